What follows belongs to an exercise in optimizing a design on an open flow for small area; a production flow would make more cautious choices.
RTL that was checked went through simulation tests only; none was proved equivalent to the original.
The runs stand in the order in which they began. Some may have run side by side, so a run need not build on the results above it, and the first need not be the original design.
Not every run is shown, and edits may drop behaviour that the tests do not exercise.
Function not checked in runs 1 to 4: the RTL went through the layout flow alone.
No activity file was given, so power comes from the tool's default toggle rates.

==> flow/design.v <==
module midi_decoder #(
    parameter N_PORTS   = 8,
    parameter SYSEX_CAP = 16
) (
    input  wire                     clk,
    input  wire                     rst,
    input  wire                     dec_valid,
    input  wire                     dec_ctrl,
    input  wire [7:0]               dec_data,
    output reg                      ev_valid,
    output reg  [2:0]               ev_cls,
    output reg  [3:0]               ev_kind,
    output reg  [7:0]               ev_status,
    output reg  [3:0]               ev_chan,
    output reg  [6:0]               ev_d1,
    output reg  [6:0]               ev_d2,
    output reg                      ev_has_d2,
    output reg  [13:0]              ev_val,
    output reg                      ev_eox,
    output reg  [3:0]               ev_port,
    output reg  [4:0]               ev_len,
    output reg  [SYSEX_CAP*8-1:0]   ev_raw,
    output wire [7:0]               dstat
);
    localparam [2:0] CLS_CV = 3'd0, CLS_SC = 3'd1, CLS_RT = 3'd2, CLS_SX = 3'd3, CLS_PS = 3'd5;
    localparam [2:0] C_RESET = 3'd0, C_RX_ERROR = 3'd1, C_IN_ROUTE_RESET = 3'd2, C_DSTAT_CLEAR = 3'd3;
    reg [7:0] rs;
    reg [4:0] pos;
    reg [4:0] expl;
    reg [7:0] buf_q [0:SYSEX_CAP-1];
    reg [3:0] in_port;
    reg       st_trunc, st_abort, st_range;
    assign dstat = {5'b0, st_range, st_abort, st_trunc};
    reg [7:0] rs_n;
    reg [4:0] pos_n;
    reg [4:0] expl_n;
    reg [7:0] buf_n [0:SYSEX_CAP-1];
    reg [3:0] in_port_n;
    reg       st_trunc_n, st_abort_n, st_range_n;
    reg        emit;
    reg [2:0]  e_cls;
    reg [7:0]  e_status;
    reg [4:0]  e_len;
    reg        e_eox;
    reg [3:0]  e_port;
    reg [7:0]  frame [0:SYSEX_CAP-1];
    wire [7:0] b       = dec_data;
    wire       sx_open = (pos != 5'd0) && (buf_q[0] == 8'hF0);
    reg [3:0] resolved;
    always @(*) begin
        if (b[6:0] == 7'h00 || b[6:0] == 7'h7F)
            resolved = 4'd1;
        else if (b[6:0] <= N_PORTS)
            resolved = b[3:0];
        else
            resolved = 4'd0;
    end
    integer i;
    always @(*) begin
        rs_n       = rs;
        pos_n      = pos;
        expl_n     = expl;
        in_port_n  = in_port;
        st_trunc_n = st_trunc;
        st_abort_n = st_abort;
        st_range_n = st_range;
        for (i = 0; i < SYSEX_CAP; i = i + 1) begin
            buf_n[i] = buf_q[i];
            frame[i] = buf_q[i];
        end
        emit     = 1'b0;
        e_cls    = CLS_CV;
        e_status = 8'h00;
        e_len    = 5'd0;
        e_eox    = 1'b0;
        e_port   = in_port;
        if (dec_valid && dec_ctrl) begin
            case (dec_data[2:0])
                C_RESET: begin
                    rs_n       = 8'h00;
                    pos_n      = 5'd0;
                    expl_n     = 5'd0;
                    in_port_n  = 4'd1;
                    st_trunc_n = 1'b0;
                    st_abort_n = 1'b0;
                    st_range_n = 1'b0;
                    for (i = 0; i < SYSEX_CAP; i = i + 1)
                        buf_n[i] = 8'h00;
                end
                C_RX_ERROR: begin
                    pos_n = 5'd0;
                    rs_n  = 8'h00;
                end
                C_IN_ROUTE_RESET: in_port_n = 4'd1;
                C_DSTAT_CLEAR: begin
                    st_trunc_n = 1'b0;
                    st_abort_n = 1'b0;
                    st_range_n = 1'b0;
                end
                default: ;   
            endcase
        end else if (dec_valid) begin
            if (b >= 8'hF8) begin
                emit     = 1'b1;
                e_cls    = CLS_RT;
                e_status = b;
                e_len    = 5'd1;
                frame[0] = b;
            end else if (b[7]) begin
                if (sx_open && b != 8'hF7)
                    st_abort_n = 1'b1;
                if (b <= 8'hEF) begin
                    rs_n     = b;
                    buf_n[0] = b;
                    pos_n    = 5'd1;
                    expl_n   = (b[7:4] == 4'hC || b[7:4] == 4'hD) ? 5'd2 : 5'd3;
                end else if (b == 8'hF0) begin
                    rs_n     = 8'h00;
                    buf_n[0] = 8'hF0;
                    pos_n    = 5'd1;
                    expl_n   = SYSEX_CAP;
                end else if (b == 8'hF7) begin
                    if (sx_open) begin
                        buf_n[pos[3:0]] = 8'hF7;
                        frame[pos[3:0]] = 8'hF7;
                        emit       = 1'b1;
                        e_cls      = CLS_SX;
                        e_status   = 8'hF0;
                        e_len      = pos + 5'd1;
                        e_eox      = 1'b1;
                    end
                    pos_n = 5'd0;
                    rs_n  = 8'h00;
                end else begin
                    rs_n = 8'h00;
                    if (b == 8'hF6) begin
                        pos_n    = 5'd0;
                        emit     = 1'b1;
                        e_cls    = CLS_SC;
                        e_status = 8'hF6;
                        e_len    = 5'd1;
                        frame[0] = 8'hF6;
                    end else begin
                        buf_n[0] = b;
                        pos_n    = 5'd1;
                        expl_n   = (b == 8'hF2) ? 5'd3 : 5'd2;
                    end
                end
            end else if (pos != 5'd0) begin
                buf_n[pos[3:0]] = b;
                frame[pos[3:0]] = b;
                pos_n      = pos + 5'd1;
                if (sx_open) begin
                    if (pos + 5'd1 == SYSEX_CAP) begin
                        emit       = 1'b1;
                        e_cls      = CLS_SX;
                        e_status   = 8'hF0;
                        e_len      = SYSEX_CAP;
                        st_trunc_n = 1'b1;
                        pos_n      = 5'd0;
                    end
                end else if (pos + 5'd1 == expl) begin
                    e_status = buf_q[0];
                    e_len    = expl;
                    pos_n    = (rs != 8'h00) ? 5'd1 : 5'd0;
                    if (buf_q[0] <= 8'hEF) begin
                        emit  = 1'b1;
                        e_cls = CLS_CV;
                    end else if (buf_q[0] == 8'hF5) begin
                        if (resolved == 4'd0) begin
                            st_range_n = 1'b1;
                        end else begin
                            emit      = 1'b1;
                            e_cls     = CLS_PS;
                            in_port_n = resolved;
                            e_port    = resolved;
                        end
                    end else begin
                        emit  = 1'b1;
                        e_cls = CLS_SC;
                    end
                end
            end
        end
    end
    reg [3:0]  r_kind;
    reg [3:0]  r_chan;
    reg [6:0]  r_d1, r_d2;
    reg        r_has_d2;
    reg [13:0] r_val;
    always @(*) begin
        r_kind   = (e_cls == CLS_CV) ? e_status[7:4] : (e_cls == CLS_SX) ? 4'd0 : e_status[3:0];
        r_chan   = (e_cls == CLS_CV) ? e_status[3:0] : 4'd0;
        r_d1     = 7'd0;
        r_d2     = 7'd0;
        r_has_d2 = 1'b0;
        r_val    = 14'd0;
        if ((e_cls == CLS_CV || e_cls == CLS_SC || e_cls == CLS_PS) && e_len >= 5'd2)
            r_d1 = frame[1][6:0];
        if ((e_cls == CLS_CV || e_cls == CLS_SC) && e_len == 5'd3) begin
            r_d2     = frame[2][6:0];
            r_has_d2 = 1'b1;
        end
        if ((e_cls == CLS_CV && r_kind == 4'hE) || (e_cls == CLS_SC && r_kind == 4'h2))
            r_val = {r_d2, r_d1} - 14'd8192;
        else if (e_cls == CLS_SC && (r_kind == 4'h1 || r_kind == 4'h3 || r_kind == 4'h4))
            r_val = {7'd0, r_d1};
    end
    always @(posedge clk) begin
        if (rst) begin
            rs        <= 8'h00;
            pos       <= 5'd0;
            expl      <= 5'd0;
            in_port   <= 4'd1;
            st_trunc  <= 1'b0;
            st_abort  <= 1'b0;
            st_range  <= 1'b0;
            for (i = 0; i < SYSEX_CAP; i = i + 1)
                buf_q[i] <= 8'h00;
            ev_valid  <= 1'b0;
            ev_cls    <= 3'd0;
            ev_kind   <= 4'd0;
            ev_status <= 8'h00;
            ev_chan   <= 4'd0;
            ev_d1     <= 7'd0;
            ev_d2     <= 7'd0;
            ev_has_d2 <= 1'b0;
            ev_val    <= 14'd0;
            ev_eox    <= 1'b0;
            ev_port   <= 4'd1;
            ev_len    <= 5'd0;
            ev_raw    <= {SYSEX_CAP*8{1'b0}};
        end else begin
            rs       <= rs_n;
            pos      <= pos_n;
            expl     <= expl_n;
            in_port  <= in_port_n;
            st_trunc <= st_trunc_n;
            st_abort <= st_abort_n;
            st_range <= st_range_n;
            for (i = 0; i < SYSEX_CAP; i = i + 1)
                buf_q[i] <= buf_n[i];
            ev_valid <= emit;
            if (emit) begin
                ev_cls    <= e_cls;
                ev_kind   <= r_kind;
                ev_status <= e_status;
                ev_chan   <= r_chan;
                ev_d1     <= r_d1;
                ev_d2     <= r_d2;
                ev_has_d2 <= r_has_d2;
                ev_val    <= r_val;
                ev_eox    <= e_eox;
                ev_port   <= e_port;
                ev_len    <= e_len;
                for (i = 0; i < SYSEX_CAP; i = i + 1)
                    ev_raw[i*8 +: 8] <= frame[i];
            end
        end
    end
endmodule
module midi_encoder #(
    parameter N_PORTS = 8,
    parameter SX_MAX  = 16,
    parameter EXT_CC  = 1
) (
    input  wire                     clk,
    input  wire                     rst,
    input  wire                     enc_valid,
    input  wire                     enc_ctrl,
    input  wire [2:0]               enc_code,
    input  wire [2:0]               cmd_cls,
    input  wire [3:0]               cmd_kind,
    input  wire [3:0]               cmd_chan,
    input  wire [7:0]               cmd_d1,
    input  wire [7:0]               cmd_d2,
    input  wire [15:0]              cmd_val,
    input  wire [15:0]              cmd_param,
    input  wire [4:0]               cmd_port,
    input  wire [4:0]               cmd_sx_len,
    input  wire [SX_MAX*8-1:0]      cmd_sx_data,
    output reg  [4:0]               tx_len,
    output reg  [(SX_MAX+2)*8-1:0]  tx_bytes,
    output wire [7:0]               estat
);
    localparam OUT_MAX = SX_MAX + 2;
    localparam [2:0] CLS_CV = 3'd0, CLS_SC = 3'd1, CLS_RT = 3'd2, CLS_SX = 3'd3, CLS_X14 = 3'd4;
    localparam [2:0] C_RESET = 3'd0, C_WRITE_ERROR = 3'd1, C_IDLE_EXPIRED = 3'd2,
                     C_SUBS_EDGE = 3'd3, C_ESTAT_CLEAR = 3'd4;
    reg [7:0] rs_out;
    reg       last_known;   
    reg [3:0] last_port;    
    reg       st_reject;
    assign estat = {7'b0, st_reject};
    reg sel_ok;
    always @(*) begin
        case (cmd_cls)
            CLS_CV:  sel_ok = (cmd_kind >= 4'h8 && cmd_kind <= 4'hE);
            CLS_SC:  sel_ok = (cmd_kind == 4'h1 || cmd_kind == 4'h2 || cmd_kind == 4'h3 || cmd_kind == 4'h6);
            CLS_RT:  sel_ok = (cmd_kind >= 4'h8 && cmd_kind != 4'hD);
            CLS_SX:  sel_ok = (cmd_kind == 4'h0) && (cmd_sx_len <= SX_MAX);
            CLS_X14: sel_ok = (EXT_CC != 0) && (cmd_kind <= 4'h2) &&
                              (cmd_kind != 4'h0 || cmd_param <= 16'd31);
            default: sel_ok = 1'b0;
        endcase
    end
    wire port_ok = (N_PORTS == 1) || (cmd_port >= 5'd1 && cmd_port <= N_PORTS);
    wire accept  = sel_ok && port_ok;
    wire [13:0] v14     = cmd_val[13:0];
    wire [13:0] w14     = v14 + 14'd8192;
    wire [13:0] p14     = cmd_param[13:0];
    wire [7:0]  cv_stat = {cmd_kind, cmd_chan};
    wire [7:0]  cc_stat = {4'hB, cmd_chan};
    wire pfx = (N_PORTS != 1) && (!last_known || last_port != cmd_port[3:0]);
    wire [7:0] rs_seen = pfx ? 8'h00 : rs_out;
    reg [7:0] body [0:SX_MAX-1];
    reg [4:0] body_len;
    reg [7:0] rs_after;
    integer i;
    always @(*) begin
        for (i = 0; i < SX_MAX; i = i + 1)
            body[i] = 8'h00;
        body_len = 5'd0;
        rs_after = rs_seen;
        case (cmd_cls)
            CLS_CV: begin
                rs_after = cv_stat;
                if (cv_stat != rs_seen) begin
                    body[0] = cv_stat;
                    body_len = 5'd1;
                end
                if (cmd_kind == 4'hE) begin
                    body[body_len[3:0]]        = {1'b0, w14[6:0]};
                    body[body_len[3:0] + 4'd1] = {1'b0, w14[13:7]};
                    body_len              = body_len + 5'd2;
                end else if (cmd_kind == 4'hC || cmd_kind == 4'hD) begin
                    body[body_len[3:0]] = {1'b0, cmd_d1[6:0]};
                    body_len       = body_len + 5'd1;
                end else begin
                    body[body_len[3:0]]        = {1'b0, cmd_d1[6:0]};
                    body[body_len[3:0] + 4'd1] = {1'b0, cmd_d2[6:0]};
                    body_len              = body_len + 5'd2;
                end
            end
            CLS_SC: begin
                rs_after = 8'h00;
                body[0]  = {4'hF, cmd_kind};
                case (cmd_kind)
                    4'h2: begin
                        body[1]  = {1'b0, w14[6:0]};
                        body[2]  = {1'b0, w14[13:7]};
                        body_len = 5'd3;
                    end
                    4'h6: body_len = 5'd1;
                    default: begin
                        body[1]  = {1'b0, cmd_val[6:0]};
                        body_len = 5'd2;
                    end
                endcase
            end
            CLS_RT: begin
                body[0]  = {4'hF, cmd_kind};
                body_len = 5'd1;
            end
            CLS_SX: begin
                rs_after = 8'h00;
                for (i = 0; i < SX_MAX; i = i + 1)
                    body[i] = cmd_sx_data[i*8 +: 8];
                body_len = cmd_sx_len;
            end
            default: begin   
                rs_after = cc_stat;
                body[0]  = cc_stat;
                if (cmd_kind == 4'h0) begin
                    body[1]  = {3'b000, cmd_param[4:0]};
                    body[2]  = {1'b0, v14[13:7]};
                    body[3]  = {3'b001, cmd_param[4:0]};
                    body[4]  = {1'b0, v14[6:0]};
                    body_len = 5'd5;
                end else begin
                    body[1]  = (cmd_kind == 4'h1) ? 8'h63 : 8'h65;
                    body[2]  = {1'b0, p14[13:7]};
                    body[3]  = (cmd_kind == 4'h1) ? 8'h62 : 8'h64;
                    body[4]  = {1'b0, p14[6:0]};
                    body[5]  = 8'h06;
                    body[6]  = {1'b0, v14[13:7]};
                    body[7]  = 8'h26;
                    body[8]  = {1'b0, v14[6:0]};
                    body_len = 5'd9;
                end
            end
        endcase
    end
    reg [7:0] outb [0:OUT_MAX-1];
    reg [4:0] out_len;
    always @(*) begin
        for (i = 0; i < OUT_MAX; i = i + 1)
            outb[i] = 8'h00;
        if (pfx) begin
            outb[0] = 8'hF5;
            outb[1] = {3'b000, cmd_port};
            for (i = 0; i < SX_MAX; i = i + 1)
                outb[i + 2] = body[i];
            out_len = body_len + 5'd2;
        end else begin
            for (i = 0; i < SX_MAX; i = i + 1)
                outb[i] = body[i];
            out_len = body_len;
        end
    end
    always @(posedge clk) begin
        if (rst) begin
            rs_out     <= 8'h00;
            last_known <= 1'b0;
            last_port  <= 4'd0;
            st_reject  <= 1'b0;
            tx_len     <= 5'd0;
            tx_bytes   <= {OUT_MAX*8{1'b0}};
        end else begin
            tx_len <= 5'd0;
            if (enc_valid && enc_ctrl) begin
                case (enc_code)
                    C_RESET: begin
                        rs_out     <= 8'h00;
                        last_known <= 1'b0;
                        st_reject  <= 1'b0;
                    end
                    C_WRITE_ERROR: begin
                        rs_out     <= 8'h00;
                        last_known <= 1'b0;
                    end
                    C_IDLE_EXPIRED, C_SUBS_EDGE: last_known <= 1'b0;
                    C_ESTAT_CLEAR: st_reject <= 1'b0;
                    default: ;   
                endcase
            end else if (enc_valid) begin
                if (!accept) begin
                    st_reject <= 1'b1;
                end else begin
                    rs_out <= rs_after;
                    if (pfx) begin
                        last_known <= 1'b1;
                        last_port  <= cmd_port[3:0];
                    end
                    tx_len <= out_len;
                    for (i = 0; i < OUT_MAX; i = i + 1)
                        tx_bytes[i*8 +: 8] <= outb[i];
                end
            end
        end
    end
endmodule
module midi_framer (
    input  wire         clk,
    input  wire         rst,
    input  wire         dec_valid,
    input  wire         dec_ctrl,
    input  wire [7:0]   dec_data,
    output wire         ev_valid,
    output wire [2:0]   ev_cls,
    output wire [3:0]   ev_kind,
    output wire [7:0]   ev_status,
    output wire [3:0]   ev_chan,
    output wire [6:0]   ev_d1,
    output wire [6:0]   ev_d2,
    output wire         ev_has_d2,
    output wire [13:0]  ev_val,
    output wire         ev_eox,
    output wire [3:0]   ev_port,
    output wire [4:0]   ev_len,
    output wire [127:0] ev_raw,
    output wire [7:0]   dstat,
    input  wire         enc_valid,
    input  wire         enc_ctrl,
    input  wire [2:0]   enc_code,
    input  wire [2:0]   cmd_cls,
    input  wire [3:0]   cmd_kind,
    input  wire [3:0]   cmd_chan,
    input  wire [7:0]   cmd_d1,
    input  wire [7:0]   cmd_d2,
    input  wire [15:0]  cmd_val,
    input  wire [15:0]  cmd_param,
    input  wire [4:0]   cmd_port,
    input  wire [4:0]   cmd_sx_len,
    input  wire [127:0] cmd_sx_data,
    output wire [4:0]   tx_len,
    output wire [143:0] tx_bytes,
    output wire [7:0]   estat
);
    midi_decoder #(.N_PORTS(8), .SYSEX_CAP(16)) u_dec (
        .clk(clk), .rst(rst),
        .dec_valid(dec_valid), .dec_ctrl(dec_ctrl), .dec_data(dec_data),
        .ev_valid(ev_valid), .ev_cls(ev_cls), .ev_kind(ev_kind), .ev_status(ev_status),
        .ev_chan(ev_chan), .ev_d1(ev_d1), .ev_d2(ev_d2), .ev_has_d2(ev_has_d2),
        .ev_val(ev_val), .ev_eox(ev_eox), .ev_port(ev_port), .ev_len(ev_len),
        .ev_raw(ev_raw), .dstat(dstat)
    );
    midi_encoder #(.N_PORTS(8), .SX_MAX(16), .EXT_CC(1)) u_enc (
        .clk(clk), .rst(rst),
        .enc_valid(enc_valid), .enc_ctrl(enc_ctrl), .enc_code(enc_code),
        .cmd_cls(cmd_cls), .cmd_kind(cmd_kind), .cmd_chan(cmd_chan),
        .cmd_d1(cmd_d1), .cmd_d2(cmd_d2), .cmd_val(cmd_val), .cmd_param(cmd_param),
        .cmd_port(cmd_port), .cmd_sx_len(cmd_sx_len), .cmd_sx_data(cmd_sx_data),
        .tx_len(tx_len), .tx_bytes(tx_bytes), .estat(estat)
    );
endmodule
==> flow/run.sh <==
#!/bin/bash
# synth_recipe.tcl (not shown) runs the flow's synth.tcl, then flattens the netlist and writes it again
# the make line also repeats each setting of config.mk as NAME=value (left out here)
make -C /OpenROAD-flow-scripts/flow DESIGN_CONFIG=/design/flow/config.mk WORK_HOME=/design/flow/orfs CLKGATE_MAP_FILE= SYNTH_SCRIPT=/design/flow/synth_recipe.tcl finish
==> flow/config.mk <==
export PLATFORM = sky130hd
export DESIGN_NAME = midi_framer
export DESIGN_NICKNAME = midi_framer
export VERILOG_FILES = /design/flow/design.v
export SDC_FILE = /design/flow/constraint.sdc
export NUM_CORES = 4
export LEC_CHECK = 0
export CAP_MARGIN = 20
export CORE_MARGIN = 2
export CORE_UTILIZATION = 40
export PLACE_DENSITY = 0.6
export SLEW_MARGIN = 20
==> flow/constraint.sdc <==
create_clock -name core_clock -period 10.0 [get_ports {clk}]
set_input_delay 2.0000 -clock core_clock [delete_from_list [all_inputs] [get_ports {clk}]]
set_output_delay 2.0000 -clock core_clock [all_outputs]
set_load 0.01 [all_outputs]
==> out/results.ini, run 1 <==
[status]
status=timing/DRC/antenna clean

[yosys]
avgSynthCellArea_um2=7.74
synth_common_cells=dfxtp_1 (501), nor2_1 (494), a21oi_1 (402)
yosys_warnings=7
yosysMostFrequentCell=dfxtp_1
netlist_area_um2=24000
synth-edff-count=0
synth_largest_area_cell=dfxtp_1
synth_top_cell_area_share=0.417
synth-main-ff-cell=dfxtp_1
syn_inst=3103
synth-seq-cells=501
yosysSeqAreaShare=0.417
yosys-top-cells-area=dfxtp_1 (42%), a21oi_1 (8.4%), nor2_1 (7.7%), nand2_1 (5.7%), nor3_1 (3.4%)
synth_cell_types=102
async_flop_share=0

[job]
cap_violations=0

[sta]
fin_crit_sh=0.588
fin_setup_tns_ns=0
rsz0062_at_grt=false
finalWorstSetupSlack_ns=4.12
setup_viol=0
slew_violations=0
clock_skew_ns=0.0311
fmax_mhz=170
slew_headroom=0.266
worst_slew_pin_slew_ns=1.10
period_needed_ns=5.88
hold_viol=0
holdWs_ns=0.451

[grt]
overflow=0
antenna_found_initial=4
grt_start_max_net_pins=156
grt_pass1_wl_um=162000
track_usage=0.341
grt_pass1_vias=24130

[clock_tree]
hold_buffers=0
cts_setup_buffers=0
cts_buffers=56
cts.reportedPaths.clkPinSlew_ns=0.07
cts_resized=0
clock_sinks=501
clock_latency_ns=0.63
clk_path_buf_depth=3
cts_max_level=2
root_buffer=clkbuf_16
cts_tree=built

[worst_hold_path]
hold_path_depth=2
min_from=u_dec.ev_raw[107]
hold_class=flip-flop to flip-flop
hold_end=u_dec.ev_raw[107]

[setup_path]
crit_arrival_ns=6.35
path_buf_inv=5
r2r_cells=11
critPathRequiredTime_ns=10.48
cp_slowest_stage_delay_ns=0.78
critPathLaunchType=input pin
rrSetupSlack_ns=5.14
crit_chain=clkdlybuf4s50_1 > buf_4 > inv_1 > a211oi_1 > a2111oi_4 > o21a_2 > a21oi_4 > buf_4 > buf_4 > nor2_1 > a21oi_1 > nor2_1
crit_cells=12
rr_startpoint=u_dec.pos[0]
slowest_stage=buf_4
r2r-end=u_dec.ev_raw[27]
path_common_cell=buf_4
crit_path_max_fanout=81
critPathCaptureType=flip-flop
cp_top_family=buffers and inverters
path_class=input pin to flip-flop

[power_and_ir_drop]
seqPwrFrac=0.429
powerDensity_nw_per_um2=149
combPwrFrac=0.102
internal-power_w=0.00350
peakVddDrop_mv=0.149
clkPwrFrac=0.469
switchingPower_w=0.00122
leakage_nw=11.0
p_sw_frac=0.259

[placement]
port_buffers=549
placed_area_um2=29800
place_congestion=0.991
place_hpwl_um=79900
dpl_worst_slack_ns=3.59

[finish]
areaGrowthSynthToFinish_pct=32.1
seqCellArea_um2=10000
nets=3719
fillers=5687
fin_util=0.536
drive_above_1_share=0.0630
fin_area_um2=31700
multi_input_area_um2=12800

[die]
rows=89
die_w_um=249
pin_count=566
die-area_um2=62100
core_um2=59200
initial_utilization=0.406
die_y_um=249

[drt]
ant_nets=0
route.vias.total=26031
wl_um=111000
drtIter0Drc=3041
wl_per_cell_um=25.7
via_per_inst=6.03
drc_errors=0
drt-pass1-iter-count=7

placed cells by master (no fill, tap or decap), types with 12 or more instances in the layout:
cell and count:
conb_1 12, nand3_1 107, a31oi_1 40, nor4_1 16
clkinv_2 12, inv_1 28, nor2_1 488, o211ai_1 21
clkbuf_16 56, mux2i_1 61, clkdlybuf4s50_1 548, or3_1 14
a21o_1 18, clkbuf_8 14, buf_4 45, dfxtp_1 501
a211oi_1 67, a32oi_1 16, nand2_1 360, mux2_2 16
a21oi_1 402, a221oi_1 21, and3_1 16, o21ai_0 112
nor3_1 162, a22oi_1 72, a311oi_1 25, nand4_1 15
o22ai_1 13
tightest hold or removal path, stage by stage (launching register included):
cell and delay, ns:
dfxtp_1 0.31, nand2_1 0.05, a21oi_1 0.05
flip-flops by register name, summed over array words and instances, names as in the netlist, 7 cells and up:
| signal | flops |
|---|---|
| u_dec.ev_d2 | 7 |
| u_dec.ev_raw | 128 |
| u_dec.ev_d1 | 7 |
| u_dec.rs | 8 |
| u_dec.ev_status | 8 |
| u_enc.tx_bytes | 144 |
| u_dec.ev_val | 14 |
| u_enc.rs_out | 8 |
| u_dec.buf_q | 128 |
layout make-up:
class	instances	area share
Inverter	30	0.00355
Clock buffer	76	0.0509
Antenna cell	2	0.000158
Multi-Input combinational cell	2313	0.403
Timing Repair Buffer	596	0.185
Tap cell	773	0.0305
Sequential cell	501	0.316
Clock inverter	25	0.0112
worst max path at each step:
| stage | startpoint | endpoint | slack (ns) |
|---|---|---|---|
| final | dec_data[7] | u_dec.ev_raw[27] | 4.12 |
| after global routing | dec_data[7] | u_dec.ev_raw[27] | 3.91 |
| after CTS | dec_data[7] | u_dec.ev_raw[27] | 4.23 |
| after detailed placement | dec_data[7] | u_dec.ev_raw[27] | 3.59 |
| after global placement | dec_data[7] | u_dec.ev_raw[27] | 3.60 |
| after floorplan | cmd_port[0] | u_enc.tx_len[2] | 5.51 |
metal layers:
metal / share of wire / vias to the layer above / GRT usage
met2: 0.46 / 1300 / 0.551
li1: - / 11908 / -
met3: 0.091 / 194 / 0.0732
met4: 0.037 / 4 / 0.124
met1: 0.41 / 12625 / 0.448
met5: 0.00024 / - / 0
power groups by stage:
stage | clock, W | sequential, W | combinational, W
after global routing | 0.00233 | 0.00203 | 0.000506
after global placement | 0 | 0.00207 | 0.000466
after CTS | 0.00224 | 0.00203 | 0.000471
after floorplan | 0 | 0.00207 | 0.000231
after detailed placement | 0 | 0.00207 | 0.000468
final | 0.00221 | 0.00203 | 0.000482
cells by family (layout without fill, tap and decap cells):
family                   Yosys count  count (layout)  synth area share
AND/OR/NAND/NOR                 1261            1261             0.232
AO/OA/AOI/OAI                    935             935             0.251
flip-flops                       501             501             0.417
buffers and inverters            300             727            0.0548
multiplexers                      77              77            0.0329
XOR/XNOR                          21              21           0.00823
adder cells (fa/ha/maj)            7               7           0.00364
other                              1              14          0.000156
stage by stage:
step                      cells  total power (W)
after detailed placement   4213          0.00254
after CTS                  4314          0.00474
after floorplan            3114          0.00230
after global placement     4213          0.00254
final                      4316          0.00472
after global routing       4316          0.00486
==> inputs of run 2 (changes only) <==
==> flow/design.v (replaced) <==
module midi_decoder #(
    parameter N_PORTS   = 8,
    parameter SYSEX_CAP = 16
) (
    input  wire                     clk,
    input  wire                     rst,
    input  wire                     dec_valid,
    input  wire                     dec_ctrl,
    input  wire [7:0]               dec_data,
    output reg                      ev_valid,
    output wire [2:0]               ev_cls,
    output wire [3:0]               ev_kind,
    output wire [7:0]               ev_status,
    output wire [3:0]               ev_chan,
    output wire [6:0]               ev_d1,
    output wire [6:0]               ev_d2,
    output wire                     ev_has_d2,
    output wire [13:0]              ev_val,
    output wire                     ev_eox,
    output wire [3:0]               ev_port,
    output wire [4:0]               ev_len,
    output wire [SYSEX_CAP*8-1:0]   ev_raw,
    output wire [7:0]               dstat
);
    reg       open;              
    reg [3:0] pos;               
    reg [6:0] s0;                
    reg [6:0] bq [1:15];         
    reg [2:0] port_q;            
    reg       st_trunc, st_abort, st_range;
    reg       rt;                
    reg [2:0] rt_lo;             
    reg       eox;               
    assign dstat = {5'b0, st_range, st_abort, st_trunc};
    wire [7:0] b       = dec_data;
    wire       step    = dec_valid && !dec_ctrl;
    wire       ctl     = dec_valid && dec_ctrl;
    wire       s_sx    = (s0 == 7'h70);
    wire       sx_open = open && s_sx;
    wire       s_cv    = (s0[6:4] != 3'b111);
    wire       s_cd    = (s0[6:5] == 2'b10);             
    wire       last    = s_cv ? (s_cd ? (pos == 4'd1) : (pos == 4'd2))
                              : ((s0[3:0] == 4'h2) ? (pos == 4'd2) : (pos == 4'd1));
    wire       p_one   = (b[6:0] == 7'h00) || (b[6:0] == 7'h7F);
    wire       p_in    = (b[6:4] == 3'b000) && (b[3] ? (b[2:0] == 3'b000) : (b[2:0] != 3'b000));
    wire       p_ok    = p_one || p_in;
    wire [2:0] p_new   = p_one ? 3'd1 : b[2:0];
    wire       is_rt   = step && (b[7:3] == 5'b11111);
    wire       is_st   = step && b[7] && !is_rt;                  
    wire       is_f7   = is_st && (b[6:0] == 7'h77);
    wire       is_f6   = is_st && (b[6:0] == 7'h76);
    wire       is_dat  = step && !b[7] && open;
    wire       dat_sx  = is_dat && s_sx;
    wire       sx_full = dat_sx && (pos == 4'd15);
    wire       fin     = is_dat && !s_sx && last;
    wire       fin_ps  = fin && (s0 == 7'h75);
    wire       ps_ok   = fin_ps && p_ok;
    wire       emit    = is_rt || (is_f7 && sx_open) || is_f6 || sx_full ||
                         (fin && !(fin_ps && !p_ok));
    integer i;
    always @(posedge clk) begin
        for (i = 1; i < 16; i = i + 1)
            if (pos == i)
                bq[i] <= b[6:0];
        if (is_st && !is_f7)
            s0 <= b[6:0];
        if (is_st && !is_f7 && !is_f6)
            pos <= 4'd1;
        else if (is_dat && !sx_full && !(is_f7))
            pos <= (fin) ? 4'd1 : pos + 4'd1;
        rt    <= is_rt;
        rt_lo <= b[2:0];
        eox   <= is_f7;
        if (rst) begin
            open     <= 1'b0;
            port_q   <= 3'd1;
            st_trunc <= 1'b0;
            st_abort <= 1'b0;
            st_range <= 1'b0;
            ev_valid <= 1'b0;
        end else begin
            ev_valid <= emit;
            if (ctl) begin
                case (b[2:0])
                    3'd0: begin
                        open     <= 1'b0;
                        port_q   <= 3'd1;
                        st_trunc <= 1'b0;
                        st_abort <= 1'b0;
                        st_range <= 1'b0;
                    end
                    3'd1: open <= 1'b0;
                    3'd2: port_q <= 3'd1;
                    3'd3: begin
                        st_trunc <= 1'b0;
                        st_abort <= 1'b0;
                        st_range <= 1'b0;
                    end
                    default: ;
                endcase
            end else begin
                if (is_st && sx_open && !is_f7)
                    st_abort <= 1'b1;
                if (is_st)
                    open <= !(is_f7 || is_f6);
                else if (sx_full || (fin && !s_cv))
                    open <= 1'b0;
                if (sx_full)
                    st_trunc <= 1'b1;
                if (fin_ps && !p_ok)
                    st_range <= 1'b1;
                if (ps_ok)
                    port_q <= p_new;
            end
        end
    end
    wire [6:0] st  = rt ? {4'b1111, rt_lo} : s0;
    wire       c_cv = (st[6:4] != 3'b111);
    wire       c_sx = (st == 7'h70);
    wire       c_ps = (st == 7'h75);
    wire       c_rt = (st[6:3] == 4'b1111);
    wire       c_f6 = (st == 7'h76);
    wire       c_cd = (st[6:5] == 2'b10);
    wire       c_f2 = (st == 7'h72);
    wire       c_val1 = (st == 7'h71) || (st == 7'h73) || (st == 7'h74);
    wire       c_pb = (st[6:4] == 3'b110) || c_f2;
    assign ev_status = {1'b1, st};
    assign ev_cls    = c_cv ? 3'd0 : c_sx ? 3'd3 : c_ps ? 3'd5 : c_rt ? 3'd2 : 3'd1;
    assign ev_kind   = c_cv ? {1'b1, st[6:4]} : c_sx ? 4'd0 : st[3:0];
    assign ev_chan   = c_cv ? st[3:0] : 4'd0;
    wire   has_d1    = !(c_sx || c_rt || c_f6);
    assign ev_has_d2 = (c_cv && !c_cd) || c_f2;
    assign ev_d1     = has_d1 ? bq[1] : 7'd0;
    assign ev_d2     = ev_has_d2 ? bq[2] : 7'd0;
    assign ev_val    = c_pb ? {~bq[2][6], bq[2][5:0], bq[1]} :
                       c_val1 ? {7'd0, bq[1]} : 14'd0;
    assign ev_eox    = c_sx && eox;
    assign ev_port   = {port_q == 3'd0, port_q};
    assign ev_len    = c_sx ? {1'b0, pos} + 5'd1 :
                       (c_rt || c_f6) ? 5'd1 :
                       ev_has_d2 ? 5'd3 : 5'd2;
    genvar g;
    assign ev_raw[7:0] = ev_status;
    generate
        for (g = 1; g < 16; g = g + 1) begin : g_raw
            assign ev_raw[g*8 +: 8] = {eox && (pos == g), bq[g]};
        end
    endgenerate
endmodule
module midi_encoder #(
    parameter N_PORTS = 8,
    parameter SX_MAX  = 16,
    parameter EXT_CC  = 1
) (
    input  wire                     clk,
    input  wire                     rst,
    input  wire                     enc_valid,
    input  wire                     enc_ctrl,
    input  wire [2:0]               enc_code,
    input  wire [2:0]               cmd_cls,
    input  wire [3:0]               cmd_kind,
    input  wire [3:0]               cmd_chan,
    input  wire [7:0]               cmd_d1,
    input  wire [7:0]               cmd_d2,
    input  wire [15:0]              cmd_val,
    input  wire [15:0]              cmd_param,
    input  wire [4:0]               cmd_port,
    input  wire [4:0]               cmd_sx_len,
    input  wire [SX_MAX*8-1:0]      cmd_sx_data,
    output reg  [4:0]               tx_len,
    output wire [(SX_MAX+2)*8-1:0]  tx_bytes,
    output wire [7:0]               estat
);
    localparam [2:0] CLS_CV = 3'd0, CLS_SC = 3'd1, CLS_RT = 3'd2, CLS_SX = 3'd3, CLS_X14 = 3'd4;
    reg [2:0] rs_k;         
    reg [3:0] rs_c;         
    reg [3:0] last_port;    
    reg       st_reject;
    reg       pfx_q;        
    reg [7:0] body_q [0:15];
    assign estat = {7'b0, st_reject};
    reg sel_ok;
    always @(*) begin
        case (cmd_cls)
            CLS_CV:  sel_ok = cmd_kind[3] && (cmd_kind[2:0] != 3'b111);
            CLS_SC:  sel_ok = (cmd_kind == 4'h1 || cmd_kind == 4'h2 || cmd_kind == 4'h3 || cmd_kind == 4'h6);
            CLS_RT:  sel_ok = cmd_kind[3] && (cmd_kind[2:0] != 3'b101);
            CLS_SX:  sel_ok = (cmd_kind == 4'h0) && (!cmd_sx_len[4] || cmd_sx_len[3:0] == 4'h0);
            CLS_X14: sel_ok = (cmd_kind[3:2] == 2'b00) && (cmd_kind[1:0] != 2'b11) &&
                              (cmd_kind[1:0] != 2'b00 || cmd_param[15:5] == 11'd0);
            default: sel_ok = 1'b0;
        endcase
    end
    wire port_ok = (cmd_port[4:3] == 2'b00) ? (cmd_port[2:0] != 3'b000) : (cmd_port == 5'd8);
    wire accept  = sel_ok && port_ok;
    wire [6:0] w_lo = cmd_val[6:0];
    wire [6:0] w_hi = {~cmd_val[13], cmd_val[12:7]};
    wire [6:0] v_hi = cmd_val[13:7];
    wire [6:0] v_lo = cmd_val[6:0];
    wire [6:0] p_hi = cmd_param[13:7];
    wire [6:0] p_lo = cmd_param[6:0];
    wire pfx   = (last_port != cmd_port[3:0]);
    wire same  = !pfx && (rs_k == cmd_kind[2:0]) && (rs_c == cmd_chan);    
    wire k_pb  = (cmd_kind[2:0] == 3'b110);
    wire k_one = (cmd_kind[2:1] == 2'b10);                                  
    wire x_cc  = (cmd_kind[1:0] == 2'b00);
    wire x_nr  = cmd_kind[0];
    reg [7:0] body [0:15];
    reg [4:0] body_len;
    integer i;
    always @(*) begin
        for (i = 0; i < 16; i = i + 1)
            body[i] = cmd_sx_data[i*8 +: 8];
        body_len = cmd_sx_len;
        case (cmd_cls)
            CLS_CV: begin
                if (!same) begin
                    body[0] = {cmd_kind, cmd_chan};
                    body[1] = {1'b0, k_pb ? w_lo : cmd_d1[6:0]};
                    body[2] = {1'b0, k_pb ? w_hi : cmd_d2[6:0]};
                    body_len = k_one ? 5'd2 : 5'd3;
                end else begin
                    body[0] = {1'b0, k_pb ? w_lo : cmd_d1[6:0]};
                    body[1] = {1'b0, k_pb ? w_hi : cmd_d2[6:0]};
                    body_len = k_one ? 5'd1 : 5'd2;
                end
            end
            CLS_SC: begin
                body[0] = {4'hF, cmd_kind};
                body[1] = {1'b0, w_lo};
                body[2] = {1'b0, w_hi};
                body_len = cmd_kind[2] ? 5'd1 : (cmd_kind[1:0] == 2'b10) ? 5'd3 : 5'd2;
            end
            CLS_RT: begin
                body[0] = {4'hF, cmd_kind};
                body_len = 5'd1;
            end
            CLS_SX: ;
            default: begin   
                body[0] = {4'hB, cmd_chan};
                if (x_cc) begin
                    body[1] = {3'b000, cmd_param[4:0]};
                    body[2] = {1'b0, v_hi};
                    body[3] = {3'b001, cmd_param[4:0]};
                    body[4] = {1'b0, v_lo};
                    body_len = 5'd5;
                end else begin
                    body[1] = x_nr ? 8'h63 : 8'h65;
                    body[2] = {1'b0, p_hi};
                    body[3] = x_nr ? 8'h62 : 8'h64;
                    body[4] = {1'b0, p_lo};
                    body_len = 5'd9;
                end
                body[5] = 8'h06;
                body[6] = {1'b0, v_hi};
                body[7] = 8'h26;
                body[8] = {1'b0, v_lo};
            end
        endcase
    end
    wire go = enc_valid && !enc_ctrl && accept;
    always @(posedge clk) begin
        for (i = 0; i < 16; i = i + 1)
            body_q[i] <= body[i];
        pfx_q <= pfx;
        if (rst) begin
            rs_k      <= 3'b111;
            last_port <= 4'd0;
            st_reject <= 1'b0;
            tx_len    <= 5'd0;
        end else begin
            tx_len <= go ? body_len + (pfx ? 5'd2 : 5'd0) : 5'd0;
            if (enc_valid && enc_ctrl) begin
                case (enc_code)
                    3'd0: begin
                        rs_k      <= 3'b111;
                        last_port <= 4'd0;
                        st_reject <= 1'b0;
                    end
                    3'd1: begin
                        rs_k      <= 3'b111;
                        last_port <= 4'd0;
                    end
                    3'd2, 3'd3: last_port <= 4'd0;
                    3'd4: st_reject <= 1'b0;
                    default: ;
                endcase
            end else if (enc_valid) begin
                if (!accept)
                    st_reject <= 1'b1;
                else begin
                    last_port <= cmd_port[3:0];
                    case (cmd_cls)
                        CLS_CV:  begin rs_k <= cmd_kind[2:0]; rs_c <= cmd_chan; end
                        CLS_RT:  if (pfx) rs_k <= 3'b111;
                        CLS_X14: begin rs_k <= 3'b011; rs_c <= cmd_chan; end
                        default: rs_k <= 3'b111;
                    endcase
                end
            end
        end
    end
    genvar g;
    assign tx_bytes[7:0]   = pfx_q ? 8'hF5 : body_q[0];
    assign tx_bytes[15:8]  = pfx_q ? {4'h0, last_port} : body_q[1];
    generate
        for (g = 2; g < 16; g = g + 1) begin : g_tx
            assign tx_bytes[g*8 +: 8] = pfx_q ? body_q[g-2] : body_q[g];
        end
    endgenerate
    assign tx_bytes[135:128] = body_q[14];
    assign tx_bytes[143:136] = body_q[15];
endmodule
module midi_framer (
    input  wire         clk,
    input  wire         rst,
    input  wire         dec_valid,
    input  wire         dec_ctrl,
    input  wire [7:0]   dec_data,
    output wire         ev_valid,
    output wire [2:0]   ev_cls,
    output wire [3:0]   ev_kind,
    output wire [7:0]   ev_status,
    output wire [3:0]   ev_chan,
    output wire [6:0]   ev_d1,
    output wire [6:0]   ev_d2,
    output wire         ev_has_d2,
    output wire [13:0]  ev_val,
    output wire         ev_eox,
    output wire [3:0]   ev_port,
    output wire [4:0]   ev_len,
    output wire [127:0] ev_raw,
    output wire [7:0]   dstat,
    input  wire         enc_valid,
    input  wire         enc_ctrl,
    input  wire [2:0]   enc_code,
    input  wire [2:0]   cmd_cls,
    input  wire [3:0]   cmd_kind,
    input  wire [3:0]   cmd_chan,
    input  wire [7:0]   cmd_d1,
    input  wire [7:0]   cmd_d2,
    input  wire [15:0]  cmd_val,
    input  wire [15:0]  cmd_param,
    input  wire [4:0]   cmd_port,
    input  wire [4:0]   cmd_sx_len,
    input  wire [127:0] cmd_sx_data,
    output wire [4:0]   tx_len,
    output wire [143:0] tx_bytes,
    output wire [7:0]   estat
);
    midi_decoder #(.N_PORTS(8), .SYSEX_CAP(16)) u_dec (
        .clk(clk), .rst(rst),
        .dec_valid(dec_valid), .dec_ctrl(dec_ctrl), .dec_data(dec_data),
        .ev_valid(ev_valid), .ev_cls(ev_cls), .ev_kind(ev_kind), .ev_status(ev_status),
        .ev_chan(ev_chan), .ev_d1(ev_d1), .ev_d2(ev_d2), .ev_has_d2(ev_has_d2),
        .ev_val(ev_val), .ev_eox(ev_eox), .ev_port(ev_port), .ev_len(ev_len),
        .ev_raw(ev_raw), .dstat(dstat)
    );
    midi_encoder #(.N_PORTS(8), .SX_MAX(16), .EXT_CC(1)) u_enc (
        .clk(clk), .rst(rst),
        .enc_valid(enc_valid), .enc_ctrl(enc_ctrl), .enc_code(enc_code),
        .cmd_cls(cmd_cls), .cmd_kind(cmd_kind), .cmd_chan(cmd_chan),
        .cmd_d1(cmd_d1), .cmd_d2(cmd_d2), .cmd_val(cmd_val), .cmd_param(cmd_param),
        .cmd_port(cmd_port), .cmd_sx_len(cmd_sx_len), .cmd_sx_data(cmd_sx_data),
        .tx_len(tx_len), .tx_bytes(tx_bytes), .estat(estat)
    );
endmodule
==> out/results.ini, run 2 <==
[status]
status=timing/DRC/antenna clean

[yosys]
synth_largest_area_cell=edfxtp_1
synth_cell_types=75  ; -26%
synth-edff-count=116  ; +116
avgSynthCellArea_um2=12.0  ; +54%
yosys-top-cells-area=edfxtp_1 (30%), dfxtp_1 (27%), mux2_2 (13%), mux2i_1 (2.9%), nor2_1 (2.2%)
yosysSeqAreaShare=0.570  ; +0.153
synth-main-ff-cell=dfxtp_1
syn_inst=978  ; -68%
synth_common_cells=dfxtp_1 (159), mux2_2 (140), edfxtp_1 (116)
synth_top_cell_area_share=0.298  ; -0.119
yosysMostFrequentCell=dfxtp_1
yosys_warnings=5  ; -2
synth-seq-cells=275  ; -45%
netlist_area_um2=11700  ; -51%
async_flop_share=0  ; unchanged

[finish]
largest_register_ffs=128  ; -11%
areaGrowthSynthToFinish_pct=57.2
fillers=2390  ; -58%
nets=1728  ; -54%
fin_util=0.639  ; +0.103
final_common_cell=clkdlybuf4s50_1
layout_common_cells=clkdlybuf4s50_1 (546), dfxtp_1 (158), mux2_2 (140), edfxtp_1 (116), nor2_1 (70)
drive_above_1_share=0.147  ; +0.0839
largest_register=u_enc.body_q
stdcell_count=1923  ; -55%
top_regs=u_enc.body_q x128, u_dec.bq x105, u_dec.s0 x7

[power_and_ir_drop]
internal-power_w=0.00210  ; -40%
peakVddDrop_mv=0.140  ; -6.3%
combPwrFrac=0.153  ; +0.051
powerDensity_nw_per_um2=152  ; +1.9%
seqPwrFrac=0.447  ; +0.018
clkPwrFrac=0.400  ; -0.069
p_total_w=0.00279  ; -41%
leakage_nw=6.93  ; -37%
switchingPower_w=0.000682  ; -44%
p_sw_frac=0.245  ; -0.0145

[die]
die-area_um2=30600  ; -51%
die_y_um=175  ; -30%
pin_count=566  ; unchanged
core_um2=28800  ; -51%
initial_utilization=0.406  ; +0.000655
die_w_um=175  ; -30%
rows=62  ; -30%

[clock_tree]
cts_tree=built
clk_path_buf_depth=3  ; unchanged
cts_setup_buffers=0  ; unchanged
clock_latency_ns=0.58  ; -0.05 ns
hold_buffers=0  ; unchanged
cts_resized=0  ; unchanged
root_buffer=clkbuf_16
clock_sinks=275  ; -45%
cts_buffers=31  ; -45%
cts.reportedPaths.clkPinSlew_ns=0.06  ; about the same
cts_max_level=1  ; -1

[drt]
drc_errors=0  ; unchanged
route.vias.total=9751  ; -63%
via_per_inst=5.07  ; -16%
wl_per_cell_um=24.5  ; -4.6%
wl_um=47100  ; -58%
drt-pass1-iter-count=8  ; +1
drtIter0Drc=725  ; -76%
ant_nets=0  ; unchanged

[setup_path]
path_class=flip-flop to output pin
crit_path_max_fanout=85  ; +4.9%
rr_startpoint=u_enc.last_port[2]
r2r_cells=13  ; +2
r2r-end=u_enc.tx_len[3]
rrSetupSlack_ns=7.04  ; +1.90 ns
critPathLaunchType=flip-flop
critPathCaptureType=output pin
crit_arrival_ns=3.32  ; -3.03 ns
critPathRequiredTime_ns=8.00  ; -2.48 ns

[sta]
fin_setup_tns_ns=0  ; unchanged
hold_viol=0  ; unchanged
fmax_mhz=188  ; +10%
finalWorstSetupSlack_ns=4.68  ; +0.557 ns
slew_violations=0  ; unchanged
fin_crit_sh=0.532  ; -0.0557
period_needed_ns=5.32  ; -0.557 ns
rsz0062_at_grt=false
clock_skew_ns=0.0118  ; -0.0193 ns
setup_viol=0  ; unchanged
slew_headroom=0.281  ; +0.0156
worst_slew_pin_slew_ns=1.08  ; -0.0200 ns

[grt]
overflow=0  ; unchanged
track_usage=0.295  ; -0.0458
grt_start_max_net_pins=86  ; -45%
grt_pass1_wl_um=66300  ; -59%
grt_pass1_vias=9745  ; -60%
antenna_found_initial=10  ; +6

[placement]
place_hpwl_um=36900  ; -54%
dp.cells=1858  ; -56%
dpl_worst_slack_ns=4.70  ; +1.10 ns
place_congestion=0.903  ; -8.9%
port_buffers=547  ; -0.36%

[job]
cap_violations=0  ; unchanged

[worst_hold_path]
min_from=u_dec.st_abort
hold_path_depth=2  ; unchanged
hold_class=flip-flop to flip-flop
hold_end=u_dec.st_abort

## run 2: cell type report
cell class / count / area (µm²) / share of cell area
Inverter: 19 / 71.3 / 0.00388
Timing Repair Buffer: 559 / 5560 / 0.302
Clock buffer: 45 / 860 / 0.0468
Multi-Input combinational cell: 621 / 4600 / 0.250
Sequential cell: 275 / 6670 / 0.363
Tap cell: 384 / 480 / 0.0261
Clock inverter: 13 / 128 / 0.00694
Antenna cell: 7 / 17.5 / 0.000953
## run 2: routing by layer
layer	routed length [µm]	up-vias	track usage
met3	4020	98	0.0827
met5	26	-	0
met1	16700	4636	0.321
li1	-	4548	-
met4	2250	4	0.138
met2	24100	465	0.530
## run 2: worst max path at each step
stage | startpoint | to | slack, ns
finish | u_enc.pfx_q | tx_bytes[94] | 4.68
floorplan | cmd_kind[2] | u_enc.tx_len[3] | 5.78
CTS | u_enc.pfx_q | tx_bytes[97] | 4.66
detailed placement | cmd_kind[1] | u_enc.tx_len[3] | 4.70
global placement | cmd_kind[1] | u_enc.tx_len[3] | 4.64
global route | u_enc.pfx_q | tx_bytes[97] | 4.56
## run 2: power by group through the flow
stage | clock network [W] | registers, W | logic (W)
after floorplan | 0 | 0.00126 | 0.000168
after global placement | 0 | 0.00127 | 0.000427
after detailed placement | 0 | 0.00127 | 0.000427
after CTS | 0.00113 | 0.00125 | 0.000430
after global routing | 0.00117 | 0.00125 | 0.000451
final | 0.00111 | 0.00125 | 0.000427
## run 2: per-stage QoR
step	area (µm²)	hold WS (ns)
global route	18400	0.482
global placement	17400	0.444
finish	18400	0.460
CTS	18400	0.461
detailed placement	17400	0.453
floorplan	11700	0.432
## run 2: cells by family after synthesis
family | Yosys count | synth area share
AOI/OAI and AO/OA | 122 | 0.0712
other | 2 | 0.000642
xor gates and xnor gates | 21 | 0.0157
buffers and inverters | 94 | 0.0406
DFF | 275 | 0.570
muxes | 175 | 0.165
and+or+nand+nor | 282 | 0.129
adders and majority gates | 7 | 0.00749
## run 2: critical path: stages (launching register included)
cell	delay, ns
dfxtp_4	0.74
buf_4	0.89
mux2_2	0.46
clkdlybuf4s50_1	0.56
==> inputs of run 3 (changes only) <==
--- a/flow/design.v
+++ b/flow/design.v
@@ -201,61 +201,43 @@
     wire [6:0] p_lo = cmd_param[6:0];
     wire pfx   = (last_port != cmd_port[3:0]);
     wire same  = !pfx && (rs_k == cmd_kind[2:0]) && (rs_c == cmd_chan);    
-    wire k_pb  = (cmd_kind[2:0] == 3'b110);
+    wire c_sx  = cmd_cls[1] && cmd_cls[0];
+    wire c_x   = cmd_cls[2];
+    wire c_cv  = (cmd_cls == CLS_CV);
+    wire c_sc  = !cmd_cls[1] && cmd_cls[0];
     wire k_one = (cmd_kind[2:1] == 2'b10);                                  
-    wire x_cc  = (cmd_kind[1:0] == 2'b00);
+    wire x_cc  = !cmd_kind[1] && !cmd_kind[0];
     wire x_nr  = cmd_kind[0];
+    wire omit  = c_cv && same;
+    wire       use_w = (c_cv && cmd_kind[2:0] == 3'b110) || c_sc;
+    wire [6:0] a     = use_w ? w_lo : cmd_d1[6:0];
+    wire [6:0] c     = use_w ? w_hi : cmd_d2[6:0];
+    wire [7:0] stat  = {1'b1, c_x ? 3'b011 : c_cv ? cmd_kind[2:0] : 3'b111,
+                        (c_x || c_cv) ? cmd_chan : cmd_kind};
     reg [7:0] body [0:15];
     reg [4:0] body_len;
     integer i;
     always @(*) begin
         for (i = 0; i < 16; i = i + 1)
             body[i] = cmd_sx_data[i*8 +: 8];
-        body_len = cmd_sx_len;
+        if (!c_sx) begin
+            body[0] = omit ? {1'b0, a} : stat;
+            body[1] = c_x ? (x_cc ? {3'b000, cmd_param[4:0]} : x_nr ? 8'h63 : 8'h65) :
+                      omit ? {1'b0, c} : {1'b0, a};
+            body[2] = c_x ? {1'b0, x_cc ? v_hi : p_hi} : {1'b0, c};
+            body[3] = x_cc ? {3'b001, cmd_param[4:0]} : x_nr ? 8'h62 : 8'h64;
+            body[4] = {1'b0, x_cc ? v_lo : p_lo};
+            body[5] = 8'h06;
+            body[6] = {1'b0, v_hi};
+            body[7] = 8'h26;
+            body[8] = {1'b0, v_lo};
+        end
         case (cmd_cls)
-            CLS_CV: begin
-                if (!same) begin
-                    body[0] = {cmd_kind, cmd_chan};
-                    body[1] = {1'b0, k_pb ? w_lo : cmd_d1[6:0]};
-                    body[2] = {1'b0, k_pb ? w_hi : cmd_d2[6:0]};
-                    body_len = k_one ? 5'd2 : 5'd3;
-                end else begin
-                    body[0] = {1'b0, k_pb ? w_lo : cmd_d1[6:0]};
-                    body[1] = {1'b0, k_pb ? w_hi : cmd_d2[6:0]};
-                    body_len = k_one ? 5'd1 : 5'd2;
-                end
-            end
-            CLS_SC: begin
-                body[0] = {4'hF, cmd_kind};
-                body[1] = {1'b0, w_lo};
-                body[2] = {1'b0, w_hi};
-                body_len = cmd_kind[2] ? 5'd1 : (cmd_kind[1:0] == 2'b10) ? 5'd3 : 5'd2;
-            end
-            CLS_RT: begin
-                body[0] = {4'hF, cmd_kind};
-                body_len = 5'd1;
-            end
-            CLS_SX: ;
-            default: begin   
-                body[0] = {4'hB, cmd_chan};
-                if (x_cc) begin
-                    body[1] = {3'b000, cmd_param[4:0]};
-                    body[2] = {1'b0, v_hi};
-                    body[3] = {3'b001, cmd_param[4:0]};
-                    body[4] = {1'b0, v_lo};
-                    body_len = 5'd5;
-                end else begin
-                    body[1] = x_nr ? 8'h63 : 8'h65;
-                    body[2] = {1'b0, p_hi};
-                    body[3] = x_nr ? 8'h62 : 8'h64;
-                    body[4] = {1'b0, p_lo};
-                    body_len = 5'd9;
-                end
-                body[5] = 8'h06;
-                body[6] = {1'b0, v_hi};
-                body[7] = 8'h26;
-                body[8] = {1'b0, v_lo};
-            end
+            CLS_CV:  body_len = (k_one ? 5'd2 : 5'd3) - {4'd0, omit};
+            CLS_SC:  body_len = cmd_kind[2] ? 5'd1 : (cmd_kind[1:0] == 2'b10) ? 5'd3 : 5'd2;
+            CLS_RT:  body_len = 5'd1;
+            CLS_SX:  body_len = cmd_sx_len;
+            default: body_len = x_cc ? 5'd5 : 5'd9;
         endcase
     end
     wire go = enc_valid && !enc_ctrl && accept;
==> flow/flow/run.sh (new file) <==
#!/bin/bash
# Own layout flow: the standard flow (standard.sh, unchanged synthesis,
# floorplan, power grid and routing), with two changes to how the layout is made:
#  - every input and output port still gets its own buffer, but a 1x buffer
#    (sky130_fd_sc_hd__buf_1) instead of the larger cell buffer_ports picks;
#  - the clock tree uses clkbuf_8 buffers with larger sink clusters and no dummy
#    loads.
# ORFS writes each step's full log under orfs/logs/; make's own output goes to
# standard.log in this folder.
set -uo pipefail
export BUFFER_PORTS_ARGS="-buffer_cell sky130_fd_sc_hd__buf_1"
export CTS_ARGS="-sink_clustering_enable -repair_clock_nets -dont_use_dummy_load -buf_list sky130_fd_sc_hd__clkbuf_8 -sink_clustering_size 12 -sink_clustering_max_diameter 50"
bash standard.sh > standard.log 2>&1
==> flow/standard.sh (new file) <==
#!/bin/bash
# synth_recipe.tcl (not shown) runs the flow's synth.tcl, then flattens the netlist and writes it again
# the make line also repeats each setting of config.mk as NAME=value (left out here)
make -C /OpenROAD-flow-scripts/flow DESIGN_CONFIG=/design/flow/config.mk WORK_HOME=/design/flow/orfs CLKGATE_MAP_FILE= SYNTH_SCRIPT=/design/flow/synth_recipe.tcl "${@:-finish}"
removed: flow/run.sh
==> out/results.ini, run 3 <==
[status]
status=timing/DRC/antenna clean

[clock_tree]
cts_buffers=35  ; +13%
hold_buffers=0  ; unchanged
cts_resized=0  ; unchanged
clock_sinks=275  ; unchanged
clk_path_buf_depth=3  ; unchanged
cts_max_level=2  ; +1
cts.reportedPaths.clkPinSlew_ns=0.06  ; about the same
clock_latency_ns=0.52  ; -0.06 ns
cts_setup_buffers=0  ; unchanged
root_buffer=clkbuf_8
cts_tree=built

[grt]
grt_start_max_net_pins=91  ; +5.8%
grt_pass1_vias=9433  ; -3.2%
track_usage=0.274  ; -0.0214
antenna_found_initial=1  ; -9
overflow=0  ; unchanged
grt_pass1_wl_um=61800  ; -6.7%

[finish]
seqCellArea_um2=6670  ; unchanged
final_common_cell=buf_1
areaGrowthSynthToFinish_pct=23.7
nets=1788  ; +3.5%
fillers=2737  ; +15%
drive_above_1_share=0.127  ; -0.0197
layout_common_cells=buf_1 (547), dfxtp_1 (158), nand2_1 (132), mux2_2 (127), edfxtp_1 (116)
multi_input_area_um2=4580  ; -0.33%
largest_register=u_enc.body_q
largest_register_ffs=128  ; unchanged
top_regs=u_enc.body_q x128, u_dec.bq x105, u_dec.s0 x7
fin_area_um2=14400  ; -21%

[sta]
fmax_mhz=205  ; +9.3%
fin_setup_tns_ns=0  ; unchanged
setup_viol=0  ; unchanged
period_needed_ns=4.87  ; -0.454 ns
rsz0062_at_grt=false
slew_headroom=0.266  ; -0.0154
hold_viol=0  ; unchanged
clock_skew_ns=0.0363  ; +0.0245 ns
slew_violations=0  ; unchanged
fin_crit_sh=0.487  ; -0.0454
worst_slew_pin_slew_ns=1.10  ; +0.0231 ns

[yosys]
syn_inst=1037  ; +6.0%
synth_top_cell_area_share=0.298  ; +0.000543
synth-edff-count=116  ; unchanged
async_flop_share=0  ; unchanged
netlist_area_um2=11700  ; -0.18%
avgSynthCellArea_um2=11.3  ; -5.9%
yosys-top-cells-area=edfxtp_1 (30%), dfxtp_1 (27%), mux2_2 (12%), nand2_1 (4.2%), and2_1 (2.2%)
synth_largest_area_cell=edfxtp_1
synth_common_cells=dfxtp_1 (159), nand2_1 (132), mux2_2 (127)
synth-main-ff-cell=dfxtp_1
yosysSeqAreaShare=0.571  ; +0.00104
yosysMostFrequentCell=dfxtp_1
synth_cell_types=60  ; -20%
synth-seq-cells=275  ; unchanged
yosys_warnings=5  ; unchanged

[die]
core_um2=28700  ; -0.27%
rows=62  ; unchanged
pin_count=566  ; unchanged
die_w_um=175  ; about the same
die-area_um2=30600  ; -0.18%
die_y_um=175  ; about the same
initial_utilization=0.407  ; about the same

[setup_path]
critPathRequiredTime_ns=8.00  ; about the same
rr_startpoint=u_enc.last_port[0]
rrSetupSlack_ns=7.30  ; +0.26 ns
crit_chain=buf_4 > mux2_2 > buf_1
crit_path_max_fanout=90  ; +5.9%
path_buf_inv=2  ; unchanged
path_class=flip-flop to output pin
r2r-end=u_enc.tx_len[3]
crit_arrival_ns=2.87  ; -0.45 ns
cp_top_family=buffers and inverters
critPathCaptureType=output pin
cp_slowest_stage_delay_ns=0.91  ; +0.02 ns
r2r_cells=12  ; -1
slowest_stage=buf_4
critPathLaunchType=flip-flop

[power_and_ir_drop]
p_sw_frac=0.268  ; +0.0230
combPwrFrac=0.137  ; -0.016
peakVddDrop_mv=0.0953  ; -32%
switchingPower_w=0.000601  ; -12%
leakage_nw=5.28  ; -24%
powerDensity_nw_per_um2=156  ; +2.6%
internal-power_w=0.00164  ; -22%
clkPwrFrac=0.306  ; -0.094
seqPwrFrac=0.557  ; +0.110

[drt]
ant_nets=0  ; unchanged
drtIter0Drc=774  ; +6.8%
route.vias.total=10022  ; +2.8%
via_per_inst=5.13  ; +1.3%
drc_errors=0  ; unchanged
wl_per_cell_um=22.6  ; -7.7%
drt-pass1-iter-count=5  ; -3
wl_um=44200  ; -6.3%

[worst_hold_path]
hold_path_depth=2  ; unchanged
min_from=u_dec.st_trunc
hold_end=u_dec.st_trunc
hold_class=flip-flop to flip-flop

[placement]
place_hpwl_um=34300  ; -7.1%
place_congestion=0.972  ; +7.7%
port_buffers=547  ; unchanged
placed_area_um2=13900  ; -20%

[job]
cap_violations=0  ; unchanged

## run 3: worst max path at each step
stage / startpoint / to / slack [ns] / depth (start not counted)
global placement: cmd_kind[0] / u_enc.rs_c[0] / 4.85 / 7
detailed placement: cmd_kind[0] / u_enc.rs_c[1] / 4.87 / 7
finish: u_enc.pfx_q / tx_bytes[90] / 5.13 / 3
global route: u_dec.s0[2] / ev_val[3] / 4.93 / 6
CTS: u_dec.s0[2] / ev_val[2] / 5.13 / 6
floorplan: cmd_cls[1] / u_enc.tx_len[3] / 5.78 / 13
## run 3: kinds of logic after synthesis
family	after synthesis	synth area share
AO/OA/AOI/OAI	110	0.0599
XOR/XNOR	19	0.0143
adder cells (fa/ha/maj)	7	0.00750
buffers and inverters	93	0.0407
flip-flops	275	0.571
multiplexers	147	0.140
other	2	0.000643
AND/OR/NAND/NOR	384	0.166
## run 3: stage by stage
step,hold WS (ns),worst slack (ns),total power [W],util,std cells
after global placement,0.443,4.85,0.00157,0.486,1914
after global routing,0.498,4.93,0.00233,0.503,1949
after detailed placement,0.452,4.87,0.00158,0.486,1914
final,0.463,5.13,0.00225,0.503,1952
after CTS,0.463,5.13,0.00226,0.503,1949
after floorplan,0.432,5.78,0.00143,-,1049
## run 3: final cells by class
cell class	count	share of cell area
inverters	11	0.00286
repair buffers	563	0.151
well taps	384	0.0333
clock buffers	35	0.0334
diodes	3	0.000520
multi-input cells	681	0.317
flip-flops and latches	275	0.462
## run 3: power by group through the flow
stage / clock [W] / combinational (W) / sequential (W)
after floorplan: 0 / 0.000169 / 0.00126
after global placement: 0 / 0.000302 / 0.00127
after detailed placement: 0 / 0.000303 / 0.00127
after CTS: 0.000702 / 0.000305 / 0.00125
after global routing: 0.000743 / 0.000332 / 0.00126
final: 0.000686 / 0.000308 / 0.00125
## run 3: worst min-delay path: cells and delay by family (launching register included)
family | cells | cell delay, ns
simple gates | 1 | 0.05
compound gates | 1 | 0.05
flops | 1 | 0.31
## run 3: metal layers
layer,track usage,part of all wire,vias to the layer above,wire [µm]
met4,0.0583,0.018,2,786
li1,-,-,4659,-
met5,0,0.00029,-,13
met1,0.373,0.43,4805,19100
met3,0.102,0.11,55,4800
met2,0.418,0.44,501,19400
==> inputs of run 4 (changes only) <==
==> flow/flow/run.sh (replaced) <==
#!/bin/bash
# Own layout flow: the standard flow (standard.sh, unchanged synthesis,
# floorplan, power grid and routing), with two changes to how the layout is made:
#  - every input and output port still gets its own buffer, but a 1x buffer
#    (sky130_fd_sc_hd__buf_1) instead of the larger cell buffer_ports picks;
#  - the clock tree uses clkbuf_16 buffers with larger sink clusters and no dummy
#    loads.
# ORFS writes each step's full log under orfs/logs/; make's own output goes to
# standard.log in this folder.
set -uo pipefail
export BUFFER_PORTS_ARGS="-buffer_cell sky130_fd_sc_hd__buf_1"
export CTS_ARGS="-sink_clustering_enable -repair_clock_nets -dont_use_dummy_load -buf_list sky130_fd_sc_hd__clkbuf_16 -sink_clustering_size 20 -sink_clustering_max_diameter 80"
bash standard.sh > standard.log 2>&1
==> out/results.ini, run 4 <==
[sta]
fin_setup_tns_ns=0  ; unchanged
period_needed_ns=4.91  ; +0.0418 ns
hold_viol=0  ; unchanged
slew_headroom=0.262  ; -0.00382
rsz0062_at_grt=false
clock_skew_ns=0.0427  ; +0.00647 ns
slew_violations=0  ; unchanged
setup_viol=0  ; unchanged
worst_slew_pin_slew_ns=1.11  ; +0.00573 ns
fmax_mhz=204  ; -0.85%
fin_crit_sh=0.491  ; +0.00418

[clock_tree]
clk_path_buf_depth=3  ; unchanged
cts.reportedPaths.clkPinSlew_ns=0.09  ; +0.03 ns
root_buffer=clkbuf_16
clock_sinks=275  ; unchanged
cts_setup_buffers=0  ; unchanged
hold_buffers=0  ; unchanged
cts_buffers=19  ; -46%
cts_max_level=1  ; -1
cts_tree=built
clock_latency_ns=0.51  ; about the same
cts_resized=0  ; unchanged

[setup_path]
critPathCaptureType=output pin
cp_top_family=buffers and inverters
slowest_stage=buf_4
crit_path_max_fanout=90  ; unchanged
cp_slowest_stage_delay_ns=0.91  ; about the same
crit_chain=buf_4 > mux2_2 > buf_1
path_buf_inv=2  ; unchanged
crit_arrival_ns=2.91  ; +0.04 ns
critPathLaunchType=flip-flop
critPathRequiredTime_ns=8.00  ; about the same
path_class=flip-flop to output pin

[yosys]
yosys-top-cells-area=edfxtp_1 (30%), dfxtp_1 (27%), mux2_2 (12%), nand2_1 (4.2%), and2_1 (2.2%)
synth-main-ff-cell=dfxtp_1
synth_top_cell_area_share=0.298  ; unchanged
yosysSeqAreaShare=0.571  ; unchanged
synth-edff-count=116  ; unchanged
async_flop_share=0  ; unchanged
synth_largest_area_cell=edfxtp_1
syn_inst=1037  ; unchanged
yosysMostFrequentCell=dfxtp_1
yosys_warnings=5  ; unchanged
synth-seq-cells=275  ; unchanged
synth_cell_types=60  ; unchanged
avgSynthCellArea_um2=11.3  ; unchanged
synth_common_cells=dfxtp_1 (159), nand2_1 (132), mux2_2 (127)
netlist_area_um2=11700  ; unchanged

[drt]
drt-pass1-iter-count=5  ; unchanged
wl_um=43800  ; -0.83%
route.vias.total=9907  ; -1.1%
drc_errors=0  ; unchanged
wl_per_cell_um=22.6  ; about the same
drtIter0Drc=763  ; -1.4%
via_per_inst=5.12  ; -0.23%
ant_nets=0  ; unchanged

[grt]
antenna_found_initial=1  ; unchanged
grt_pass1_wl_um=61500  ; -0.59%
grt_pass1_vias=9338  ; -1.0%
overflow=0  ; unchanged
track_usage=0.271  ; -0.00298
grt_start_max_net_pins=91  ; unchanged

[die]
die_y_um=175  ; unchanged
pin_count=566  ; unchanged
die_w_um=175  ; unchanged
core_um2=28700  ; unchanged
die-area_um2=30600  ; unchanged
rows=62  ; unchanged
initial_utilization=0.407  ; unchanged

[power_and_ir_drop]
leakage_nw=5.26  ; -0.33%
powerDensity_nw_per_um2=157  ; +0.72%
peakVddDrop_mv=0.0910  ; -4.5%

[finish]
final_common_cell=buf_1
largest_register=u_enc.body_q
nets=1772  ; -0.89%
largest_register_ffs=128  ; unchanged
stdcell_count=1934  ; -0.92%
layout_common_cells=buf_1 (547), dfxtp_1 (158), nand2_1 (132), mux2_2 (127), edfxtp_1 (116)
fillers=2735  ; -0.073%
drive_above_1_share=0.118  ; -0.00902
areaGrowthSynthToFinish_pct=23.6  ; about the same
top_regs=u_enc.body_q x128, u_dec.bq x105, u_dec.s0 x7

[placement]
dp.cells=1914  ; unchanged
place_congestion=0.972  ; unchanged
port_buffers=547  ; unchanged
place_hpwl_um=34300  ; unchanged

[worst_hold_path]
hold_class=flip-flop to flip-flop

[job]
cap_violations=0  ; unchanged

[status]
status=timing/DRC/antenna clean

-- run 4: cell count changes in the layout (fill, tap and decap cells not counted) --
cell,delta
clkbuf_8,-35
diode_2,-2
clkbuf_16,+19
-- run 4: cells by family after synthesis --
group	Yosys count	share of synthesized area
simple gates	384	0.166
other cells	2	0.000643
xor+xnor	19	0.0143
compound gates	110	0.0599
mux	147	0.140
buf+inv	93	0.0407
flops	275	0.571
fa+ha+maj	7	0.00750
-- run 4: where the power goes --
part	total (W)	switching, W	internal, W	leakage [nW]
clock	0.000702	0.000365	0.000337	0.234
sequential	0.00125	0.0000354	0.00122	2.38
combinational	0.000307	0.000191	0.000117	2.65
total	0.00226	0.000591	0.00167	5.26
-- run 4: cell type report --
class	instances	area [µm²]	share of cell area
sequential	275	6670	0.462
multi-input combinational	681	4580	0.318
timing repair buffer	563	2170	0.151
tap	384	480	0.0333
clock buffer	19	475	0.0330
inverter	11	41.3	0.00286
antenna	1	2.50	0.000173
-- run 4: stage by stage --
stage / total power (W) / hold slack (ns) / utilization / instance area (µm²) / setup slack [ns]
2_1_floorplan: 0.00143 / 0.432 / - / 11700 / 5.78
3_5_place_dp: 0.00158 / 0.452 / 0.486 / 13900 / 4.87
6_report: 0.00226 / 0.465 / 0.503 / 14400 / 5.09
5_1_grt: 0.00234 / 0.499 / 0.502 / 14400 / 4.90
3_3_place_gp: 0.00157 / 0.443 / 0.486 / 13900 / 4.85
4_1_cts: 0.00227 / 0.464 / 0.502 / 14400 / 5.12
-- run 4: final timing paths --
path                 startpoint              end  slack (ns)  depth (start not counted)
max                 u_enc.pfx_q     tx_bytes[91]        5.09                          3
min              u_dec.st_trunc   u_dec.st_trunc        0.46                          2
max reg2reg  u_enc.last_port[0]  u_enc.tx_len[3]        7.29                         12
min reg2reg      u_dec.st_trunc   u_dec.st_trunc        0.46                          2
-- run 4: per-layer routing --
layer  GRT usage  wire length [µm]
met2       0.419             19500
met5           0                13
met4      0.0472               665
met3       0.101              5020
met1       0.368             18600
-- run 4: worst reg2reg max path: stages (launching register included) --
cell and delay, ns:
dfxtp_1 0.34, xnor2_1 0.20, nand4_1 0.30, nor3_4 0.25, buf_4 0.33, ha_1 0.21
nor2_1 0.05, a21oi_1 0.12, nor2_1 0.06, ha_1 0.25, ha_1 0.20, xor2_1 0.16
nor3b_1 0.17
==> inputs of run 5 (changes only) <==
--- a/flow/design.v
+++ b/flow/design.v
@@ -177,7 +177,10 @@
     reg [3:0] last_port;    
     reg       st_reject;
     reg       pfx_q;        
-    reg [7:0] body_q [0:15];
+    reg       pfn_q;        
+    reg [7:0] body_n [0:8];     
+    reg [7:0] body_q [9:15];    
+    integer i;
     assign estat = {7'b0, st_reject};
     reg sel_ok;
     always @(*) begin
@@ -209,29 +212,59 @@
     wire x_cc  = !cmd_kind[1] && !cmd_kind[0];
     wire x_nr  = cmd_kind[0];
     wire omit  = c_cv && same;
-    wire       use_w = (c_cv && cmd_kind[2:0] == 3'b110) || c_sc;
-    wire [6:0] a     = use_w ? w_lo : cmd_d1[6:0];
-    wire [6:0] c     = use_w ? w_hi : cmd_d2[6:0];
-    wire [7:0] stat  = {1'b1, c_x ? 3'b011 : c_cv ? cmd_kind[2:0] : 3'b111,
-                        (c_x || c_cv) ? cmd_chan : cmd_kind};
-    reg [7:0] body [0:15];
+    wire pb    = c_cv && (cmd_kind[2:0] == 3'b110);                       
+    wire [7:0] stat = {1'b1, c_x ? 3'b011 : c_cv ? cmd_kind[2:0] : 3'b111,
+                       (c_x || c_cv) ? cmd_chan : cmd_kind};
+    wire ns    = !c_sx;
+    wire s0_v  = ns && omit && pb;
+    wire s0_d  = ns && omit && !pb;
+    wire s0_s  = ns && !omit;
+    wire s1_xc = ns && c_x && x_cc;
+    wire s1_x1 = ns && c_x && !x_cc && x_nr;
+    wire s1_x2 = ns && c_x && !x_cc && !x_nr;
+    wire s1_wh = ns && !c_x && omit && pb;
+    wire s1_d2 = ns && !c_x && omit && !pb;
+    wire s1_vl = ns && !c_x && ((!omit && pb) || c_sc);
+    wire s1_d1 = ns && !c_x && !omit && !pb && !c_sc;
+    wire s2_vh = ns && c_x && x_cc;
+    wire s2_ph = ns && c_x && !x_cc;
+    wire s2_wh = ns && !c_x && (pb || c_sc);
+    wire s2_d2 = ns && !c_x && !(pb || c_sc);
+    wire s3_xc = ns && x_cc;
+    wire s3_x1 = ns && !x_cc && x_nr;
+    wire s3_x2 = ns && !x_cc && !x_nr;
+    wire [7:0] sx [0:15];
+    genvar g;
+    generate
+        for (g = 0; g < 16; g = g + 1) begin : g_sx
+            assign sx[g] = cmd_sx_data[g*8 +: 8];
+        end
+    endgenerate
+    wire [7:0] d1 = {1'b0, cmd_d1[6:0]};
+    wire [7:0] d2 = {1'b0, cmd_d2[6:0]};
+    wire [7:0] vl = {1'b0, v_lo};
+    wire [7:0] vh = {1'b0, v_hi};
+    wire [7:0] wh = {1'b0, w_hi};
+    wire [7:0] pl = {1'b0, p_lo};
+    wire [7:0] ph = {1'b0, p_hi};
+    wire [7:0] pc = {3'b000, cmd_param[4:0]};
+    reg [7:0] body [0:8];
+    always @(*) begin
+        body[0] = ({8{c_sx}} & sx[0]) | ({8{s0_v}} & vl) | ({8{s0_d}} & d1) | ({8{s0_s}} & stat);
+        body[1] = ({8{c_sx}} & sx[1]) | ({8{s1_xc}} & pc) | ({8{s1_x1}} & 8'h63) | ({8{s1_x2}} & 8'h65) |
+                  ({8{s1_wh}} & wh) | ({8{s1_d2}} & d2) | ({8{s1_vl}} & vl) | ({8{s1_d1}} & d1);
+        body[2] = ({8{c_sx}} & sx[2]) | ({8{s2_vh}} & vh) | ({8{s2_ph}} & ph) | ({8{s2_wh}} & wh) |
+                  ({8{s2_d2}} & d2);
+        body[3] = ({8{c_sx}} & sx[3]) | ({8{s3_xc}} & (pc | 8'h20)) | ({8{s3_x1}} & 8'h62) |
+                  ({8{s3_x2}} & 8'h64);
+        body[4] = c_sx ? sx[4] : x_cc ? vl : pl;
+        body[5] = c_sx ? sx[5] : 8'h06;
+        body[6] = c_sx ? sx[6] : vh;
+        body[7] = c_sx ? sx[7] : 8'h26;
+        body[8] = c_sx ? sx[8] : vl;
+    end
     reg [4:0] body_len;
-    integer i;
     always @(*) begin
-        for (i = 0; i < 16; i = i + 1)
-            body[i] = cmd_sx_data[i*8 +: 8];
-        if (!c_sx) begin
-            body[0] = omit ? {1'b0, a} : stat;
-            body[1] = c_x ? (x_cc ? {3'b000, cmd_param[4:0]} : x_nr ? 8'h63 : 8'h65) :
-                      omit ? {1'b0, c} : {1'b0, a};
-            body[2] = c_x ? {1'b0, x_cc ? v_hi : p_hi} : {1'b0, c};
-            body[3] = x_cc ? {3'b001, cmd_param[4:0]} : x_nr ? 8'h62 : 8'h64;
-            body[4] = {1'b0, x_cc ? v_lo : p_lo};
-            body[5] = 8'h06;
-            body[6] = {1'b0, v_hi};
-            body[7] = 8'h26;
-            body[8] = {1'b0, v_lo};
-        end
         case (cmd_cls)
             CLS_CV:  body_len = (k_one ? 5'd2 : 5'd3) - {4'd0, omit};
             CLS_SC:  body_len = cmd_kind[2] ? 5'd1 : (cmd_kind[1:0] == 2'b10) ? 5'd3 : 5'd2;
@@ -242,9 +275,12 @@
     end
     wire go = enc_valid && !enc_ctrl && accept;
     always @(posedge clk) begin
-        for (i = 0; i < 16; i = i + 1)
-            body_q[i] <= body[i];
+        for (i = 0; i < 9; i = i + 1)
+            body_n[i] <= ~body[i];
+        for (i = 9; i < 16; i = i + 1)
+            body_q[i] <= sx[i];
         pfx_q <= pfx;
+        pfn_q <= !pfx;
         if (rst) begin
             rs_k      <= 3'b111;
             last_port <= 4'd0;
@@ -282,12 +318,21 @@
             end
         end
     end
-    genvar g;
-    assign tx_bytes[7:0]   = pfx_q ? 8'hF5 : body_q[0];
-    assign tx_bytes[15:8]  = pfx_q ? {4'h0, last_port} : body_q[1];
+    wire [7:0] bo [0:15];
+    generate
+        for (g = 0; g < 16; g = g + 1) begin : g_bo
+            if (g < 9) begin : g_inv
+                assign bo[g] = ~body_n[g];
+            end else begin : g_true
+                assign bo[g] = body_q[g];
+            end
+        end
+    endgenerate
+    assign tx_bytes[7:0]   = ({8{pfx_q}} & 8'hF5) | ({8{pfn_q}} & bo[0]);
+    assign tx_bytes[15:8]  = ({8{pfx_q}} & {4'h0, last_port}) | ({8{pfn_q}} & bo[1]);
     generate
         for (g = 2; g < 16; g = g + 1) begin : g_tx
-            assign tx_bytes[g*8 +: 8] = pfx_q ? body_q[g-2] : body_q[g];
+            assign tx_bytes[g*8 +: 8] = ({8{pfx_q}} & bo[g-2]) | ({8{pfn_q}} & bo[g]);
         end
     endgenerate
     assign tx_bytes[135:128] = body_q[14];
--- a/flow/flow/run.sh
+++ b/flow/flow/run.sh
@@ -9,5 +9,5 @@
 # standard.log in this folder.
 set -uo pipefail
 export BUFFER_PORTS_ARGS="-buffer_cell sky130_fd_sc_hd__buf_1"
-export CTS_ARGS="-sink_clustering_enable -repair_clock_nets -dont_use_dummy_load -buf_list sky130_fd_sc_hd__clkbuf_16 -sink_clustering_size 20 -sink_clustering_max_diameter 80"
+export CTS_ARGS="-sink_clustering_enable -repair_clock_nets -dont_use_dummy_load -buf_list sky130_fd_sc_hd__clkbuf_16 -sink_clustering_size 30 -sink_clustering_max_diameter 120"
 bash standard.sh > standard.log 2>&1
==> out/results.ini, run 5 <==
[placement]
port_buffers=547  ; unchanged
place_congestion=0.961  ; -1.2%
dpl_worst_slack_ns=4.77  ; -0.0924 ns
place_hpwl_um=35600  ; +3.9%
placed_area_um2=13400  ; -3.8%

[power_and_ir_drop]
switchingPower_w=0.000571  ; -3.4%
powerDensity_nw_per_um2=155  ; -1.1%
peakVddDrop_mv=0.115  ; +27%
combPwrFrac=0.140  ; +0.004
p_sw_frac=0.268  ; +0.00651
clkPwrFrac=0.270  ; -0.041
leakage_nw=4.69  ; -11%
seqPwrFrac=0.590  ; +0.037
p_total_w=0.00213  ; -5.7%
internal-power_w=0.00156  ; -6.6%

[die]
die_w_um=171  ; -2.2%
die_y_um=171  ; -2.2%
rows=61  ; -1.6%
core_um2=27600  ; -3.7%
die-area_um2=29200  ; -4.3%
initial_utilization=0.404  ; -0.00290
pin_count=566  ; unchanged

[grt]
overflow=0  ; unchanged
antenna_found_initial=0  ; -1
grt_pass1_vias=9242  ; -1.0%
grt_start_max_net_pins=79  ; -13%
grt_pass1_wl_um=62300  ; +1.4%
track_usage=0.294  ; +0.0233

[sta]
fin_setup_tns_ns=0  ; unchanged
finalWorstSetupSlack_ns=5.09  ; -0.00362 ns
slew_headroom=0.307  ; +0.0455
worst_slew_pin_slew_ns=1.04  ; -0.0682 ns
period_needed_ns=4.91  ; +0.00362 ns
setup_viol=0  ; unchanged
hold_viol=0  ; unchanged
clock_skew_ns=0.0552  ; +0.0125 ns
fmax_mhz=204  ; about the same
slew_violations=0  ; unchanged
rsz0062_at_grt=false
fin_crit_sh=0.491  ; about the same

[setup_path]
critPathRequiredTime_ns=8.00  ; about the same
critPathLaunchType=flip-flop
path_class=flip-flop to output pin
crit_chain=or3_4 > o21ai_0 > nand2_1 > nor3b_1 > a21oi_1 > nor2b_1 > buf_1
crit_arrival_ns=2.91  ; about the same
slowest_stage=nor3b_1
cp_slowest_stage_delay_ns=0.60  ; -0.31 ns
critPathCaptureType=output pin
crit_path_max_fanout=8  ; -91%

[drt]
route.vias.total=10087  ; +1.8%
wl_per_cell_um=23.9  ; +5.7%
wl_um=45200  ; +3.2%
drc_errors=0  ; unchanged
drtIter0Drc=941  ; +23%
via_per_inst=5.35  ; +4.4%
ant_nets=0  ; unchanged
drt-pass1-iter-count=5  ; unchanged

[yosys]
synth-edff-count=116  ; unchanged
synth_comb_area_leader=compound AO/OA/AOI/OAI gates
yosys_warnings=6  ; +1
synth-xor-area-share=0.0149  ; +0.000661
yosysMostFrequentCell=dfxtp_1
synth_top_cell_area_share=0.312  ; +0.0138
synth_cell_types=71  ; +18%
synth-main-ff-cell=dfxtp_1
synth-simple-area-share=0.135  ; -0.0308
syn_inst=1011  ; -2.5%
async_flop_share=0  ; unchanged
synth-seq-cells=276  ; +0.36%
netlist_area_um2=11200  ; -4.4%
synth_fa_ha_area_frac=0.00785  ; +0.000348
synthMuxAreaShare=0.0337  ; -0.106
yosys-top-cells-area=edfxtp_1 (31%), dfxtp_1 (29%), a22o_1 (3.3%), o22ai_1 (3.2%), nand2_1 (3.0%)
synth_common_cells=dfxtp_1 (160), edfxtp_1 (116), nand2_1 (88)
synth-compound-area-share=0.162  ; +0.102
yosysSeqAreaShare=0.599  ; +0.0283
avgSynthCellArea_um2=11.0  ; -2.0%
synth_largest_area_cell=edfxtp_1

[finish]
fin_area_um2=13700  ; -4.7%
layout_common_cells=buf_1 (547), dfxtp_1 (158), edfxtp_1 (116), nand2_1 (88), nor2_1 (71)
n_antenna_cell=0  ; -1
largest_register=u_dec.bq
drive_above_1_share=0.0411  ; -0.0771
fin_util=0.498  ; -0.00493
largest_register_ffs=105  ; -18%
areaGrowthSynthToFinish_pct=23.3
top_regs=u_dec.bq x105, u_enc.body_n x72, u_enc.body_q x56
final_common_cell=buf_1
nets=1732  ; -2.3%
fillers=2653  ; -3.0%

[job]
cap_violations=0  ; unchanged

[clock_tree]
cts_resized=0  ; unchanged
cts_setup_buffers=0  ; unchanged
cts_buffers=13  ; -6
hold_buffers=0  ; unchanged
cts.reportedPaths.clkPinSlew_ns=0.11  ; +0.02 ns
cts_tree=built
clock_latency_ns=0.50  ; about the same
root_buffer=clkbuf_16
clk_path_buf_depth=3  ; unchanged
clock_sinks=276  ; +0.36%
cts_max_level=1  ; unchanged

[worst_hold_path]
hold_class=flip-flop to flip-flop

[status]
status=timing/DRC/antenna clean

-- run 5: per-stage QoR --
| stage | cells | hold slack (ns) |
|---|---|---|
| floorplan | 1023 | 0.442 |
| CTS | 1887 | 0.481 |
| finish | 1887 | 0.480 |
| global placement | 1874 | 0.454 |
| global route | 1887 | 0.520 |
| detailed placement | 1874 | 0.460 |
-- run 5: power groups by stage --
stage | logic (W) | registers (W) | clock network [W]
after floorplan | 0.000154 | 0.00127 | 0
after global placement | 0.000296 | 0.00128 | 0
after detailed placement | 0.000297 | 0.00128 | 0
after CTS | 0.000298 | 0.00126 | 0.000589
after global routing | 0.000321 | 0.00126 | 0.000624
final | 0.000299 | 0.00126 | 0.000574
-- run 5: layout make-up --
cell class              count  area, µm²  area share
multi-input cells         638       4020       0.292
repair buffers            562       2170       0.158
flip-flops and latches    276       6690       0.487
well taps                 378        473      0.0344
clock buffers              13        325      0.0237
inverters                  20       75.1     0.00546
-- run 5: layer usage --
layer	vias up	GRT usage	wire, µm
met4	0	0.185	3180
met3	94	0.0509	3530
li1	4648	-	-
met1	4798	0.316	15400
met2	547	0.534	23000
met5	-	0	0
-- run 5: final timing paths --
path | start | end | slack [ns] | depth (start not counted)
min | u_enc.st_reject | u_enc.st_reject | 0.48 | 2
max reg2reg | u_dec.pos[0] | u_dec.port_q[2] | 6.98 | 8
min reg2reg | u_enc.st_reject | u_enc.st_reject | 0.48 | 2
max | u_dec.s0[2] | ev_val[6] | 5.09 | 7
-- run 5: logic make-up after synthesis --
kind of cell	count (synthesis)
adders and majority gates	7
DFF	276
muxes	36
xor gates and xnor gates	19
other	2
and+or+nand+nor	299
AOI/OAI and AO/OA	263
buffers and inverters	109
-- run 5: worst max-delay path: cells and delay by family (launching register included) --
family                 cells  cell delay [ns]
buffers and inverters      1             0.17
DFF                        1             0.52
AOI/OAI and AO/OA          2             0.44
and+or+nand+nor            4             1.31
==> inputs of run 6 (changes only) <==
==> flow/flow/run.sh (replaced) <==
#!/bin/bash
# Own layout flow: the standard flow (standard.sh, unchanged synthesis,
# floorplan, power grid and routing), with two changes to how the layout is made:
#  - every input and output port still gets its own buffer, but a 1x buffer
#    (sky130_fd_sc_hd__buf_1) instead of the larger cell buffer_ports picks;
#  - the clock tree uses clkbuf_8 buffers with larger sink clusters and no dummy
#    loads.
# ORFS writes each step's full log under orfs/logs/; make's own output goes to
# standard.log in this folder.
set -uo pipefail
export BUFFER_PORTS_ARGS="-buffer_cell sky130_fd_sc_hd__buf_1"
export CTS_ARGS="-sink_clustering_enable -repair_clock_nets -dont_use_dummy_load -buf_list sky130_fd_sc_hd__clkbuf_8 -sink_clustering_size 18 -sink_clustering_max_diameter 80"
bash standard.sh > standard.log 2>&1
==> out/results.ini, run 6 <==
[grt]
antenna_found_initial=0  ; unchanged
grt_start_max_net_pins=79  ; unchanged
grt_pass1_vias=9313  ; +0.77%
track_usage=0.296  ; +0.00165
grt_pass1_wl_um=62700  ; +0.59%
overflow=0  ; unchanged

[die]
die_y_um=171  ; unchanged
pin_count=566  ; unchanged
rows=61  ; unchanged
initial_utilization=0.404  ; unchanged
die-area_um2=29200  ; unchanged
die_w_um=171  ; unchanged
core_um2=27600  ; unchanged

[yosys]
synth_top_cell_area_share=0.312  ; unchanged
synth_cell_types=71  ; unchanged
synth_largest_area_cell=edfxtp_1
synth-edff-count=116  ; unchanged
yosysSeqAreaShare=0.599  ; unchanged
syn_inst=1011  ; unchanged
synth-main-ff-cell=dfxtp_1
yosys_warnings=6  ; unchanged
yosys-top-cells-area=edfxtp_1 (31%), dfxtp_1 (29%), a22o_1 (3.3%), o22ai_1 (3.2%), nand2_1 (3.0%)
avgSynthCellArea_um2=11.0  ; unchanged
synth_common_cells=dfxtp_1 (160), edfxtp_1 (116), nand2_1 (88)
synth-seq-cells=276  ; unchanged
netlist_area_um2=11200  ; unchanged
async_flop_share=0  ; unchanged
yosysMostFrequentCell=dfxtp_1

[power_and_ir_drop]
peakVddDrop_mv=0.105  ; -8.7%
leakage_nw=4.66  ; -0.50%
powerDensity_nw_per_um2=152  ; -2.1%

[setup_path]
path_class=flip-flop to output pin
crit_chain=or3_4 > o21ai_0 > nand2_1 > nor3b_1 > a21oi_1 > nor2b_1 > buf_1
crit_arrival_ns=2.98  ; +0.07 ns
slowest_stage=nor3b_1
critPathRequiredTime_ns=8.00  ; about the same
cp_slowest_stage_delay_ns=0.60  ; about the same
cp_top_family=simple AND/OR/NAND/NOR gates
path_buf_inv=1  ; unchanged
crit_path_max_fanout=8  ; unchanged
rrSetupSlack_ns=6.98  ; about the same
critPathCaptureType=output pin
critPathLaunchType=flip-flop

[drt]
via_per_inst=5.34  ; about the same
drt-pass1-iter-count=5  ; unchanged
wl_per_cell_um=24.0  ; about the same
ant_nets=0  ; unchanged
drc_errors=0  ; unchanged
drtIter0Drc=888  ; -5.6%
route.vias.total=10114  ; +0.27%
wl_um=45400  ; +0.40%

[finish]
layout_common_cells=buf_1 (547), dfxtp_1 (158), edfxtp_1 (116), nand2_1 (88), nor2_1 (71)
largest_register=u_dec.bq
nets=1738  ; +0.35%
areaGrowthSynthToFinish_pct=22.7
drive_above_1_share=0.0449  ; +0.00380
largest_register_ffs=105  ; unchanged
final_common_cell=buf_1
n_antenna_cell=0  ; unchanged
top_regs=u_dec.bq x105, u_enc.body_n x72, u_enc.body_q x56

[clock_tree]
cts_tree=built
clock_latency_ns=0.55  ; +0.05 ns
hold_buffers=0  ; unchanged
root_buffer=clkbuf_8
clock_sinks=276  ; unchanged
clk_path_buf_depth=3  ; unchanged
cts_max_level=1  ; unchanged
cts_resized=0  ; unchanged
cts.reportedPaths.clkPinSlew_ns=0.11  ; about the same
cts_setup_buffers=0  ; unchanged
cts_buffers=19  ; +6

[placement]
port_buffers=547  ; unchanged
place_congestion=0.961  ; unchanged
place_hpwl_um=35600  ; unchanged

[sta]
setup_viol=0  ; unchanged
clock_skew_ns=0.0228  ; -0.0324 ns
slew_violations=0  ; unchanged
worst_slew_pin_slew_ns=1.05  ; +0.0107 ns
slew_headroom=0.300  ; -0.00714
holdWs_ns=0.479  ; -0.000955 ns
rsz0062_at_grt=false
fin_setup_tns_ns=0  ; unchanged
fin_crit_sh=0.498  ; +0.00652
fmax_mhz=201  ; -1.3%
hold_viol=0  ; unchanged
period_needed_ns=4.98  ; +0.0652 ns

[status]
status=timing/DRC/antenna clean

[job]
cap_violations=0  ; unchanged

[worst_hold_path]
hold_class=flip-flop to flip-flop

## run 6: stage by stage
stage	power, W	setup WS (ns)	util	instances	area, µm²
3_3_place_gp	0.00158	4.86	0.485	1874	13400
4_1_cts	0.00209	4.94	0.495	1893	13700
6_report	0.00208	5.02	0.495	1893	13700
2_1_floorplan	0.00142	5.78	-	1023	11200
5_1_grt	0.00215	4.70	0.495	1893	13700
3_5_place_dp	0.00158	4.77	0.486	1874	13400
## run 6: worst min-delay path, cell delays in order, from the launching register on
cell,delay (ns)
dfxtp_1,0.32
o31ai_1,0.06
a21oi_1,0.05
## run 6: worst paths after layout
path                            depth (start not counted)       startpoint               to
worst min-delay path                                    2  u_enc.st_reject  u_enc.st_reject
worst min register to register                          2  u_enc.st_reject  u_enc.st_reject
worst max-delay path                                    7      u_dec.s0[2]        ev_val[6]
worst max register to register                          8     u_dec.pos[0]  u_dec.port_q[2]
## run 6: logic make-up after synthesis
logic type / count (synthesis) / synth area share
DFF: 276 / 0.599
muxes: 36 / 0.0337
xor gates and xnor gates: 19 / 0.0149
buffers and inverters: 109 / 0.0462
adders and majority gates: 7 / 0.00785
AOI/OAI and AO/OA: 263 / 0.162
and+or+nand+nor: 299 / 0.135
other: 2 / 0.000673
## run 6: area by class of cell
type / count / area (µm²)
repair buffers: 562 / 2170
inverters: 20 / 75.1
multi-input cells: 638 / 4020
fillers: 2669 / 13900
clock buffers: 19 / 262
well taps: 378 / 473
flip-flops and latches: 276 / 6690
## run 6: power breakdown
part,internal [W],switching (W)
combinational,0.000105,0.000194
sequential,0.00122,0.0000395
clock,0.000172,0.000347
## run 6: layer usage
metal,GRT usage,part of all wire
met2,0.528,0.50
met1,0.319,0.34
met3,0.0516,0.073
met5,0,0
met4,0.202,0.079
==> inputs of run 7 (changes only) <==
==> flow/flow/run.sh (replaced) <==
#!/bin/bash
# Own layout flow: the standard flow (standard.sh: the standard synthesis,
# floorplan, power grid, placement, routing), with these changes to how the
# layout is made:
#  - every input and output port still gets its own buffer, but a 1x buffer
#    (sky130_fd_sc_hd__buf_1) instead of the larger cell buffer_ports picks;
#  - the clock tree uses small clock buffers in small sink clusters and no
#    dummy loads;
#  - constant outputs keep the tie cells synthesis gave them (no tie fanout
#    repair);
#  - after global routing, cells off the critical paths are downsized
#    (repair_timing -recover_power).
# ORFS writes each step's full log under orfs/logs/; make's own output goes to
# standard.log in this folder.
set -uo pipefail
export BUFFER_PORTS_ARGS="-buffer_cell sky130_fd_sc_hd__buf_1"
export CTS_ARGS="-sink_clustering_enable -repair_clock_nets -dont_use_dummy_load -buf_list sky130_fd_sc_hd__clkbuf_4 -sink_clustering_size 10 -sink_clustering_max_diameter 60"
export SKIP_REPAIR_TIE_FANOUT=1
export RECOVER_POWER=100
bash standard.sh > standard.log 2>&1
==> out/results.ini, run 7 <==
[status]
status=finished with violations
so.violations=capacitance limit, slew limit

[yosys]
synth-seq-cells=276  ; unchanged
synth-main-ff-cell=dfxtp_1
async_flop_share=0  ; unchanged
avgSynthCellArea_um2=11.0  ; unchanged
synth_top_cell_area_share=0.312  ; unchanged
yosys-top-cells-area=edfxtp_1 (31%), dfxtp_1 (29%), a22o_1 (3.3%), o22ai_1 (3.2%), nand2_1 (3.0%)
netlist_area_um2=11200  ; unchanged
syn_inst=1011  ; unchanged
yosys_warnings=6  ; unchanged
synth_common_cells=dfxtp_1 (160), edfxtp_1 (116), nand2_1 (88)
yosysSeqAreaShare=0.599  ; unchanged
synth_largest_area_cell=edfxtp_1
synth-edff-count=116  ; unchanged
yosysMostFrequentCell=dfxtp_1
synth_cell_types=71  ; unchanged

[job]
cap_violations=3  ; +3

[finish]
multi_input_area_um2=3940  ; -2.0%
final_common_cell=buf_1
largest_register_ffs=105  ; unchanged
areaGrowthSynthToFinish_pct=21.9
fillers=2705  ; +1.3%
nets=1746  ; +0.46%
largest_register=u_dec.bq
seqCellArea_um2=6690  ; about the same
layout_common_cells=buf_1 (533), dfxtp_1 (159), edfxtp_1 (116), nand2_1 (88), nor2_1 (71)
top_regs=u_dec.bq x105, u_enc.body_n x72, u_enc.body_q x56
drive_above_1_share=0.0414  ; -0.00352

[setup_path]
critPathLaunchType=input pin
critPathRequiredTime_ns=10.26  ; +2.26 ns
path_class=input pin to flip-flop
crit_arrival_ns=7.44  ; +4.46 ns
crit_path_max_fanout=78  ; +70
critPathCaptureType=flip-flop

[clock_tree]
clk_path_buf_depth=3  ; unchanged
hold_buffers=0  ; unchanged
cts_setup_buffers=0  ; unchanged
clock_sinks=276  ; unchanged
cts_resized=0  ; unchanged
cts_buffers=35  ; +16
clock_latency_ns=0.64  ; +0.09 ns
root_buffer=clkbuf_4
cts_tree=built
cts.reportedPaths.clkPinSlew_ns=0.10  ; about the same
cts_max_level=2  ; +1

[die]
core_um2=27600  ; unchanged
die-area_um2=29200  ; unchanged
die_y_um=171  ; unchanged
rows=61  ; unchanged
initial_utilization=0.404  ; unchanged
pin_count=566  ; unchanged
die_w_um=171  ; unchanged

[drt]
route.vias.total=10240  ; +1.2%
drtIter0Drc=912  ; +2.7%
drc_errors=0  ; unchanged
via_per_inst=5.38  ; +0.61%
wl_per_cell_um=24.1  ; +0.55%
drt-pass1-iter-count=7  ; +2
ant_nets=0  ; unchanged
wl_um=45900  ; +1.2%

[sta]
period_needed_ns=7.18  ; +2.20 ns
rsz0062_at_grt=false
setup_viol=0  ; unchanged
fin_setup_tns_ns=0  ; unchanged
fmax_mhz=139  ; -31%
worst_slew_pin_slew_ns=3.96  ; +2.91 ns
fin_crit_sh=0.718  ; +0.220
finalWorstSetupSlack_ns=2.82  ; -2.20 ns
holdWs_ns=0.487  ; +0.00788 ns
hold_viol=0  ; unchanged
slew_violations=182  ; +182
slew_headroom=-1.64  ; -1.94
clock_skew_ns=0.0603  ; +0.0374 ns

[grt]
grt_start_max_net_pins=79  ; unchanged
grt_pass1_wl_um=63200  ; +0.74%
grt_pass1_vias=9494  ; +1.9%
antenna_found_initial=4  ; +4
track_usage=0.300  ; +0.00429
overflow=0  ; unchanged

[placement]
port_buffers=547  ; unchanged
place_hpwl_um=36000  ; +0.95%
dpl_worst_slack_ns=5.15  ; +0.376 ns
place_congestion=0.980  ; +2.0%

[worst_hold_path]
hold_class=flip-flop to flip-flop

[power_and_ir_drop]
peakVddDrop_mv=0.0870  ; -17%
powerDensity_nw_per_um2=153  ; +0.74%
leakage_nw=4.58  ; -1.7%

==> run 7: path summary, 6_finish.rpt <==
kind	slack, ns	start	depth (start not counted)	end
worst min register to register	0.49	u_enc.st_reject	2	u_enc.st_reject
worst max register to register	5.98	u_dec.pos[0]	8	u_dec.port_q[2]
worst min-delay path	0.49	u_enc.st_reject	2	u_enc.st_reject
worst max-delay path	2.82	cmd_cls[0]	9	u_enc.rs_c[1]
==> run 7: cell type report <==
cell class,count,share of cell area
sequential,276,0.492
clock buffer,35,0.0193
timing repair buffer,566,0.158
multi-input combinational,626,0.290
inverter,20,0.00552
tap,378,0.0348
antenna,4,0.000736
==> run 7: cells by family (layout without fill, tap and decap cells) <==
kind of cell,after synthesis,count (layout),share of synthesized area
buf+inv,109,621,0.0462
fa+ha+maj,7,7,0.00785
compound gates,263,263,0.162
flops,276,276,0.599
mux,36,36,0.0337
simple gates,299,299,0.135
xor+xnor,19,19,0.0149
other cells,2,6,0.000673
==> run 7: report_power, final <==
part | internal, W | switching (W) | total [W]
Clock | 0.000162 | 0.000356 | 0.000518
Combinational | 0.000104 | 0.000198 | 0.000302
Sequential | 0.00122 | 0.0000380 | 0.00126
Total | 0.00149 | 0.000592 | 0.00208
==> run 7: layer usage <==
layer | vias to the layer above | GRT usage | part of all wire
met3 | 112 | 0.0564 | 0.069
met1 | 4881 | 0.328 | 0.36
met5 | - | 0 | 0
met2 | 536 | 0.534 | 0.50
li1 | 4711 | - | -
met4 | 0 | 0.190 | 0.070
==> run 7: critical path, cell delays in order <==
cell      delay, ns
buf_1          0.07
clkbuf_1       0.87
and2_2         0.28
clkbuf_1       2.76
nand4_1        0.20
o211a_1        0.34
a21oi_2        0.34
nand2b_1       0.22
nor2_1         0.33
==> run 7: stage by stage <==
step | area (µm²) | utilization | power (W) | instances
detailed placement | 13400 | 0.485 | 0.00158 | 1866
floorplan | 11200 | - | 0.00142 | 1011
CTS | 13700 | 0.494 | 0.00209 | 1901
global placement | 13400 | 0.485 | 0.00158 | 1866
finish | 13600 | 0.492 | 0.00208 | 1905
global route | 13600 | 0.492 | 0.00216 | 1902
==> inputs of run 8 (changes only) <==
--- a/flow/flow/run.sh
+++ b/flow/flow/run.sh
@@ -14,7 +14,7 @@
 # standard.log in this folder.
 set -uo pipefail
 export BUFFER_PORTS_ARGS="-buffer_cell sky130_fd_sc_hd__buf_1"
-export CTS_ARGS="-sink_clustering_enable -repair_clock_nets -dont_use_dummy_load -buf_list sky130_fd_sc_hd__clkbuf_4 -sink_clustering_size 10 -sink_clustering_max_diameter 60"
+export CTS_ARGS="-sink_clustering_enable -repair_clock_nets -dont_use_dummy_load -buf_list sky130_fd_sc_hd__clkbuf_8 -sink_clustering_size 18 -sink_clustering_max_diameter 80"
 export SKIP_REPAIR_TIE_FANOUT=1
 export RECOVER_POWER=100
 bash standard.sh > standard.log 2>&1
==> out/results.ini, run 8 <==
[sta]
holdWs_ns=0.487  ; -0.000326 ns
clock_skew_ns=0.0240  ; -0.0362 ns
fin_crit_sh=0.725  ; +0.00692
worst_slew_pin_slew_ns=3.96  ; -0.00646 ns
slew_headroom=-1.64  ; +0.00431
rsz0062_at_grt=false
slew_violations=137  ; -25%
fin_setup_tns_ns=0  ; unchanged
period_needed_ns=7.25  ; +0.0692 ns
setup_viol=0  ; unchanged
finalWorstSetupSlack_ns=2.75  ; -0.0692 ns
hold_viol=0  ; unchanged
fmax_mhz=138  ; -0.96%

[status]
status=finished with violations
so.violations=capacitance limit, slew limit

[power_and_ir_drop]
powerDensity_nw_per_um2=152  ; -0.21%
p_total_w=0.00208  ; about the same
leakage_nw=4.56  ; -0.43%
peakVddDrop_mv=0.101  ; +16%

[clock_tree]
cts.reportedPaths.clkPinSlew_ns=0.09  ; about the same
cts_max_level=1  ; -1
clock_sinks=276  ; unchanged
root_buffer=clkbuf_8
clock_latency_ns=0.54  ; -0.10 ns
cts_buffers=19  ; -46%
hold_buffers=0  ; unchanged
cts_resized=0  ; unchanged
cts_setup_buffers=0  ; unchanged
clk_path_buf_depth=3  ; unchanged
cts_tree=built

[die]
die_w_um=171  ; unchanged
rows=61  ; unchanged
die_y_um=171  ; unchanged
die-area_um2=29200  ; unchanged
initial_utilization=0.404  ; unchanged
core_um2=27600  ; unchanged
pin_count=566  ; unchanged

[drt]
wl_um=45800  ; -0.26%
wl_per_cell_um=24.3  ; +0.64%
drtIter0Drc=913  ; +0.11%
ant_nets=0  ; unchanged
route.vias.total=10151  ; -0.87%
drc_errors=0  ; unchanged
via_per_inst=5.38  ; about the same
drt-pass1-iter-count=7  ; unchanged

[finish]
drive_above_1_share=0.0332  ; -0.00819
top_regs=u_dec.bq x105, u_enc.body_n x72, u_enc.body_q x56
nets=1730  ; -0.92%
largest_register_ffs=105  ; unchanged
final_common_cell=buf_1
layout_common_cells=buf_1 (532), dfxtp_1 (158), edfxtp_1 (116), nand2_1 (88), nor2_1 (71)
areaGrowthSynthToFinish_pct=22.0
fillers=2686  ; -0.70%
largest_register=u_dec.bq

[setup_path]
rr_startpoint=u_dec.pos[0]
critPathCaptureType=flip-flop
critPathRequiredTime_ns=10.20  ; -0.06 ns
r2r-end=u_dec.port_q[2]
r2r_cells=8  ; unchanged
path_class=input pin to flip-flop
crit_path_max_fanout=78  ; unchanged
rrSetupSlack_ns=6.47  ; +0.49 ns
critPathLaunchType=input pin
crit_arrival_ns=7.45  ; about the same

[placement]
dpl_worst_slack_ns=5.15  ; unchanged
port_buffers=547  ; unchanged
place_hpwl_um=36000  ; unchanged
place_congestion=0.980  ; unchanged

[yosys]
yosysMostFrequentCell=dfxtp_1
synth-edff-count=116  ; unchanged
yosys-top-cells-area=edfxtp_1 (31%), dfxtp_1 (29%), a22o_1 (3.3%), o22ai_1 (3.2%), nand2_1 (3.0%)
avgSynthCellArea_um2=11.0  ; unchanged
async_flop_share=0  ; unchanged
synth-seq-cells=276  ; unchanged
yosysSeqAreaShare=0.599  ; unchanged
synth_largest_area_cell=edfxtp_1
synth_top_cell_area_share=0.312  ; unchanged
synth_cell_types=71  ; unchanged
synth-main-ff-cell=dfxtp_1
netlist_area_um2=11200  ; unchanged
synth_common_cells=dfxtp_1 (160), edfxtp_1 (116), nand2_1 (88)
syn_inst=1011  ; unchanged
yosys_warnings=6  ; unchanged

[job]
cap_violations=2  ; -1

[grt]
overflow=0  ; unchanged
grt_pass1_vias=9419  ; -0.79%
use_met1=0.325  ; -0.00296
top_usage_layer=met2
use_met3=0.0534  ; -0.00301
track_usage=0.297  ; -0.00309
grt_start_max_net_pins=79  ; unchanged
antenna_found_initial=4  ; unchanged
use_met2=0.539  ; +0.00473
grt_pass1_wl_um=62700  ; -0.68%

[worst_hold_path]
hold_class=flip-flop to flip-flop
hold_end=u_enc.st_reject
min_from=u_enc.st_reject
hold_path_depth=2  ; unchanged

[run 8: cell counts after synthesis]
Identical to the previous run, type by type.
[run 8: how the worst max path moves through the flow]
| stage | startpoint | cells after the start | slack, ns | endpoint |
|---|---|---|---|---|
| floorplan | cmd_kind[1] | 13 | 5.78 | u_enc.tx_len[3] |
| global placement | cmd_cls[0] | 9 | 5.15 | u_enc.rs_c[0] |
| detailed placement | cmd_cls[0] | 9 | 5.15 | u_enc.rs_c[0] |
| CTS | u_dec.s0[2] | 7 | 5.06 | ev_val[2] |
| global route | cmd_cls[0] | 9 | 2.42 | u_enc.rs_c[3] |
| finish | cmd_cls[0] | 9 | 2.75 | u_enc.rs_c[2] |
[run 8: logic make-up (layout without fill, tap and decap cells)]
kind of cell | Yosys count | after routing | share of synthesized area
AND/OR/NAND/NOR | 299 | 299 | 0.135
flip-flops | 276 | 276 | 0.599
AO/OA/AOI/OAI | 263 | 263 | 0.162
buffers and inverters | 109 | 605 | 0.0462
multiplexers | 36 | 36 | 0.0337
XOR/XNOR | 19 | 19 | 0.0149
adder cells (fa/ha/maj) | 7 | 7 | 0.00785
other | 2 | 5 | 0.000673
[run 8: critical path, stage by stage]
cell and delay (ns):
buf_1 0.07, clkbuf_1 0.88, and2_2 0.28, clkbuf_1 2.76
nand4_1 0.20, o211a_1 0.34, a21oi_2 0.34, nand2b_1 0.22
nor2_1 0.33
[run 8: area by class of cell]
type                       instances  area, µm²  share of cell area
sequential                       276       6690               0.491
multi-input combinational        626       3950               0.290
timing repair buffer             566       2150               0.158
tap                              378        473              0.0347
clock buffer                      19        262              0.0192
inverter                          20       75.1             0.00552
antenna                            3       7.51            0.000552
[run 8: per-stage QoR]
step | utilization | cells | cell area (µm²)
2_1_floorplan | - | 1011 | 11200
3_3_place_gp | 0.485 | 1866 | 13400
3_5_place_dp | 0.485 | 1866 | 13400
4_1_cts | 0.494 | 1885 | 13700
5_1_grt | 0.492 | 1885 | 13600
6_report | 0.493 | 1888 | 13600
[run 8: report_power, final]
part / leakage, nW / switching (W) / internal (W) / total (W)
clock network: 0.137 / 0.000343 / 0.000172 / 0.000515
registers: 2.39 / 0.0000384 / 0.00122 / 0.00126
logic: 2.04 / 0.000199 / 0.000104 / 0.000303
[run 8: per-layer routing]
layer | routed length (µm) | up-vias
met5 | 0 | -
met4 | 2920 | 0
met3 | 3300 | 84
met2 | 23200 | 514
met1 | 16400 | 4905
li1 | - | 4648
==> inputs of run 9 (changes only) <==
==> flow/flow/run.sh (replaced) <==
#!/bin/bash
# Own layout flow: the standard flow (standard.sh: the standard synthesis,
# floorplan, power grid, placement, routing), with these changes to how the
# layout is made:
#  - every input and output port still gets its own buffer, but a 1x buffer
#    (sky130_fd_sc_hd__buf_1) instead of the larger cell buffer_ports picks;
#  - the clock tree uses small clock buffers (clkbuf_4) in small sink clusters
#    and no dummy loads;
#  - constant outputs keep the tie cells synthesis gave them (no tie fanout
#    repair).
# ORFS writes each step's full log under orfs/logs/; make's own output goes to
# standard.log in this folder.
set -uo pipefail
export BUFFER_PORTS_ARGS="-buffer_cell sky130_fd_sc_hd__buf_1"
export CTS_ARGS="-sink_clustering_enable -repair_clock_nets -dont_use_dummy_load -buf_list sky130_fd_sc_hd__clkbuf_4 -sink_clustering_size 10 -sink_clustering_max_diameter 60"
export SKIP_REPAIR_TIE_FANOUT=1
bash standard.sh > standard.log 2>&1
==> out/results.ini, run 9 <==
[clock_tree]
cts.reportedPaths.clkPinSlew_ns=0.10  ; about the same
clk_path_buf_depth=3  ; unchanged
hold_buffers=0  ; unchanged
cts_tree=built
clock_latency_ns=0.65  ; +0.11 ns
cts_buffers=35  ; +16
clock_sinks=276  ; unchanged
root_buffer=clkbuf_4
cts_max_level=2  ; +1
cts_resized=0  ; unchanged
cts_setup_buffers=0  ; unchanged

[setup_path]
crit_path_max_fanout=8  ; -90%
critPathRequiredTime_ns=8.00  ; -2.20 ns
path_class=flip-flop to output pin
crit_arrival_ns=2.94  ; -4.51 ns
critPathLaunchType=flip-flop
critPathCaptureType=output pin

[grt]
grt_start_max_net_pins=79  ; unchanged
use_met3=0.0564  ; +0.00301
antenna_found_initial=4  ; unchanged
top_usage_layer=met2
overflow=0  ; unchanged
use_met2=0.534  ; -0.00473
use_met1=0.328  ; +0.00296
grt_pass1_vias=9494  ; +0.80%
track_usage=0.300  ; +0.00309
grt_pass1_wl_um=63200  ; +0.68%

[yosys]
synth-edff-count=116  ; unchanged
syn_inst=1011  ; unchanged
avgSynthCellArea_um2=11.0  ; unchanged
yosysMostFrequentCell=dfxtp_1
yosys-top-cells-area=edfxtp_1 (31%), dfxtp_1 (29%), a22o_1 (3.3%), o22ai_1 (3.2%), nand2_1 (3.0%)
yosysSeqAreaShare=0.599  ; unchanged
synth_common_cells=dfxtp_1 (160), edfxtp_1 (116), nand2_1 (88)
netlist_area_um2=11200  ; unchanged
synth-main-ff-cell=dfxtp_1
synth_largest_area_cell=edfxtp_1
synth-seq-cells=276  ; unchanged
synth_top_cell_area_share=0.312  ; unchanged
yosys_warnings=6  ; unchanged
async_flop_share=0  ; unchanged
synth_cell_types=71  ; unchanged

[sta]
rsz0062_at_grt=false
worst_slew_pin_slew_ns=1.03  ; -2.92 ns
fmax_mhz=203  ; +47%
fin_setup_tns_ns=0  ; unchanged
period_needed_ns=4.94  ; -2.31 ns
clock_skew_ns=0.0631  ; +0.0390 ns
slew_headroom=0.307  ; +1.95
fin_crit_sh=0.494  ; -0.231
hold_viol=0  ; unchanged
holdWs_ns=0.487  ; +0.000582 ns
setup_viol=0  ; unchanged
slew_violations=0  ; -100%

[die]
initial_utilization=0.404  ; unchanged
die_w_um=171  ; unchanged
die-area_um2=29200  ; unchanged
core_um2=27600  ; unchanged
pin_count=566  ; unchanged
die_y_um=171  ; unchanged
rows=61  ; unchanged

[placement]
port_buffers=547  ; unchanged
place_hpwl_um=36000  ; unchanged
place_congestion=0.980  ; unchanged

[drt]
drc_errors=0  ; unchanged
wl_um=46000  ; +0.42%
drt-pass1-iter-count=6  ; -1
drtIter0Drc=973  ; +6.6%
ant_nets=0  ; unchanged
wl_per_cell_um=24.1  ; -0.47%
via_per_inst=5.37  ; about the same
route.vias.total=10239  ; +0.87%

[job]
cap_violations=0  ; -2

[status]
status=timing/DRC/antenna clean

[finish]
largest_register=u_dec.bq
layout_common_cells=buf_1 (547), dfxtp_1 (158), edfxtp_1 (116), nand2_1 (88), nor2_1 (71)
top_regs=u_dec.bq x105, u_enc.body_n x72, u_enc.body_q x56
final_common_cell=buf_1
drive_above_1_share=0.0571  ; +0.0239
nets=1746  ; +0.92%
areaGrowthSynthToFinish_pct=22.6
largest_register_ffs=105  ; unchanged
fillers=2696  ; +0.37%

[power_and_ir_drop]
powerDensity_nw_per_um2=152  ; -0.18%
peakVddDrop_mv=0.0873  ; -13%
leakage_nw=4.67  ; +2.3%

[worst_hold_path]
hold_class=flip-flop to flip-flop

[run 9: cell types whose count changed in the layout (fill, tap and decap cells not counted), sizes merged]
cell | previous run | this run
buf | 539 | 566
clkbuf | 46 | 35
diode | 3 | 4
[run 9: through the flow]
stage | instance area [µm²] | setup slack [ns] | cells | power (W) | utilization
2_1_floorplan | 11200 | 5.78 | 1011 | 0.00142 | -
3_3_place_gp | 13400 | 5.15 | 1866 | 0.00158 | 0.485
3_5_place_dp | 13400 | 5.15 | 1866 | 0.00158 | 0.485
4_1_cts | 13700 | 4.99 | 1901 | 0.00209 | 0.494
5_1_grt | 13700 | 4.70 | 1902 | 0.00216 | 0.495
6_report | 13700 | 5.06 | 1905 | 0.00208 | 0.495
[run 9: cell type report]
class | instances | area [µm²] | share of cell area
Sequential cell | 276 | 6690 | 0.489
Multi-Input combinational cell | 626 | 3970 | 0.290
Timing Repair Buffer | 566 | 2200 | 0.161
Tap cell | 378 | 473 | 0.0346
Clock buffer | 35 | 263 | 0.0192
Inverter | 20 | 75.1 | 0.00549
Antenna cell | 4 | 10.0 | 0.000732
[run 9: cells by family after synthesis]
family          after synthesis  share of synthesized area
simple gates                299                      0.135
flops                       276                      0.599
compound gates              263                      0.162
buf+inv                     109                     0.0462
mux                          36                     0.0337
xor+xnor                     19                     0.0149
fa+ha+maj                     7                    0.00785
other cells                   2                   0.000673
[run 9: worst paths after layout]
check	startpoint	endpoint	slack (ns)	cells after the start
hold reg to reg	u_enc.st_reject	u_enc.st_reject	0.49	2
hold / removal	u_enc.st_reject	u_enc.st_reject	0.49	2
setup reg to reg	u_dec.pos[0]	u_dec.port_q[2]	6.94	8
setup / recovery	u_dec.s0[2]	ev_val[2]	5.06	7
[run 9: layer usage]
layer,wire length [µm],vias up
met5,0,-
met4,3140,0
met3,3190,103
met2,23100,521
met1,16500,4913
li1,-,4702
[run 9: critical path, cell delays in order (launching register included)]
cell and delay [ns]:
edfxtp_1 0.51, or3_4 0.39, o21ai_0 0.15, nand2_1 0.08
nor3b_1 0.58, a21oi_1 0.27, nor2b_1 0.19, buf_1 0.16
[run 9: report_power, final]
part / internal (W) / total (W) / leakage, nW / switching (W)
clock: 0.000162 / 0.000521 / 0.161 / 0.000358
sequential: 0.00122 / 0.00126 / 2.39 / 0.0000379
combinational: 0.000106 / 0.000304 / 2.12 / 0.000198
total: 0.00149 / 0.00208 / 4.67 / 0.000595
==> inputs of run 10 (changes only) <==
--- a/flow/design.v
+++ b/flow/design.v
@@ -35,12 +35,13 @@
     wire [7:0] b       = dec_data;
     wire       step    = dec_valid && !dec_ctrl;
     wire       ctl     = dec_valid && dec_ctrl;
-    wire       s_sx    = (s0 == 7'h70);
+    wire       s_sys   = (s0[6:4] == 3'b111);
+    wire       s_sx    = s_sys && (s0[2:0] == 3'b000);
     wire       sx_open = open && s_sx;
-    wire       s_cv    = (s0[6:4] != 3'b111);
+    wire       s_cv    = !s_sys;
     wire       s_cd    = (s0[6:5] == 2'b10);             
     wire       last    = s_cv ? (s_cd ? (pos == 4'd1) : (pos == 4'd2))
-                              : ((s0[3:0] == 4'h2) ? (pos == 4'd2) : (pos == 4'd1));
+                              : ((s0[2:0] == 3'b010) ? (pos == 4'd2) : (pos == 4'd1));
     wire       p_one   = (b[6:0] == 7'h00) || (b[6:0] == 7'h7F);
     wire       p_in    = (b[6:4] == 3'b000) && (b[3] ? (b[2:0] == 3'b000) : (b[2:0] != 3'b000));
     wire       p_ok    = p_one || p_in;
@@ -53,7 +54,7 @@
     wire       dat_sx  = is_dat && s_sx;
     wire       sx_full = dat_sx && (pos == 4'd15);
     wire       fin     = is_dat && !s_sx && last;
-    wire       fin_ps  = fin && (s0 == 7'h75);
+    wire       fin_ps  = fin && s_sys && (s0[2:0] == 3'b101);
     wire       ps_ok   = fin_ps && p_ok;
     wire       emit    = is_rt || (is_f7 && sx_open) || is_f6 || sx_full ||
                          (fin && !(fin_ps && !p_ok));
@@ -114,16 +115,17 @@
             end
         end
     end
-    wire [6:0] st  = rt ? {4'b1111, rt_lo} : s0;
-    wire       c_cv = (st[6:4] != 3'b111);
-    wire       c_sx = (st == 7'h70);
-    wire       c_ps = (st == 7'h75);
-    wire       c_rt = (st[6:3] == 4'b1111);
-    wire       c_f6 = (st == 7'h76);
-    wire       c_cd = (st[6:5] == 2'b10);
-    wire       c_f2 = (st == 7'h72);
-    wire       c_val1 = (st == 7'h71) || (st == 7'h73) || (st == 7'h74);
-    wire       c_pb = (st[6:4] == 3'b110) || c_f2;
+    wire [6:0] st   = rt ? {4'b1111, rt_lo} : s0;
+    wire       c_sys = (s0[6:4] == 3'b111);
+    wire       c_rt = rt;
+    wire       c_cv = !rt && !c_sys;
+    wire       c_sx = !rt && c_sys && (s0[2:0] == 3'b000);
+    wire       c_ps = !rt && c_sys && (s0[2:0] == 3'b101);
+    wire       c_f6 = !rt && c_sys && (s0[2:1] == 2'b11);
+    wire       c_cd = !rt && (s0[6:5] == 2'b10);
+    wire       c_f2 = !rt && c_sys && (s0[2:0] == 3'b010);
+    wire       c_val1 = !rt && c_sys && ((s0[2:0] == 3'b001) || (s0[2:0] == 3'b011) || (s0[2:0] == 3'b100));
+    wire       c_pb = !rt && ((s0[6:4] == 3'b110) || (c_sys && (s0[2:0] == 3'b010)));
     assign ev_status = {1'b1, st};
     assign ev_cls    = c_cv ? 3'd0 : c_sx ? 3'd3 : c_ps ? 3'd5 : c_rt ? 3'd2 : 3'd1;
     assign ev_kind   = c_cv ? {1'b1, st[6:4]} : c_sx ? 4'd0 : st[3:0];
==> out/results.ini, run 10 <==
[setup_path]
critPathRequiredTime_ns=8.00  ; about the same
rrSetupSlack_ns=7.01  ; +0.07 ns
r2r_cells=13  ; +5
critPathCaptureType=output pin
path_class=flip-flop to output pin
crit_arrival_ns=3.27  ; +0.33 ns
crit_path_max_fanout=57  ; +49
critPathLaunchType=flip-flop
rr_startpoint=u_enc.last_port[0]
r2r-end=u_enc.tx_len[3]

[die]
die-area_um2=29400  ; +0.48%
pin_count=566  ; unchanged
initial_utilization=0.405  ; +0.000875
core_um2=27700  ; +0.28%
die_w_um=171  ; +0.24%
die_y_um=171  ; +0.24%
rows=61  ; unchanged

[grt]
track_usage=0.304  ; +0.00391
overflow=0  ; unchanged
grt_pass1_wl_um=64300  ; +1.7%
top_usage_layer=met2
use_met3=0.0630  ; +0.00660
use_met1=0.330  ; +0.00160
use_met2=0.556  ; +0.0212
grt_pass1_vias=9769  ; +2.9%
grt_start_max_net_pins=80  ; +1.3%
antenna_found_initial=1  ; -3

[finish]
areaGrowthSynthToFinish_pct=21.7
fillers=2740  ; +1.6%
final_common_cell=buf_1
layout_common_cells=buf_1 (547), dfxtp_1 (159), nand2_1 (118), edfxtp_1 (116), nor2_1 (64)
top_regs=u_dec.bq x105, u_enc.body_n x72, u_enc.body_q x56
nets=1767  ; +1.2%
drive_above_1_share=0.0499  ; -0.00725
fin_area_um2=13600  ; -0.24%
stdcell_count=1923  ; +0.94%
largest_register_ffs=105  ; unchanged
fin_util=0.492  ; -0.00254
largest_register=u_dec.bq

[drt]
drtIter0Drc=880  ; -9.6%
wl_per_cell_um=24.2  ; +0.19%
route.vias.total=10397  ; +1.5%
drt-pass1-iter-count=7  ; +1
ant_nets=0  ; unchanged
via_per_inst=5.41  ; +0.59%
drc_errors=0  ; unchanged
wl_um=46500  ; +1.1%

[power_and_ir_drop]
powerDensity_nw_per_um2=152  ; about the same
internal-power_w=0.00148  ; -0.45%
combPwrFrac=0.143  ; -0.003
clkPwrFrac=0.253  ; +0.003
p_sw_frac=0.288  ; +0.00220
peakVddDrop_mv=0.0678  ; -22%
switchingPower_w=0.000598  ; +0.62%
leakage_nw=4.65  ; -0.25%
seqPwrFrac=0.604  ; about the same

[yosys]
synth-main-ff-cell=dfxtp_1
async_flop_share=0  ; unchanged
synth_top_cell_area_share=0.311  ; -0.00153
synth-edff-count=116  ; unchanged
synth_common_cells=dfxtp_1 (160), nand2_1 (118), edfxtp_1 (116)
synth_cell_types=64  ; -9.9%
synth-seq-cells=276  ; unchanged
synth_largest_area_cell=edfxtp_1
avgSynthCellArea_um2=10.8  ; -2.2%
yosysSeqAreaShare=0.596  ; -0.00294
syn_inst=1039  ; +2.8%
yosys-top-cells-area=edfxtp_1 (31%), dfxtp_1 (29%), nand2_1 (4.0%), a22o_1 (3.3%), o22ai_1 (3.2%)
yosysMostFrequentCell=dfxtp_1
netlist_area_um2=11200  ; +0.49%
yosys_warnings=6  ; unchanged

[sta]
slew_violations=0  ; unchanged
fin_setup_tns_ns=0  ; unchanged
slew_headroom=0.257  ; -0.0503
clock_skew_ns=0.0878  ; +0.0247 ns
fmax_mhz=190  ; -6.3%
setup_viol=0  ; unchanged
finalWorstSetupSlack_ns=4.73  ; -0.334 ns
period_needed_ns=5.27  ; +0.334 ns
hold_viol=0  ; unchanged
worst_slew_pin_slew_ns=1.11  ; +0.0810 ns
rsz0062_at_grt=false
fin_crit_sh=0.527  ; +0.0334

[worst_hold_path]
min_from=u_dec.st_range
hold_path_depth=2  ; unchanged
hold_class=flip-flop to flip-flop
hold_end=u_dec.st_range

[placement]
place_hpwl_um=36500  ; +1.5%
port_buffers=547  ; unchanged
dpl_worst_slack_ns=4.82  ; -0.329 ns
placed_area_um2=13400  ; -0.15%
dp.cells=1887  ; +1.1%
place_congestion=0.959  ; -2.1%

[clock_tree]
cts_resized=0  ; unchanged
clock_sinks=276  ; unchanged
cts.reportedPaths.clkPinSlew_ns=0.12  ; +0.02 ns
clock_latency_ns=0.68  ; +0.03 ns
cts_tree=built
root_buffer=clkbuf_4
cts_max_level=2  ; unchanged
hold_buffers=0  ; unchanged
cts_setup_buffers=0  ; unchanged
clk_path_buf_depth=3  ; unchanged
cts_buffers=35  ; unchanged

[job]
cap_violations=0  ; unchanged

[status]
status=timing/DRC/antenna clean

run 10: power by group through the flow:
| stage | Combinational (W) | Sequential [W] | Clock [W] |
|---|---|---|---|
| after floorplan | 0.000153 | 0.00126 | 0 |
| after global placement | 0.000296 | 0.00128 | 0 |
| after detailed placement | 0.000296 | 0.00128 | 0 |
| after CTS | 0.000298 | 0.00125 | 0.000539 |
| after global routing | 0.000319 | 0.00126 | 0.000581 |
| final | 0.000298 | 0.00125 | 0.000526 |
run 10: layer usage:
| layer | up-vias | part of all wire | wire length, µm |
|---|---|---|---|
| met5 | - | 0 | 0 |
| met4 | 0 | 0.059 | 2760 |
| li1 | 4756 | - | - |
| met2 | 550 | 0.51 | 23900 |
| met1 | 5004 | 0.35 | 16400 |
| met3 | 87 | 0.075 | 3490 |
run 10: worst max-delay path by stage:
stage                     cells past startpoint   startpoint               to  slack [ns]
after floorplan                              15   cmd_cls[2]  u_enc.tx_len[3]        5.73
after global routing                          4  u_enc.pfn_q     tx_bytes[11]        4.53
after CTS                                     4  u_enc.pfn_q     tx_bytes[11]        4.74
after detailed placement                      7  cmd_kind[1]    u_enc.rs_c[1]        4.82
final                                         4  u_enc.pfn_q     tx_bytes[11]        4.73
after global placement                        7  cmd_kind[1]    u_enc.rs_c[1]        4.90
run 10: cell type report:
class	count	area (µm²)	share of cell area
sequential	276	6690	0.490
multi-input combinational	657	4000	0.293
timing repair buffer	561	2160	0.158
tap	378	473	0.0347
clock buffer	35	263	0.0193
inverter	15	56.3	0.00413
antenna	1	2.50	0.000183
run 10: cell families (layout without fill, tap and decap cells):
family / after synthesis / count (layout) / synth area share
flops: 276 / 276 / 0.596
buf+inv: 106 / 611 / 0.0471
compound gates: 264 / 264 / 0.160
other cells: 2 / 3 / 0.000670
fa+ha+maj: 7 / 7 / 0.00781
simple gates: 341 / 341 / 0.151
xor+xnor: 18 / 18 / 0.0141
mux: 25 / 25 / 0.0228
run 10: stage by stage:
stage / hold WS, ns / total power (W)
final: 0.477 / 0.00208
after global routing: 0.498 / 0.00216
after CTS: 0.483 / 0.00209
after detailed placement: 0.465 / 0.00158
after global placement: 0.460 / 0.00158
after floorplan: 0.435 / 0.00142
run 10: critical path, stage by stage (launching register included):
cell     delay (ns)
dfxtp_2        1.07
inv_2          0.36
buf_4          0.43
o21ai_0        0.47
buf_1          0.21
==> inputs of run 11 (changes only) <==
==> flow/flow/run.sh (replaced) <==
#!/bin/bash
# Own layout flow: the standard flow (standard.sh: the standard synthesis,
# floorplan, power grid, placement, routing), with these changes to how the
# layout is made:
#  - every input and output port still gets its own buffer, but a 1x buffer
#    (sky130_fd_sc_hd__buf_1) instead of the larger cell buffer_ports picks;
#  - the clock tree uses clkbuf_8 clock buffers
#    and no dummy loads;
#  - constant outputs keep the tie cells synthesis gave them (no tie fanout
#    repair).
# ORFS writes each step's full log under orfs/logs/; make's own output goes to
# standard.log in this folder.
set -uo pipefail
export BUFFER_PORTS_ARGS="-buffer_cell sky130_fd_sc_hd__buf_1"
export CTS_ARGS="-sink_clustering_enable -repair_clock_nets -dont_use_dummy_load -buf_list sky130_fd_sc_hd__clkbuf_8 -sink_clustering_size 22 -sink_clustering_max_diameter 60"
export SKIP_REPAIR_TIE_FANOUT=1
bash standard.sh > standard.log 2>&1
--- a/flow/config.mk
+++ b/flow/config.mk
@@ -8,5 +8,5 @@
 export CAP_MARGIN = 20
 export CORE_MARGIN = 2
 export CORE_UTILIZATION = 40
-export PLACE_DENSITY = 0.6
+export PLACE_DENSITY = 0.85
 export SLEW_MARGIN = 20
==> out/results.ini, run 11 <==
[status]
status=timing/DRC/antenna clean

[drt]
ant_nets=0  ; unchanged
via_per_inst=5.52  ; +2.1%
drc_errors=0  ; unchanged
route.vias.total=10546  ; +1.4%
wl_per_cell_um=24.0  ; -0.63%
drt-pass1-iter-count=5  ; -2
drtIter0Drc=1092  ; +24%
wl_um=45900  ; -1.3%

[sta]
period_needed_ns=4.69  ; -0.584 ns
clock_skew_ns=0.0739  ; -0.0139 ns
worst_slew_pin_slew_ns=1.11  ; -0.00774 ns
rsz0062_at_grt=false
fin_crit_sh=0.469  ; -0.0584
hold_viol=0  ; unchanged
fin_setup_tns_ns=0  ; unchanged
setup_viol=0  ; unchanged
slew_headroom=0.262  ; +0.00516
slew_violations=0  ; unchanged
fmax_mhz=213  ; +12%

[yosys]
syn_inst=1039  ; unchanged
synth_cell_types=64  ; unchanged
synth_common_cells=dfxtp_1 (160), nand2_1 (118), edfxtp_1 (116)
yosys_warnings=6  ; unchanged
synth-edff-count=116  ; unchanged
synth-compound-area-share=0.160  ; unchanged
synth-simple-area-share=0.151  ; unchanged
synth-xor-area-share=0.0141  ; unchanged
yosys-top-cells-area=edfxtp_1 (31%), dfxtp_1 (29%), nand2_1 (4.0%), a22o_1 (3.3%), o22ai_1 (3.2%)
netlist_area_um2=11200  ; unchanged
synth_largest_area_cell=edfxtp_1
yosysMostFrequentCell=dfxtp_1
synth-seq-cells=276  ; unchanged
synth_comb_area_leader=compound AO/OA/AOI/OAI gates
yosysSeqAreaShare=0.596  ; unchanged
avgSynthCellArea_um2=10.8  ; unchanged
synth_fa_ha_area_frac=0.00781  ; unchanged
async_flop_share=0  ; unchanged
synth_top_cell_area_share=0.311  ; unchanged
synthMuxAreaShare=0.0228  ; unchanged
synth-main-ff-cell=dfxtp_1

[grt]
overflow=0  ; unchanged
grt_start_max_net_pins=81  ; +1.3%
antenna_found_initial=0  ; -1
use_met3=0.0486  ; -0.0145
use_met1=0.307  ; -0.0227
use_met2=0.531  ; -0.0242
grt_pass1_vias=9709  ; -0.61%
grt_pass1_wl_um=62800  ; -2.3%
track_usage=0.296  ; -0.00830
top_usage_layer=met2

[placement]
place_hpwl_um=36400  ; -0.14%
port_buffers=547  ; unchanged
place_congestion=0.969  ; +1.0%

[finish]
top_regs=u_dec.bq x105, u_enc.body_n x72, u_enc.body_q x56
fin_util=0.495  ; +0.00235
largest_register_ffs=105  ; unchanged
largest_register=u_dec.bq
nets=1756  ; -0.62%
n_antenna_cell=0  ; -1
fillers=2551  ; -6.9%
final_common_cell=buf_1
areaGrowthSynthToFinish_pct=22.3
drive_above_1_share=0.0431  ; -0.00682
layout_common_cells=buf_1 (547), dfxtp_1 (159), nand2_1 (118), edfxtp_1 (116), nor2_1 (64)

[die]
die_y_um=171  ; unchanged
die_w_um=171  ; unchanged
rows=61  ; unchanged
pin_count=566  ; unchanged
die-area_um2=29400  ; unchanged
core_um2=27700  ; unchanged
initial_utilization=0.405  ; unchanged

[setup_path]
crit_path_max_fanout=71  ; +25%
path_class=flip-flop to output pin
rr_startpoint=u_dec.pos[0]
critPathRequiredTime_ns=8.00  ; about the same
cp_slowest_stage_delay_ns=1.06  ; about the same
crit_chain=inv_2 > buf_4 > o22ai_1 > buf_1
rrSetupSlack_ns=7.01  ; about the same
critPathCaptureType=output pin
critPathLaunchType=flip-flop
slowest_stage=dfxtp_2
crit_arrival_ns=2.69  ; -0.58 ns
r2r-end=u_dec.port_q[2]
r2r_cells=8  ; -5

[worst_hold_path]
hold_path_depth=2  ; unchanged
hold_class=flip-flop to flip-flop
min_from=u_enc.st_reject
hold_end=u_enc.st_reject

[clock_tree]
clock_latency_ns=0.56  ; -0.12 ns
cts_max_level=1  ; -1
cts_setup_buffers=0  ; unchanged
cts.reportedPaths.clkPinSlew_ns=0.07  ; -0.05 ns
cts_resized=0  ; unchanged
cts_buffers=24  ; -31%
cts_tree=built
root_buffer=clkbuf_8
clock_sinks=276  ; unchanged
hold_buffers=0  ; unchanged
clk_path_buf_depth=3  ; unchanged

[power_and_ir_drop]
leakage_nw=4.67  ; +0.24%
peakVddDrop_mv=0.105  ; +55%
powerDensity_nw_per_um2=154  ; +1.2%

[job]
cap_violations=0  ; unchanged

[run 11: worst max path at each step]
stage                               endpoint  slack [ns]  cells after the start         from
final                           tx_bytes[58]        5.31                      4  u_enc.pfn_q
after detailed placement     u_enc.tx_len[3]        5.28                     14  cmd_kind[1]
after floorplan              u_enc.tx_len[3]        5.73                     15   cmd_cls[2]
after global routing               ev_val[2]        5.07                      6  u_dec.s0[2]
after global placement    u_enc.body_n[2][5]        5.28                      6   cmd_cls[0]
after CTS                          ev_val[5]        5.34                      6  u_dec.s0[2]
[run 11: per-layer routing]
metal,routed length [µm],share of wire,vias to the layer above
met2,23100,0.50,691
met1,14900,0.32,5018
met4,4210,0.092,0
li1,-,-,4714
met5,0,0,-
met3,3730,0.081,123
[run 11: final cells by class]
| class | instances | area, µm² | share of cell area |
|---|---|---|---|
| inverters | 15 | 56.3 | 0.00411 |
| multi-input cells | 657 | 4000 | 0.292 |
| well taps | 378 | 473 | 0.0345 |
| flip-flops and latches | 276 | 6690 | 0.488 |
| clock buffers | 24 | 330 | 0.0241 |
| repair buffers | 561 | 2160 | 0.157 |
[run 11: cell families (layout without fill, tap and decap cells)]
family                     count (synthesis)  after routing
AOI/OAI and AO/OA                        264            264
xor gates and xnor gates                  18             18
adders and majority gates                  7              7
buffers and inverters                    106            600
DFF                                      276            276
muxes                                     25             25
other                                      2              2
and+or+nand+nor                          341            341
[run 11: metrics by stage]
step / hold WS [ns] / worst slack (ns) / std cells / instance area [µm²] / total power, W
2_1_floorplan: 0.435 / 5.73 / 1039 / 11200 / 0.00142
3_3_place_gp: 0.454 / 5.28 / 1887 / 13400 / 0.00157
3_5_place_dp: 0.458 / 5.28 / 1887 / 13400 / 0.00157
4_1_cts: 0.471 / 5.34 / 1911 / 13700 / 0.00212
5_1_grt: 0.506 / 5.07 / 1911 / 13700 / 0.00218
6_report: 0.471 / 5.31 / 1911 / 13700 / 0.00211
[run 11: power breakdown]
group	total [W]	leakage, nW	internal (W)	switching [W]
clock network	0.000559	0.173	0.000214	0.000345
registers	0.00126	2.39	0.00122	0.0000405
logic	0.000297	2.10	0.000101	0.000195
[run 11: critical path, delay by kind of cell (launching register included)]
kind / cells / cell delay (ns)
compound gates: 1 / 0.39
buf+inv: 3 / 0.68
flops: 1 / 1.06
==> inputs of run 12 (changes only) <==
==> flow/flow/run.sh (replaced) <==
#!/bin/bash
# Own layout flow: the standard flow (standard.sh: the standard synthesis,
# floorplan, power grid, placement, routing), with these changes to how the
# layout is made:
#  - every input and output port still gets its own buffer, but a 1x buffer
#    (sky130_fd_sc_hd__buf_1) instead of the larger cell buffer_ports picks;
#  - the clock tree uses small clock buffers (clkbuf_2, clkbuf_4) in small sink clusters
#    and no dummy loads;
#  - constant outputs keep the tie cells synthesis gave them (no tie fanout
#    repair).
# ORFS writes each step's full log under orfs/logs/; make's own output goes to
# standard.log in this folder.
set -uo pipefail
export BUFFER_PORTS_ARGS="-buffer_cell sky130_fd_sc_hd__buf_1"
export CTS_ARGS="-sink_clustering_enable -repair_clock_nets -dont_use_dummy_load -buf_list {sky130_fd_sc_hd__clkbuf_2 sky130_fd_sc_hd__clkbuf_4} -sink_clustering_size 8 -sink_clustering_max_diameter 50"
export SKIP_REPAIR_TIE_FANOUT=1
bash standard.sh > standard.log 2>&1
--- a/flow/config.mk
+++ b/flow/config.mk
@@ -8,5 +8,5 @@
 export CAP_MARGIN = 20
 export CORE_MARGIN = 2
 export CORE_UTILIZATION = 40
-export PLACE_DENSITY = 0.85
+export PLACE_DENSITY = 0.6
 export SLEW_MARGIN = 20
==> out/results.ini, run 12 <==
[status]
status=timing/DRC/antenna clean

[clock_tree]
clock_latency_ns=0.68  ; +0.12 ns
cts_buffers=44  ; +83%
cts_tree=built
root_buffer=clkbuf_4
hold_buffers=0  ; unchanged
cts.reportedPaths.clkPinSlew_ns=0.09  ; +0.02 ns
clk_path_buf_depth=3  ; unchanged
cts_resized=0  ; unchanged
cts_max_level=2  ; +1
cts_setup_buffers=0  ; unchanged
clock_sinks=276  ; unchanged

[yosys]
synth_cell_types=64  ; unchanged
syn_inst=1039  ; unchanged
avgSynthCellArea_um2=10.8  ; unchanged
synth-main-ff-cell=dfxtp_1
synth_largest_area_cell=edfxtp_1
netlist_area_um2=11200  ; unchanged
yosys_warnings=6  ; unchanged
synth_top_cell_area_share=0.311  ; unchanged
yosysSeqAreaShare=0.596  ; unchanged
yosys-top-cells-area=edfxtp_1 (31%), dfxtp_1 (29%), nand2_1 (4.0%), a22o_1 (3.3%), o22ai_1 (3.2%)
synth-seq-cells=276  ; unchanged
yosysMostFrequentCell=dfxtp_1
async_flop_share=0  ; unchanged
synth-edff-count=116  ; unchanged
synth_common_cells=dfxtp_1 (160), nand2_1 (118), edfxtp_1 (116)

[die]
die-area_um2=29400  ; unchanged
rows=61  ; unchanged
core_um2=27700  ; unchanged
initial_utilization=0.405  ; unchanged
die_y_um=171  ; unchanged
die_w_um=171  ; unchanged
pin_count=566  ; unchanged

[sta]
rsz0062_at_grt=false
setup_viol=0  ; unchanged
period_needed_ns=5.24  ; +0.558 ns
clock_skew_ns=0.0717  ; -0.00214 ns
fin_crit_sh=0.524  ; +0.0558
holdWs_ns=0.472  ; +0.000396 ns
fin_setup_tns_ns=0  ; unchanged
fmax_mhz=191  ; -11%
hold_viol=0  ; unchanged
slew_headroom=0.260  ; -0.00207
worst_slew_pin_slew_ns=1.11  ; +0.00311 ns
slew_violations=0  ; unchanged

[setup_path]
crit_arrival_ns=3.24  ; +0.55 ns
critPathRequiredTime_ns=8.00  ; about the same
crit_start=u_enc.pfn_q
r2r-end=u_enc.tx_len[3]
rrSetupSlack_ns=7.09  ; +0.08 ns
cp-endpoint=tx_bytes[11]
path_class=flip-flop to output pin
rr_startpoint=u_enc.last_port[0]
crit_path_max_fanout=57  ; -20%
critPathLaunchType=flip-flop
critPathCaptureType=output pin
r2r_cells=13  ; +5

[power_and_ir_drop]
peakVddDrop_mv=0.0727  ; -31%
powerDensity_nw_per_um2=155  ; +0.61%
leakage_nw=4.70  ; +0.65%

[placement]
place_hpwl_um=36500  ; +0.14%
dp.cells=1887  ; unchanged
place_congestion=0.959  ; -1.0%
port_buffers=547  ; unchanged

[grt]
antenna_found_initial=1  ; +1
top_usage_layer=met2
overflow=0  ; unchanged
use_met3=0.0621  ; +0.0136
grt_pass1_vias=9879  ; +1.8%
track_usage=0.304  ; +0.00830
use_met2=0.563  ; +0.0312
use_met1=0.325  ; +0.0180
grt_start_max_net_pins=80  ; -1.2%
grt_pass1_wl_um=64500  ; +2.7%

[drt]
drtIter0Drc=812  ; -26%
drc_errors=0  ; unchanged
route.vias.total=10449  ; -0.92%
wl_per_cell_um=24.1  ; about the same
drt-pass1-iter-count=6  ; +1
via_per_inst=5.41  ; -2.0%
wl_um=46500  ; +1.2%
ant_nets=0  ; unchanged

[finish]
stdcell_count=1932  ; +1.1%
nets=1776  ; +1.1%
areaGrowthSynthToFinish_pct=22.3  ; about the same
top_regs=u_dec.bq x105, u_enc.body_n x72, u_enc.body_q x56
largest_register_ffs=105  ; unchanged
drive_above_1_share=0.0554  ; +0.0123
final_common_cell=buf_1
largest_register=u_dec.bq
layout_common_cells=buf_1 (547), dfxtp_1 (159), nand2_1 (118), edfxtp_1 (116), nor2_1 (64)
fin_util=0.495  ; about the same
fillers=2727  ; +6.9%

[worst_hold_path]
min_from=u_dec.st_range
hold_class=flip-flop to flip-flop

[job]
cap_violations=0  ; unchanged

## run 12: cell counts after synthesis
No cell type changed its count.
## run 12: worst min path at each step
stage	to	cells after the start	slack (ns)
2_1_floorplan	u_dec.st_range	2	0.44
3_3_place_gp	u_dec.st_range	2	0.46
3_5_place_dp	u_enc.st_reject	2	0.47
4_1_cts	u_enc.st_reject	2	0.48
5_1_grt	u_enc.st_reject	2	0.49
6_report	u_dec.st_range	2	0.47
## run 12: through the flow
step                      total power, W  instance area, µm²  setup slack, ns
final                            0.00213               13700             4.76
after global routing             0.00221               13700             4.56
after CTS                        0.00214               13700             4.75
after detailed placement         0.00158               13400             4.82
after global placement           0.00158               13400             4.90
after floorplan                  0.00142               11200             5.73
## run 12: critical path, cell delays in order, from the launching register on
cell     delay (ns)
dfxtp_2        1.05
inv_2          0.35
buf_4          0.43
o21ai_0        0.48
buf_1          0.21
## run 12: layer usage
metal,wire length (µm),part of all wire,vias to the layer above
met5,0,0,-
met2,24000,0.52,559
met3,3690,0.079,103
met1,16000,0.34,5018
li1,-,-,4769
met4,2830,0.061,0
## run 12: layout make-up
type	instances	area, µm²	share of cell area
Sequential cell	276	6690	0.488
Inverter	15	56.3	0.00411
Clock buffer	44	330	0.0241
Tap cell	378	473	0.0345
Multi-Input combinational cell	657	4000	0.292
Timing Repair Buffer	561	2160	0.157
Antenna cell	1	2.50	0.000183
## run 12: where the power goes
group	internal (W)	switching, W	total, W
sequential	0.00122	0.0000379	0.00125
clock	0.000201	0.000372	0.000574
combinational	0.000101	0.000197	0.000298
## run 12: logic make-up after synthesis
logic type / Yosys count / share of synthesized area
AO/OA/AOI/OAI: 264 / 0.160
XOR/XNOR: 18 / 0.0141
adder cells (fa/ha/maj): 7 / 0.00781
buffers and inverters: 106 / 0.0471
flip-flops: 276 / 0.596
multiplexers: 25 / 0.0228
other: 2 / 0.000670
AND/OR/NAND/NOR: 341 / 0.151
==> inputs of run 13 (changes only) <==
==> flow/flow/run.sh (replaced) <==
#!/bin/bash
# Own layout flow: the standard flow (standard.sh: the standard synthesis,
# floorplan, power grid, placement, routing), with these changes to how the
# layout is made:
#  - every input and output port still gets its own buffer, but a 1x buffer
#    (sky130_fd_sc_hd__buf_1) instead of the larger cell buffer_ports picks;
#  - before global placement, cells are set to their 1x drive strength
#    (downsize.tcl); placement's repair_design sizes up where needed;
#  - the clock tree uses small clock buffers (clkbuf_4) in small sink clusters
#    and no dummy loads;
#  - constant outputs keep the tie cells synthesis gave them (no tie fanout
#    repair).
# ORFS writes each step's full log under orfs/logs/; make's own output goes to
# standard.log in this folder.
set -uo pipefail
here="$(cd "$(dirname "$0")" && pwd)"
export BUFFER_PORTS_ARGS="-buffer_cell sky130_fd_sc_hd__buf_1"
export PRE_GLOBAL_PLACE_TCL="$here/downsize.tcl"
export CTS_ARGS="-sink_clustering_enable -repair_clock_nets -dont_use_dummy_load -buf_list sky130_fd_sc_hd__clkbuf_4 -sink_clustering_size 10 -sink_clustering_max_diameter 60"
export SKIP_REPAIR_TIE_FANOUT=1
bash standard.sh > standard.log 2>&1
==> flow/flow/downsize.tcl (new file) <==
# Set every combinational cell and flip-flop to its 1x drive strength before
# global placement; placement's repair_design sizes up again where slew,
# capacitance or fanout need it.
set db [ord::get_db]
set block [ord::get_db_block]
set n 0
foreach inst [$block getInsts] {
  set m [$inst getMaster]
  set name [$m getName]
  if {[regexp {^(sky130_fd_sc_hd__[a-z0-9]+)_([0-9]+)$} $name -> base drv]} {
    if {$drv > 1 && ![regexp {tap|fill|decap|conb|clkbuf|diode} $base]} {
      set new [$db findMaster ${base}_1]
      if {$new ne "NULL" && [$new getWidth] < [$m getWidth]} {
        $inst swapMaster $new
        incr n
      }
    }
  }
}
puts "downsize: $n cells set to 1x drive"
==> out/results.ini, run 13 <==
[die]
rows=61  ; unchanged
initial_utilization=0.405  ; unchanged
pin_count=566  ; unchanged
die-area_um2=29400  ; unchanged
core_um2=27700  ; unchanged
die_w_um=171  ; unchanged
die_y_um=171  ; unchanged

[yosys]
synth_top_cell_area_share=0.311  ; unchanged
netlist_area_um2=11200  ; unchanged
async_flop_share=0  ; unchanged
yosysMostFrequentCell=dfxtp_1
yosysSeqAreaShare=0.596  ; unchanged
yosys-top-cells-area=edfxtp_1 (31%), dfxtp_1 (29%), nand2_1 (4.0%), a22o_1 (3.3%), o22ai_1 (3.2%)
yosys_warnings=6  ; unchanged
avgSynthCellArea_um2=10.8  ; unchanged
synth-main-ff-cell=dfxtp_1
synth-seq-cells=276  ; unchanged
synth_common_cells=dfxtp_1 (160), nand2_1 (118), edfxtp_1 (116)
synth_largest_area_cell=edfxtp_1
syn_inst=1039  ; unchanged
synth_cell_types=64  ; unchanged
synth-edff-count=116  ; unchanged

[drt]
m1WireLength_um=16300  ; +2.0%
drtIter0Drc=927  ; +14%
wl_per_cell_um=23.9  ; -0.77%
highest_layer=met4
wl_met2_um=23600  ; -1.5%
drt-pass1-iter-count=5  ; -1
ant_nets=0  ; unchanged
route.vias.total=10294  ; -1.5%
wl_met3_um=3210  ; -13%
drc_errors=0  ; unchanged
via_per_inst=5.35  ; -1.1%
wl_um=45900  ; -1.1%

[power_and_ir_drop]
leakage_nw=4.66  ; -0.84%
peakVddDrop_mv=0.0761  ; +4.6%
powerDensity_nw_per_um2=153  ; -1.6%

[grt]
grt_pass1_vias=9661  ; -2.2%
track_usage=0.300  ; -0.00371
grt_pass1_wl_um=63300  ; -1.8%
antenna_found_initial=1  ; unchanged
grt_start_max_net_pins=81  ; +1.3%
overflow=0  ; unchanged

[finish]
top_regs=u_dec.bq x105, u_enc.body_n x72, u_enc.body_q x56
nets=1769  ; -0.39%
areaGrowthSynthToFinish_pct=21.1
layout_common_cells=buf_1 (547), dfxtp_1 (159), nand2_1 (118), edfxtp_1 (116), nor2_1 (64)
fillers=2764  ; +1.4%
largest_register=u_dec.bq
fin_area_um2=13600  ; -1.0%
drive_above_1_share=0.0440  ; -0.0114
largest_register_ffs=105  ; unchanged
final_common_cell=buf_1

[clock_tree]
cts.reportedPaths.clkPinSlew_ns=0.09  ; about the same
clock_latency_ns=0.65  ; -0.03 ns
cts_setup_buffers=0  ; unchanged
hold_buffers=0  ; unchanged
root_buffer=clkbuf_4
cts_max_level=2  ; unchanged
clk_path_buf_depth=3  ; unchanged
cts_buffers=37  ; -16%
clock_sinks=276  ; unchanged
cts_tree=built
cts_resized=0  ; unchanged

[worst_hold_path]
hold_end=u_enc.st_reject
hold_class=flip-flop to flip-flop
hold_path_depth=2  ; unchanged
min_from=u_enc.st_reject

[setup_path]
path_class=input pin to flip-flop
crit_arrival_ns=5.33  ; +2.09 ns
critPathCaptureType=flip-flop
critPathLaunchType=input pin
rr_startpoint=u_enc.last_port[2]
r2r-end=u_enc.tx_len[3]
critPathRequiredTime_ns=10.29  ; +2.29 ns
r2r_cells=13  ; unchanged
crit_path_max_fanout=15  ; -74%
rrSetupSlack_ns=7.21  ; +0.12 ns

[sta]
slew_violations=0  ; unchanged
fin_crit_sh=0.504  ; -0.0205
worst_slew_pin_slew_ns=1.12  ; +0.0128 ns
fin_setup_tns_ns=0  ; unchanged
clock_skew_ns=0.0730  ; +0.00126 ns
fmax_mhz=198  ; +4.1%
slew_headroom=0.246  ; -0.0143
setup_viol=0  ; unchanged
rsz0062_at_grt=false
period_needed_ns=5.04  ; -0.205 ns
hold_viol=0  ; unchanged

[placement]
placed_area_um2=13300  ; -0.64%
place_congestion=0.940  ; -2.0%
port_buffers=547  ; unchanged
place_hpwl_um=36200  ; -0.68%

[status]
status=timing/DRC/antenna clean

[job]
cap_violations=0  ; unchanged

run 13: cell counts after synthesis:
Identical to the previous run, type by type.
run 13: where the power goes:
part	switching, W	internal, W	total, W
Combinational	0.000194	0.000100	0.000294
Sequential	0.0000388	0.00122	0.00126
Clock	0.000350	0.000171	0.000521
run 13: cells by family after synthesis:
logic type,after synthesis,share of synthesized area
AOI/OAI and AO/OA,264,0.160
xor gates and xnor gates,18,0.0141
adders and majority gates,7,0.00781
buffers and inverters,106,0.0471
DFF,276,0.596
muxes,25,0.0228
other,2,0.000670
and+or+nand+nor,341,0.151
run 13: worst max-delay path by stage:
stage	startpoint	to	slack, ns	cells past startpoint
floorplan	cmd_cls[2]	u_enc.tx_len[3]	5.73	15
global placement	cmd_kind[0]	u_enc.rs_c[1]	4.49	7
detailed placement	cmd_kind[0]	u_enc.rs_c[1]	4.48	7
CTS	u_enc.pfn_q	tx_bytes[7]	5.11	4
global route	cmd_kind[0]	u_enc.rs_c[0]	4.75	7
finish	cmd_kind[0]	u_enc.rs_c[1]	4.96	7
run 13: per-layer routing:
metal / track usage / vias to the layer above
li1: - / 4756
met1: 0.326 / 4894
met2: 0.553 / 554
met3: 0.0543 / 90
met4: 0.163 / 0
met5: 0 / -
run 13: cell type report:
class / instances / area [µm²] / share of cell area
repair buffers: 561 / 2160 / 0.159
inverters: 15 / 56.3 / 0.00415
clock buffers: 37 / 278 / 0.0205
diodes: 1 / 2.50 / 0.000184
multi-input cells: 657 / 3920 / 0.289
well taps: 378 / 473 / 0.0348
flip-flops and latches: 276 / 6690 / 0.493
run 13: worst max-delay path: stages:
cell	delay (ns)
buf_1	0.44
or2_0	0.90
a31oi_1	0.16
a2111oi_1	0.70
o311ai_1	0.44
or2_1	0.41
nor2_1	0.28
run 13: per-stage QoR:
stage | total power (W) | cells | setup slack [ns] | utilization | hold slack (ns)
final | 0.00207 | 1925 | 4.96 | 0.490 | 0.472
after global routing | 0.00216 | 1925 | 4.75 | 0.490 | 0.510
after CTS | 0.00209 | 1924 | 5.11 | 0.490 | 0.472
after detailed placement | 0.00157 | 1887 | 4.48 | 0.480 | 0.463
after global placement | 0.00157 | 1887 | 4.49 | 0.480 | 0.460
after floorplan | 0.00142 | 1039 | 5.73 | - | 0.435
==> inputs of run 14 (changes only) <==
--- a/flow/design.v
+++ b/flow/design.v
@@ -180,6 +180,8 @@
     reg       st_reject;
     reg       pfx_q;        
     reg       pfn_q;        
+    reg       omit_q;       
+    reg       keep_q;       
     reg [7:0] body_n [0:8];     
     reg [7:0] body_q [9:15];    
     integer i;
@@ -218,16 +220,12 @@
     wire [7:0] stat = {1'b1, c_x ? 3'b011 : c_cv ? cmd_kind[2:0] : 3'b111,
                        (c_x || c_cv) ? cmd_chan : cmd_kind};
     wire ns    = !c_sx;
-    wire s0_v  = ns && omit && pb;
-    wire s0_d  = ns && omit && !pb;
-    wire s0_s  = ns && !omit;
+    wire s0_s  = ns;
     wire s1_xc = ns && c_x && x_cc;
     wire s1_x1 = ns && c_x && !x_cc && x_nr;
     wire s1_x2 = ns && c_x && !x_cc && !x_nr;
-    wire s1_wh = ns && !c_x && omit && pb;
-    wire s1_d2 = ns && !c_x && omit && !pb;
-    wire s1_vl = ns && !c_x && ((!omit && pb) || c_sc);
-    wire s1_d1 = ns && !c_x && !omit && !pb && !c_sc;
+    wire s1_vl = ns && !c_x && (pb || c_sc);
+    wire s1_d1 = ns && !c_x && !pb && !c_sc;
     wire s2_vh = ns && c_x && x_cc;
     wire s2_ph = ns && c_x && !x_cc;
     wire s2_wh = ns && !c_x && (pb || c_sc);
@@ -252,9 +250,9 @@
     wire [7:0] pc = {3'b000, cmd_param[4:0]};
     reg [7:0] body [0:8];
     always @(*) begin
-        body[0] = ({8{c_sx}} & sx[0]) | ({8{s0_v}} & vl) | ({8{s0_d}} & d1) | ({8{s0_s}} & stat);
+        body[0] = ({8{c_sx}} & sx[0]) | ({8{s0_s}} & stat);
         body[1] = ({8{c_sx}} & sx[1]) | ({8{s1_xc}} & pc) | ({8{s1_x1}} & 8'h63) | ({8{s1_x2}} & 8'h65) |
-                  ({8{s1_wh}} & wh) | ({8{s1_d2}} & d2) | ({8{s1_vl}} & vl) | ({8{s1_d1}} & d1);
+                  ({8{s1_vl}} & vl) | ({8{s1_d1}} & d1);
         body[2] = ({8{c_sx}} & sx[2]) | ({8{s2_vh}} & vh) | ({8{s2_ph}} & ph) | ({8{s2_wh}} & wh) |
                   ({8{s2_d2}} & d2);
         body[3] = ({8{c_sx}} & sx[3]) | ({8{s3_xc}} & (pc | 8'h20)) | ({8{s3_x1}} & 8'h62) |
@@ -283,6 +281,8 @@
             body_q[i] <= sx[i];
         pfx_q <= pfx;
         pfn_q <= !pfx;
+        omit_q <= omit;
+        keep_q <= !pfx && !omit;
         if (rst) begin
             rs_k      <= 3'b111;
             last_port <= 4'd0;
@@ -330,8 +330,8 @@
             end
         end
     endgenerate
-    assign tx_bytes[7:0]   = ({8{pfx_q}} & 8'hF5) | ({8{pfn_q}} & bo[0]);
-    assign tx_bytes[15:8]  = ({8{pfx_q}} & {4'h0, last_port}) | ({8{pfn_q}} & bo[1]);
+    assign tx_bytes[7:0]   = ({8{pfx_q}} & 8'hF5) | ({8{omit_q}} & bo[1]) | ({8{keep_q}} & bo[0]);
+    assign tx_bytes[15:8]  = ({8{pfx_q}} & {4'h0, last_port}) | ({8{omit_q}} & bo[2]) | ({8{keep_q}} & bo[1]);
     generate
         for (g = 2; g < 16; g = g + 1) begin : g_tx
             assign tx_bytes[g*8 +: 8] = ({8{pfx_q}} & bo[g-2]) | ({8{pfn_q}} & bo[g]);
==> out/results.ini, run 14 <==
[finish]
largest_register_ffs=105  ; unchanged
final_common_cell=buf_1
largest_register=u_dec.bq
nets=1702  ; -3.8%
layout_common_cells=buf_1 (547), dfxtp_1 (160), edfxtp_1 (116), nand2_1 (93), o22ai_1 (67)
drive_above_1_share=0.0480  ; +0.00402
top_regs=u_dec.bq x105, u_enc.body_n x72, u_enc.body_q x56
fin_area_um2=13300  ; -1.7%
areaGrowthSynthToFinish_pct=22.1

[job]
cap_violations=0  ; unchanged

[setup_path]
path_class=flip-flop to output pin
crit_path_max_fanout=65  ; +50
cp_top_family=flip-flops
critPathCaptureType=output pin
critPathRequiredTime_ns=8.00  ; -2.29 ns
path_buf_inv=3  ; +2
cp_slowest_stage_delay_ns=0.95  ; +0.05 ns
critPathLaunchType=flip-flop
crit_chain=inv_2 > buf_4 > o21ai_0 > buf_1
slowest_stage=dfxtp_2
crit_arrival_ns=2.96  ; -2.37 ns

[sta]
period_needed_ns=4.96  ; -0.0833 ns
clock_skew_ns=0.0559  ; -0.0171 ns
fin_crit_sh=0.496  ; -0.00833
worst_slew_pin_slew_ns=1.08  ; -0.0388 ns
holdWs_ns=0.485  ; +0.0126 ns
fin_setup_tns_ns=0  ; unchanged
hold_viol=0  ; unchanged
fmax_mhz=202  ; +1.7%
slew_headroom=0.277  ; +0.0316
rsz0062_at_grt=false
slew_violations=0  ; unchanged
setup_viol=0  ; unchanged

[placement]
placed_area_um2=13000  ; -1.8%
port_buffers=547  ; unchanged
place_congestion=0.968  ; +2.9%
place_hpwl_um=33600  ; -7.2%

[drt]
wl_met2_um=22300  ; -5.6%
wl_per_cell_um=23.7  ; -0.80%
highest_layer=met4
wl_um=43200  ; -6.1%
wl_met3_um=3240  ; +0.90%
drtIter0Drc=971  ; +4.7%
via_per_inst=5.49  ; +2.6%
drc_errors=0  ; unchanged
drt-pass1-iter-count=8  ; +3
route.vias.total=10003  ; -2.8%
ant_nets=0  ; unchanged
m1WireLength_um=16100  ; -1.2%

[yosys]
synth_largest_area_cell=edfxtp_1
synth-edff-count=116  ; unchanged
synth-seq-cells=278  ; +0.72%
syn_inst=964  ; -7.2%
yosysMostFrequentCell=dfxtp_1
synth_cell_types=70  ; +9.4%
synth-main-ff-cell=dfxtp_1
yosys_warnings=6  ; unchanged
async_flop_share=0  ; unchanged
synth_top_cell_area_share=0.319  ; +0.00804
synth_common_cells=dfxtp_1 (162), edfxtp_1 (116), nand2_1 (93)
yosys-top-cells-area=edfxtp_1 (32%), dfxtp_1 (30%), o22ai_1 (3.8%), a22o_1 (3.6%), nand2_1 (3.2%)
netlist_area_um2=10900  ; -2.5%
yosysSeqAreaShare=0.616  ; +0.0191
avgSynthCellArea_um2=11.3  ; +5.1%

[grt]
grt_pass1_wl_um=59600  ; -5.8%
overflow=0  ; unchanged
grt_start_max_net_pins=69  ; -15%
grt_pass1_vias=9321  ; -3.5%
track_usage=0.283  ; -0.0169
antenna_found_initial=3  ; +2

[die]
die_w_um=169  ; -1.2%
rows=60  ; -1.6%
pin_count=566  ; unchanged
core_um2=26900  ; -3.0%
die-area_um2=28700  ; -2.5%
initial_utilization=0.407  ; +0.00197
die_y_um=169  ; -1.2%

[clock_tree]
cts_buffers=37  ; unchanged
cts.reportedPaths.clkPinSlew_ns=0.11  ; +0.02 ns
clock_latency_ns=0.63  ; -0.02 ns
cts_tree=built
root_buffer=clkbuf_4
clk_path_buf_depth=3  ; unchanged
clock_sinks=278  ; +0.72%
cts_setup_buffers=0  ; unchanged
hold_buffers=0  ; unchanged
cts_max_level=2  ; unchanged
cts_resized=0  ; unchanged

[worst_hold_path]
hold_class=flip-flop to flip-flop

[power_and_ir_drop]
seqPwrFrac=0.611  ; +0.005
p_sw_frac=0.278  ; -0.00337
combPwrFrac=0.135  ; -0.007
peakVddDrop_mv=0.0828  ; +8.8%
internal-power_w=0.00150  ; +0.68%
powerDensity_nw_per_um2=156  ; +1.9%
switchingPower_w=0.000577  ; -0.99%
leakage_nw=4.62  ; -0.71%
clkPwrFrac=0.254  ; +0.002

[status]
status=timing/DRC/antenna clean

==> run 14: changes by cell type in the layout (fill, tap and decap cells not counted), moves of 6 or more <==
| cell | previous run | this run |
|---|---|---|
| a21oi_1 | 44 | 36 |
| and2_1 | 46 | 35 |
| and3_1 | 8 | 16 |
| inv_1 | 13 | 19 |
| nand2_1 | 118 | 93 |
| nand2b_1 | 10 | 4 |
| nand3_1 | 20 | 11 |
| nor2_1 | 64 | 55 |
| nor3_1 | 23 | 16 |
| o21ai_0 | 54 | 30 |
| o221ai_1 | 0 | 11 |
| o22ai_1 | 57 | 67 |
==> run 14: logic make-up after synthesis <==
family / synth area share
other cells: 0.000687
compound gates: 0.165
simple gates: 0.123
mux: 0.0271
buf+inv: 0.0461
fa+ha+maj: 0.00802
flops: 0.616
xor+xnor: 0.0144
==> run 14: worst paths after layout <==
path	startpoint	end	slack, ns	cells after the start
worst min register to register	u_dec.st_abort	u_dec.st_abort	0.48	2
worst min-delay path	u_dec.st_abort	u_dec.st_abort	0.48	2
worst max-delay path	u_enc.pfx_q	tx_bytes[83]	5.04	4
worst max register to register	u_enc.last_port[0]	u_enc.tx_len[3]	7.08	12
==> run 14: per-layer routing <==
| metal | global-route usage | vias up |
|---|---|---|
| li1 | - | 4562 |
| met1 | 0.337 | 4841 |
| met2 | 0.511 | 523 |
| met3 | 0.0515 | 77 |
| met4 | 0.105 | 0 |
| met5 | 0 | - |
==> run 14: worst min-delay path, cell delays in order, from the launching register on <==
cell     delay (ns)
dfxtp_1        0.32
o21ai_0        0.07
a21oi_1        0.06
==> run 14: cell type report <==
type | instances | area (µm²)
clock buffer | 37 | 278
inverter | 21 | 78.8
tap | 341 | 427
timing repair buffer | 560 | 2150
multi-input combinational | 583 | 3670
sequential | 278 | 6730
antenna | 3 | 7.51
fill | 2577 | 13500
==> run 14: through the flow <==
stage / power, W / utilization / setup slack [ns] / std cells
3_3_place_gp: 0.00157 / 0.486 / 5.21 / 1783
4_1_cts: 0.00209 / 0.496 / 4.86 / 1820
6_report: 0.00208 / 0.496 / 5.04 / 1823
5_1_grt: 0.00216 / 0.496 / 4.87 / 1822
2_1_floorplan: 0.00143 / - / 6.13 / 964
3_5_place_dp: 0.00157 / 0.486 / 5.20 / 1783
==> run 14: power by group through the flow <==
stage | Clock [W] | Combinational (W) | Sequential (W)
after floorplan | 0 | 0.000151 | 0.00128
after global placement | 0 | 0.000279 | 0.00129
after detailed placement | 0 | 0.000280 | 0.00129
after CTS | 0.000548 | 0.000281 | 0.00127
after global routing | 0.000586 | 0.000301 | 0.00127
final | 0.000527 | 0.000281 | 0.00127
==> inputs of run 15 (changes only) <==
--- a/flow/design.v
+++ b/flow/design.v
@@ -35,13 +35,12 @@
     wire [7:0] b       = dec_data;
     wire       step    = dec_valid && !dec_ctrl;
     wire       ctl     = dec_valid && dec_ctrl;
-    wire       s_sys   = (s0[6:4] == 3'b111);
-    wire       s_sx    = s_sys && (s0[2:0] == 3'b000);
+    wire       s_sx    = (s0 == 7'h70);
     wire       sx_open = open && s_sx;
-    wire       s_cv    = !s_sys;
+    wire       s_cv    = (s0[6:4] != 3'b111);
     wire       s_cd    = (s0[6:5] == 2'b10);             
-    wire       last    = s_cv ? (s_cd ? (pos == 4'd1) : (pos == 4'd2))
-                              : ((s0[2:0] == 3'b010) ? (pos == 4'd2) : (pos == 4'd1));
+    wire       last    = s_cv ? (s_cd ? (pos == 4'd2) : (pos == 4'd3))
+                              : ((s0[3:0] == 4'h2) ? (pos == 4'd3) : (pos == 4'd2));
     wire       p_one   = (b[6:0] == 7'h00) || (b[6:0] == 7'h7F);
     wire       p_in    = (b[6:4] == 3'b000) && (b[3] ? (b[2:0] == 3'b000) : (b[2:0] != 3'b000));
     wire       p_ok    = p_one || p_in;
@@ -52,23 +51,23 @@
     wire       is_f6   = is_st && (b[6:0] == 7'h76);
     wire       is_dat  = step && !b[7] && open;
     wire       dat_sx  = is_dat && s_sx;
-    wire       sx_full = dat_sx && (pos == 4'd15);
+    wire       sx_full = dat_sx && (pos == 4'd0);
     wire       fin     = is_dat && !s_sx && last;
-    wire       fin_ps  = fin && s_sys && (s0[2:0] == 3'b101);
+    wire       fin_ps  = fin && (s0 == 7'h75);
     wire       ps_ok   = fin_ps && p_ok;
     wire       emit    = is_rt || (is_f7 && sx_open) || is_f6 || sx_full ||
                          (fin && !(fin_ps && !p_ok));
     integer i;
     always @(posedge clk) begin
         for (i = 1; i < 16; i = i + 1)
-            if (pos == i)
+            if (pos == ((i + 1) % 16))
                 bq[i] <= b[6:0];
         if (is_st && !is_f7)
             s0 <= b[6:0];
         if (is_st && !is_f7 && !is_f6)
-            pos <= 4'd1;
+            pos <= 4'd2;
         else if (is_dat && !sx_full && !(is_f7))
-            pos <= (fin) ? 4'd1 : pos + 4'd1;
+            pos <= (fin) ? 4'd2 : pos + 4'd1;
         rt    <= is_rt;
         rt_lo <= b[2:0];
         eox   <= is_f7;
@@ -115,17 +114,16 @@
             end
         end
     end
-    wire [6:0] st   = rt ? {4'b1111, rt_lo} : s0;
-    wire       c_sys = (s0[6:4] == 3'b111);
-    wire       c_rt = rt;
-    wire       c_cv = !rt && !c_sys;
-    wire       c_sx = !rt && c_sys && (s0[2:0] == 3'b000);
-    wire       c_ps = !rt && c_sys && (s0[2:0] == 3'b101);
-    wire       c_f6 = !rt && c_sys && (s0[2:1] == 2'b11);
-    wire       c_cd = !rt && (s0[6:5] == 2'b10);
-    wire       c_f2 = !rt && c_sys && (s0[2:0] == 3'b010);
-    wire       c_val1 = !rt && c_sys && ((s0[2:0] == 3'b001) || (s0[2:0] == 3'b011) || (s0[2:0] == 3'b100));
-    wire       c_pb = !rt && ((s0[6:4] == 3'b110) || (c_sys && (s0[2:0] == 3'b010)));
+    wire [6:0] st  = rt ? {4'b1111, rt_lo} : s0;
+    wire       c_cv = (st[6:4] != 3'b111);
+    wire       c_sx = (st == 7'h70);
+    wire       c_ps = (st == 7'h75);
+    wire       c_rt = (st[6:3] == 4'b1111);
+    wire       c_f6 = (st == 7'h76);
+    wire       c_cd = (st[6:5] == 2'b10);
+    wire       c_f2 = (st == 7'h72);
+    wire       c_val1 = (st == 7'h71) || (st == 7'h73) || (st == 7'h74);
+    wire       c_pb = (st[6:4] == 3'b110) || c_f2;
     assign ev_status = {1'b1, st};
     assign ev_cls    = c_cv ? 3'd0 : c_sx ? 3'd3 : c_ps ? 3'd5 : c_rt ? 3'd2 : 3'd1;
     assign ev_kind   = c_cv ? {1'b1, st[6:4]} : c_sx ? 4'd0 : st[3:0];
@@ -138,14 +136,14 @@
                        c_val1 ? {7'd0, bq[1]} : 14'd0;
     assign ev_eox    = c_sx && eox;
     assign ev_port   = {port_q == 3'd0, port_q};
-    assign ev_len    = c_sx ? {1'b0, pos} + 5'd1 :
+    assign ev_len    = c_sx ? {pos == 4'd0, pos} :
                        (c_rt || c_f6) ? 5'd1 :
                        ev_has_d2 ? 5'd3 : 5'd2;
     genvar g;
     assign ev_raw[7:0] = ev_status;
     generate
         for (g = 1; g < 16; g = g + 1) begin : g_raw
-            assign ev_raw[g*8 +: 8] = {eox && (pos == g), bq[g]};
+            assign ev_raw[g*8 +: 8] = {eox && (pos == ((g + 1) % 16)), bq[g]};
         end
     endgenerate
 endmodule
--- a/flow/flow/run.sh
+++ b/flow/flow/run.sh
@@ -6,7 +6,7 @@
 #    (sky130_fd_sc_hd__buf_1) instead of the larger cell buffer_ports picks;
 #  - before global placement, cells are set to their 1x drive strength
 #    (downsize.tcl); placement's repair_design sizes up where needed;
-#  - the clock tree uses small clock buffers (clkbuf_4) in small sink clusters
+#  - the clock tree uses clkbuf_8 clock buffers in sink clusters of at most 18
 #    and no dummy loads;
 #  - constant outputs keep the tie cells synthesis gave them (no tie fanout
 #    repair).
@@ -16,6 +16,6 @@
 here="$(cd "$(dirname "$0")" && pwd)"
 export BUFFER_PORTS_ARGS="-buffer_cell sky130_fd_sc_hd__buf_1"
 export PRE_GLOBAL_PLACE_TCL="$here/downsize.tcl"
-export CTS_ARGS="-sink_clustering_enable -repair_clock_nets -dont_use_dummy_load -buf_list sky130_fd_sc_hd__clkbuf_4 -sink_clustering_size 10 -sink_clustering_max_diameter 60"
+export CTS_ARGS="-sink_clustering_enable -repair_clock_nets -dont_use_dummy_load -buf_list sky130_fd_sc_hd__clkbuf_8 -sink_clustering_size 18 -sink_clustering_max_diameter 80"
 export SKIP_REPAIR_TIE_FANOUT=1
 bash standard.sh > standard.log 2>&1
==> out/results.ini, run 15 <==
[grt]
grt_pass1_wl_um=62500  ; +4.9%
grt_start_max_net_pins=75  ; +8.7%
grt_pass1_vias=9027  ; -3.2%
track_usage=0.304  ; +0.0203
overflow=0  ; unchanged
antenna_found_initial=0  ; -3

[setup_path]
r2r-end=u_enc.tx_len[4]
rrSetupSlack_ns=6.94  ; -0.14 ns
rr_startpoint=u_enc.rs_c[2]
critPathLaunchType=flip-flop
critPathCaptureType=output pin
critPathRequiredTime_ns=8.00  ; about the same
crit_path_max_fanout=13  ; -80%
path_class=flip-flop to output pin
r2r_cells=12  ; unchanged
crit_arrival_ns=3.22  ; +0.26 ns

[die]
die_y_um=169  ; -0.44%
die_w_um=169  ; -0.44%
pin_count=566  ; unchanged
initial_utilization=0.404  ; -0.00250
core_um2=26800  ; -0.28%
rows=60  ; unchanged
die-area_um2=28400  ; -0.87%

[drt]
wl_per_cell_um=25.5  ; +7.7%
via_per_inst=5.49  ; +0.10%
drtIter0Drc=889  ; -8.4%
ant_nets=0  ; unchanged
wl_um=45900  ; +6.3%
drc_errors=0  ; unchanged
route.vias.total=9887  ; -1.2%
drt-pass1-iter-count=6  ; -2

[finish]
largest_register_ffs=105  ; unchanged
layout_common_cells=buf_1 (547), dfxtp_1 (160), edfxtp_1 (116), nand2_1 (90)
largest_register=u_dec.bq
areaGrowthSynthToFinish_pct=22.2  ; about the same
nets=1680  ; -1.3%
fillers=2632  ; +2.1%
stdcell_count=1800  ; -1.3%
drive_above_1_share=0.0316  ; -0.0164
top_regs=u_dec.bq x105, u_enc.body_n x72, u_enc.body_q x56
final_common_cell=buf_1

[power_and_ir_drop]
combPwrFrac=0.142  ; +0.007
p_total_w=0.00209  ; +0.78%
p_sw_frac=0.281  ; +0.00264
clkPwrFrac=0.249  ; -0.005
switchingPower_w=0.000587  ; +1.7%
peakVddDrop_mv=0.104  ; +25%
seqPwrFrac=0.609  ; -0.002
leakage_nw=4.52  ; -2.2%
powerDensity_nw_per_um2=158  ; +1.6%
internal-power_w=0.00150  ; +0.41%

[clock_tree]
cts.reportedPaths.clkPinSlew_ns=0.12  ; about the same
clock_sinks=278  ; unchanged
cts_tree=built
cts_buffers=19  ; -49%
cts_setup_buffers=0  ; unchanged
clk_path_buf_depth=3  ; unchanged
cts_max_level=1  ; -1
hold_buffers=0  ; unchanged
root_buffer=clkbuf_8
clock_latency_ns=0.53  ; -0.10 ns
cts_resized=0  ; unchanged

[sta]
clock_skew_ns=0.0322  ; -0.0237 ns
hold_viol=0  ; unchanged
setup_viol=0  ; unchanged
period_needed_ns=5.22  ; +0.261 ns
worst_slew_pin_slew_ns=1.08  ; -0.00843 ns
fmax_mhz=192  ; -5.0%
slew_headroom=0.283  ; +0.00562
fin_setup_tns_ns=0  ; unchanged
fin_crit_sh=0.522  ; +0.0261
rsz0062_at_grt=false
slew_violations=0  ; unchanged
finalWorstSetupSlack_ns=4.78  ; -0.261 ns

[yosys]
synth-edff-count=116  ; unchanged
async_flop_share=0  ; unchanged
yosysMostFrequentCell=dfxtp_1
synth-main-ff-cell=dfxtp_1
yosys-top-cells-area=edfxtp_1 (32%), dfxtp_1 (30%), o22ai_1 (3.8%), a22o_1 (3.5%), nand2_1 (3.1%)
synth_top_cell_area_share=0.322  ; +0.00287
yosysSeqAreaShare=0.621  ; +0.00555
synth_largest_area_cell=edfxtp_1
synth_cell_types=69  ; -1.4%
avgSynthCellArea_um2=11.3  ; -0.27%
synth-seq-cells=278  ; unchanged
netlist_area_um2=10800  ; -0.89%
synth_common_cells=dfxtp_1 (162), edfxtp_1 (116), nand2_1 (90)
syn_inst=958  ; -0.62%
yosys_warnings=6  ; unchanged

[worst_hold_path]
hold_class=flip-flop to flip-flop
hold_path_depth=1  ; -1
min_from=u_dec.st_abort
hold_end=u_dec.st_abort

[placement]
place_congestion=0.933  ; -3.7%
port_buffers=547  ; unchanged
dpl_worst_slack_ns=4.61  ; -0.597 ns
place_hpwl_um=36200  ; +7.7%
dp.cells=1779  ; -0.22%

[status]
status=timing/DRC/antenna clean

[job]
cap_violations=0  ; unchanged

[run 15: cell families after synthesis]
family                     count (synthesis)  share of synthesized area
DFF                                      278                      0.621
and+or+nand+nor                          278                      0.127
AOI/OAI and AO/OA                        252                      0.163
buffers and inverters                    101                     0.0448
muxes                                     21                     0.0196
xor gates and xnor gates                  19                     0.0154
adders and majority gates                  7                    0.00809
other                                      2                   0.000693
[run 15: power groups by stage]
stage	clock network [W]	logic, W	registers [W]
final	0.000521	0.000298	0.00127
after detailed placement	0	0.000296	0.00130
after global routing	0.000571	0.000318	0.00128
after CTS	0.000538	0.000297	0.00127
after floorplan	0	0.000152	0.00128
after global placement	0	0.000296	0.00130
[run 15: stage by stage]
stage / hold slack [ns] / area (µm²) / utilization
2_1_floorplan: 0.442 / 10800 / -
3_3_place_gp: 0.452 / 13000 / 0.484
3_5_place_dp: 0.462 / 13000 / 0.484
4_1_cts: 0.494 / 13200 / 0.493
5_1_grt: 0.525 / 13200 / 0.493
6_report: 0.488 / 13200 / 0.494
[run 15: how the worst max path moves through the flow]
stage,end,cells after the start,start,slack (ns)
4_1_cts,ev_d1[1],5,u_dec.rt,4.79
6_report,ev_d1[1],5,u_dec.rt,4.78
2_1_floorplan,u_enc.tx_len[4],13,cmd_cls[0],5.46
5_1_grt,ev_d1[5],5,u_dec.rt,4.62
3_3_place_gp,u_enc.tx_len[4],13,cmd_cls[2],4.58
3_5_place_dp,u_enc.tx_len[4],13,cmd_cls[2],4.61
[run 15: critical path, stage by stage (launching register included)]
cell     delay [ns]
dfxtp_1        0.59
mux2_2         0.47
nor4_2         0.77
nor2_1         0.41
and2_1         0.27
buf_1          0.15
[run 15: cell type report]
| type | count | area (µm²) | share of cell area |
|---|---|---|---|
| timing repair buffer | 560 | 2150 | 0.163 |
| inverter | 21 | 78.8 | 0.00596 |
| tap | 341 | 427 | 0.0322 |
| antenna | 2 | 5.00 | 0.000378 |
| sequential | 278 | 6730 | 0.509 |
| clock buffer | 19 | 262 | 0.0198 |
| multi-input combinational | 579 | 3580 | 0.270 |
[run 15: routing by layer]
layer	up-vias	wire length, µm	GRT usage
li1	4467	-	-
met1	4785	16900	0.356
met2	571	23100	0.534
met3	64	4250	0.0830
met4	0	1690	0.113
met5	-	0	0
==> inputs of run 16 (changes only) <==
--- a/flow/flow/run.sh
+++ b/flow/flow/run.sh
@@ -6,7 +6,7 @@
 #    (sky130_fd_sc_hd__buf_1) instead of the larger cell buffer_ports picks;
 #  - before global placement, cells are set to their 1x drive strength
 #    (downsize.tcl); placement's repair_design sizes up where needed;
-#  - the clock tree uses clkbuf_8 clock buffers in sink clusters of at most 18
+#  - the clock tree uses small clock buffers (clkbuf_4) in small sink clusters
 #    and no dummy loads;
 #  - constant outputs keep the tie cells synthesis gave them (no tie fanout
 #    repair).
@@ -16,6 +16,6 @@
 here="$(cd "$(dirname "$0")" && pwd)"
 export BUFFER_PORTS_ARGS="-buffer_cell sky130_fd_sc_hd__buf_1"
 export PRE_GLOBAL_PLACE_TCL="$here/downsize.tcl"
-export CTS_ARGS="-sink_clustering_enable -repair_clock_nets -dont_use_dummy_load -buf_list sky130_fd_sc_hd__clkbuf_8 -sink_clustering_size 18 -sink_clustering_max_diameter 80"
+export CTS_ARGS="-sink_clustering_enable -repair_clock_nets -dont_use_dummy_load -buf_list sky130_fd_sc_hd__clkbuf_4 -sink_clustering_size 9 -sink_clustering_max_diameter 50"
 export SKIP_REPAIR_TIE_FANOUT=1
 bash standard.sh > standard.log 2>&1
==> out/results.ini, run 16 <==
[sta]
hold_viol=0  ; unchanged
slew_violations=0  ; unchanged
period_needed_ns=5.26  ; +0.0371 ns
clock_skew_ns=0.0553  ; +0.0231 ns
worst_slew_pin_slew_ns=1.08  ; +0.00525 ns
fin_setup_tns_ns=0  ; unchanged
slew_headroom=0.280  ; -0.00350
rsz0062_at_grt=false
setup_viol=0  ; unchanged
fin_crit_sh=0.526  ; +0.00371
fmax_mhz=190  ; -0.71%

[worst_hold_path]
hold_end=u_dec.st_abort
min_from=u_dec.st_abort
hold_class=flip-flop to flip-flop
hold_path_depth=1  ; unchanged

[setup_path]
slowest_stage=nor4_2
critPathRequiredTime_ns=8.00  ; about the same
crit_chain=mux2_2 > nor4_2 > nor2_1 > and2_1 > buf_1
crit_path_max_fanout=13  ; unchanged
r2r_cells=12  ; unchanged
rrSetupSlack_ns=6.92  ; -0.02 ns
r2r-end=u_enc.tx_len[4]
cp_slowest_stage_delay_ns=0.74  ; -0.03 ns
critPathLaunchType=flip-flop
critPathCaptureType=output pin
rr_startpoint=u_enc.rs_c[2]
crit_arrival_ns=3.26  ; +0.04 ns
path_class=flip-flop to output pin

[finish]
layout_common_cells=buf_1 (547), dfxtp_1 (160), edfxtp_1 (116), nand2_1 (90)
fillers=2659  ; +1.0%
final_common_cell=buf_1
drive_above_1_share=0.0447  ; +0.0131
fin_util=0.495  ; +0.00135
largest_register=u_dec.bq
areaGrowthSynthToFinish_pct=22.5
largest_register_ffs=105  ; unchanged
stdcell_count=1822  ; +1.2%
top_regs=u_dec.bq x105, u_enc.body_n x72, u_enc.body_q x56
nets=1700  ; +1.2%

[grt]
track_usage=0.307  ; +0.00365
grt_pass1_vias=9224  ; +2.2%
grt_pass1_wl_um=63100  ; +0.95%
grt_start_max_net_pins=75  ; unchanged
antenna_found_initial=2  ; +2
overflow=0  ; unchanged

[power_and_ir_drop]
peakVddDrop_mv=0.0801  ; -23%
leakage_nw=4.56  ; +0.95%
p_total_w=0.00212  ; +1.5%
powerDensity_nw_per_um2=160  ; +1.3%

[die]
die_y_um=169  ; unchanged
rows=60  ; unchanged
pin_count=566  ; unchanged
core_um2=26800  ; unchanged
die-area_um2=28400  ; unchanged
initial_utilization=0.404  ; unchanged
die_w_um=169  ; unchanged

[yosys]
async_flop_share=0  ; unchanged
yosys_warnings=6  ; unchanged
synth-seq-cells=278  ; unchanged
synth_common_cells=dfxtp_1 (162), edfxtp_1 (116), nand2_1 (90)
yosys-top-cells-area=edfxtp_1 (32%), dfxtp_1 (30%), o22ai_1 (3.8%), a22o_1 (3.5%), nand2_1 (3.1%)
avgSynthCellArea_um2=11.3  ; unchanged
synth_cell_types=69  ; unchanged
synth_largest_area_cell=edfxtp_1
synth-main-ff-cell=dfxtp_1
yosysMostFrequentCell=dfxtp_1
synth-edff-count=116  ; unchanged
netlist_area_um2=10800  ; unchanged
yosysSeqAreaShare=0.621  ; unchanged
syn_inst=958  ; unchanged
synth_top_cell_area_share=0.322  ; unchanged

[clock_tree]
cts.reportedPaths.clkPinSlew_ns=0.08  ; -0.04 ns
clock_sinks=278  ; unchanged
clock_latency_ns=0.65  ; +0.12 ns
cts_setup_buffers=0  ; unchanged
cts_max_level=2  ; +1
clk_path_buf_depth=3  ; unchanged
cts_buffers=39  ; +20
root_buffer=clkbuf_4
cts_tree=built
hold_buffers=0  ; unchanged
cts_resized=0  ; unchanged

[placement]
port_buffers=547  ; unchanged
place_congestion=0.933  ; unchanged
dp.cells=1779  ; unchanged
place_hpwl_um=36200  ; unchanged

[drt]
drtIter0Drc=840  ; -5.5%
drt-pass1-iter-count=8  ; +2
wl_per_cell_um=25.5  ; -0.14%
wl_um=46400  ; +1.1%
via_per_inst=5.53  ; +0.76%
route.vias.total=10084  ; +2.0%
ant_nets=0  ; unchanged
drc_errors=0  ; unchanged

[job]
cap_violations=0  ; unchanged

[status]
status=timing/DRC/antenna clean

-- run 16: metal layers --
layer,vias to the layer above,global-route usage,wire length (µm)
met5,-,0,0
met1,4853,0.356,17000
met3,100,0.0886,4340
met2,597,0.537,23200
met4,0,0.123,1870
li1,4534,-,-
-- run 16: cells by family (layout without fill, tap and decap cells) --
| group | after synthesis | in the layout | share of synthesized area |
|---|---|---|---|
| simple gates | 278 | 278 | 0.127 |
| mux | 21 | 21 | 0.0196 |
| fa+ha+maj | 7 | 7 | 0.00809 |
| xor+xnor | 19 | 19 | 0.0154 |
| other cells | 2 | 6 | 0.000693 |
| compound gates | 252 | 252 | 0.163 |
| flops | 278 | 278 | 0.621 |
| buf+inv | 101 | 620 | 0.0448 |
-- run 16: area by class of cell --
class / count / area, µm² / share of cell area
Multi-Input combinational cell: 579 / 3580 / 0.270
Tap cell: 341 / 427 / 0.0322
Antenna cell: 4 / 10.0 / 0.000755
Timing Repair Buffer: 560 / 2150 / 0.162
Clock buffer: 39 / 293 / 0.0221
Inverter: 21 / 78.8 / 0.00594
Sequential cell: 278 / 6730 / 0.507
-- run 16: worst max-delay path, delay by kind of cell (launching register included) --
family | cells | cell delay (ns)
buf+inv | 1 | 0.15
mux | 1 | 0.47
flops | 1 | 0.58
simple gates | 3 | 1.41
-- run 16: report_power, final --
part | switching, W | leakage (nW) | total [W] | internal, W
clock | 0.000372 | 0.179 | 0.000552 | 0.000180
combinational | 0.000196 | 1.98 | 0.000298 | 0.000102
sequential | 0.0000440 | 2.40 | 0.00127 | 0.00123
-- run 16: through the flow --
stage	setup WS (ns)	area [µm²]	hold slack [ns]
after floorplan	5.46	10800	0.442
after global placement	4.58	13000	0.452
after detailed placement	4.61	13000	0.462
after CTS	4.70	13300	0.483
after global routing	4.53	13300	0.515
final	4.74	13300	0.477
-- run 16: worst max-delay path by stage --
stage,cells past startpoint,end,startpoint
5_1_grt,5,ev_d1[5],u_dec.rt
6_report,5,ev_d1[5],u_dec.rt
3_5_place_dp,13,u_enc.tx_len[4],cmd_cls[2]
3_3_place_gp,13,u_enc.tx_len[4],cmd_cls[2]
2_1_floorplan,13,u_enc.tx_len[4],cmd_cls[0]
4_1_cts,5,ev_d1[1],u_dec.rt
==> inputs of run 17 (changes only) <==
--- a/flow/flow/run.sh
+++ b/flow/flow/run.sh
@@ -6,7 +6,7 @@
 #    (sky130_fd_sc_hd__buf_1) instead of the larger cell buffer_ports picks;
 #  - before global placement, cells are set to their 1x drive strength
 #    (downsize.tcl); placement's repair_design sizes up where needed;
-#  - the clock tree uses small clock buffers (clkbuf_4) in small sink clusters
+#  - the clock tree uses clkbuf_8 clock buffers
 #    and no dummy loads;
 #  - constant outputs keep the tie cells synthesis gave them (no tie fanout
 #    repair).
@@ -16,6 +16,6 @@
 here="$(cd "$(dirname "$0")" && pwd)"
 export BUFFER_PORTS_ARGS="-buffer_cell sky130_fd_sc_hd__buf_1"
 export PRE_GLOBAL_PLACE_TCL="$here/downsize.tcl"
-export CTS_ARGS="-sink_clustering_enable -repair_clock_nets -dont_use_dummy_load -buf_list sky130_fd_sc_hd__clkbuf_4 -sink_clustering_size 9 -sink_clustering_max_diameter 50"
+export CTS_ARGS="-sink_clustering_enable -repair_clock_nets -dont_use_dummy_load -buf_list sky130_fd_sc_hd__clkbuf_8 -sink_clustering_size 16 -sink_clustering_max_diameter 60"
 export SKIP_REPAIR_TIE_FANOUT=1
 bash standard.sh > standard.log 2>&1
==> out/results.ini, run 17 <==
[status]
status=timing/DRC/antenna clean

[yosys]
yosys-top-cells-area=edfxtp_1 (32%), dfxtp_1 (30%), o22ai_1 (3.8%), a22o_1 (3.5%), nand2_1 (3.1%)
yosys_warnings=6  ; unchanged
synth_largest_area_cell=edfxtp_1
synth-compound-area-share=0.163  ; unchanged
synth-xor-area-share=0.0154  ; unchanged
async_flop_share=0  ; unchanged
synth_comb_area_leader=compound AO/OA/AOI/OAI gates
synth-main-ff-cell=dfxtp_1
synth_common_cells=dfxtp_1 (162), edfxtp_1 (116), nand2_1 (90)
netlist_area_um2=10800  ; unchanged
synth_top_cell_area_share=0.322  ; unchanged
syn_inst=958  ; unchanged
yosysMostFrequentCell=dfxtp_1
synthMuxAreaShare=0.0196  ; unchanged
synth_cell_types=69  ; unchanged
synth-simple-area-share=0.127  ; unchanged
avgSynthCellArea_um2=11.3  ; unchanged
synth-edff-count=116  ; unchanged
yosysSeqAreaShare=0.621  ; unchanged
synth-seq-cells=278  ; unchanged
synth_fa_ha_area_frac=0.00809  ; unchanged

[setup_path]
crit_path_max_fanout=13  ; unchanged
path_class=flip-flop to output pin
critPathRequiredTime_ns=8.00  ; about the same
rr_startpoint=u_enc.rs_c[2]
critPathLaunchType=flip-flop
crit_chain=mux2_2 > nor4_2 > nor2_1 > and2_1 > buf_1
crit_start=u_dec.rt
crit_arrival_ns=3.18  ; -0.08 ns
cp_top_family=simple AND/OR/NAND/NOR gates
path_buf_inv=1  ; unchanged
cp_slowest_stage_delay_ns=0.75  ; about the same
slowest_stage=nor4_2
critPathCaptureType=output pin

[clock_tree]
cts_setup_buffers=0  ; unchanged
clock_sinks=278  ; unchanged
cts_resized=0  ; unchanged
clk_path_buf_depth=3  ; unchanged
cts.reportedPaths.clkPinSlew_ns=0.09  ; about the same
cts_tree=built
cts_max_level=1  ; -1
hold_buffers=0  ; unchanged
root_buffer=clkbuf_8
cts_buffers=26  ; -33%
clock_latency_ns=0.56  ; -0.09 ns

[sta]
fmax_mhz=193  ; +1.5%
hold_viol=0  ; unchanged
worst_slew_pin_slew_ns=1.10  ; +0.0196 ns
period_needed_ns=5.18  ; -0.0783 ns
slew_headroom=0.266  ; -0.0131
clock_skew_ns=0.0459  ; -0.00940 ns
fin_setup_tns_ns=0  ; unchanged
slew_violations=0  ; unchanged
rsz0062_at_grt=false
fin_crit_sh=0.518  ; -0.00783
setup_viol=0  ; unchanged

[finish]
areaGrowthSynthToFinish_pct=23.1
drive_above_1_share=0.0362  ; -0.00848
top_regs=u_dec.bq x105, u_enc.body_n x72, u_enc.body_q x56
layout_common_cells=buf_1 (547), dfxtp_1 (160), edfxtp_1 (116), nand2_1 (90)
largest_register_ffs=105  ; unchanged
fin_area_um2=13300  ; +0.45%
nets=1687  ; -0.76%
largest_register=u_dec.bq
final_common_cell=buf_1

[drt]
drt-pass1-iter-count=5  ; -3
route.vias.total=9967  ; -1.2%
wl_um=46100  ; -0.58%
ant_nets=0  ; unchanged
via_per_inst=5.52  ; -0.34%
wl_per_cell_um=25.5  ; +0.25%
drtIter0Drc=787  ; -6.3%
drc_errors=0  ; unchanged

[power_and_ir_drop]
peakVddDrop_mv=0.0672  ; -16%
powerDensity_nw_per_um2=163  ; +1.8%
p_total_w=0.00217  ; +2.2%
leakage_nw=4.57  ; +0.16%

[grt]
grt_start_max_net_pins=75  ; unchanged
grt_pass1_vias=9081  ; -1.6%
grt_pass1_wl_um=62800  ; -0.61%
overflow=0  ; unchanged
track_usage=0.305  ; -0.00274
antenna_found_initial=1  ; -1

[placement]
place_congestion=0.933  ; unchanged
placed_area_um2=13000  ; unchanged
port_buffers=547  ; unchanged
place_hpwl_um=36200  ; unchanged

[worst_hold_path]
hold_class=flip-flop to flip-flop
min_from=u_dec.st_abort

[die]
die_w_um=169  ; unchanged
pin_count=566  ; unchanged
die_y_um=169  ; unchanged
die-area_um2=28400  ; unchanged
rows=60  ; unchanged
core_um2=26800  ; unchanged
initial_utilization=0.404  ; unchanged

[job]
cap_violations=0  ; unchanged

## run 17: stage by stage
stage	utilization	worst slack, ns	cells	hold slack, ns
3_3_place_gp	0.484	4.58	1779	0.452
3_5_place_dp	0.484	4.61	1779	0.462
6_report	0.497	4.82	1807	0.479
5_1_grt	0.497	4.63	1805	0.516
2_1_floorplan	-	5.46	958	0.442
4_1_cts	0.497	4.81	1805	0.485
## run 17: where the power goes
group / leakage (nW) / internal (W) / switching (W) / total, W
sequential: 2.40 / 0.00123 / 0.0000440 / 0.00127
clock: 0.187 / 0.000231 / 0.000368 / 0.000599
combinational: 1.98 / 0.000102 / 0.000196 / 0.000298
total: 4.57 / 0.00156 / 0.000608 / 0.00217
## run 17: worst reg2reg max path: stages, from the launching register on
cell and delay (ns):
edfxtp_1 0.39, xor2_1 0.17, or4_1 0.52, nor3_1 0.30
ha_1 0.21, nor2b_1 0.13, a211oi_1 0.07, a21oi_1 0.29
nor2_1 0.08, ha_1 0.27, nand3_1 0.11, xor2_1 0.07
nor4_1 0.31
## run 17: cell type report
class,count,area (µm²)
fill,2630,13500
sequential,278,6730
multi-input combinational,579,3580
timing repair buffer,560,2150
tap,341,427
clock buffer,26,358
inverter,21,78.8
antenna,2,5.00
## run 17: per-layer routing
layer  up-vias  routed length, µm  track usage
li1       4485                  -            -
met1      4826              16800        0.356
met2       576              22900        0.529
met3        78               4350       0.0851
met4         2               1980        0.124
met5         -                 13            0
## run 17: path summary, 6_finish.rpt
path | to | slack, ns | cells after the start
hold reg to reg | u_dec.st_abort | 0.48 | 1
setup / recovery | ev_d1[5] | 4.82 | 5
setup reg to reg | u_enc.tx_len[4] | 7.00 | 12
hold / removal | u_dec.st_abort | 0.48 | 1
## run 17: cell families after synthesis
group | Yosys count
compound gates | 252
xor+xnor | 19
fa+ha+maj | 7
buf+inv | 101
flops | 278
mux | 21
other cells | 2
simple gates | 278
==> inputs of run 18 (changes only) <==
--- a/flow/flow/run.sh
+++ b/flow/flow/run.sh
@@ -6,7 +6,7 @@
 #    (sky130_fd_sc_hd__buf_1) instead of the larger cell buffer_ports picks;
 #  - before global placement, cells are set to their 1x drive strength
 #    (downsize.tcl); placement's repair_design sizes up where needed;
-#  - the clock tree uses clkbuf_8 clock buffers
+#  - the clock tree uses small clock buffers (clkbuf_4) in small sink clusters
 #    and no dummy loads;
 #  - constant outputs keep the tie cells synthesis gave them (no tie fanout
 #    repair).
@@ -16,6 +16,6 @@
 here="$(cd "$(dirname "$0")" && pwd)"
 export BUFFER_PORTS_ARGS="-buffer_cell sky130_fd_sc_hd__buf_1"
 export PRE_GLOBAL_PLACE_TCL="$here/downsize.tcl"
-export CTS_ARGS="-sink_clustering_enable -repair_clock_nets -dont_use_dummy_load -buf_list sky130_fd_sc_hd__clkbuf_8 -sink_clustering_size 16 -sink_clustering_max_diameter 60"
+export CTS_ARGS="-sink_clustering_enable -repair_clock_nets -dont_use_dummy_load -buf_list sky130_fd_sc_hd__clkbuf_4 -sink_clustering_size 9 -sink_clustering_max_diameter 50"
 export SKIP_REPAIR_TIE_FANOUT=1
 bash standard.sh > standard.log 2>&1
--- a/flow/config.mk
+++ b/flow/config.mk
@@ -7,6 +7,6 @@
 export LEC_CHECK = 0
 export CAP_MARGIN = 20
 export CORE_MARGIN = 2
-export CORE_UTILIZATION = 40
+export CORE_UTILIZATION = 45
 export PLACE_DENSITY = 0.6
 export SLEW_MARGIN = 20
==> out/results.ini, run 18 <==
[yosys]
yosysSeqAreaShare=0.621  ; unchanged
synth-main-ff-cell=dfxtp_1
yosys_warnings=6  ; unchanged
synth-seq-cells=278  ; unchanged
synth_largest_area_cell=edfxtp_1
netlist_area_um2=10800  ; unchanged
avgSynthCellArea_um2=11.3  ; unchanged
yosys-top-cells-area=edfxtp_1 (32%), dfxtp_1 (30%), o22ai_1 (3.8%), a22o_1 (3.5%), nand2_1 (3.1%)
synth_top_cell_area_share=0.322  ; unchanged
yosysMostFrequentCell=dfxtp_1
synth_common_cells=dfxtp_1 (162), edfxtp_1 (116), nand2_1 (90)
synth_cell_types=69  ; unchanged
syn_inst=958  ; unchanged
async_flop_share=0  ; unchanged
synth-edff-count=116  ; unchanged

[power_and_ir_drop]
peakVddDrop_mv=0.0816  ; +21%
clkPwrFrac=0.257  ; -0.019
internal-power_w=0.00151  ; -3.3%
switchingPower_w=0.000617  ; +1.5%
combPwrFrac=0.145  ; +0.008
seqPwrFrac=0.598  ; +0.011
powerDensity_nw_per_um2=161  ; -1.3%
leakage_nw=4.57  ; about the same
p_sw_frac=0.290  ; +0.00981

[setup_path]
rrSetupSlack_ns=7.15  ; +0.15 ns
crit_path_max_fanout=13  ; unchanged
crit_arrival_ns=3.09  ; -0.09 ns
rr_startpoint=u_enc.last_port[0]
r2r-end=u_enc.tx_len[3]
crit_start=u_dec.rt
critPathCaptureType=output pin
cp_slowest_stage_delay_ns=0.72  ; -0.03 ns
cp-endpoint=ev_d1[5]
slowest_stage=o21ai_0
critPathLaunchType=flip-flop
crit_chain=o21ai_0 > nor4_1 > buf_4 > nor2_1 > and2_1 > buf_1
path_class=flip-flop to output pin
r2r_cells=12  ; unchanged
critPathRequiredTime_ns=8.00  ; about the same

[clock_tree]
cts_setup_buffers=0  ; unchanged
clock_latency_ns=0.62  ; +0.06 ns
cts_resized=0  ; unchanged
hold_buffers=0  ; unchanged
cts_max_level=2  ; +1
cts_tree=built
clk_path_buf_depth=3  ; unchanged
clock_sinks=278  ; unchanged
cts_buffers=39  ; +50%
cts.reportedPaths.clkPinSlew_ns=0.10  ; about the same
root_buffer=clkbuf_4

[die]
die_w_um=159  ; -5.6%
pin_count=566  ; unchanged
rows=56  ; -6.7%
die-area_um2=25300  ; -11%
initial_utilization=0.460  ; +0.0559
core_um2=23500  ; -12%
die_y_um=159  ; -5.6%

[sta]
slew_violations=0  ; unchanged
holdWs_ns=0.481  ; +0.00259 ns
rsz0062_at_grt=false
fin_crit_sh=0.509  ; -0.00868
worst_slew_pin_slew_ns=1.12  ; +0.0170 ns
clock_skew_ns=0.0463  ; +0.000400 ns
fmax_mhz=196  ; +1.7%
period_needed_ns=5.09  ; -0.0868 ns
fin_setup_tns_ns=0  ; unchanged
hold_viol=0  ; unchanged
slew_headroom=0.255  ; -0.0113
setup_viol=0  ; unchanged

[placement]
place_hpwl_um=38100  ; +5.2%
dp.cells=1759  ; -1.1%
port_buffers=547  ; unchanged
place_congestion=0.973  ; +4.4%

[finish]
drive_above_1_share=0.0446  ; +0.00842
stdcell_count=1799  ; -0.44%
final_common_cell=buf_1
areaGrowthSynthToFinish_pct=22.3
fillers=2207  ; -16%
fin_util=0.562  ; +0.0651
largest_register=u_dec.bq
largest_register_ffs=105  ; unchanged
top_regs=u_dec.bq x105, u_enc.body_n x72, u_enc.body_q x56
layout_common_cells=buf_1 (547), dfxtp_1 (160), edfxtp_1 (116), nand2_1 (90)
nets=1702  ; +0.89%

[drt]
route.vias.total=10115  ; +1.5%
wl_per_cell_um=26.8  ; +4.8%
drtIter0Drc=1083  ; +38%
via_per_inst=5.62  ; +1.9%
wl_um=48100  ; +4.4%
ant_nets=0  ; unchanged
drc_errors=0  ; unchanged
drt-pass1-iter-count=8  ; +3

[grt]
track_usage=0.363  ; +0.0585
grt_start_max_net_pins=75  ; unchanged
antenna_found_initial=1  ; unchanged
grt_pass1_vias=9306  ; +2.5%
overflow=0  ; unchanged
grt_pass1_wl_um=66300  ; +5.6%

[job]
cap_violations=0  ; unchanged

[worst_hold_path]
hold_class=flip-flop to flip-flop

[status]
status=timing/DRC/antenna clean

-- run 18: cell count changes in the layout (fill, tap and decap cells not counted), sizes merged --
cell / delta
inv: -1
clkinv: +1
clkbuf: +13
diode: -1
buf: +2
-- run 18: cells by family (layout without fill, tap and decap cells) --
| kind of cell | Yosys count | after routing | share of synthesized area |
|---|---|---|---|
| compound gates | 252 | 252 | 0.163 |
| xor+xnor | 19 | 19 | 0.0154 |
| fa+ha+maj | 7 | 7 | 0.00809 |
| buf+inv | 101 | 622 | 0.0448 |
| flops | 278 | 278 | 0.621 |
| mux | 21 | 21 | 0.0196 |
| other cells | 2 | 3 | 0.000693 |
| simple gates | 278 | 278 | 0.127 |
-- run 18: power groups by stage --
stage | clock network [W] | registers [W] | logic [W]
CTS | 0.000553 | 0.00127 | 0.000306
global route | 0.000597 | 0.00128 | 0.000326
finish | 0.000547 | 0.00127 | 0.000308
global placement | 0 | 0.00130 | 0.000304
floorplan | 0 | 0.00128 | 0.000152
detailed placement | 0 | 0.00130 | 0.000304
-- run 18: routing by layer --
layer / global-route usage / wire length [µm] / vias up
li1: - / - / 4527
met1: 0.431 / 17600 / 4909
met2: 0.619 / 23600 / 591
met3: 0.118 / 5060 / 88
met4: 0.133 / 1860 / 0
met5: 0 / 0 / -
-- run 18: how the worst min path moves through the flow --
stage,start,endpoint,cells past startpoint
6_report,u_dec.st_trunc,u_dec.st_trunc,1
3_5_place_dp,u_dec.st_trunc,u_dec.st_trunc,1
2_1_floorplan,u_dec.st_range,u_dec.st_range,1
4_1_cts,u_dec.st_trunc,u_dec.st_trunc,1
3_3_place_gp,u_dec.st_trunc,u_dec.st_trunc,1
5_1_grt,u_dec.st_trunc,u_dec.st_trunc,1
-- run 18: area by class of cell --
class | instances | area [µm²] | area share
antenna | 1 | 2.50 | 0.000189
clock buffer | 39 | 293 | 0.0221
inverter | 21 | 78.8 | 0.00595
multi-input combinational | 579 | 3570 | 0.270
sequential | 278 | 6730 | 0.508
tap | 319 | 399 | 0.0301
timing repair buffer | 562 | 2170 | 0.164
-- run 18: stage by stage --
stage          setup WS, ns  cell area, µm²  total power, W
6_report               4.91           13200         0.00213
5_1_grt                4.74           13200         0.00220
4_1_cts                4.93           13200         0.00213
3_5_place_dp           4.82           12900         0.00160
3_3_place_gp           4.91           12900         0.00160
2_1_floorplan          5.46           10800         0.00143
-- run 18: critical path, delay by kind of cell (launching register included) --
| kind | cells | cell delay [ns] |
|---|---|---|
| simple gates | 3 | 0.83 |
| flops | 1 | 0.45 |
| compound gates | 1 | 0.72 |
| buf+inv | 2 | 0.46 |

## separate check: timing with driven ports
No port has a modelled driver above. Below, the same layouts with a new extraction and two added sets of constraints. Step 1 (the two cells are an assumption about what drives the block):
set clk [get_ports {clk}]
set_driving_cell -lib_cell sky130_fd_sc_hd__clkbuf_16 $clk
set_driving_cell -lib_cell sky130_fd_sc_hd__buf_2 [delete_from_list [all_inputs] $clk]
Step 2 times the ports against the registers' clock, not the clock port: input delays grow and output delays shrink by t, the midpoint of the rising clock arrivals with the driver on. Three values: ideal, step 1, step 2; two values: the first two.
| run | t (ns) | slack for setup (ns) | worst hold slack (ns) | worst setup path after step 2 | latest minus earliest clock arrival (ns) |
|---|---|---|---|---|---|
| run 1 | 0.681 | 4.123 / 4.161 / 3.480 | 0.451 / 0.451 / 0.451 | input to register | 0.033 / 0.034 |
| run 2 | 0.620 | 4.680 / 4.629 / 4.677 | 0.460 / 0.460 / 0.460 | input to register | 0.014 / 0.014 |
| run 3 | 0.544 | 5.133 / 5.088 / 4.826 | 0.463 / 0.463 / 0.463 | input to register | 0.049 / 0.048 |
| run 4 | 0.544 | 5.092 / 5.041 / 4.825 | 0.465 / 0.465 / 0.465 | input to register | 0.043 / 0.043 |
| run 5 | 0.530 | 5.088 / 5.035 / 4.770 | 0.480 / 0.480 / 0.480 | input to register | 0.061 / 0.061 |
| run 6 | 0.583 | 5.023 / 4.975 / 4.789 | 0.479 / 0.479 / 0.479 | input to register | 0.023 / 0.023 |
| run 7 | 0.639 | 2.818 / 2.842 / 2.203 | 0.487 / 0.487 / 0.487 | input to register | 0.093 / 0.094 |
| run 8 | 0.576 | 2.749 / 2.773 / 2.198 | 0.487 / 0.487 / 0.487 | input to register | 0.031 / 0.031 |
| run 9 | 0.650 | 5.063 / 5.014 / 5.095 | 0.487 / 0.487 / 0.487 | input to register | 0.090 / 0.090 |
| run 10 | 0.658 | 4.729 / 4.683 / 4.724 | 0.477 / 0.477 / 0.477 | input to register | 0.134 / 0.133 |
| run 11 | 0.586 | 5.313 / 5.266 / 5.208 | 0.471 / 0.471 / 0.471 | input to register | 0.103 / 0.103 |
| run 12 | 0.674 | 4.755 / 4.708 / 4.693 | 0.472 / 0.472 / 0.472 | input to register | 0.104 / 0.104 |
| run 13 | 0.651 | 4.960 / 4.980 / 4.329 | 0.472 / 0.472 / 0.472 | input to register | 0.089 / 0.089 |
| run 14 | 0.661 | 5.043 / 4.995 / 5.242 | 0.485 / 0.485 / 0.485 | input to register | 0.075 / 0.075 |
| run 15 | 0.572 | 4.782 / 4.734 / 4.473 | 0.488 / 0.488 / 0.488 | input to register | 0.047 / 0.047 |
| run 16 | 0.669 | 4.745 / 4.702 / 4.511 | 0.477 / 0.477 / 0.477 | input to register | 0.068 / 0.069 |
| run 17 | 0.590 | 4.823 / 4.779 / 4.534 | 0.479 / 0.479 / 0.479 | input to register | 0.057 / 0.057 |
| run 18 | 0.659 | 4.910 / 4.862 / 4.819 | 0.481 / 0.481 / 0.481 | input to register | 0.068 / 0.068 |
For run 1, which loses most, drivers alone change the setup slack by +0.038 ns; drivers and shift together by -0.643 ns.
